Background: an optimization exercise with open tools, aiming at small area and few clock cycles. Do not read the settings as production practice.
Only simulation tests tie the RTL to the original design; equivalence was not proved.
Order is by start time. A run may have started before the one above it ended, and the first run may already hold edits.
Some runs may be left out. An edit can pass the tests and still lose a function that they never use.

## flow/design.v

```verilog
module i2cc_crc8 (
    input  wire [15:0] crc_in,
    input  wire [7:0]  data,
    output wire [15:0] crc_out
);
    wire [15:0] c0 = crc_in;
    wire [15:0] c1 = {c0[14:0], 1'b0} ^ ((c0[15] ^ data[7]) ? 16'h8005 : 16'h0000);
    wire [15:0] c2 = {c1[14:0], 1'b0} ^ ((c1[15] ^ data[6]) ? 16'h8005 : 16'h0000);
    wire [15:0] c3 = {c2[14:0], 1'b0} ^ ((c2[15] ^ data[5]) ? 16'h8005 : 16'h0000);
    wire [15:0] c4 = {c3[14:0], 1'b0} ^ ((c3[15] ^ data[4]) ? 16'h8005 : 16'h0000);
    wire [15:0] c5 = {c4[14:0], 1'b0} ^ ((c4[15] ^ data[3]) ? 16'h8005 : 16'h0000);
    wire [15:0] c6 = {c5[14:0], 1'b0} ^ ((c5[15] ^ data[2]) ? 16'h8005 : 16'h0000);
    wire [15:0] c7 = {c6[14:0], 1'b0} ^ ((c6[15] ^ data[1]) ? 16'h8005 : 16'h0000);
    wire [15:0] c8 = {c7[14:0], 1'b0} ^ ((c7[15] ^ data[0]) ? 16'h8005 : 16'h0000);
    assign crc_out = c8;
endmodule
module i2cc_top (
    input  wire        clk,
    input  wire        rst,
    input  wire        host_req,
    input  wire        host_we,
    input  wire [10:0] host_addr,
    input  wire [31:0] host_wdata,
    output reg  [31:0] host_rdata,
    output reg         host_err,
    output wire        irq,
    output reg         bus_req,
    output reg  [2:0]  bus_act,
    output reg  [7:0]  bus_data,
    input  wire        bus_done,
    input  wire [1:0]  bus_resp,
    input  wire        bus_rx_valid,
    input  wire [7:0]  bus_rx_data
);
    localparam MAXC = 64;             
    localparam RXS  = 64;             
    localparam DBS  = MAXC - 9;       
    localparam [7:0] R_OK = 8'h00, R_DEV = 8'h01, R_UNK = 8'h02,
                     R_COMM = 8'h10, R_RSF = 8'h11,
                     R_FTL = 8'h20, R_FSH = 8'h21, R_CRC = 8'h22, R_FCE = 8'h23,
                     R_BADC = 8'h30, R_SEQ = 8'h31, R_BLEN = 8'h32;
    localparam [3:0] P_IDLE = 4'd0, P_CHECK = 4'd1, P_CRC = 4'd2, P_MARSHAL = 4'd3,
                     P_UNM = 4'd4, P_WAKE = 4'd5, P_WRITE = 4'd6, P_RESYNC = 4'd7,
                     P_WAIT = 4'd8, P_RC = 4'd9, P_RB = 4'd10, P_READ = 4'd11;
    localparam [2:0] TS_IDLE = 3'd0, TS_ADDRW = 3'd1, TS_DSENT = 3'd2,
                     TS_RSP = 3'd4, TS_ADDRR = 3'd5, TS_DREC = 3'd6, TS_FAIL = 3'd7;
    localparam [2:0] A_START = 3'd1, A_RSTART = 3'd2, A_STOP = 3'd3, A_WRBYTE = 3'd4,
                     A_RDBYTES = 3'd5, A_DUMMY = 3'd6, A_WAKE = 3'd7;
    reg        ctrl_ie;
    reg [2:0]  ctrl_retries;
    reg        busy, done, ovr;
    reg [2:0]  tstate;
    reg [3:0]  phase;
    reg [3:0]  attempts;
    reg [31:0] cmd;
    reg [7:0]  result;
    reg [6:0]  dev_addr;
    reg [15:0] waddr, ioaddr;
    reg [7:0]  opcode, mode;
    reg [15:0] param1, param2;
    reg [31:0] dlen;
    reg [7:0]  wr_len, rd_len, crc_len, resp_len, frame_len, rx_len;
    reg [15:0] crc_reg;
    reg [7:0]  rsp_status;
    reg [3:0]  rsp_code;
    reg [7:0]  rsp_dlen;
    reg        rsp_valid;
    reg [7:0]  dbuf  [0:DBS-1];
    reg [7:0]  txbuf [0:MAXC-1];
    reg [7:0]  rxbuf [0:RXS-1];
    reg [7:0]  stg   [0:RXS-1];       
    assign irq = done & ctrl_ie;
    wire [6:0] h_bidx  = host_addr[8:2];
    wire [4:0] h_ridx  = host_addr[6:2];
    wire       h_align = (host_addr[1:0] == 2'b00);
    wire       h_isreg = (host_addr[10:9] == 2'd0) && (h_bidx < 7'd20);
    wire       h_isdb  = (host_addr[10:9] == 2'd1) && (h_bidx < DBS);
    wire       h_istx  = (host_addr[10:9] == 2'd2) && (h_bidx < MAXC);
    wire       h_isrx  = (host_addr[10:9] == 2'd3) && (h_bidx < RXS);
    wire       h_legal = h_align && (h_isreg || h_isdb || h_istx || h_isrx);
    wire       h_wr    = host_req && host_we && h_legal;
    reg [31:0] h_rd;
    always @* begin
        h_rd = 32'd0;
        if (h_isdb)      h_rd = {24'd0, dbuf[h_bidx]};
        else if (h_istx) h_rd = {24'd0, txbuf[h_bidx]};
        else if (h_isrx) h_rd = {24'd0, rxbuf[h_bidx]};
        else begin
            case (h_ridx)
                5'd0:  h_rd = {25'd0, ctrl_retries, 3'd0, ctrl_ie};
                5'd1:  h_rd = {16'd0, attempts, phase, 1'b0, tstate, 1'b0, ovr, done, busy};
                5'd2:  h_rd = cmd;
                5'd3:  h_rd = {24'd0, result};
                5'd4:  h_rd = {25'd0, dev_addr};
                5'd5:  h_rd = {16'd0, waddr};
                5'd6:  h_rd = {16'd0, ioaddr};
                5'd7:  h_rd = {24'd0, opcode};
                5'd8:  h_rd = {24'd0, mode};
                5'd9:  h_rd = {16'd0, param1};
                5'd10: h_rd = {16'd0, param2};
                5'd11: h_rd = dlen;
                5'd12: h_rd = {24'd0, wr_len};
                5'd13: h_rd = {24'd0, rd_len};
                5'd14: h_rd = {24'd0, crc_len};
                5'd15: h_rd = {24'd0, resp_len};
                5'd16: h_rd = {24'd0, frame_len};
                5'd17: h_rd = {24'd0, rx_len};
                5'd18: h_rd = {16'd0, crc_reg};
                5'd19: h_rd = {rsp_valid, 7'd0, rsp_dlen, 4'd0, rsp_code, rsp_status};
                default: h_rd = 32'd0;
            endcase
        end
    end
    always @(posedge clk) begin
        if (rst) begin
            host_rdata <= 32'd0;
            host_err   <= 1'b0;
        end else begin
            host_rdata <= (host_req && !host_we && h_legal) ? h_rd : 32'd0;
            host_err   <= host_req && !h_legal;
        end
    end
    localparam [4:0] M_IDLE = 5'd0, M_DEC = 5'd1, M_CRC = 5'd2, M_MAR = 5'd3,
                     M_UNM = 5'd4, M_UNF = 5'd5, M_WKW = 5'd6, M_WR = 5'd7,
                     M_WRW = 5'd8, M_RSW = 5'd9, M_WAIT = 5'd10, M_RC = 5'd11,
                     M_RCW = 5'd12, M_RCCHK = 5'd13, M_RBW = 5'd14, M_RFW = 5'd15,
                     M_BWW = 5'd16, M_BRW = 5'd17, M_RSYW = 5'd18, M_COPY = 5'd19;
    localparam [4:0] E_IDLE = 5'd0, E_START = 5'd1, E_ADW = 5'd2, E_WAH = 5'd3,
                     E_WAL = 5'd4, E_DATA = 5'd5, E_STOPW = 5'd6, E_RST = 5'd7,
                     E_ADR = 5'd8, E_RD = 5'd9, E_STOPR = 5'd10, E_NSTOP = 5'd11,
                     E_RS1 = 5'd12, E_RS2 = 5'd13, E_RSD = 5'd14, E_RSS = 5'd15,
                     E_WAKE = 5'd16;
    reg [4:0]  ms;
    reg [2:0]  retries_snap;
    reg [7:0]  m_i;
    reg [7:0]  m_n;
    reg [7:0]  m_c;
    reg [3:0]  m_att;
    reg [6:0]  m_w;
    reg [15:0] crc_acc;
    reg [7:0]  cp_base, cp_n;
    reg        cp_unm;
    reg [4:0]  es;
    reg        e_read;
    reg [7:0]  e_n;
    reg [15:0] e_wa;
    reg [7:0]  e_idx;
    reg [7:0]  e_cnt;
    reg        e_fin, e_ok;
    wire [3:0] c_op    = cmd[3:0];
    wire [1:0] c_src   = cmd[5:4];
    wire       c_wake  = cmd[8];
    wire       c_idle  = cmd[9];
    wire       c_legal = (cmd == 32'h1) || (cmd == 32'h11) || (cmd == 32'h21) ||
                         (cmd == 32'h2) || (cmd == 32'h3) || (cmd == 32'h4) ||
                         (cmd == 32'h5) || (cmd == 32'h6) ||
                         ((cmd & 32'hFFFF_FEFF) == 32'h7) || (cmd == 32'h8) ||
                         ((cmd & 32'hFFFF_FDFF) == 32'h9);
    wire       c_sleep = (c_op == 4'h9);
    wire [9:0]  dl_sum  = {2'b00, dlen[7:0]} + {2'b00, dlen[15:8]} +
                          {2'b00, dlen[23:16]} + {2'b00, dlen[31:24]};
    wire [9:0]  f_len   = c_sleep ? 10'd0 : dl_sum;
    wire [7:0]  f_op    = c_sleep ? 8'h11 : opcode;
    wire [7:0]  f_mode  = c_sleep ? (c_idle ? 8'h40 : 8'h00) : mode;
    wire [15:0] f_p1    = c_sleep ? 16'h0000 : param1;
    wire [15:0] f_p2    = c_sleep ? 16'h0000 : param2;
    wire [7:0]  f_count = 8'd9 + f_len[7:0];
    reg [7:0] f_byte;
    always @* begin
        case (m_i)
            8'd0: f_byte = f_count;
            8'd1: f_byte = f_op;
            8'd2: f_byte = f_mode;
            8'd3: f_byte = f_p1[15:8];
            8'd4: f_byte = f_p1[7:0];
            8'd5: f_byte = f_p2[15:8];
            8'd6: f_byte = f_p2[7:0];
            default: f_byte = dbuf[m_i - 8'd7];
        endcase
    end
    wire [6:0] proc_delay = 7'd4 + {1'b0, opcode[3:0], 2'b00} + {5'd0, mode[1:0]};
    reg  [7:0]  crc_data;
    wire [15:0] crc_next;
    always @* begin
        crc_data = rxbuf[m_i];
        if (ms == M_MAR) crc_data = f_byte;
        else if (ms == M_CRC) begin
            if (c_src == 2'd0)      crc_data = dbuf[m_i];
            else if (c_src == 2'd1) crc_data = txbuf[m_i];
            else                    crc_data = rxbuf[m_i];
        end
    end
    i2cc_crc8 u_crc (.crc_in(crc_acc), .data(crc_data), .crc_out(crc_next));
    reg [3:0] st_code;
    always @* begin
        case (rxbuf[1])
            8'h00: st_code = 4'd0;
            8'h02: st_code = 4'd1;
            8'h04: st_code = 4'd2;
            8'h08: st_code = 4'd3;
            8'h10: st_code = 4'd4;
            8'h20: st_code = 4'd5;
            8'h40: st_code = 4'd6;
            8'h50: st_code = 4'd7;
            8'h60: st_code = 4'd8;
            8'h70: st_code = 4'd9;
            8'h80: st_code = 4'd10;
            8'h90: st_code = 4'd11;
            default: st_code = 4'd14;
        endcase
    end
    always @* begin
        bus_req  = (es != E_IDLE);
        bus_act  = 3'd0;
        bus_data = 8'd0;
        case (es)
            E_START, E_RS1, E_RS2: bus_act = A_START;
            E_ADW:   begin bus_act = A_WRBYTE; bus_data = {dev_addr, 1'b0}; end
            E_WAH:   begin bus_act = A_WRBYTE; bus_data = e_wa[15:8]; end
            E_WAL:   begin bus_act = A_WRBYTE; bus_data = e_wa[7:0]; end
            E_DATA:  begin bus_act = A_WRBYTE; bus_data = txbuf[e_idx]; end
            E_STOPW, E_STOPR, E_NSTOP, E_RSS: bus_act = A_STOP;
            E_RST:   bus_act = A_RSTART;
            E_ADR:   begin bus_act = A_WRBYTE; bus_data = {dev_addr, 1'b1}; end
            E_RD:    begin bus_act = A_RDBYTES; bus_data = e_n; end
            E_RSD:   begin bus_act = A_DUMMY; bus_data = 8'hFF; end
            E_WAKE:  bus_act = A_WAKE;
            default: ;
        endcase
    end
    wire [7:0] e_cnt_nx = (es == E_RD && bus_rx_valid && e_cnt != 8'hFF) ? e_cnt + 8'd1 : e_cnt;
    always @(posedge clk) begin
        if (rst) begin
            ctrl_ie      <= 1'b0;
            ctrl_retries <= 3'd3;
            busy         <= 1'b0;
            done         <= 1'b0;
            ovr          <= 1'b0;
            tstate       <= TS_IDLE;
            phase        <= P_IDLE;
            attempts     <= 4'd0;
            cmd          <= 32'd0;
            result       <= 8'hFF;
            dev_addr     <= 7'h50;
            waddr        <= 16'h0000;
            ioaddr       <= 16'hFE00;
            opcode       <= 8'd0;
            mode         <= 8'd0;
            param1       <= 16'd0;
            param2       <= 16'd0;
            dlen         <= 32'd0;
            wr_len       <= 8'd0;
            rd_len       <= 8'd0;
            crc_len      <= 8'd0;
            resp_len     <= RXS;
            frame_len    <= 8'd0;
            rx_len       <= 8'd0;
            crc_reg      <= 16'd0;
            rsp_status   <= 8'd0;
            rsp_code     <= 4'hF;
            rsp_dlen     <= 8'd0;
            rsp_valid    <= 1'b0;
            ms           <= M_IDLE;
            retries_snap <= 3'd0;
            m_i          <= 8'd0;
            m_n          <= 8'd0;
            m_c          <= 8'd0;
            m_att        <= 4'd0;
            m_w          <= 7'd0;
            crc_acc      <= 16'd0;
            cp_base      <= 8'd0;
            cp_n         <= 8'd0;
            cp_unm       <= 1'b0;
            es           <= E_IDLE;
            e_read       <= 1'b0;
            e_n          <= 8'd0;
            e_wa         <= 16'd0;
            e_idx        <= 8'd0;
            e_cnt        <= 8'd0;
            e_fin        <= 1'b0;
            e_ok         <= 1'b0;
        end else begin
            if (h_wr) begin
                if (h_isreg) begin
                    case (h_ridx)
                        5'd0: begin ctrl_ie <= host_wdata[0]; ctrl_retries <= host_wdata[6:4]; end
                        5'd1: begin
                            if (host_wdata[1]) done <= 1'b0;
                            if (host_wdata[2]) ovr  <= 1'b0;
                        end
                        5'd2: begin
                            if (busy) ovr <= 1'b1;
                            else begin
                                cmd          <= host_wdata;
                                busy         <= 1'b1;
                                done         <= 1'b0;
                                attempts     <= 4'd0;
                                phase        <= P_CHECK;
                                retries_snap <= ctrl_retries;
                                ms           <= M_DEC;
                            end
                        end
                        5'd3, 5'd16, 5'd18, 5'd19: ;    
                        default: begin
                            if (busy) ovr <= 1'b1;
                            else begin
                                case (h_ridx)
                                    5'd4:  dev_addr <= host_wdata[6:0];
                                    5'd5:  waddr    <= host_wdata[15:0];
                                    5'd6:  ioaddr   <= host_wdata[15:0];
                                    5'd7:  opcode   <= host_wdata[7:0];
                                    5'd8:  mode     <= host_wdata[7:0];
                                    5'd9:  param1   <= host_wdata[15:0];
                                    5'd10: param2   <= host_wdata[15:0];
                                    5'd11: dlen     <= host_wdata;
                                    5'd12: wr_len   <= host_wdata[7:0];
                                    5'd13: rd_len   <= host_wdata[7:0];
                                    5'd14: crc_len  <= host_wdata[7:0];
                                    5'd15: resp_len <= host_wdata[7:0];
                                    5'd17: rx_len   <= host_wdata[7:0];
                                    default: ;
                                endcase
                            end
                        end
                    endcase
                end else begin
                    if (busy) ovr <= 1'b1;
                    else if (h_isdb) dbuf[h_bidx]  <= host_wdata[7:0];
                    else if (h_istx) txbuf[h_bidx] <= host_wdata[7:0];
                    else             rxbuf[h_bidx] <= host_wdata[7:0];
                end
            end
            e_fin <= 1'b0;
            if (es == E_RD) begin
                if (bus_rx_valid && e_cnt < RXS) stg[e_cnt[5:0]] <= bus_rx_data;
                e_cnt <= e_cnt_nx;
            end
            if (es != E_IDLE && bus_done) begin
                case (es)
                    E_START: begin
                        if (bus_resp == 2'd0) es <= E_ADW;
                        else begin tstate <= TS_FAIL; es <= E_IDLE; e_fin <= 1'b1; e_ok <= 1'b0; end
                    end
                    E_ADW, E_WAH, E_WAL, E_DATA, E_ADR: begin
                        if (bus_resp == 2'd0) begin
                            case (es)
                                E_ADW: begin tstate <= TS_ADDRW; es <= E_WAH; end
                                E_WAH: es <= E_WAL;
                                E_WAL: begin
                                    if (e_read) begin
                                        tstate <= TS_RSP; es <= E_RST;
                                    end else if (e_n == 8'd0) begin
                                        tstate <= TS_DSENT; es <= E_STOPW;
                                    end else begin
                                        e_idx <= 8'd0; es <= E_DATA;
                                    end
                                end
                                E_DATA: begin
                                    if (e_idx + 8'd1 == e_n) begin
                                        tstate <= TS_DSENT; es <= E_STOPW;
                                    end else e_idx <= e_idx + 8'd1;
                                end
                                default: begin    
                                    tstate <= TS_ADDRR; e_cnt <= 8'd0; es <= E_RD;
                                end
                            endcase
                        end else if (bus_resp == 2'd1) begin
                            es <= E_NSTOP;           
                        end else begin
                            tstate <= TS_FAIL; es <= E_IDLE; e_fin <= 1'b1; e_ok <= 1'b0;
                        end
                    end
                    E_STOPW, E_STOPR, E_RSS: begin
                        tstate <= TS_IDLE; es <= E_IDLE; e_fin <= 1'b1; e_ok <= 1'b1;
                    end
                    E_RST: begin
                        if (bus_resp == 2'd0) es <= E_ADR;
                        else begin tstate <= TS_FAIL; es <= E_IDLE; e_fin <= 1'b1; e_ok <= 1'b0; end
                    end
                    E_RD: begin
                        if (e_cnt_nx == e_n) begin tstate <= TS_DREC; es <= E_STOPR; end
                        else es <= E_NSTOP;
                    end
                    E_NSTOP: begin
                        tstate <= TS_FAIL; es <= E_IDLE; e_fin <= 1'b1; e_ok <= 1'b0;
                    end
                    E_RS1: es <= (bus_resp == 2'd0) ? E_RSD : E_RS2;
                    E_RS2: begin
                        if (bus_resp == 2'd0) es <= E_RSD;
                        else begin tstate <= TS_FAIL; es <= E_IDLE; e_fin <= 1'b1; e_ok <= 1'b0; end
                    end
                    E_RSD: es <= E_RSS;
                    E_WAKE: begin es <= E_IDLE; e_fin <= 1'b1; e_ok <= 1'b1; end
                    default: es <= E_IDLE;
                endcase
            end
            case (ms)
                M_IDLE: ;
                M_DEC: begin
                    if (!c_legal) begin
                        result <= R_BADC; phase <= P_IDLE; busy <= 1'b0; done <= 1'b1; ms <= M_IDLE;
                    end else begin
                        case (c_op)
                            4'h1: begin
                                phase <= P_CRC;
                                if (crc_len > ((c_src == 2'd0) ? DBS : MAXC)) begin
                                    result <= R_BLEN; phase <= P_IDLE; busy <= 1'b0; done <= 1'b1; ms <= M_IDLE;
                                end else begin
                                    m_i <= 8'd0; crc_acc <= 16'd0; ms <= M_CRC;
                                end
                            end
                            4'h2: begin
                                phase <= P_MARSHAL;
                                if (f_len > DBS) begin
                                    result <= R_FTL; phase <= P_IDLE; busy <= 1'b0; done <= 1'b1; ms <= M_IDLE;
                                end else begin
                                    m_i <= 8'd0; crc_acc <= 16'd0; ms <= M_MAR;
                                end
                            end
                            4'h3: begin
                                phase <= P_UNM;
                                rsp_valid <= 1'b0; rsp_dlen <= 8'd0; rsp_code <= 4'hF; rsp_status <= 8'd0;
                                if (rx_len > RXS) begin
                                    result <= R_BLEN; phase <= P_IDLE; busy <= 1'b0; done <= 1'b1; ms <= M_IDLE;
                                end else if (rx_len < 8'd4) begin
                                    result <= R_FSH; phase <= P_IDLE; busy <= 1'b0; done <= 1'b1; ms <= M_IDLE;
                                end else begin
                                    m_n <= rx_len; m_i <= 8'd0; crc_acc <= 16'd0; ms <= M_UNM;
                                end
                            end
                            4'h4: begin
                                if (tstate == TS_FAIL) begin
                                    result <= R_SEQ; phase <= P_IDLE; busy <= 1'b0; done <= 1'b1; ms <= M_IDLE;
                                end else if (wr_len > MAXC) begin
                                    result <= R_BLEN; phase <= P_IDLE; busy <= 1'b0; done <= 1'b1; ms <= M_IDLE;
                                end else begin
                                    phase <= P_WRITE;
                                    e_read <= 1'b0; e_wa <= waddr; e_n <= wr_len; es <= E_START;
                                    ms <= M_BWW;
                                end
                            end
                            4'h5: begin
                                if (tstate == TS_FAIL) begin
                                    result <= R_SEQ; phase <= P_IDLE; busy <= 1'b0; done <= 1'b1; ms <= M_IDLE;
                                end else if (rd_len < 8'd1 || rd_len > RXS) begin
                                    result <= R_BLEN; phase <= P_IDLE; busy <= 1'b0; done <= 1'b1; ms <= M_IDLE;
                                end else begin
                                    phase <= P_READ;
                                    e_read <= 1'b1; e_wa <= waddr; e_n <= rd_len; es <= E_START;
                                    ms <= M_BRW;
                                end
                            end
                            4'h6: begin
                                phase <= P_RESYNC; es <= E_RS1; ms <= M_RSYW;
                            end
                            4'h7: begin
                                rsp_valid <= 1'b0; rsp_dlen <= 8'd0; rsp_code <= 4'hF; rsp_status <= 8'd0;
                                if (tstate == TS_FAIL) begin
                                    result <= R_SEQ; phase <= P_IDLE; busy <= 1'b0; done <= 1'b1; ms <= M_IDLE;
                                end else if (resp_len < 8'd4 || resp_len > RXS) begin
                                    result <= R_BLEN; phase <= P_IDLE; busy <= 1'b0; done <= 1'b1; ms <= M_IDLE;
                                end else if (f_len > DBS) begin
                                    result <= R_FTL; phase <= P_IDLE; busy <= 1'b0; done <= 1'b1; ms <= M_IDLE;
                                end else begin
                                    phase <= P_MARSHAL; m_i <= 8'd0; crc_acc <= 16'd0; ms <= M_MAR;
                                end
                            end
                            4'h8: begin
                                phase <= P_WAKE; es <= E_WAKE; ms <= M_WKW;
                            end
                            default: begin    
                                if (tstate == TS_FAIL) begin
                                    result <= R_SEQ; phase <= P_IDLE; busy <= 1'b0; done <= 1'b1; ms <= M_IDLE;
                                end else begin
                                    phase <= P_MARSHAL; m_i <= 8'd0; crc_acc <= 16'd0; ms <= M_MAR;
                                end
                            end
                        endcase
                    end
                end
                M_CRC: begin
                    if (m_i == crc_len) begin
                        crc_reg <= crc_acc;
                        result <= R_OK; phase <= P_IDLE; busy <= 1'b0; done <= 1'b1; ms <= M_IDLE;
                    end else begin
                        crc_acc <= crc_next; m_i <= m_i + 8'd1;
                    end
                end
                M_MAR: begin
                    if (m_i < 8'd7 + f_len[7:0]) begin
                        txbuf[m_i[5:0]] <= f_byte;
                        crc_acc <= crc_next;
                        m_i <= m_i + 8'd1;
                    end else begin
                        txbuf[m_i[5:0]]         <= crc_acc[15:8];
                        txbuf[m_i[5:0] + 6'd1]  <= crc_acc[7:0];
                        frame_len <= f_count;
                        if (c_op == 4'h2) begin
                            result <= R_OK; phase <= P_IDLE; busy <= 1'b0; done <= 1'b1; ms <= M_IDLE;
                        end else if (c_op == 4'h7 && c_wake) begin
                            phase <= P_WAKE; es <= E_WAKE; ms <= M_WKW;
                        end else begin
                            m_att <= 4'd1; ms <= M_WR;
                        end
                    end
                end
                M_WKW: begin
                    if (e_fin) begin
                        if (c_op == 4'h8) begin
                            result <= R_OK; phase <= P_IDLE; busy <= 1'b0; done <= 1'b1; ms <= M_IDLE;
                        end else begin
                            m_att <= 4'd1; ms <= M_WR;
                        end
                    end
                end
                M_WR: begin
                    phase <= P_WRITE; attempts <= m_att;
                    e_read <= 1'b0; e_wa <= ioaddr; e_n <= frame_len; es <= E_START;
                    ms <= M_WRW;
                end
                M_WRW: begin
                    if (e_fin) begin
                        if (e_ok) begin
                            if (c_sleep) begin
                                result <= R_OK; phase <= P_IDLE; busy <= 1'b0; done <= 1'b1; ms <= M_IDLE;
                            end else begin
                                phase <= P_WAIT; m_w <= proc_delay; ms <= M_WAIT;
                            end
                        end else begin
                            phase <= P_RESYNC; es <= E_RS1; ms <= M_RSW;
                        end
                    end
                end
                M_RSW: begin
                    if (e_fin) begin
                        if (!e_ok) begin
                            result <= R_RSF; phase <= P_IDLE; busy <= 1'b0; done <= 1'b1; ms <= M_IDLE;
                        end else if (m_att == {1'b0, retries_snap} + 4'd1) begin
                            result <= R_COMM; phase <= P_IDLE; busy <= 1'b0; done <= 1'b1; ms <= M_IDLE;
                        end else begin
                            m_att <= m_att + 4'd1; ms <= M_WR;
                        end
                    end
                end
                M_WAIT: begin
                    if (m_w == 7'd0) ms <= M_RC;
                    else m_w <= m_w - 7'd1;
                end
                M_RC: begin
                    phase <= P_RC;
                    e_read <= 1'b1; e_wa <= ioaddr; e_n <= 8'd1; es <= E_START;
                    ms <= M_RCW;
                end
                M_RCW: begin
                    if (e_fin) begin
                        if (e_ok) begin
                            rxbuf[0] <= stg[0]; rx_len <= 8'd1; m_c <= stg[0];
                            ms <= M_RCCHK;
                        end else begin
                            rx_len <= 8'd0; phase <= P_RESYNC; es <= E_RS1; ms <= M_RFW;
                        end
                    end
                end
                M_RCCHK: begin
                    if (m_c < 8'd4) begin
                        result <= R_FSH; phase <= P_IDLE; busy <= 1'b0; done <= 1'b1; ms <= M_IDLE;
                    end else if (m_c > resp_len) begin
                        result <= R_FCE; phase <= P_IDLE; busy <= 1'b0; done <= 1'b1; ms <= M_IDLE;
                    end else begin
                        phase <= P_RB;
                        e_read <= 1'b1; e_wa <= ioaddr; e_n <= m_c - 8'd1; es <= E_START;
                        ms <= M_RBW;
                    end
                end
                M_RBW: begin
                    if (e_fin) begin
                        if (e_ok) begin
                            cp_base <= 8'd1; cp_n <= m_c - 8'd1; cp_unm <= 1'b1; m_i <= 8'd0;
                            ms <= M_COPY;
                        end else begin
                            rx_len <= 8'd0; phase <= P_RESYNC; es <= E_RS1; ms <= M_RFW;
                        end
                    end
                end
                M_RFW: begin
                    if (e_fin) begin
                        result <= e_ok ? R_COMM : R_RSF;
                        phase <= P_IDLE; busy <= 1'b0; done <= 1'b1; ms <= M_IDLE;
                    end
                end
                M_COPY: begin
                    if (m_i == cp_n) begin
                        if (cp_unm) begin
                            rx_len <= m_c; phase <= P_UNM;
                            m_n <= m_c; m_i <= 8'd0; crc_acc <= 16'd0; ms <= M_UNM;
                        end else begin
                            rx_len <= cp_n;
                            result <= R_OK; phase <= P_IDLE; busy <= 1'b0; done <= 1'b1; ms <= M_IDLE;
                        end
                    end else begin
                        rxbuf[cp_base[5:0] + m_i[5:0]] <= stg[m_i[5:0]];
                        m_i <= m_i + 8'd1;
                    end
                end
                M_UNM: begin
                    if (m_i == m_n - 8'd2) ms <= M_UNF;
                    else begin
                        crc_acc <= crc_next; m_i <= m_i + 8'd1;
                    end
                end
                M_UNF: begin
                    if (crc_acc != {rxbuf[m_n[5:0] - 6'd2], rxbuf[m_n[5:0] - 6'd1]}) begin
                        result <= R_CRC;
                    end else if (rxbuf[0] != m_n) begin
                        result <= R_FCE;
                    end else begin
                        rsp_valid <= 1'b1; rsp_dlen <= m_n - 8'd4; rsp_code <= st_code;
                        rsp_status <= rxbuf[1];
                        result <= (st_code == 4'd0) ? R_OK : (st_code == 4'd14) ? R_UNK : R_DEV;
                    end
                    phase <= P_IDLE; busy <= 1'b0; done <= 1'b1; ms <= M_IDLE;
                end
                M_BWW: begin
                    if (e_fin) begin
                        result <= e_ok ? R_OK : R_COMM;
                        phase <= P_IDLE; busy <= 1'b0; done <= 1'b1; ms <= M_IDLE;
                    end
                end
                M_BRW: begin
                    if (e_fin) begin
                        if (e_ok) begin
                            cp_base <= 8'd0; cp_n <= rd_len; cp_unm <= 1'b0; m_i <= 8'd0;
                            ms <= M_COPY;
                        end else begin
                            rx_len <= 8'd0;
                            result <= R_COMM; phase <= P_IDLE; busy <= 1'b0; done <= 1'b1; ms <= M_IDLE;
                        end
                    end
                end
                M_RSYW: begin
                    if (e_fin) begin
                        result <= e_ok ? R_OK : R_RSF;
                        phase <= P_IDLE; busy <= 1'b0; done <= 1'b1; ms <= M_IDLE;
                    end
                end
                default: ms <= M_IDLE;
            endcase
        end
    end
endmodule
```

## flow/run.sh

```bash
#!/bin/bash
# synth_recipe.tcl (not shown) runs the flow's synth.tcl, then flattens the netlist and writes it again
# the make line also repeats each setting of config.mk as NAME=value (left out here)
make -C /OpenROAD-flow-scripts/flow DESIGN_CONFIG=/design/flow/config.mk WORK_HOME=/design/flow/orfs CLKGATE_MAP_FILE= SYNTH_SCRIPT=/design/flow/synth_recipe.tcl finish
```

## flow/config.mk

```make
export PLATFORM = sky130hd
export DESIGN_NAME = i2cc_top
export DESIGN_NICKNAME = i2cc_top
export VERILOG_FILES = /design/flow/design.v
export SDC_FILE = /design/flow/constraint.sdc
export NUM_CORES = 8
export LEC_CHECK = 0
export CAP_MARGIN = 20
export CORE_MARGIN = 2
export CORE_UTILIZATION = 25
export PLACE_DENSITY = 0.45
export SLEW_MARGIN = 20
```

## flow/constraint.sdc

```tcl
create_clock -name core_clock -period 10.0 [get_ports {clk}]
set_input_delay 2.0000 -clock core_clock [delete_from_list [all_inputs] [get_ports {clk}]]
set_output_delay 2.0000 -clock core_clock [all_outputs]
set_load 0.01 [all_outputs]
```

==> notes.md, run 1 <==
* Status: complete, no violations
* Root buffer cell: clkbuf_16
* Post-route setup TNS at 0 ps
* Required time of the critical path at 8000 ps
* Post-Synthesis Cells at 12800
* Die Y at 776 um
* Layout area overhead at 13.7%
* Slew headroom at approximately 6.6%
* Number of synthesized flops with an enable pin at between 1500 and 2000
* DRT Pass-1 Iters at 9
* Average size of a mapped cell at ~12 sq um
* Hold buffers post-CTS at 0
* Reg-to-reg slack, setup at about 2700 ps
* Buffers on Ports at 104
* Slew Limit Fails at 0
* M1 WL at 303000 um
* GRT overflow at 0
* Vias in the first global route at 116000
* Clock Sinks at 2399
* Worst-path maximum fanout at 49
* Most frequent cells in the layout: 1976 x edfxtp_1, 1631 x nand2_1, 1419 x mux4_2
* Initial antenna violation count at 96
* Post-DP HPWL at ~550000 um
* CP most frequent cell: mux4_2
* CP startpoint kind: register
* Clock slew at reported path FFs at about 60 ps
* Clock H-tree levels at 5
* DRT iter0 DRCs at 21200
* Met2 WL at 330000 um
* Post-synth top flop: edfxtp_1
* Routed Antenna Nets at 0
* Worst skew pair latency at between 1000 and 1500 ps
* Setup CP Type: reg -> out
* Nets at 12600
* Fillers at roughly 61000
* Hold Path Class: reg -> reg
* Fin. Hold Viols at 0
* Maximum clock insertion buffer count at 4
* Netlist Area Pre-Place at approximately 0.15 sq mm
* Post-cts resize count at 0
* Highest Signal Layer: met5
* Critical Path Max Stage Delay at 860 ps
* Endpoint, Worst Hold: result[2]$_SDFFE_PP1P_
* Yosys warns at 1
* Worst Hold Depth at 1
* Minimum clock period after layout at 7670 ps
* Largest net degree at the start of global routing at 173
* Die area at ~0.60 sq mm
* # DRC at 0
* Total GRT Usage at 25.5%
* Num rows at 283
* WL met3 at roughly 100000 um
* Die W at approximately 780 um
* Num CTS Buffers at about 300
* Sequential share of the synthesized area at 45.6%
* Worst R2R Start: m_i[1]$_SDFFE_PP0P_
* Arrival time worst endpoint at 5670 ps
* First-pass GRT wire length at 1070000 um
* Fmax at 130 MHz
* Commonest non-fill, non-tap cell in the layout: edfxtp_1
* DR vias/cell at 6.18
* Ys async rst share at 0%
* IO Pins at between 100 and 150
* Post-synth cell types at ~110
* Buffer count from post-CTS setup fixing at 0
* Via Count at 127000
* RSZ-0062 raised after global routing: no
* Starting Density at 25.1%
* Gpl congestion at 1.04
* Crit-path cells: buf_12 -> mux4_2 -> mux4_2 -> mux4_2 -> nand2_1 -> nand4_1 -> clkdlybuf4s50_1
* Hold Path Origin: result[2]$_SDFFE_PP1P_
* Cell at the slowest stage of the critical path: dfxtp_4
* TritonCTS clock tree: built
* Skew final at 117 ps
* Share of cells above drive strength 1 at 21.2%
* Post-Syn Nets at 12900
* R2r worst-path depth at 16
* Final wirelength at around 800000 um
* CP Capture Type: output pin
* FF-to-FF End: txbuf[14][3]$_DFFE_PP_
* DR WL/cell at approximately 40 um
* Synth Register Bits at ~2400
* # setup viols final at 0
* Core ar. at roughly 0.6 sq mm
* Period utilization at 76.7%
* Max-cap violations at 0
* Tightest Pin Transition at 1400 ps
-- cell type report --
| type | count | area [sq um] | area share (%) |
|---|---|---|---|
| Clock inverter | 164 | 1780 | 1.05 |
| Sequential cell | 2399 | 67900 | 40.1 |
| Timing Repair Buffer | 628 | 5310 | 3.14 |
| Antenna cell | 62 | 155 | 0.0917 |
| Tap cell | 7837 | 9810 | 5.80 |
| Clock buffer | 383 | 8190 | 4.84 |
| Inverter | 95 | 360 | 0.213 |
| Multi-Input combinational cell | 9025 | 75700 | 44.7 |
-- synth_stat cells, drive strengths merged (22+ instances only) --
cell | instances | area [sq um]
mux4 | 1433 | 32300
ha | 49 | 613
o211ai | 110 | 826
a21oi | 544 | 2740
mux2 | 45 | 507
clkbuf | 841 | 3180
nor2 | 870 | 3280
dfxtp | 423 | 8470
o2bb2ai | 92 | 806
or3 | 58 | 363
nand4 | 106 | 663
a311oi | 30 | 269
nor2b | 59 | 369
edfxtp | 1976 | 59300
o22ai | 136 | 851
nand3 | 435 | 2180
nand2b | 57 | 357
o21ai | 1090 | 5460
inv | 92 | 345
nor3 | 612 | 3070
xor2 | 54 | 488
o31ai | 133 | 998
a22oi | 199 | 1490
and3 | 36 | 225
a221oi | 51 | 459
nand3b | 22 | 165
xnor2 | 99 | 916
a31oi | 152 | 951
a22o | 27 | 236
and2 | 41 | 256
nand2 | 1639 | 6150
buf | 421 | 2640
a211oi | 71 | 538
mux2i | 358 | 3600
nor4 | 70 | 457
o221ai | 27 | 236
-- logic make-up after synthesis --
group / after synthesis / share of synthesized area (%)
xor gates and xnor gates: 158 / 1.02
and+or+nand+nor: 4076 / 12.2
muxes: 1836 / 24.5
DFF: 2399 / 45.6
buffers and inverters: 1358 / 4.16
AOI/OAI and AO/OA: 2890 / 12.0
adders and majority gates: 65 / 0.627
-- through the flow --
| stage | utilization (%) | instances | cell area (sq um) | hold WS [ps] | worst slack (ps) |
|---|---|---|---|---|---|
| floorplan | - | 12800 | 149000 | 427 | 4600 |
| global placement | 26.8 | 20000 | 159000 | 434 | 2960 |
| detailed placement | 26.8 | 20000 | 159000 | 440 | 3010 |
| CTS | 28.5 | 20500 | 169000 | 453 | 2360 |
| global route | 28.5 | 20500 | 169000 | 480 | 2280 |
| finish | 28.5 | 20600 | 169000 | 454 | 2330 |
-- worst max-delay path: cells and delay by family (launching register included) --
kind                   cells  cell delay, ps
multiplexers               3            1960
AND/OR/NAND/NOR            2             610
flip-flops                 1             860
buffers and inverters      2            1010
-- per-layer routing --
layer  up-vias  global-route usage, %
met5         -                  0.190
met4        51                   16.1
met3      2162                   9.02
met2      9969                   36.2
met1     65300                   33.0
li1      49700                      -
-- worst max-delay path by stage --
stage	from	to	slack [ps]
after CTS	register	bus_data[6]	2360
final	register	bus_data[3]	2330
after floorplan	dlen[1]$_SDFFE_PP0P_	txbuf[43][0]$_DFFE_PP_	4600
after global placement	dlen[2]$_SDFFE_PP0P_	txbuf[31][6]$_DFFE_PP_	2960
after detailed placement	dlen[2]$_SDFFE_PP0P_	txbuf[22][6]$_DFFE_PP_	3010
after global routing	register	bus_data[3]	2280
Testbench counts, summed over its fixed seeds: cycles 117,875.
Power of run 1 is not shown: the default activity estimate is doubtful for this run.
==> run 2, diff against run 1 <==
==> flow/design.v (replaced) <==
module i2cc_crc8 (
    input  wire [15:0] crc_in,
    input  wire [7:0]  data,
    output wire [15:0] crc_out
);
    wire [7:0] t = crc_in[15:8] ^ data;
    wire       p = ^t;
    assign crc_out = {crc_in[7] ^ p, crc_in[6:2], crc_in[1] ^ t[7], crc_in[0] ^ t[6] ^ t[7],
                      t[5] ^ t[6], t[4] ^ t[5], t[3] ^ t[4], t[2] ^ t[3], t[1] ^ t[2], t[0] ^ t[1],
                      p ^ t[0], p};
endmodule
module i2cc_top (
    input  wire        clk,
    input  wire        rst,
    input  wire        host_req,
    input  wire        host_we,
    input  wire [10:0] host_addr,
    input  wire [31:0] host_wdata,
    output reg  [31:0] host_rdata,
    output reg         host_err,
    output wire        irq,
    output wire        bus_req,
    output reg  [2:0]  bus_act,
    output reg  [7:0]  bus_data,
    input  wire        bus_done,
    input  wire [1:0]  bus_resp,
    input  wire        bus_rx_valid,
    input  wire [7:0]  bus_rx_data
);
    localparam MAXC = 64;             
    localparam RXS  = 64;             
    localparam DBS  = MAXC - 9;       
    localparam [7:0] R_OK = 8'h00, R_DEV = 8'h01, R_UNK = 8'h02,
                     R_COMM = 8'h10, R_RSF = 8'h11,
                     R_FTL = 8'h20, R_FSH = 8'h21, R_CRC = 8'h22, R_FCE = 8'h23,
                     R_BADC = 8'h30, R_SEQ = 8'h31, R_BLEN = 8'h32;
    localparam [3:0] P_IDLE = 4'd0, P_CHECK = 4'd1, P_CRC = 4'd2, P_MARSHAL = 4'd3,
                     P_UNM = 4'd4, P_WAKE = 4'd5, P_WRITE = 4'd6, P_RESYNC = 4'd7,
                     P_WAIT = 4'd8, P_RC = 4'd9, P_RB = 4'd10, P_READ = 4'd11;
    localparam [2:0] TS_IDLE = 3'd0, TS_ADDRW = 3'd1, TS_DSENT = 3'd2,
                     TS_RSP = 3'd4, TS_ADDRR = 3'd5, TS_DREC = 3'd6, TS_FAIL = 3'd7;
    localparam [2:0] A_START = 3'd1, A_RSTART = 3'd2, A_STOP = 3'd3, A_WRBYTE = 3'd4,
                     A_RDBYTES = 3'd5, A_DUMMY = 3'd6, A_WAKE = 3'd7;
    reg        ctrl_ie;
    reg [2:0]  ctrl_retries;
    reg        done, ovr;
    reg [2:0]  tstate;
    reg [3:0]  phase;
    reg [3:0]  attempts;
    reg [31:0] cmd;
    reg [7:0]  result;
    reg [6:0]  dev_addr;
    reg [15:0] waddr, ioaddr;
    reg [7:0]  opcode, mode;
    reg [15:0] param1, param2;
    reg [31:0] dlen;
    reg [7:0]  wr_len, rd_len, crc_len, resp_len, frame_len, rx_len;
    reg [15:0] crc_reg;
    reg [7:0]  rsp_status;
    reg [3:0]  rsp_code;
    reg [7:0]  rsp_dlen;
    reg        rsp_valid;
    reg [7:0]  dbuf  [0:DBS-1];
    reg [7:0]  txbuf [0:MAXC-1];
    reg [7:0]  rxbuf [0:RXS-1];
    reg [7:0]  undo  [0:RXS-1];       
    localparam [4:0] S_IDLE = 5'd0, S_DEC = 5'd1, S_CRC = 5'd2, S_MAR = 5'd3,
                     S_UNM = 5'd4, S_WAKE = 5'd6, S_WR = 5'd7,
                     S_RSW = 5'd8, S_GAP = 5'd9, S_RC = 5'd10, S_RB = 5'd11,
                     S_RF = 5'd12, S_BW = 5'd13, S_BR = 5'd14, S_RSY = 5'd15,
                     S_FIN = 5'd16, S_RF0 = 5'd17;
    localparam [2:0] G_WR = 3'd0, G_WAKE = 3'd1, G_RSW = 3'd2,
                     G_RC = 3'd4, G_RB = 3'd5;
    localparam [4:0] E_IDLE = 5'd0, E_START = 5'd1, E_ADW = 5'd2, E_WAH = 5'd3,
                     E_WAL = 5'd4, E_DATA = 5'd5, E_STOPW = 5'd6, E_RST = 5'd7,
                     E_ADR = 5'd8, E_RD = 5'd9, E_STOPR = 5'd10, E_NSTOP = 5'd11,
                     E_RS1 = 5'd12, E_RS2 = 5'd13, E_RSD = 5'd14, E_RSS = 5'd15,
                     E_WAKE = 5'd16;
    reg [4:0]  st;
    reg [2:0]  gnext;
    reg [2:0]  retries_snap;
    reg [6:0]  j;             
    reg [15:0] crc_acc;
    reg        mar_act;       
    reg        rest_act;      
    reg        rbase;         
    reg [4:0]  es;
    reg        dv;            
    reg [6:0]  bp;            
    wire busy = (st != S_IDLE);
    assign irq = done & ctrl_ie;
    wire [6:0] h_bidx  = host_addr[8:2];
    wire [4:0] h_ridx  = host_addr[6:2];
    wire       h_align = (host_addr[1:0] == 2'b00);
    wire       h_isreg = (host_addr[10:9] == 2'd0) && (h_bidx < 7'd20);
    wire       h_isdb  = (host_addr[10:9] == 2'd1) && (h_bidx < DBS);
    wire       h_istx  = (host_addr[10:9] == 2'd2) && (h_bidx < MAXC);
    wire       h_isrx  = (host_addr[10:9] == 2'd3) && (h_bidx < RXS);
    wire       h_legal = h_align && (h_isreg || h_isdb || h_istx || h_isrx);
    wire       h_wr    = host_req && host_we && h_legal;
    wire       h_rw    = h_wr && h_isreg;
    wire       h_dbrd  = host_req && !host_we && (host_addr[10:9] == 2'd1);
    wire       grant   = !h_dbrd;
    wire       w_ctrl  = h_rw && (h_ridx == 5'd0);
    wire       w_stat  = h_rw && (h_ridx == 5'd1);
    wire       w_cmd   = h_rw && (h_ridx == 5'd2) && !busy;
    wire       w_par   = h_rw && !busy;
    wire       w_drop  = h_wr && busy && (!h_isreg ||
                         !(h_ridx == 5'd0 || h_ridx == 5'd1 || h_ridx == 5'd3 ||
                           h_ridx == 5'd16 || h_ridx == 5'd18 || h_ridx == 5'd19));
    always @(posedge clk) begin
        if (rst || w_ctrl) begin
            ctrl_ie      <= !rst && host_wdata[0];
            ctrl_retries <= rst ? 3'd3 : host_wdata[6:4];
        end
        if (rst || w_cmd)                       cmd      <= rst ? 32'd0 : host_wdata;
        if (rst || (w_par && h_ridx == 5'd4))   dev_addr <= rst ? 7'h50 : host_wdata[6:0];
        if (rst || (w_par && h_ridx == 5'd5))   waddr    <= rst ? 16'h0000 : host_wdata[15:0];
        if (rst || (w_par && h_ridx == 5'd6))   ioaddr   <= rst ? 16'hFE00 : host_wdata[15:0];
        if (rst || (w_par && h_ridx == 5'd7))   opcode   <= rst ? 8'd0 : host_wdata[7:0];
        if (rst || (w_par && h_ridx == 5'd8))   mode     <= rst ? 8'd0 : host_wdata[7:0];
        if (rst || (w_par && h_ridx == 5'd9))   param1   <= rst ? 16'd0 : host_wdata[15:0];
        if (rst || (w_par && h_ridx == 5'd10))  param2   <= rst ? 16'd0 : host_wdata[15:0];
        if (rst || (w_par && h_ridx == 5'd11))  dlen     <= rst ? 32'd0 : host_wdata;
        if (rst || (w_par && h_ridx == 5'd12))  wr_len   <= rst ? 8'd0 : host_wdata[7:0];
        if (rst || (w_par && h_ridx == 5'd13))  rd_len   <= rst ? 8'd0 : host_wdata[7:0];
        if (rst || (w_par && h_ridx == 5'd14))  crc_len  <= rst ? 8'd0 : host_wdata[7:0];
        if (rst || (w_par && h_ridx == 5'd15))  resp_len <= rst ? 8'd64 : host_wdata[7:0];
    end
    wire [3:0] c_op    = cmd[3:0];
    wire [1:0] c_src   = cmd[5:4];
    wire       c_wake  = cmd[8];
    wire       c_idle  = cmd[9];
    wire       c_legal = (cmd == 32'h1) || (cmd == 32'h11) || (cmd == 32'h21) ||
                         (cmd == 32'h2) || (cmd == 32'h3) || (cmd == 32'h4) ||
                         (cmd == 32'h5) || (cmd == 32'h6) ||
                         ((cmd & 32'hFFFF_FEFF) == 32'h7) || (cmd == 32'h8) ||
                         ((cmd & 32'hFFFF_FDFF) == 32'h9);
    wire       c_sleep = (c_op == 4'h9);
    wire [9:0]  dl_sum  = {2'b00, dlen[7:0]} + {2'b00, dlen[15:8]} +
                          {2'b00, dlen[23:16]} + {2'b00, dlen[31:24]};
    wire [9:0]  f_len   = c_sleep ? 10'd0 : dl_sum;
    wire [7:0]  f_op    = c_sleep ? 8'h11 : opcode;
    wire [7:0]  f_mode  = c_sleep ? (c_idle ? 8'h40 : 8'h00) : mode;
    wire [15:0] f_p1    = c_sleep ? 16'h0000 : param1;
    wire [15:0] f_p2    = c_sleep ? 16'h0000 : param2;
    wire [7:0]  f_count = 8'd9 + f_len[7:0];
    wire [6:0]  f_dend  = 7'd7 + f_len[6:0];      
    wire [6:0]  j_p2    = j + 7'd2;
    wire        j_data  = (j >= 7'd7) && (j_p2 < frame_len[6:0]);
    wire        j_crc0  = (j_p2 == frame_len[6:0]);
    wire        j_last  = (j + 7'd1 == frame_len[6:0]);
    wire        e_read  = (st == S_BR) || (st == S_RC) || (st == S_RB);
    wire        e_base  = (st == S_RB);
    wire [15:0] e_wa    = (c_op == 4'h4 || c_op == 4'h5) ? waddr : ioaddr;
    wire [7:0]  rb0     = rxbuf[0];
    reg  [7:0]  e_n;
    always @* begin
        if (c_op == 4'h4)      e_n = wr_len;
        else if (c_op == 4'h5) e_n = rd_len;
        else if (st == S_RC)   e_n = 8'd1;
        else if (st == S_RB)   e_n = rb0;
        else                   e_n = frame_len;
    end
    wire [6:0] proc_delay = 7'd4 + {1'b0, opcode[3:0], 2'b00} + {5'd0, mode[1:0]};
    reg e_fin, e_ok;
    always @* begin
        e_fin = 1'b0; e_ok = 1'b0;
        if (bus_req && bus_done) begin
            case (es)
                E_START, E_RST, E_RS2: e_fin = (bus_resp != 2'd0);
                E_ADW, E_WAH, E_WAL, E_DATA, E_ADR: e_fin = bus_resp[1];
                E_STOPW, E_STOPR, E_RSS, E_WAKE: begin e_fin = 1'b1; e_ok = 1'b1; end
                E_NSTOP: e_fin = 1'b1;
                default: ;
            endcase
        end
    end
    wire       mar_port  = mar_act && j_data;
    wire       fetch_w   = !e_read && (es == E_WAL || es == E_DATA) && (bp != e_n[6:0]) &&
                           (!mar_act || (bp < j));
    wire       fetch_ok  = fetch_w && grant;
    wire [6:0] j_m7      = j - 7'd7;
    reg        e_atx;
    reg  [5:0] e_aidx;
    always @* begin
        if (fetch_w) begin
            e_atx = 1'b1; e_aidx = bp[5:0];
        end else if (mar_act) begin
            e_atx = 1'b0; e_aidx = j_m7[5:0];
        end else begin
            e_atx = c_src[0]; e_aidx = j[5:0];
        end
    end
    wire       a_eng = busy && !h_dbrd;
    wire       a_tx  = a_eng ? e_atx : host_addr[10];
    wire [5:0] a_idx = a_eng ? e_aidx : host_addr[7:2];
    wire [5:0] b_idx = !busy ? host_addr[7:2] : (es == E_RD) ? bp[5:0] : j[5:0];
    reg [7:0] pa, pb;
    integer k;
    always @* begin
        pa = 8'd0;
        for (k = 0; k < DBS; k = k + 1)  if (!a_tx && a_idx == k) pa = pa | dbuf[k];
        for (k = 0; k < MAXC; k = k + 1) if (a_tx && a_idx == k)  pa = pa | txbuf[k];
        pb = 8'd0;
        for (k = 0; k < RXS; k = k + 1)  if (b_idx == k) pb = pb | rxbuf[k];
    end
    reg [31:0] h_reg;
    always @* begin
        case (h_ridx)
            5'd0:  h_reg = {25'd0, ctrl_retries, 3'd0, ctrl_ie};
            5'd1:  h_reg = {16'd0, attempts, phase, 1'b0, tstate, 1'b0, ovr, done, busy};
            5'd2:  h_reg = cmd;
            5'd3:  h_reg = {24'd0, result};
            5'd4:  h_reg = {25'd0, dev_addr};
            5'd5:  h_reg = {16'd0, waddr};
            5'd6:  h_reg = {16'd0, ioaddr};
            5'd7:  h_reg = {24'd0, opcode};
            5'd8:  h_reg = {24'd0, mode};
            5'd9:  h_reg = {16'd0, param1};
            5'd10: h_reg = {16'd0, param2};
            5'd11: h_reg = dlen;
            5'd12: h_reg = {24'd0, wr_len};
            5'd13: h_reg = {24'd0, rd_len};
            5'd14: h_reg = {24'd0, crc_len};
            5'd15: h_reg = {24'd0, resp_len};
            5'd16: h_reg = {24'd0, frame_len};
            5'd17: h_reg = {24'd0, rx_len};
            5'd18: h_reg = {16'd0, crc_reg};
            5'd19: h_reg = {rsp_valid, 7'd0, rsp_dlen, 4'd0, rsp_code, rsp_status};
            default: h_reg = 32'd0;
        endcase
    end
    always @(posedge clk) begin
        case (host_addr[10:9])
            2'd0:    host_rdata <= h_reg;
            2'd3:    host_rdata <= {24'd0, pb};
            default: host_rdata <= {24'd0, pa};
        endcase
        if (rst) host_err <= 1'b0;
        else     host_err <= host_req && !h_legal;
    end
    reg [7:0] f_hdr;
    always @* begin
        case (j[2:0])
            3'd0: f_hdr = frame_len;
            3'd1: f_hdr = f_op;
            3'd2: f_hdr = f_mode;
            3'd3: f_hdr = f_p1[15:8];
            3'd4: f_hdr = f_p1[7:0];
            3'd5: f_hdr = f_p2[15:8];
            default: f_hdr = f_p2[7:0];
        endcase
    end
    wire       mar_go   = mar_act && (!mar_port || (grant && !fetch_w));
    wire [7:0] mar_byte = (j < 7'd7) ? f_hdr : j_data ? pa :
                          j_crc0 ? crc_acc[15:8] : crc_acc[7:0];
    wire       mar_last = j_last;
    wire       rx_in    = (es == E_RD) && bus_rx_valid;
    wire       rx_wr    = rx_in && !bp[6];
    wire [6:0] bp_nx    = (rx_in && bp != 7'h7F) ? bp + 7'd1 : bp;
    wire [6:0] bp_eff   = bp[6] ? 7'd64 : bp;
    wire [6:0] rest_t   = j + bp_eff;
    wire       rest_wr  = rest_act && rest_t[6] && !(rbase && rest_t[5:0] == 6'd0);
    wire       rest_any = (bp_eff != {6'd0, e_base});    
    wire       crc_go   = (st == S_CRC) && (c_src[1] || grant);
    reg  [7:0]  crc_data;
    wire [15:0] crc_next;
    always @* begin
        if (st == S_RC || st == S_RB)        crc_data = bus_rx_data;
        else if (mar_act)                    crc_data = mar_byte;
        else if (st == S_CRC && !c_src[1])   crc_data = pa;
        else                                 crc_data = pb;
    end
    i2cc_crc8 u_crc (.crc_in(crc_acc), .data(crc_data), .crc_out(crc_next));
    reg [3:0] st_code;
    always @* begin
        case (rxbuf[1])
            8'h00: st_code = 4'd0;
            8'h02: st_code = 4'd1;
            8'h04: st_code = 4'd2;
            8'h08: st_code = 4'd3;
            8'h10: st_code = 4'd4;
            8'h20: st_code = 4'd5;
            8'h40: st_code = 4'd6;
            8'h50: st_code = 4'd7;
            8'h60: st_code = 4'd8;
            8'h70: st_code = 4'd9;
            8'h80: st_code = 4'd10;
            8'h90: st_code = 4'd11;
            default: st_code = 4'd14;
        endcase
    end
    wire       unm_exec = (st == S_RB);
    wire [7:0] unm_n    = unm_exec ? rb0 : rx_len;
    wire       unm_crc  = unm_exec ? (crc_acc != 16'd0) : (crc_next != 16'd0);
    wire       unm_fce  = !unm_exec && (rb0 != rx_len);
    wire [7:0] unm_res  = unm_crc ? R_CRC : unm_fce ? R_FCE :
                          (st_code == 4'd0) ? R_OK : (st_code == 4'd14) ? R_UNK : R_DEV;
    wire       unm_good = !unm_crc && !unm_fce;
    wire [5:0] w_idx  = !busy ? host_addr[7:2] : rx_in ? bp[5:0] : rest_act ? rest_t[5:0] : j[5:0];
    wire [7:0] w_dtx  = !busy ? host_wdata[7:0] : mar_byte;
    wire [7:0] w_drx  = !busy ? host_wdata[7:0] : rx_in ? bus_rx_data : undo[RXS-1];
    wire       w_db   = !busy && h_wr && h_isdb;
    wire       w_tx   = busy ? mar_go : (h_wr && h_istx);
    wire       w_rx   = busy ? (rx_wr || rest_wr) : (h_wr && h_isrx);
    wire       u_sh   = rx_wr || rest_act;
    always @(posedge clk) begin
        if (w_db) dbuf[w_idx] <= host_wdata[7:0];
        if (w_tx) txbuf[w_idx] <= w_dtx;
        if (w_rx) rxbuf[w_idx] <= w_drx;
        if (u_sh) begin
            undo[0] <= pb;
            for (k = 1; k < RXS; k = k + 1) undo[k] <= undo[k-1];
        end
    end
    assign bus_req = (es != E_IDLE) && (es != E_DATA || dv);
    always @* begin
        case (es)
            E_START, E_RS1, E_RS2: bus_act = A_START;
            E_ADW, E_WAH, E_WAL, E_DATA, E_ADR: bus_act = A_WRBYTE;
            E_STOPW, E_STOPR, E_NSTOP, E_RSS: bus_act = A_STOP;
            E_RST:   bus_act = A_RSTART;
            E_RD:    bus_act = A_RDBYTES;
            E_RSD:   bus_act = A_DUMMY;
            E_WAKE:  bus_act = A_WAKE;
            default: bus_act = 3'd0;
        endcase
    end
    always @(posedge clk) begin
        if (rst) begin
            done         <= 1'b0;
            ovr          <= 1'b0;
            tstate       <= TS_IDLE;
            phase        <= P_IDLE;
            attempts     <= 4'd0;
            result       <= 8'hFF;
            frame_len    <= 8'd0;
            rx_len       <= 8'd0;
            crc_reg      <= 16'd0;
            rsp_status   <= 8'd0;
            rsp_code     <= 4'hF;
            rsp_dlen     <= 8'd0;
            rsp_valid    <= 1'b0;
            st           <= S_IDLE;
            gnext        <= G_WR;
            retries_snap <= 3'd0;
            j            <= 7'd0;
            crc_acc      <= 16'd0;
            mar_act      <= 1'b0;
            rest_act     <= 1'b0;
            rbase        <= 1'b0;
            es           <= E_IDLE;
            bus_data     <= 8'd0;
            dv           <= 1'b0;
            bp           <= 7'd0;
        end else begin
            if (w_stat) begin
                if (host_wdata[1]) done <= 1'b0;
                if (host_wdata[2]) ovr  <= 1'b0;
            end
            if (w_drop) ovr <= 1'b1;
            if (w_par && h_ridx == 5'd17) rx_len <= host_wdata[7:0];
            if (w_cmd) begin
                done         <= 1'b0;
                attempts     <= 4'd0;
                phase        <= P_CHECK;
                retries_snap <= ctrl_retries;
                st           <= S_DEC;
            end
            if (es == E_DATA && !dv && fetch_ok) begin
                bus_data <= pa; dv <= 1'b1; bp <= bp + 7'd1;
            end
            if (es == E_RD) begin
                bp <= bp_nx;
                if (bus_rx_valid) crc_acc <= crc_next;
            end
            if (bus_req && bus_done) begin
                case (es)
                    E_START: begin
                        if (bus_resp == 2'd0) begin es <= E_ADW; bus_data <= {dev_addr, 1'b0}; end
                        else begin tstate <= TS_FAIL; es <= E_IDLE; end
                    end
                    E_ADW, E_WAH, E_WAL, E_DATA, E_ADR: begin
                        if (bus_resp == 2'd0) begin
                            case (es)
                                E_ADW: begin tstate <= TS_ADDRW; es <= E_WAH; bus_data <= e_wa[15:8]; end
                                E_WAH: begin es <= E_WAL; bus_data <= e_wa[7:0]; end
                                E_ADR: begin tstate <= TS_ADDRR; es <= E_RD; bus_data <= e_n - {7'd0, e_base}; end
                                default: begin    
                                    if (e_read) begin
                                        tstate <= TS_RSP; es <= E_RST;
                                    end else if (bp == e_n[6:0]) begin
                                        tstate <= TS_DSENT; es <= E_STOPW;
                                    end else begin
                                        es <= E_DATA;
                                        if (fetch_ok) begin bus_data <= pa; dv <= 1'b1; bp <= bp + 7'd1; end
                                        else dv <= 1'b0;
                                    end
                                end
                            endcase
                        end else if (bus_resp == 2'd1) begin
                            es <= E_NSTOP;           
                        end else begin
                            tstate <= TS_FAIL; es <= E_IDLE;
                        end
                    end
                    E_STOPW, E_STOPR, E_RSS: begin
                        tstate <= TS_IDLE; es <= E_IDLE;
                    end
                    E_RST: begin
                        if (bus_resp == 2'd0) begin es <= E_ADR; bus_data <= {dev_addr, 1'b1}; end
                        else begin tstate <= TS_FAIL; es <= E_IDLE; end
                    end
                    E_RD: begin
                        if (bp_nx == e_n[6:0]) begin tstate <= TS_DREC; es <= E_STOPR; end
                        else es <= E_NSTOP;
                    end
                    E_NSTOP: begin
                        tstate <= TS_FAIL; es <= E_IDLE;
                    end
                    E_RS1: begin
                        if (bus_resp == 2'd0) begin es <= E_RSD; bus_data <= 8'hFF; end
                        else es <= E_RS2;
                    end
                    E_RS2: begin
                        if (bus_resp == 2'd0) begin es <= E_RSD; bus_data <= 8'hFF; end
                        else begin tstate <= TS_FAIL; es <= E_IDLE; end
                    end
                    E_RSD: es <= E_RSS;
                    E_WAKE: es <= E_IDLE;
                    default: es <= E_IDLE;
                endcase
            end
            if (mar_go) begin
                if (!j_crc0 && !j_last) crc_acc <= crc_next;
                j <= j + 7'd1;
                if (mar_last) mar_act <= 1'b0;
            end
            if (rest_act) begin
                j <= j + 7'd1;
                if (j == 7'd63) rest_act <= 1'b0;
            end
            case (st)
                S_IDLE: ;
                S_DEC: begin
                    if (!c_legal) begin
                        result <= R_BADC; phase <= P_IDLE; done <= 1'b1; st <= S_IDLE;
                    end else begin
                        case (c_op)
                            4'h1: begin
                                phase <= P_CRC;
                                if (crc_len > ((c_src == 2'd0) ? DBS : MAXC)) begin
                                    result <= R_BLEN; phase <= P_IDLE; done <= 1'b1; st <= S_IDLE;
                                end else if (crc_len == 8'd0) begin
                                    crc_reg <= 16'd0;
                                    result <= R_OK; phase <= P_IDLE; done <= 1'b1; st <= S_IDLE;
                                end else begin
                                    j <= 7'd0; crc_acc <= 16'd0; st <= S_CRC;
                                end
                            end
                            4'h2: begin
                                phase <= P_MARSHAL;
                                if (f_len > DBS) begin
                                    result <= R_FTL; phase <= P_IDLE; done <= 1'b1; st <= S_IDLE;
                                end else begin
                                    frame_len <= f_count;
                                    j <= 7'd0; crc_acc <= 16'd0; mar_act <= 1'b1; st <= S_MAR;
                                end
                            end
                            4'h3: begin
                                phase <= P_UNM;
                                rsp_valid <= 1'b0; rsp_dlen <= 8'd0; rsp_code <= 4'hF; rsp_status <= 8'd0;
                                if (rx_len > RXS) begin
                                    result <= R_BLEN; phase <= P_IDLE; done <= 1'b1; st <= S_IDLE;
                                end else if (rx_len < 8'd4) begin
                                    result <= R_FSH; phase <= P_IDLE; done <= 1'b1; st <= S_IDLE;
                                end else begin
                                    j <= 7'd0; crc_acc <= 16'd0; st <= S_UNM;
                                end
                            end
                            4'h4: begin
                                if (tstate == TS_FAIL) begin
                                    result <= R_SEQ; phase <= P_IDLE; done <= 1'b1; st <= S_IDLE;
                                end else if (wr_len > MAXC) begin
                                    result <= R_BLEN; phase <= P_IDLE; done <= 1'b1; st <= S_IDLE;
                                end else begin
                                    phase <= P_WRITE;
                                    es <= E_START; bp <= 7'd0; dv <= 1'b0;
                                    st <= S_BW;
                                end
                            end
                            4'h5: begin
                                if (tstate == TS_FAIL) begin
                                    result <= R_SEQ; phase <= P_IDLE; done <= 1'b1; st <= S_IDLE;
                                end else if (rd_len < 8'd1 || rd_len > RXS) begin
                                    result <= R_BLEN; phase <= P_IDLE; done <= 1'b1; st <= S_IDLE;
                                end else begin
                                    phase <= P_READ;
                                    es <= E_START; bp <= 7'd0;
                                    st <= S_BR;
                                end
                            end
                            4'h6: begin
                                phase <= P_RESYNC; es <= E_RS1; st <= S_RSY;
                            end
                            4'h7: begin
                                rsp_valid <= 1'b0; rsp_dlen <= 8'd0; rsp_code <= 4'hF; rsp_status <= 8'd0;
                                if (tstate == TS_FAIL) begin
                                    result <= R_SEQ; phase <= P_IDLE; done <= 1'b1; st <= S_IDLE;
                                end else if (resp_len < 8'd4 || resp_len > RXS) begin
                                    result <= R_BLEN; phase <= P_IDLE; done <= 1'b1; st <= S_IDLE;
                                end else if (f_len > DBS) begin
                                    result <= R_FTL; phase <= P_IDLE; done <= 1'b1; st <= S_IDLE;
                                end else begin
                                    phase <= P_MARSHAL;
                                    frame_len <= f_count;
                                    j <= 7'd0; crc_acc <= 16'd0; mar_act <= 1'b1;
                                    st <= S_GAP;
                                    if (c_wake) begin gnext <= G_WAKE; bp <= f_dend + 7'd1; end
                                    else begin        gnext <= G_WR;   bp <= f_dend + 7'd2; end
                                end
                            end
                            4'h8: begin
                                phase <= P_WAKE; es <= E_WAKE; st <= S_WAKE;
                            end
                            default: begin    
                                if (tstate == TS_FAIL) begin
                                    result <= R_SEQ; phase <= P_IDLE; done <= 1'b1; st <= S_IDLE;
                                end else begin
                                    frame_len <= f_count;
                                    j <= 7'd0; crc_acc <= 16'd0; mar_act <= 1'b1;
                                    phase <= P_WRITE; attempts <= 4'd1;
                                    es <= E_START; bp <= 7'd0; dv <= 1'b0;
                                    st <= S_WR;
                                end
                            end
                        endcase
                    end
                end
                S_GAP: begin
                    if (bp == 7'd1) begin
                        case (gnext)
                            G_WR: begin
                                phase <= P_WRITE; attempts <= attempts + 4'd1;
                                es <= E_START; bp <= 7'd0; dv <= 1'b0;
                                st <= S_WR;
                            end
                            G_WAKE: begin
                                phase <= P_WAKE; es <= E_WAKE; st <= S_WAKE;
                            end
                            G_RSW: begin
                                phase <= P_RESYNC; es <= E_RS1; st <= S_RSW;
                            end
                            G_RC: begin
                                phase <= P_RC; es <= E_START; bp <= 7'd0; crc_acc <= 16'd0;
                                st <= S_RC;
                            end
                            default: begin    
                                phase <= P_RB; es <= E_START; bp <= 7'd1;
                                st <= S_RB;
                            end
                        endcase
                    end else bp <= bp - 7'd1;
                end
                S_CRC: begin
                    if (crc_go) begin
                        crc_acc <= crc_next; j <= j + 7'd1;
                        if ({1'b0, j} + 8'd1 == crc_len) begin
                            crc_reg <= crc_next;
                            result <= R_OK; phase <= P_IDLE; done <= 1'b1; st <= S_IDLE;
                        end
                    end
                end
                S_MAR: begin
                    if (mar_go && mar_last) begin
                        result <= R_OK; phase <= P_IDLE; done <= 1'b1; st <= S_IDLE;
                    end
                end
                S_UNM: begin
                    crc_acc <= crc_next;
                    j <= j + 7'd1;
                    if ({1'b0, j} + 8'd1 == rx_len) begin
                        result <= unm_res;
                        if (unm_good) begin
                            rsp_valid <= 1'b1; rsp_dlen <= unm_n - 8'd4; rsp_code <= st_code;
                            rsp_status <= rxbuf[1];
                        end
                        phase <= P_IDLE; done <= 1'b1; st <= S_IDLE;
                    end
                end
                S_WAKE: begin
                    if (e_fin) begin
                        if (c_op == 4'h8) begin
                            result <= R_OK; phase <= P_IDLE; done <= 1'b1; st <= S_IDLE;
                        end else begin
                            gnext <= G_WR; bp <= 7'd2; st <= S_GAP;
                        end
                    end
                end
                S_WR: begin
                    if (e_fin) begin
                        if (e_ok) begin
                            if (c_sleep) begin
                                result <= R_OK; phase <= P_IDLE; done <= 1'b1; st <= S_IDLE;
                            end else begin
                                phase <= P_WAIT; gnext <= G_RC; bp <= proc_delay + 7'd3; st <= S_GAP;
                            end
                        end else begin
                            gnext <= G_RSW; bp <= 7'd1; st <= S_GAP;
                        end
                    end
                end
                S_RSW: begin
                    if (e_fin) begin
                        if (!e_ok) begin
                            result <= R_RSF; st <= S_FIN;
                        end else if (attempts == {1'b0, retries_snap} + 4'd1) begin
                            result <= R_COMM; st <= S_FIN;
                        end else begin
                            gnext <= G_WR; bp <= 7'd2; st <= S_GAP;
                        end
                    end
                end
                S_RC: begin
                    if (e_fin) begin
                        if (e_ok) begin
                            rx_len <= 8'd1;
                            if (rb0 < 8'd4) begin
                                result <= R_FSH; phase <= P_IDLE; done <= 1'b1; st <= S_IDLE;
                            end else if (rb0 > resp_len) begin
                                result <= R_FCE; phase <= P_IDLE; done <= 1'b1; st <= S_IDLE;
                            end else begin
                                gnext <= G_RB; bp <= 7'd2; st <= S_GAP;
                            end
                        end else begin
                            rx_len <= 8'd0;
                            j <= 7'd0; rest_act <= rest_any; rbase <= 1'b0;
                            st <= S_RF0;
                        end
                    end
                end
                S_RB: begin
                    if (e_fin) begin
                        if (e_ok) begin
                            rx_len <= rb0;
                            result <= unm_res;
                            if (unm_good) begin
                                rsp_valid <= 1'b1; rsp_dlen <= unm_n - 8'd4; rsp_code <= st_code;
                                rsp_status <= rxbuf[1];
                            end
                            phase <= P_IDLE; done <= 1'b1; st <= S_IDLE;
                        end else begin
                            rx_len <= 8'd0;
                            j <= 7'd0; rest_act <= rest_any; rbase <= 1'b1;
                            st <= S_RF0;
                        end
                    end
                end
                S_RF0: begin
                    phase <= P_RESYNC; es <= E_RS1; st <= S_RF;
                end
                S_RF: begin
                    if (e_fin) begin
                        result <= e_ok ? R_COMM : R_RSF;
                        st <= S_FIN;
                    end
                end
                S_BW: begin
                    if (e_fin) begin
                        result <= e_ok ? R_OK : R_COMM;
                        phase <= P_IDLE; done <= 1'b1; st <= S_IDLE;
                    end
                end
                S_BR: begin
                    if (e_fin) begin
                        if (e_ok) begin
                            rx_len <= rd_len;
                            result <= R_OK; phase <= P_IDLE; done <= 1'b1; st <= S_IDLE;
                        end else begin
                            rx_len <= 8'd0; result <= R_COMM;
                            j <= 7'd0; rest_act <= rest_any; rbase <= 1'b0;
                            st <= S_FIN;
                        end
                    end
                end
                S_RSY: begin
                    if (e_fin) begin
                        result <= e_ok ? R_OK : R_RSF;
                        phase <= P_IDLE; done <= 1'b1; st <= S_IDLE;
                    end
                end
                S_FIN: begin
                    if (!rest_act && !mar_act) begin
                        phase <= P_IDLE; done <= 1'b1; st <= S_IDLE;
                    end
                end
                default: st <= S_IDLE;
            endcase
        end
    end
endmodule
--- a/flow/config.mk
+++ b/flow/config.mk
@@ -9,4 +9,5 @@
 export CORE_MARGIN = 2
 export CORE_UTILIZATION = 25
 export PLACE_DENSITY = 0.45
+export SETUP_SLACK_MARGIN = 0.2
 export SLEW_MARGIN = 20
==> notes.md, run 2 <==
* Starting Density at 25.1%
* Num CTS Buffers at 278
* Die W at approximately 630 um
* Fin. Hold Viols at 0
* Arrival time worst endpoint at between 10000 and 15000 ps
* Post-synth top flop: edfxtp_1
* Layout area overhead at 24.0%
* CP startpoint kind: register
* Fmax at approximately 100 MHz
* Worst Hold Depth at 0
* Hold Path Class: reg -> reg
* Post-Syn Nets at 7253
* Die Y at 629 um
* Die area at 0.396 sq mm
* Ys async rst share at 0%
* Clock Sinks at 2331
* Worst R2R Start: cmd[0]$_DFFE_PP_
* Nets at 8148
* Most common cell in the netlist: edfxtp_1
* Slew Limit Fails at 0
* CP delay by family, top: compound AO/OA/AOI/OAI gates
* Worst skew pair latency at 950 ps
* CP Capture Type: register
* Maximum clock insertion buffer count at 4
* Routed Antenna Nets at 0
* Synth area leader: edfxtp_1
* Sequential share of the synthesized area at between 60% and 70%
* Synth Register Bits at 2331
* Setup CP Type: reg -> reg
* Vias in the first global route at 71300
* Synth top cells by count: 2163 x edfxtp_1, 562 x nor2_1, 460 x nand2_1
* Commonest non-fill, non-tap cell in the layout: edfxtp_1
* Final wirelength at 551000 um
* Placed Area at 0.112 sq mm
* Bufs and invs on worst path at 7
* Tightest Pin Transition at 1380 ps
* Critical Path Max Stage Delay at around 900 ps
* Total GRT Usage at roughly 27%
* TritonCTS clock tree: built
* Share of cells above drive strength 1 at 19.3%
* Finished layout cell area at 0.121 sq mm
* Hold Path Origin: undo[60][2]$_DFFE_PP_
* Largest net degree at the start of global routing at 174
* Number of synthesized flops with an enable pin at approximately 2200
* R2r worst-path depth at 29
* Reg-to-reg slack, setup at between 300 and 400 ps
* DR WL/cell at 41.0 um
* RSZ-0062 raised after global routing: no
* DR vias/cell at 5.71
* Buffers on Ports at ~100
* Average size of a mapped cell at around 14 sq um
* Status: complete, no violations
* CP most frequent cell: buf_4
* IO Pins at between 100 and 150
* FF-to-FF End: rsp_status[5]$_SDFFE_PP0P_
* Post-synth cell types at roughly 130
* Num rows at between 200 and 250
* Post-Synthesis Cells at 7111
* # setup viols final at 0
* Synth top area cells: edfxtp_1 66%, dfxtp_1 3.4%, a22oi_1 2.9%
* Gpl congestion at 1.04
* Slew headroom at 7.61%
* Clock slew at reported path FFs at ~60 ps
* Clock H-tree levels at 5
* Layout Cells excl Fill at around 13000
* # DRC at 0
* Hold buffers post-CTS at 0
* Cell at the slowest stage of the critical path: a2111oi_0
* Minimum clock period after layout at ~9600 ps
* Period utilization at between 90 and 100%
* Endpoint, Worst Hold: undo[61][2]$_DFFE_PP_
* Skew final at about 81 ps
* Required time of the critical path at 10840 ps
* Hold Slack at 408 ps
* Initial antenna violation count at 59
* DRT iter0 DRCs at 13400
* Buffer count from post-CTS setup fixing at 0
* Top-area cell type share of the netlist area at 66.4%
* Most frequent cells in the layout: 2163 x edfxtp_1, 805 x buf_4, 469 x nor2_1
* GRT overflow at 0
* Core ar. at 0.389 sq mm
* Root buffer cell: clkbuf_16
* Dpl cells at roughly 13000
* Netlist Area Pre-Place at 0.0978 sq mm
* First-pass GRT wire length at approximately 710000 um
* Via Count at 76800
* Post-DP HPWL at between 400000 and 500000 um
* Worst-path maximum fanout at 35
* Yosys warns at 2
* DRT Pass-1 Iters at 6
* Max-cap violations at 0
[run 2: cell count changes in the layout (fill, tap and decap cells not counted), sizes merged, moves of 141 or more]
| cell | before | now |
|---|---|---|
| nand3 | 435 | 294 |
| mux2i | 358 | 101 |
| nor3 | 612 | 209 |
| edfxtp | 1976 | 2163 |
| a22oi | 199 | 383 |
| nor2 | 870 | 563 |
| a21oi | 544 | 315 |
| o21ai | 1090 | 220 |
| nand2 | 1639 | 465 |
| buf | 540 | 901 |
| dfxtp | 423 | 168 |
| mux4 | 1433 | 0 |
[run 2: layer usage]
metal  track usage, %  routed length (um)  part of all wire [%]
met4             13.3               32700                   5.9
met1             37.1              230000                    42
met3             6.21               55700                    10
met2             39.3              232000                    42
met5                0                 132                 0.024
[run 2: how the worst max path moves through the flow]
| stage | from | to | slack (ps) | cells after the start |
|---|---|---|---|---|
| 6_report | cmd[0]$_DFFE_PP_ | rsp_status[5]$_SDFFE_PP0P_ | 350 | 29 |
| 5_1_grt | cmd[0]$_DFFE_PP_ | rsp_status[5]$_SDFFE_PP0P_ | 210 | 29 |
| 4_1_cts | st[2]$_SDFF_PP0_ | rsp_status[5]$_SDFFE_PP0P_ | 200 | 30 |
| 3_5_place_dp | host_addr[9] | rsp_status[0]$_SDFFE_PP0P_ | -550 | 30 |
| 3_3_place_gp | host_addr[10] | rsp_code[3]$_SDFFE_PP1P_ | -960 | 34 |
| 2_1_floorplan | bus_rx_valid | undo[0][0]$_DFFE_PP_ | 790 | 4 |
[run 2: kinds of logic (layout without fill, tap and decap cells)]
family / after synthesis / count (layout) / share of synthesized area (%)
flops: 2331 / 2331 / 69.8
simple gates: 2182 / 2182 / 11.1
compound gates: 1762 / 1762 / 13.1
buf+inv: 496 / 1612 / 2.18
mux: 133 / 133 / 1.40
xor+xnor: 123 / 123 / 1.21
fa+ha+maj: 84 / 84 / 1.20
other cells: 0 / 28 / 0
[run 2: what timing repair did]
item / in CTS / in global routing
setup endpoints to repair: 22 / 21
cloned: 0 / 0
pin swaps: 1 / 0
hold endpoints to repair: 0 / 0
resized for setup: 6 / 7
[run 2: cell type report]
class,instances,area [sq um]
fill,38700,268000
sequential,2331,68300
timing repair buffer,996,8770
clock inverter,152,1460
clock buffer,349,7510
inverter,115,432
multi-input combinational,4284,28300
tap,5197,6500
antenna,28,70.1
[run 2: metrics by stage]
| step | TNS (ps) | utilization [%] | setup WS (ps) |
|---|---|---|---|
| after floorplan | 0 | - | 792 |
| after global placement | -20420 | 28.8 | -962 |
| after detailed placement | -10900 | 28.8 | -551 |
| after CTS | 0 | 31.1 | 200 |
| after global routing | 0 | 31.1 | 212 |
| final | 0 | 31.2 | 352 |
Testbench counts for the RTL of run 2, summed over its fixed seeds: cycles 107,398.
Power of run 2 is not shown: the default activity estimate is doubtful for this run.
==> run 3, diff against run 2 <==
==> flow/flow/run.sh (new file) <==
#!/bin/bash
set -euo pipefail
HERE=$(pwd)
python3 - "$HERE" <<'PY'
import sys, re, os
here = sys.argv[1]
flow_home = os.environ["FLOW_HOME"]
# ORFS's synth.tcl with its abc call given our script
s = open(os.path.join(flow_home, "scripts", "synth.tcl")).read()
old = "log_cmd abc {*}$abc_args"
assert s.count(old) == 1, "abc call not found in synth.tcl"
s = s.replace(old, "log_cmd abc -script %s/flow/abc.script {*}[lrange $abc_args 2 end]" % here)
open(os.path.join(here, "synth_abc.tcl"), "w").write(s)
# The standard flow's synthesis script, sourcing that copy
b = open(os.path.join(here, "synth_recipe.tcl")).read()
old = "source $::env(SCRIPTS_DIR)/synth.tcl"
assert b.count(old) == 1, "synth.tcl not sourced by synth_recipe.tcl"
open(os.path.join(here, "own_synth.tcl"), "w").write(b.replace(old, "source %s/synth_abc.tcl" % here))
# standard.sh, with that synthesis script
t = open(os.path.join(here, "standard.sh")).read()
t2, n = re.subn(r"SYNTH_SCRIPT=\S+", "SYNTH_SCRIPT=%s/own_synth.tcl" % here, t)
assert n == 1, "SYNTH_SCRIPT not found in standard.sh"
open(os.path.join(here, "own_standard.sh"), "w").write(t2)
PY
# synthesis with our ABC script, then the rest of the standard flow
bash own_standard.sh synth > synth.log 2>&1
bash standard.sh > layout.log 2>&1
==> flow/flow/abc.script (new file) <==
strash
&get -n
&st
&deepsyn -T 60
&dch -f
&nf
&put
==> flow/standard.sh (new file) <==
#!/bin/bash
# synth_recipe.tcl (not shown) runs the flow's synth.tcl, then flattens the netlist and writes it again
# the make line also repeats each setting of config.mk as NAME=value (left out here)
make -C /OpenROAD-flow-scripts/flow DESIGN_CONFIG=/design/flow/config.mk WORK_HOME=/design/flow/orfs CLKGATE_MAP_FILE= SYNTH_SCRIPT=/design/flow/synth_recipe.tcl "${@:-finish}"
--- a/flow/config.mk
+++ b/flow/config.mk
@@ -5,9 +5,9 @@
 export SDC_FILE = /design/flow/constraint.sdc
 export NUM_CORES = 8
 export LEC_CHECK = 0
-export CAP_MARGIN = 20
+export CAP_MARGIN = 30
 export CORE_MARGIN = 2
 export CORE_UTILIZATION = 25
 export PLACE_DENSITY = 0.45
 export SETUP_SLACK_MARGIN = 0.2
-export SLEW_MARGIN = 20
+export SLEW_MARGIN = 30
removed: flow/run.sh
==> notes.md, run 3 <==
* Netlist Area Pre-Place at 0.0901 sq mm
* Nets at between 7000 and 8000
* IO Pins at 105
* Status: complete, no violations
* Commonest non-fill, non-tap cell in the layout: edfxtp_1
* Vias in the first global route at 64500
* Synth area leader: edfxtp_1
* Clock Sinks at 2331
* Hold Path Class: reg -> reg
* Required time of the critical path at 10810 ps
* Most frequent cells in the layout: 2163 x edfxtp_1, 733 x nand3_1, 724 x buf_4
* Cell at the slowest stage of the critical path: a32oi_1
* Final wirelength at 468000 um
* TritonCTS clock tree: built
* Yosys warns at 2
* Synth top cells by count: 2163 x edfxtp_1, 734 x nand3_1, 527 x nor2_1
* Num rows at 220
* Starting Density at 25.1%
* RSZ-0062 raised after global routing: no
* Hold buffers post-CTS at 0
* First-pass GRT wire length at 611000 um
* Slew headroom at 23.9%
* Ys async rst share at 0%
* Fillers at 35500
* Bufs and invs on worst path at 13
* CP delay by family, top: buffers and inverters
* Post-synth cell types at 66
* Average size of a mapped cell at between 15 and 20 sq um
* Layout area overhead at 27.4%
* Number of synthesized flops with an enable pin at 2163
* Minimum clock period after layout at 9650 ps
* Synth top area cells: edfxtp_1 72%, nand3_1 4.1%, dfxtp_1 3.7%
* Post-Synthesis Cells at 5957
* Num CTS Buffers at ~280
* Die Y at 604 um
* Worst skew pair latency at 950 ps
* DR vias/cell at 5.60
* Gpl congestion at between 1 and 1.5
* Fin. Hold Viols at 0
* CP most frequent cell: buf_4
* Synth Register Bits at 2331
* Share of cells above drive strength 1 at between 20% and 30%
* Top-area cell type share of the netlist area at between 70 and 80%
* Tightest Pin Transition at 1140 ps
* Fmax at 104 MHz
* Total GRT Usage at about 25%
* # DRC at 0
* Worst-path maximum fanout at 20
* Post-synth top flop: edfxtp_1
* Maximum clock insertion buffer count at 4
* DR WL/cell at 38.5 um
* Initial antenna violation count at 38
* Critical Path Max Stage Delay at 640 ps
* Sequential share of the synthesized area at 75.8%
* Routed Antenna Nets at 0
* DRT Pass-1 Iters at 10
* Worst setup margin at between 300 and 400 ps
* Pre-CTS WS at -828 ps
* Post-DP HPWL at about 330000 um
* Die W at 604 um
* Max-cap violations at 0
* Largest net degree at the start of global routing at 164
* GRT overflow at 0
* Period utilization at 96.5%
* Die area at 0.365 sq mm
* Skew final at 105 ps
* Setup CP Type: in -> reg
* Post-Syn Nets at 6099
* Core ar. at 0.359 sq mm
* Arrival time worst endpoint at 10460 ps
* Via Count at 68200
* Root buffer cell: clkbuf_16
* # setup viols final at 0
* CP Capture Type: register
* DRT iter0 DRCs at about 12000
* Slew Limit Fails at 0
* CP startpoint kind: input pin
* Buffers on Ports at about 100
* Clock slew at reported path FFs at 60 ps
* Clock H-tree levels at 5
* Most common cell in the netlist: edfxtp_1
[run 3: cell count changes after synthesis, moves of 90 or more]
cell,previous run,this run
nand3_1,291,734
a21oi_1,314,132
and3_1,129,29
a32oi_1,50,170
clkbuf_1,235,0
buf_2,90,0
a222oi_1,24,155
mux2i_1,101,6
inv_1,115,0
a22oi_1,382,144
nor3_1,206,67
[run 3: timing repair]
item	4_1_cts	5_1_grt
pin swaps	1	6
gates resized for setup	8	19
endpoints found under the setup margin	24	24
cloned	0	0
setup buffers	0	2
[run 3: cell families (layout without fill, tap and decap cells)]
group	Yosys count	after routing	synth area share [%]
buffers and inverters	80	1503	0.333
AND/OR/NAND/NOR	2285	2285	12.3
other	0	8	0
XOR/XNOR	97	97	0.974
multiplexers	7	7	0.0792
AO/OA/AOI/OAI	1074	1074	9.20
adder cells (fa/ha/maj)	83	83	1.29
flip-flops	2331	2331	75.8
[run 3: metal layers]
layer	GRT usage, %	part of all wire (%)	up-vias
met5	0	0.030	-
met4	12.9	6.2	18
li1	-	-	26900
met2	37.3	43	4892
met3	5.75	11	983
met1	33.3	40	35400
[run 3: final timing paths]
kind	start	endpoint	slack, ps	cells after the start
setup / recovery	host_addr[10]	rsp_dlen[6]$_SDFFE_PP0P_	350	39
hold / removal	undo[53][3]$_DFFE_PP_	undo[54][3]$_DFFE_PP_	360	0
setup reg to reg	st[4]$_SDFF_PP0_	rsp_dlen[6]$_SDFFE_PP0P_	470	40
hold reg to reg	undo[53][3]$_DFFE_PP_	undo[54][3]$_DFFE_PP_	360	0
[run 3: through the flow]
stage / utilization, % / hold slack [ps] / TNS [ps] / cells / instance area, sq um
finish: 32.0 / 360 / 0 / 12200 / 115000
global route: 32.0 / 365 / 0 / 12200 / 115000
CTS: 31.9 / 351 / 0 / 12100 / 115000
detailed placement: 29.5 / 405 / -18080 / 11700 / 106000
global placement: 29.4 / 400 / -28670 / 11700 / 105000
floorplan: - / 400 / -104830 / 5957 / 90200
[run 3: final cells by class]
class | count | area [sq um] | share of cell area (%)
clock inverter | 144 | 1440 | 1.25
timing repair buffer | 933 | 8480 | 7.39
antenna | 8 | 20.0 | 0.0174
clock buffer | 346 | 7330 | 6.39
tap | 4773 | 5970 | 5.20
inverter | 80 | 300 | 0.262
multi-input combinational | 3546 | 22900 | 20.0
sequential | 2331 | 68300 | 59.5
[run 3: worst reg2reg max path: cells and delay by family (launching register included)]
family	cells	cell delay, ps
AND/OR/NAND/NOR	15	3100
AO/OA/AOI/OAI	10	2760
buffers and inverters	10	2010
XOR/XNOR	4	1010
flip-flops	1	390
adder cells (fa/ha/maj)	1	180
Power of run 3 is not shown: the default activity estimate is doubtful for this run.
==> run 4, diff against run 3 <==
--- a/flow/config.mk
+++ b/flow/config.mk
@@ -8,6 +8,8 @@
 export CAP_MARGIN = 30
 export CORE_MARGIN = 2
 export CORE_UTILIZATION = 25
+export CTS_BUF_LIST = sky130_fd_sc_hd__clkbuf_8
+export CTS_CLUSTER_SIZE = 30
 export PLACE_DENSITY = 0.45
 export SETUP_SLACK_MARGIN = 0.2
 export SLEW_MARGIN = 30
==> notes.md, run 4 <==
* Status: complete, no violations
* Initial antenna violation count at 34
* CP most frequent cell: buf_4
* Routed Antenna Nets at 0
* IO Pins at 105
* Post-Syn Nets at 6099
* Max-cap violations at 0
* Vias in the first global route at 65400
* Die Y at 604 um
* Die W at 604 um
* Total GRT Usage at 24.9%
* Hold Path Origin: undo[3][1]$_DFFE_PP_
* Post-DP HPWL at 335000 um
* Tightest Pin Transition at around 1100 ps
* Hold Path Class: reg -> reg
* Post-synth top flop: edfxtp_1
* Post-Synthesis Cells at about 6000
* RSZ-0062 raised after global routing: no
* Arrival time worst endpoint at around 11000 ps
* Pre-CTS WS at -828 ps
* Clock H-tree levels at 5
* Most common cell in the netlist: edfxtp_1
* Slew headroom at between 20 and 25%
* DR WL/cell at approximately 38 um
* Starting Density at 25.1%
* Core ar. at between 0.3 and 0.4 sq mm
* Synth top cells by count: 2163 x edfxtp_1, 734 x nand3_1, 527 x nor2_1
* Share of cells above drive strength 1 at between 20% and 30%
* Nets at between 7000 and 8000
* DRT Pass-1 Iters at 7
* Maximum clock insertion buffer count at 4
* Cell at the slowest stage of the critical path: or4b_1
* TritonCTS clock tree: built
* Clock Sinks at 2331
* Worst setup margin at ~430 ps
* Slew Limit Fails at 0
* Period utilization at 95.7%
* Setup CP Type: reg -> reg
* Num rows at 220
* DRT iter0 DRCs at 12000
* CP Capture Type: register
* Post-synth cell types at 66
* Gpl congestion at 1.02
* Via Count at 68800
* Skew final at 140 ps
* Required time of the critical path at 11050 ps
* Synth top area cells: edfxtp_1 72%, nand3_1 4.1%, dfxtp_1 3.7%
* Sequential share of the synthesized area at approximately 76%
* Largest net degree at the start of global routing at 164
* Number of synthesized flops with an enable pin at 2163
* Worst-path maximum fanout at 20
* Fmax at about 100 MHz
* Final wirelength at 470000 um
* Buffers on Ports at between 100 and 150
* Fin. Hold Viols at 0
* Synth Register Bits at 2331
* Num CTS Buffers at 411
* Layout area overhead at 26.5%
* Ys async rst share at 0%
* Netlist Area Pre-Place at around 0.090 sq mm
* Most frequent cells in the layout: 2163 x edfxtp_1, 733 x nand3_1, 724 x buf_4
* Die area at ~0.37 sq mm
* Finished layout cell area at about 0.11 sq mm
* Placed Area at 0.106 sq mm
* Crit path launch: cmd[1]$_DFFE_PP_
* # DRC at 0
* Synth area leader: edfxtp_1
* Critical Path Max Stage Delay at 540 ps
* Root buffer cell: clkbuf_8
* GRT overflow at 0
* Yosys warns at 2
* Worst skew pair latency at 1200 ps
* DR vias/cell at approximately 5.5
* Worst R2R Start: cmd[1]$_DFFE_PP_
* First-pass GRT wire length at 614000 um
* # setup viols final at 0
* Minimum clock period after layout at ~9600 ps
* Clock slew at reported path FFs at approximately 60 ps
* CP startpoint kind: register
* Average size of a mapped cell at between 15 and 20 sq um
* Commonest non-fill, non-tap cell in the layout: edfxtp_1
* Top-area cell type share of the netlist area at 72.1%
-- run 4: cell counts after synthesis --
No cell type changed its count.
-- run 4: cells by family (layout without fill, tap and decap cells) --
family | Yosys count | after routing | share of synthesized area [%]
compound gates | 1074 | 1074 | 9.20
fa+ha+maj | 83 | 83 | 1.29
other cells | 0 | 21 | 0
buf+inv | 80 | 1760 | 0.333
xor+xnor | 97 | 97 | 0.974
flops | 2331 | 2331 | 75.8
simple gates | 2285 | 2285 | 12.3
mux | 7 | 7 | 0.0792
-- run 4: timing repair --
action / in CTS / in global routing
hold buffers: 0 / 0
endpoints found under the setup margin: 24 / 24
gates resized for setup: 7 / 17
pin swaps: 1 / 3
setup buffers: 0 / 2
-- run 4: metal layers --
| metal | routed length [um] | global-route usage [%] | up-vias | share of wire [%] |
|---|---|---|---|---|
| li1 | - | - | 27200 | - |
| met1 | 189000 | 33.5 | 35600 | 40 |
| met2 | 204000 | 37.3 | 4892 | 43 |
| met3 | 49200 | 5.75 | 1017 | 10 |
| met4 | 28000 | 13.1 | 6 | 6.0 |
| met5 | 41 | 0 | - | 0.0087 |
-- run 4: per-stage QoR --
stage | instances | hold WS (ps) | util [%] | TNS [ps]
finish | 12400 | 381 | 31.7 | 0
global route | 12400 | 358 | 31.7 | 0
CTS | 12400 | 331 | 31.7 | 0
detailed placement | 11700 | 405 | 29.5 | -18080
global placement | 11700 | 400 | 29.4 | -28670
floorplan | 5957 | 400 | - | -104830
-- run 4: final timing paths --
| check | slack [ps] | depth (start not counted) | to |
|---|---|---|---|
| worst max-delay path | 430 | 37 | rsp_dlen[6]$_SDFFE_PP0P_ |
| worst min-delay path | 380 | 0 | undo[4][1]$_DFFE_PP_ |
| worst max register to register | 430 | 37 | rsp_dlen[6]$_SDFFE_PP0P_ |
| worst min register to register | 380 | 0 | undo[4][1]$_DFFE_PP_ |
-- run 4: final cells by class --
class / count / area (sq um)
clock inverter: 318 / 2040
tap: 4773 / 5970
sequential: 2331 / 68300
multi-input combinational: 3546 / 22900
antenna: 21 / 52.6
inverter: 80 / 300
fill: 35700 / 245000
timing repair buffer: 934 / 8510
clock buffer: 428 / 5890
-- run 4: critical path, delay by kind of cell (launching register included) --
family | cells | cell delay [ps]
xor gates and xnor gates | 4 | 1060
adders and majority gates | 1 | 170
buffers and inverters | 7 | 1470
AOI/OAI and AO/OA | 10 | 2680
and+or+nand+nor | 15 | 3610
DFF | 1 | 440
Power of run 4 is not shown: the default activity estimate is doubtful for this run.
==> run 5, diff against run 4 <==
--- a/flow/design.v
+++ b/flow/design.v
@@ -65,7 +65,7 @@
     reg [7:0]  rxbuf [0:RXS-1];
     reg [7:0]  undo  [0:RXS-1];       
     localparam [4:0] S_IDLE = 5'd0, S_DEC = 5'd1, S_CRC = 5'd2, S_MAR = 5'd3,
-                     S_UNM = 5'd4, S_WAKE = 5'd6, S_WR = 5'd7,
+                     S_UNM = 5'd4, S_UNF = 5'd5, S_WAKE = 5'd6, S_WR = 5'd7,
                      S_RSW = 5'd8, S_GAP = 5'd9, S_RC = 5'd10, S_RB = 5'd11,
                      S_RF = 5'd12, S_BW = 5'd13, S_BR = 5'd14, S_RSY = 5'd15,
                      S_FIN = 5'd16, S_RF0 = 5'd17;
@@ -180,11 +180,12 @@
     wire       fetch_w   = !e_read && (es == E_WAL || es == E_DATA) && (bp != e_n[6:0]) &&
                            (!mar_act || (bp < j));
     wire       fetch_ok  = fetch_w && grant;
+    wire       a_fetch   = (es == E_WAL || es == E_DATA) && (!mar_act || (bp < j));
     wire [6:0] j_m7      = j - 7'd7;
     reg        e_atx;
     reg  [5:0] e_aidx;
     always @* begin
-        if (fetch_w) begin
+        if (a_fetch) begin
             e_atx = 1'b1; e_aidx = bp[5:0];
         end else if (mar_act) begin
             e_atx = 1'b0; e_aidx = j_m7[5:0];
@@ -252,7 +253,7 @@
             default: f_hdr = f_p2[7:0];
         endcase
     end
-    wire       mar_go   = mar_act && (!mar_port || (grant && !fetch_w));
+    wire       mar_go   = mar_act && (!mar_port || (grant && !a_fetch));
     wire [7:0] mar_byte = (j < 7'd7) ? f_hdr : j_data ? pa :
                           j_crc0 ? crc_acc[15:8] : crc_acc[7:0];
     wire       mar_last = j_last;
@@ -293,7 +294,7 @@
     end
     wire       unm_exec = (st == S_RB);
     wire [7:0] unm_n    = unm_exec ? rb0 : rx_len;
-    wire       unm_crc  = unm_exec ? (crc_acc != 16'd0) : (crc_next != 16'd0);
+    wire       unm_crc  = (crc_acc != 16'd0);
     wire       unm_fce  = !unm_exec && (rb0 != rx_len);
     wire [7:0] unm_res  = unm_crc ? R_CRC : unm_fce ? R_FCE :
                           (st_code == 4'd0) ? R_OK : (st_code == 4'd14) ? R_UNK : R_DEV;
@@ -580,14 +581,15 @@
                 S_UNM: begin
                     crc_acc <= crc_next;
                     j <= j + 7'd1;
-                    if ({1'b0, j} + 8'd1 == rx_len) begin
-                        result <= unm_res;
-                        if (unm_good) begin
-                            rsp_valid <= 1'b1; rsp_dlen <= unm_n - 8'd4; rsp_code <= st_code;
-                            rsp_status <= rxbuf[1];
-                        end
-                        phase <= P_IDLE; done <= 1'b1; st <= S_IDLE;
+                    if ({1'b0, j} + 8'd1 == rx_len) st <= S_UNF;
+                end
+                S_UNF: begin
+                    result <= unm_res;
+                    if (unm_good) begin
+                        rsp_valid <= 1'b1; rsp_dlen <= unm_n - 8'd4; rsp_code <= st_code;
+                        rsp_status <= rxbuf[1];
                     end
+                    phase <= P_IDLE; done <= 1'b1; st <= S_IDLE;
                 end
                 S_WAKE: begin
                     if (e_fin) begin
--- a/flow/flow/run.sh
+++ b/flow/flow/run.sh
@@ -2,7 +2,7 @@
 set -euo pipefail
 HERE=$(pwd)
 python3 - "$HERE" <<'PY'
-import sys, re, os
+import sys, re, os, shlex
 here = sys.argv[1]
 flow_home = os.environ["FLOW_HOME"]
 # ORFS's synth.tcl with its abc call given our script
@@ -21,7 +21,13 @@
 t2, n = re.subn(r"SYNTH_SCRIPT=\S+", "SYNTH_SCRIPT=%s/own_synth.tcl" % here, t)
 assert n == 1, "SYNTH_SCRIPT not found in standard.sh"
 open(os.path.join(here, "own_standard.sh"), "w").write(t2)
+# standard.sh, with our clock tree synthesis arguments
+args = " ".join(open(os.path.join(here, "flow", "cts_args.txt")).read().split())
+t3, n = re.subn(r"SYNTH_SCRIPT=\S+", lambda m: m.group(0) + " " + shlex.quote("CTS_ARGS=" + args), t)
+assert n == 1
+open(os.path.join(here, "cts_standard.sh"), "w").write(t3)
 PY
-# synthesis with our ABC script, then the rest of the standard flow
 bash own_standard.sh synth > synth.log 2>&1
-bash standard.sh > layout.log 2>&1
+bash standard.sh place > place.log 2>&1
+bash cts_standard.sh cts > cts.log 2>&1
+bash standard.sh > route.log 2>&1
==> flow/flow/cts_args.txt (new file) <==
-sink_clustering_enable -repair_clock_nets -sink_clustering_size 25 -sink_clustering_max_diameter 60 -buf_list sky130_fd_sc_hd__clkbuf_16 -dont_use_dummy_load
==> flow/config.mk (replaced) <==
export PLATFORM = sky130hd
export DESIGN_NAME = i2cc_top
export DESIGN_NICKNAME = i2cc_top
export VERILOG_FILES = /design/flow/design.v
export SDC_FILE = /design/flow/constraint.sdc
export NUM_CORES = 8
export LEC_CHECK = 0
export CAP_MARGIN = 30
export CORE_MARGIN = 2
export CORE_UTILIZATION = 50
export PLACE_DENSITY = 0.7
export SETUP_SLACK_MARGIN = 0.2
export SLEW_MARGIN = 30
==> notes.md, run 5 <==
* Hold Path Class: reg -> reg
* Hold buffers post-CTS at 0
* Post-Synthesis Cells at 5878
* Synth top area cells: edfxtp_1 72%, nand3_1 4.3%, dfxtp_1 3.8%
* Cell at the slowest stage of the critical path: or3b_1
* Critical path depth at 25
* Worst-path maximum fanout at 23
* Max-cap violations at 0
* Number of synthesized flops with an enable pin at between 2000 and 2500
* Layout area overhead at 14.5%
* Most common cell in the netlist: edfxtp_1
* IO Pins at 105
* Num CTS Buffers at 158
* R2r worst-path depth at 29
* Fin. Hold Viols at 0
* Synth top cells by count: 2163 x edfxtp_1, 774 x nand3_1, 463 x nor2_1
* Num rows at about 160
* Netlist Area Pre-Place at 0.0896 sq mm
* Starting Density at 50.3%
* Setup CP Type: in -> reg
* DR vias/cell at 7.45
* Tightest Pin Transition at between 1000 and 1500 ps
* Core ar. at 0.178 sq mm
* Slew Limit Fails at 0
* Post-Syn Nets at 6019
* Critical Path Max Stage Delay at 760 ps
* Sequential share of the synthesized area at 76.2%
* Post-synth cell types at 67
* Maximum clock insertion buffer count at 3
* Ys async rst share at 0%
* GRT overflow at 0
* CP Capture Type: register
* RSZ-0062 raised after global routing: no
* Skew final at 124 ps
* Nets at 6735
* DRT iter0 DRCs at 14200
* Minimum clock period after layout at 9260 ps
* Die W at 427 um
* Via Count at 66800
* # setup viols final at 0
* Clock H-tree levels at 4
* Die area at approximately 0.18 sq mm
* Buffers on Ports at 104
* Root buffer cell: clkbuf_16
* Average size of a mapped cell at 15.2 sq um
* Post-cts resize count at 0
* CP delay by family, top: simple AND/OR/NAND/NOR gates
* Share of cells above drive strength 1 at 12.7%
* Worst skew pair latency at 880 ps
* Total area of sequential cells at just under 0.07 sq mm
* Commonest non-fill, non-tap cell in the layout: edfxtp_1
* Arrival time worst endpoint at 10020 ps
* Synth area leader: edfxtp_1
* Largest net degree at the start of global routing at 177
* Synth Register Bits at 2331
* # DRC at 0
* Gpl congestion at between 1 and 1.5
* Required time of the critical path at about 11000 ps
* Period utilization at between 90 and 100%
* Vias in the first global route at 60500
* DR WL/cell at between 40 and 50 um
* Top-area cell type share of the netlist area at between 70% and 80%
* Bufs and invs on worst path at 5
* Status: complete, no violations
* Worst setup margin at roughly 740 ps
* Yosys warns at 2
* Buffer count from post-CTS setup fixing at 0
* Worst Hold Depth at 0
* DRT Pass-1 Iters at 10
* TritonCTS clock tree: built
* Most frequent cells in the layout: 2163 x edfxtp_1, 773 x nand3_1, 407 x buf_4
* Final wirelength at 390000 um
* Slew headroom at 22.6%
* Pre-CTS WS at 302 ps
* Initial antenna violation count at 24
* Clock slew at reported path FFs at ~90 ps
* Clock Sinks at approximately 2300
* CP startpoint kind: input pin
* Die Y at 427 um
* Routed Antenna Nets at 0
* Total GRT Usage at 42.1%
* Area of the multi-input gates at 0.0222 sq mm
* Post-synth top flop: edfxtp_1
* Hold Slack at approximately 360 ps
* Fmax at 108 MHz
* Fillers at 13900
* Post-DP HPWL at 265000 um
* Post-route setup TNS at 0 ps
* First-pass GRT wire length at roughly 520000 um
[run 5: through the flow]
step	cells	cell area (sq um)	util (%)
after global placement	8775	98000	55.0
after global routing	8948	103000	57.6
after floorplan	5878	89700	-
after detailed placement	8783	98500	55.3
final	8968	103000	57.6
after CTS	8941	102000	57.5
[run 5: final timing paths]
check,end,slack (ps),startpoint
worst max-delay path,crc_acc[15]$_SDFF_PP0_,740,host_addr[10]
worst min-delay path,undo[28][5]$_DFFE_PP_,360,undo[27][5]$_DFFE_PP_
worst max register to register,crc_acc[15]$_SDFF_PP0_,1170,j[1]$_SDFF_PP0_
worst min register to register,undo[28][5]$_DFFE_PP_,360,undo[27][5]$_DFFE_PP_
[run 5: area by class of cell]
| cell class | count | share of cell area (%) |
|---|---|---|
| flip-flops and latches | 2331 | 66.6 |
| inverters | 81 | 0.296 |
| well taps | 2355 | 2.87 |
| clock buffers | 158 | 3.85 |
| diodes | 21 | 0.0512 |
| repair buffers | 556 | 4.74 |
| multi-input cells | 3466 | 21.6 |
[run 5: kinds of logic after synthesis]
group	count (synthesis)	synth area share (%)
flip-flops	2331	76.2
AND/OR/NAND/NOR	2229	12.1
AO/OA/AOI/OAI	1052	9.02
XOR/XNOR	99	1.00
adder cells (fa/ha/maj)	82	1.29
buffers and inverters	81	0.339
multiplexers	4	0.0461
[run 5: layer usage]
layer | part of all wire (%) | global-route usage, % | vias to the layer above
met4 | 8.0 | 26.2 | 18
met3 | 17 | 18.8 | 1481
li1 | - | - | 25400
met5 | 0.040 | 0.212 | -
met1 | 35 | 55.7 | 33000
met2 | 40 | 56.4 | 6857
Testbench counts for the RTL of run 5, summed over its fixed seeds: cycles 107,415.
Power of run 5 is not shown: the default activity estimate is doubtful for this run.
==> run 6, diff against run 5 <==
==> flow/flow/cts_args.txt (replaced) <==
-sink_clustering_enable -repair_clock_nets -sink_clustering_size 20 -sink_clustering_max_diameter 80 -buf_list sky130_fd_sc_hd__clkbuf_16 -dont_use_dummy_load
==> notes.md, run 6 <==
* TritonCTS clock tree: built
* Synth top area cells: edfxtp_1 72%, nand3_1 4.3%, dfxtp_1 3.8%
* Worst setup margin at 863 ps
* Layout area overhead at 14.2%
* Buffer count from post-CTS setup fixing at 0
* Starting Density at between 50 and 60%
* Slew headroom at 21.2%
* Vias in the first global route at approximately 60000
* Top-area cell type share of the netlist area at 72.5%
* Critical Path Max Stage Delay at 800 ps
* Synth top cells by count: 2163 x edfxtp_1, 774 x nand3_1, 463 x nor2_1
* Tightest Pin Transition at 1180 ps
* Finished layout cell area at approximately 0.1 sq mm
* Number of synthesized flops with an enable pin at 2163
* RSZ-0062 raised after global routing: no
* Max-cap violations at 0
* DR WL/cell at 43.5 um
* Worst R2R Start: j[1]$_SDFF_PP0_
* Clock slew at reported path FFs at 80 ps
* Post-synth cell types at 67
* Root buffer cell: clkbuf_16
* Initial antenna violation count at 32
* DR vias/cell at 7.46
* Maximum clock insertion buffer count at 3
* Required time of the critical path at about 11000 ps
* Post-synth top flop: edfxtp_1
* Worst Hold Depth at 0
* Fillers at 13900
* DRT iter0 DRCs at 15200
* Fin. Hold Viols at 0
* Most frequent cells in the layout: 2163 x edfxtp_1, 773 x nand3_1, 407 x buf_4
* Clock H-tree levels at 4
* Num rows at 155
* Die Y at ~430 um
* IO Pins at 105
* Slew Limit Fails at 0
* Pre-CTS WS at 302 ps
* Ys async rst share at 0%
* Largest net degree at the start of global routing at 177
* Placed Area at 0.0985 sq mm
* Post-Syn Nets at 6019
* Nets at roughly 6700
* Die area at ~0.18 sq mm
* Endpoint, Worst Hold: undo[27][0]$_DFFE_PP_
* CP startpoint kind: input pin
* Post-route setup TNS at 0 ps
* Status: complete, no violations
* Hold buffers post-CTS at 0
* Synth Register Bits at 2331
* Most common cell in the netlist: edfxtp_1
* Total GRT Usage at 42.1%
* Setup CP Type: in -> reg
* Die W at 427 um
* Cell at the slowest stage of the critical path: nor4_1
* Reg-to-reg slack, setup at about 1100 ps
* Minimum clock period after layout at 9140 ps
* Yosys warns at 2
* Worst skew pair latency at 870 ps
* Crit-path cells: clkdlybuf4s50_1 -> clkinv_1 -> ha_1 -> nand2_1 -> or2_0 -> nand2_1 -> a2111oi_0 -> a31o_1 -> or3b_1 -> nor2_4 -> buf_4 -> nand3_1 -> nand4_1 -> nor4_1 -> nand4_1 -> nor4_2 -> buf_4 -> a211oi_1 -> o221ai_1 -> xor2_1 -> xnor2_1 -> xnor3_1 -> xor3_1 -> o21ai_0
* Final wirelength at 390000 um
* DRT Pass-1 Iters at 9
* Share of cells above drive strength 1 at 12.5%
* Sequential share of the synthesized area at around three quarters
* Hold Path Origin: undo[26][0]$_DFFE_PP_
* CP Capture Type: register
* Hold Path Class: reg -> reg
* Skew final at 125 ps
* Buffers on Ports at about 100
* Fmax at 109 MHz
* Post-DP HPWL at 265000 um
* # DRC at 0
* Commonest non-fill, non-tap cell in the layout: edfxtp_1
* Worst-path maximum fanout at 16
* GRT overflow at 0
* Clock Sinks at 2331
* Period utilization at 91.4%
* Netlist Area Pre-Place at about 0.09 sq mm
* FF-to-FF End: crc_acc[15]$_SDFF_PP0_
* Core ar. at 0.178 sq mm
* Via Count at 66800
* Num CTS Buffers at 146
* Post-Synthesis Cells at 5878
* Average size of a mapped cell at 15.2 sq um
* Routed Antenna Nets at 0
* # setup viols final at 0
* Final core utilization at between 50 and 60%
* First-pass GRT wire length at 517000 um
* Arrival time worst endpoint at 9900 ps
* R2r worst-path depth at 27
* Gpl congestion at roughly 1.1
* Synth area leader: edfxtp_1
* Post-cts resize count at 0
-- run 6: cell counts after synthesis --
No cell type changed its count.
-- run 6: logic make-up (layout without fill, tap and decap cells) --
kind of cell / count (synthesis) / in the layout / share of synthesized area, %
other cells: 0 / 24 / 0
flops: 2331 / 2331 / 76.2
xor+xnor: 99 / 99 / 1.00
mux: 4 / 4 / 0.0461
compound gates: 1052 / 1052 / 9.02
fa+ha+maj: 82 / 82 / 1.29
buf+inv: 81 / 780 / 0.339
simple gates: 2229 / 2229 / 12.1
-- run 6: worst max-delay path: cells and delay by family --
| family | cells | cell delay [ps] |
|---|---|---|
| adders and majority gates | 1 | 250 |
| buffers and inverters | 4 | 1460 |
| AOI/OAI and AO/OA | 5 | 1170 |
| xor gates and xnor gates | 4 | 1320 |
| and+or+nand+nor | 10 | 3640 |
-- run 6: worst max path at each step --
| stage | depth (start not counted) | slack (ps) | to | from |
|---|---|---|---|---|
| 2_1_floorplan | 2 | -210 | undo[0][0]$_DFFE_PP_ | bus_rx_valid |
| 3_3_place_gp | 25 | 410 | crc_acc[15]$_SDFF_PP0_ | host_addr[10] |
| 3_5_place_dp | 25 | 300 | crc_acc[15]$_SDFF_PP0_ | host_addr[10] |
| 4_1_cts | 25 | 1160 | crc_acc[15]$_SDFF_PP0_ | host_addr[10] |
| 5_1_grt | 25 | 820 | crc_acc[15]$_SDFF_PP0_ | host_addr[10] |
| 6_report | 24 | 860 | crc_acc[15]$_SDFF_PP0_ | host_addr[10] |
-- run 6: routing by layer --
| metal | vias up | GRT usage [%] | wire, um |
|---|---|---|---|
| met5 | - | 0.582 | 308 |
| met3 | 1482 | 18.1 | 66500 |
| met2 | 6771 | 56.2 | 155000 |
| li1 | 25400 | - | - |
| met1 | 33100 | 56.0 | 137000 |
| met4 | 26 | 26.7 | 31000 |
-- run 6: cell type report --
class / instances / area (sq um) / share of cell area (%)
well taps: 2355 / 2950 / 2.88
repair buffers: 553 / 4840 / 4.73
multi-input cells: 3466 / 22200 / 21.7
flip-flops and latches: 2331 / 68300 / 66.8
diodes: 24 / 60.1 / 0.0587
inverters: 81 / 304 / 0.297
clock buffers: 146 / 3650 / 3.57
-- run 6: through the flow --
stage               hold WS, ps  std cells
floorplan                   400       5878
global placement            400       8775
detailed placement          405       8783
CTS                         367       8929
global route                397       8934
finish                      370       8956
Power of run 6 is not shown: the default activity estimate is doubtful for this run.
==> run 7, diff against run 6 <==
==> flow/config.mk (replaced) <==
export PLATFORM = sky130hd
export DESIGN_NAME = i2cc_top
export DESIGN_NICKNAME = i2cc_top
export VERILOG_FILES = /design/flow/design.v
export SDC_FILE = /design/flow/constraint.sdc
export NUM_CORES = 8
export LEC_CHECK = 0
export CAP_MARGIN = 20
export CORE_MARGIN = 2
export CORE_UTILIZATION = 50
export PLACE_DENSITY = 0.7
export SETUP_SLACK_MARGIN = 0.1
export SLEW_MARGIN = 20
==> notes.md, run 7 <==
* Die W at 427 um
* DRT iter0 DRCs at ~16000
* GRT overflow at 0
* Post-cts resize count at 0
* Commonest non-fill, non-tap cell in the layout: edfxtp_1
* Worst-path maximum fanout at 8
* Fmax at ~110 MHz
* First-pass GRT wire length at approximately 550000 um
* Nets at 6482
* Total GRT Usage at 45.4%
* Layout area overhead at 13.5%
* Synth area leader: edfxtp_1
* Hold Path Class: reg -> reg
* Area of the multi-input gates at 0.0217 sq mm
* Minimum clock period after layout at roughly 8800 ps
* Gpl congestion at 1.15
* Clock Sinks at 2331
* Num rows at 155
* Slew headroom at 12.2%
* Fin. Hold Viols at 0
* Root buffer cell: clkbuf_16
* Die Y at 427 um
* CP startpoint kind: input pin
* Hold buffers post-CTS at 0
* Die area at 0.182 sq mm
* RSZ-0062 raised after global routing: no
* Max-cap violations at 0
* Initial antenna violation count at 36
* Maximum clock insertion buffer count at 3
* Largest net degree at the start of global routing at 202
* Hold Path Origin: undo[44][5]$_DFFE_PP_
* CP Capture Type: register
* Core ar. at 0.178 sq mm
* Worst skew pair latency at 880 ps
* Vias in the first global route at 59500
* Crit path launch: host_addr[9]
* Most common cell in the netlist: edfxtp_1
* Post-synth top flop: edfxtp_1
* DRT Pass-1 Iters at 11
* Arrival time worst endpoint at 9610 ps
* Clock slew at reported path FFs at ~80 ps
* Post-DP HPWL at 295000 um
* Most frequent cells in the layout: 2163 x edfxtp_1, 409 x nand4_1, 407 x nand2_1
* Num CTS Buffers at 150
* Synth top cells by count: 2163 x edfxtp_1, 444 x nor2_1, 432 x nand2_1
* Skew final at about 120 ps
* Ys async rst share at 0%
* Setup CP Type: in -> reg
* Total area of sequential cells at 0.0683 sq mm
* # setup viols final at 0
* Starting Density at 50.2%
* Routed Antenna Nets at 0
* DR WL/cell at 48.3 um
* # DRC at 0
* Post-Synthesis Cells at approximately 5700
* Period utilization at 88.4%
* Share of cells above drive strength 1 at 11.9%
* Status: complete, no violations
* Buffer count from post-CTS setup fixing at 0
* TritonCTS clock tree: built
* DR vias/cell at 7.64
* Number of synthesized flops with an enable pin at 2163
* IO Pins at 105
* Post-Syn Nets at roughly 5800
* Yosys warns at 2
* Post-synth cell types at 71
* Average size of a mapped cell at 15.8 sq um
* Fillers at 13800
* Slew Limit Fails at 0
* Clock H-tree levels at 4
* Top-area cell type share of the netlist area at 72.6%
* Buffers on Ports at 104
* Final wirelength at 420000 um
* Netlist Area Pre-Place at 0.0895 sq mm
* Hold Slack at 398 ps
* Required time of the critical path at ~11000 ps
* Synth Register Bits at 2331
* Sequential share of the synthesized area at 76.4%
* Via Count at 66600
* Synth top area cells: edfxtp_1 73%, dfxtp_1 3.8%, nand4_1 2.9%
* Tightest Pin Transition at 1320 ps
* Worst R2R Start: j[1]$_SDFF_PP0_
-- run 7: cell count changes in the layout (fill, tap and decap cells not counted), sizes merged, moves of 68 or more --
cell	change
a222oi	+68
a22oi	+113
a32oi	-76
and3	+93
nand3	-662
nand4	+246
-- run 7: final timing paths --
| kind | cells past startpoint | slack [ps] | to |
|---|---|---|---|
| hold reg to reg | 0 | 400 | undo[45][5]$_DFFE_PP_ |
| setup reg to reg | 26 | 1450 | crc_acc[15]$_SDFF_PP0_ |
| hold / removal | 0 | 400 | undo[45][5]$_DFFE_PP_ |
| setup / recovery | 25 | 1160 | crc_acc[15]$_SDFF_PP0_ |
-- run 7: cell families after synthesis --
| family | after synthesis | share of synthesized area (%) |
|---|---|---|
| xor+xnor | 108 | 1.09 |
| fa+ha+maj | 82 | 1.29 |
| buf+inv | 81 | 0.340 |
| compound gates | 1158 | 10.1 |
| mux | 3 | 0.0336 |
| flops | 2331 | 76.4 |
| simple gates | 1909 | 10.8 |
-- run 7: layout make-up --
class / count / share of cell area (%)
Sequential cell: 2331 / 67.3
Multi-Input combinational cell: 3260 / 21.3
Timing Repair Buffer: 517 / 4.43
Clock buffer: 150 / 3.70
Tap cell: 2355 / 2.90
Inverter: 81 / 0.299
Antenna cell: 18 / 0.0444
-- run 7: routing by layer --
metal  track usage, %  part of all wire [%]  vias up
met4             23.1                   6.7       30
li1                 -                     -    24800
met5             2.06                  0.17        -
met1             61.3                    36    33400
met3             21.0                    17     1326
met2             61.0                    40     6972
-- run 7: worst max-delay path, stage by stage --
cell and delay [ps]:
clkdlybuf4s50_1 670, ha_1 390, nand2_1 110, nor2_1 100, nor2_1 310, buf_4 230
nor2_1 70, a311oi_1 450, buf_4 270, nor4_4 60, buf_4 210, buf_4 200
and3_1 490, a222oi_1 810, nand4_1 170, or4_1 560, and4b_1 470, buf_4 190
a211oi_1 90, o221ai_1 240, xor2_1 250, xnor2_1 200, xnor3_1 500, xor3_1 390
o21ai_0 170
-- run 7: stage by stage --
step	util [%]	setup slack (ps)	instances	instance area, sq um	TNS [ps]
floorplan	-	-184	5672	89500	-94060
global placement	54.7	305	8532	97400	0
detailed placement	54.8	804	8540	97600	0
CTS	56.9	1620	8690	101000	0
global route	57.0	1270	8696	101000	0
finish	57.0	1160	8712	102000	0
Power of run 7 is not shown: the default activity estimate is doubtful for this run.
==> run 8, diff against run 7 <==
--- a/flow/config.mk
+++ b/flow/config.mk
@@ -8,6 +8,7 @@
 export CAP_MARGIN = 20
 export CORE_MARGIN = 2
 export CORE_UTILIZATION = 50
+export GPL_TIMING_DRIVEN = 0
 export PLACE_DENSITY = 0.7
 export SETUP_SLACK_MARGIN = 0.1
 export SLEW_MARGIN = 20
==> notes.md, run 8 <==
* Netlist Area Pre-Place at ~0.09 sq mm
* Routed Antenna Nets at 0
* TritonCTS clock tree: built
* Number of synthesized flops with an enable pin at 2163
* RSZ-0062 raised after global routing: no
* Most common cell in the netlist: edfxtp_1
* Clock Sinks at roughly 2300
* Synth area leader: edfxtp_1
* Fmax at 98.5 MHz
* DRT iter0 DRCs at 14700
* Synth top cells by count: 2163 x edfxtp_1, 774 x nand3_1, 463 x nor2_1
* Status: complete, but fails checks
* Gpl congestion at 1.05
* Share of cells above drive strength 1 at 11.7%
* Sequential share of the synthesized area at about three quarters
* Root buffer cell: clkbuf_16
* Largest net degree at the start of global routing at 78
* Nets at between 6000 and 7000
* Post-synth top flop: edfxtp_1
* Buffers on Ports at approximately 100
* Most frequent cells in the layout: 2163 x edfxtp_1, 772 x nand3_1, 374 x nand2_1
* Worst-path maximum fanout at 20
* Fin. Hold Viols at 0
* Starting Density at 50.3%
* Commonest non-fill, non-tap cell in the layout: edfxtp_1
* Post-synth cell types at 67
* DR vias/cell at 7.47
* DR WL/cell at 40.3 um
* Synth top area cells: edfxtp_1 72%, nand3_1 4.3%, dfxtp_1 3.8%
* Maximum clock insertion buffer count at 3
* Average size of a mapped cell at 15.2 sq um
* Skew final at 109 ps
* Setup CP Type: in -> reg
* Clock H-tree levels at 4
* CP Capture Type: register
* Total GRT Usage at 38.0%
* Clock slew at reported path FFs at 80 ps
* Via Count at 65500
* SO Faults: negative setup slack
* Yosys warns at 2
* Worst skew pair latency at about 860 ps
* Slew headroom at 10.9%
* Max-cap violations at 0
* Final wirelength at 354000 um
* Die Y at around 430 um
* Slew Limit Fails at 0
* Worst R2R Start: j[1]$_SDFF_PP0_
* Final core utilization at 57.8%
* Core ar. at 0.178 sq mm
* Post-DP HPWL at 241000 um
* Arrival time worst endpoint at 10920 ps
* Minimum clock period after layout at 10150 ps
* Initial antenna violation count at 27
* Post-Syn Nets at 6019
* Post-route setup TNS at -366 ps
* First-pass GRT wire length at approximately 480000 um
* # setup viols final at 4
* Crit path launch: host_addr[10]
* # DRC at 0
* GRT overflow at 0
* DRT Pass-1 Iters at 22
* Layout area overhead at 15.0%
* Num CTS Buffers at 143
* CP startpoint kind: input pin
* Required time of the critical path at 10770 ps
* Tightest Pin Transition at 1340 ps
* Worst setup margin at -148 ps
* Vias in the first global route at 59800
* Die W at about 430 um
* Num rows at ~160
* Die area at roughly 0.18 sq mm
* Ys async rst share at 0%
* Hold Path Origin: undo[9][7]$_DFFE_PP_
* Hold buffers post-CTS at 0
* Synth Register Bits at 2331
* IO Pins at between 100 and 150
* Hold Path Class: reg -> reg
* Post-Synthesis Cells at slightly below 6000
* Top-area cell type share of the netlist area at 72.5%
* Period utilization at 101%
[run 8: stage by stage]
step | hold slack, ps | worst slack, ps | cells | instance area (sq um)
6_report | 373 | -148 | 8769 | 103000
5_1_grt | 380 | 54.3 | 8755 | 103000
4_1_cts | 361 | 132 | 8739 | 103000
3_5_place_dp | 405 | -815 | 8596 | 99200
3_3_place_gp | 401 | -7320 | 8337 | 93700
2_1_floorplan | 400 | -213 | 5878 | 89700
[run 8: cells by family (layout without fill, tap and decap cells)]
logic type                 after synthesis  in the layout  share of synthesized area, %
buffers and inverters                   81            601                         0.339
muxes                                    4              4                        0.0461
adders and majority gates               82             82                          1.29
AOI/OAI and AO/OA                     1052           1052                          9.02
other                                    0             16                             0
xor gates and xnor gates                99             99                          1.00
and+or+nand+nor                       2229           2229                          12.1
DFF                                   2331           2331                          76.2
[run 8: layer usage]
metal	vias to the layer above	GRT usage, %	part of all wire (%)
li1	25000	-	-
met2	6777	52.5	40
met4	34	24.2	8.7
met5	-	2.78	0.26
met3	1826	17.7	18
met1	31900	47.8	33
[run 8: timing repair]
action                     4_1_cts  5_1_grt
hold endpoints to repair         0        0
gates resized for setup          2       11
setup endpoints to repair        2        8
pin swaps                        0        2
setup buffers                    0        6
[run 8: critical path, stage by stage]
cell             delay (ps)
clkdlybuf4s50_1         760
clkinv_1                180
ha_1                    260
nand2_1                 100
or2_0                   350
nand2_1                 350
a2111oi_0               780
a31o_1                  330
or3_1                   690
nor2_4                  330
buf_16                  280
buf_16                  190
nand3_1                 100
nand4_1                 230
nor4_1                  950
nand4_1                 400
nor4_2                  590
buf_2                   330
a211o_1                 230
nand3_1                 100
o2111ai_1               200
xor2_1                  130
xnor2_1                 480
xor3_1                  340
o21ai_0                 180
[run 8: worst paths after layout]
check,endpoint,slack [ps],cells after the start
worst min-delay path,undo[10][7]$_DFFE_PP_,370,0
worst max register to register,crc_reg[15]$_SDFFE_PP0P_,-20,26
worst min register to register,undo[10][7]$_DFFE_PP_,370,0
worst max-delay path,crc_reg[15]$_SDFFE_PP0P_,-150,25
[run 8: final cells by class]
type	instances	area, sq um
clock buffers	143	3580
inverters	81	305
fillers	13300	75200
flip-flops and latches	2331	68300
well taps	2355	2950
repair buffers	377	5410
diodes	16	40.0
multi-input cells	3466	22400
Power of run 8 is not shown: the default activity estimate is doubtful for this run.
==> run 9, diff against run 8 <==
==> flow/config.mk (replaced) <==
export PLATFORM = sky130hd
export DESIGN_NAME = i2cc_top
export DESIGN_NICKNAME = i2cc_top
export VERILOG_FILES = /design/flow/design.v
export SDC_FILE = /design/flow/constraint.sdc
export NUM_CORES = 8
export LEC_CHECK = 0
export CAP_MARGIN = 30
export CORE_MARGIN = 2
export CORE_UTILIZATION = 60
export PLACE_DENSITY = 0.8
export SETUP_SLACK_MARGIN = 0.2
export SLEW_MARGIN = 30
==> notes.md, run 9 <==
* Clock Sinks at between 2000 and 2500
* Endpoint, Worst Hold: undo[54][1]$_DFFE_PP_
* Gpl congestion at 1.12
* Number of synthesized flops with an enable pin at 2163
* Total GRT Usage at 50.7%
* Synth top area cells: edfxtp_1 72%, nand3_1 4.3%, dfxtp_1 3.8%
* Die Y at 390 um
* Post-Syn Nets at 6019
* Synth Register Bits at 2331
* Period utilization at 91.4%
* M1 WL at 126000 um
* Hold buffers post-CTS at 0
* Die area at 0.152 sq mm
* Highest Signal Layer: met5
* Final wirelength at about 390000 um
* Max-cap violations at 0
* FF-to-FF End: crc_acc[15]$_SDFF_PP0_
* Post-Synthesis Cells at 5878
* Num CTS Buffers at around 140
* Commonest non-fill, non-tap cell in the layout: edfxtp_1
* Worst R2R Start: j[1]$_SDFF_PP0_
* DRT iter0 DRCs at 16800
* Fin. Hold Viols at 0
* Nets at 6636
* Reg-to-reg slack, setup at 860 ps
* Worst-path maximum fanout at 52
* Dpl cells at approximately 8300
* Slew Limit Fails at 0
* Placed Area at 0.0972 sq mm
* First-pass GRT wire length at 521000 um
* Worst Hold Depth at 0
* Clock H-tree levels at 4
* Most common cell in the netlist: edfxtp_1
* Finished layout cell area at 0.101 sq mm
* Slew headroom at 14.3%
* Setup CP Type: reg -> reg
* Status: complete, no violations
* Share of cells above drive strength 1 at 11.7%
* Clock slew at reported path FFs at 90 ps
* Sequential share of the synthesized area at 76.2%
* Num rows at 141
* Layout area overhead at 12.6%
* Ys async rst share at 0%
* Average size of a mapped cell at 15.2 sq um
* Via Count at 68400
* TritonCTS clock tree: built
* DR WL/cell at about 46 um
* Starting Density at 60.6%
* Root buffer cell: clkbuf_16
* Initial antenna violation count at 34
* RSZ-0062 raised after global routing: no
* Fmax at about 110 MHz
* Tightest Pin Transition at 1280 ps
* Post-synth top flop: edfxtp_1
* Post-cts resize count at 0
* # setup viols final at 0
* DR vias/cell at 8.10
* Arrival time worst endpoint at about 9800 ps
* Required time of the critical path at 10680 ps
* Largest net degree at the start of global routing at 186
* Die W at 390 um
* Skew final at roughly 130 ps
* Synth top cells by count: 2163 x edfxtp_1, 774 x nand3_1, 463 x nor2_1
* Yosys warns at 2
* Post-synth cell types at 67
* Hold Path Origin: undo[53][1]$_DFFE_PP_
* Hold Slack at 405 ps
* Minimum clock period after layout at 9140 ps
* Netlist Area Pre-Place at 0.0896 sq mm
* Layout Cells excl Fill at 8446
* Routed Antenna Nets at 0
* CP Capture Type: register
* IO Pins at 105
* Post-DP HPWL at 259000 um
* Most frequent cells in the layout: 2163 x edfxtp_1, 773 x nand3_1, 374 x nand2_1
* Worst skew pair latency at 850 ps
* GRT overflow at 0
* WL met3 at 79900 um
* Maximum clock insertion buffer count at 3
* Met2 WL at 152000 um
* DRT Pass-1 Iters at 14
* Synth area leader: edfxtp_1
* # DRC at 0
* CP startpoint kind: register
* Core ar. at 0.148 sq mm
* Buffer count from post-CTS setup fixing at 0
* Buffers on Ports at 104
* R2r worst-path depth at 27
* Vias in the first global route at 62200
* Top-area cell type share of the netlist area at between 70% and 80%
* Hold Path Class: reg -> reg
==> run 9: metrics by stage <==
stage	TNS [ps]	setup WS, ps	utilization [%]
3_5_place_dp	0	679	65.7
5_1_grt	0	749	68.2
6_report	0	863	68.2
2_1_floorplan	-109260	-213	-
4_1_cts	0	1420	68.0
3_3_place_gp	0	618	65.3
==> run 9: routing by layer <==
layer  vias up  track usage [%]
met5         -             2.36
met4        40             29.8
met3      2081             28.2
met2      8363             67.0
met1     32800             65.1
li1      25100                -
==> run 9: worst max-delay path by stage <==
stage | to | cells past startpoint | start | slack (ps)
CTS | crc_acc[15]$_SDFF_PP0_ | 24 | host_addr[10] | 1420
global route | crc_acc[15]$_SDFF_PP0_ | 27 | j[1]$_SDFF_PP0_ | 750
finish | crc_acc[15]$_SDFF_PP0_ | 27 | j[1]$_SDFF_PP0_ | 860
detailed placement | crc_acc[0]$_SDFF_PP0_ | 25 | host_addr[10] | 680
floorplan | undo[0][0]$_DFFE_PP_ | 2 | bus_rx_valid | -210
global placement | crc_reg[15]$_SDFFE_PP0P_ | 24 | host_addr[10] | 620
==> run 9: cell families after synthesis <==
kind of cell / after synthesis / share of synthesized area (%)
DFF: 2331 / 76.2
and+or+nand+nor: 2229 / 12.1
AOI/OAI and AO/OA: 1052 / 9.02
xor gates and xnor gates: 99 / 1.00
adders and majority gates: 82 / 1.29
buffers and inverters: 81 / 0.339
muxes: 4 / 0.0461
==> run 9: final cells by class <==
type                       count  area (sq um)
inverter                      81           304
fill                        9838         47100
clock buffer                 141          3530
antenna                       23          57.6
timing repair buffer         474          4100
multi-input combinational   3466         22200
sequential                  2331         68300
tap                         1930          2410
==> run 9: critical path, stage by stage, from the launching register on <==
cell      delay, ps
dfxtp_1         750
clkinv_1        440
ha_1            390
a21o_1          150
a21o_1          170
a21o_1          170
a21o_1          170
a21o_1          180
a21oi_1         280
o21ai_0         290
nand3_1         210
o221a_1         680
buf_4           320
nor2_4           60
buf_4           400
a32oi_1         450
nand4_1         160
nor3_1          870
nand4_1         310
nor3_1          590
buf_4           240
o21ai_0          90
a31oi_1         250
xnor2_1         140
xnor2_1         280
xnor3_1         420
xor3_1          380
o21ai_0         170
Power of run 9 is not shown: the default activity estimate is doubtful for this run.
==> run 10, diff against run 9 <==
==> flow/flow/abc.script (replaced) <==
strash
&get -n
&st
&deepsyn -T 60
&put
dch -f
amap
--- a/flow/config.mk
+++ b/flow/config.mk
@@ -7,7 +7,7 @@
 export LEC_CHECK = 0
 export CAP_MARGIN = 30
 export CORE_MARGIN = 2
-export CORE_UTILIZATION = 60
-export PLACE_DENSITY = 0.8
+export CORE_UTILIZATION = 50
+export PLACE_DENSITY = 0.7
 export SETUP_SLACK_MARGIN = 0.2
 export SLEW_MARGIN = 30
==> notes.md, run 10 <==
* Post-synth cell types at 59
* Synth Register Bits at approximately 2300
* DRT Pass-1 Iters at 12
* Largest net degree at the start of global routing at ~160
* Fin. Hold Viols at 0
* RSZ-0062 raised after global routing: no
* Hold buffers post-CTS at 0
* Post-DP HPWL at slightly above 300000 um
* Required time of the critical path at 10630 ps
* Clock H-tree levels at 4
* Worst Hold Depth at 0
* IO Pins at 105
* Most common cell in the netlist: edfxtp_1
* Synth top cells by count: 2163 x edfxtp_1, 736 x nor2_1, 422 x clkinv_1
* First-pass GRT wire length at 554000 um
* Number of synthesized flops with an enable pin at 2163
* Tightest Pin Transition at 1200 ps
* Arrival time worst endpoint at 10080 ps
* Final wirelength at 426000 um
* Final core utilization at 57.7%
* DR WL/cell at 47.2 um
* Num rows at 154
* Share of cells above drive strength 1 at 13.6%
* Num CTS Buffers at 145
* Met2 WL at 167000 um
* CP startpoint kind: input pin
* Highest Signal Layer: met5
* # setup viols final at 0
* Maximum clock insertion buffer count at 3
* Clock Sinks at 2331
* M1 WL at 153000 um
* # DRC at 0
* Buffers on Ports at 104
* Post-Syn Nets at 6002
* Post-Synthesis Cells at 5861
* Hold Path Class: reg -> reg
* Status: complete, no violations
* R2r worst-path depth at 36
* Slew Limit Fails at 0
* Starting Density at 50.3%
* DRT iter0 DRCs at around 15000
* Root buffer cell: clkbuf_16
* Worst setup margin at 547 ps
* Critical Path Max Stage Delay at between 800 and 900 ps
* Nets at 6821
* Synth area leader: edfxtp_1
* GRT overflow at 0
* Synth top area cells: edfxtp_1 73%, dfxtp_1 3.8%, nor2_1 3.1%
* Fillers at between 10000 and 15000
* Skew final at 85.7 ps
* Worst skew pair latency at 860 ps
* Layout area overhead at 14.7%
* Yosys warns at 2
* Netlist Area Pre-Place at 0.0887 sq mm
* Core ar. at 0.176 sq mm
* Most frequent cells in the layout: 2163 x edfxtp_1, 596 x nor2_1, 546 x buf_4
* Via Count at 66500
* TritonCTS clock tree: built
* Die W at 425 um
* Slew headroom at 20.0%
* Die area at around 0.18 sq mm
* Initial antenna violation count at 36
* Ys async rst share at 0%
* Pre-CTS WS at around 62 ps
* Total GRT Usage at between 40% and 50%
* Die Y at 425 um
* WL met3 at ~75000 um
* Worst-path maximum fanout at 7
* Cell at the slowest stage of the critical path: a22oi_1
* Top-area cell type share of the netlist area at 73.2%
* Commonest non-fill, non-tap cell in the layout: edfxtp_1
* Vias in the first global route at 60200
* Fmax at about 110 MHz
* Setup CP Type: in -> reg
* DR vias/cell at 7.36
* Routed Antenna Nets at 0
* Max-cap violations at 0
* Minimum clock period after layout at between 9000 and 10000 ps
* Post-synth top flop: edfxtp_1
* Average size of a mapped cell at 15.1 sq um
* Gpl congestion at 1.15
* Sequential share of the synthesized area at ~77%
* Period utilization at 94.5%
* CP Capture Type: register
* Clock slew at reported path FFs at around 80 ps
==> run 10: cell count changes after synthesis, moves of 113 or more <==
cell and change:
nand3_1 -670, o22ai_1 +166, clkinv_1 +341, a22oi_1 +210
nand2_1 -113, a32oi_1 -138, nor2_1 +273
==> run 10: stage by stage <==
step                      hold WS (ps)  instance area (sq um)  cells  setup TNS, ps
final                              414                 102000   9039              0
after global routing               420                 102000   9018              0
after CTS                          413                 102000   9012              0
after detailed placement           405                  98000   8867              0
after global placement             400                  97600   8859           -274
after floorplan                    400                  88700   5861              0
==> run 10: final cells by class <==
type                    instances  area, sq um  share of cell area [%]
well taps                    2340         2930                    2.88
multi-input cells            3097        19600                    19.2
flip-flops and latches       2331        68300                    67.1
inverters                     422         1580                    1.56
diodes                         21         52.6                  0.0516
repair buffers                683         5710                    5.61
clock buffers                 145         3630                    3.56
==> run 10: critical path: cells and delay by family <==
family / cells / cell delay, ps
AOI/OAI and AO/OA: 12 / 2980
and+or+nand+nor: 11 / 2690
buffers and inverters: 9 / 2200
adders and majority gates: 1 / 180
==> run 10: final timing paths <==
| kind | from | endpoint | slack [ps] |
|---|---|---|---|
| setup reg to reg | j[2]$_SDFF_PP0_ | crc_acc[15]$_SDFF_PP0_ | 990 |
| hold reg to reg | undo[19][0]$_DFFE_PP_ | undo[20][0]$_DFFE_PP_ | 410 |
| setup / recovery | host_addr[10] | crc_acc[15]$_SDFF_PP0_ | 550 |
| hold / removal | undo[19][0]$_DFFE_PP_ | undo[20][0]$_DFFE_PP_ | 410 |
==> run 10: routing by layer <==
layer  vias up  track usage [%]
li1      25000                -
met1     33100             61.9
met2      6942             61.9
met3      1415             22.8
met4        24             25.0
met5         -            0.556
==> run 10: kinds of logic after synthesis <==
logic type | count (synthesis) | synth area share [%]
xor gates and xnor gates | 2 | 0.0197
and+or+nand+nor | 1608 | 8.23
AOI/OAI and AO/OA | 1405 | 11.6
adders and majority gates | 82 | 1.30
buffers and inverters | 433 | 1.83
DFF | 2331 | 77.0
==> run 10: timing repair <==
action / CTS / global route
setup endpoints to repair: 0 / 2
setup buffers: 0 / 0
gates resized for setup: 0 / 1
Power of run 10 is not shown: the default activity estimate is doubtful for this run.
==> run 11, diff against run 10 <==
==> flow/flow/run.sh (replaced) <==
#!/bin/bash
set -euo pipefail
HERE=$(pwd)
python3 - "$HERE" <<'PY'
import sys, re, os, shlex
here = sys.argv[1]
flow_home = os.environ["FLOW_HOME"]
# ORFS's synth.tcl with its abc call given our script
s = open(os.path.join(flow_home, "scripts", "synth.tcl")).read()
old = "log_cmd abc {*}$abc_args"
assert s.count(old) == 1, "abc call not found in synth.tcl"
s = s.replace(old, "log_cmd abc -script %s/flow/abc.script {*}[lrange $abc_args 2 end]" % here)
open(os.path.join(here, "synth_abc.tcl"), "w").write(s)
# The standard flow's synthesis script, sourcing that copy
b = open(os.path.join(here, "synth_recipe.tcl")).read()
old = "source $::env(SCRIPTS_DIR)/synth.tcl"
assert b.count(old) == 1, "synth.tcl not sourced by synth_recipe.tcl"
open(os.path.join(here, "own_synth.tcl"), "w").write(b.replace(old, "source %s/synth_abc.tcl" % here))
# standard.sh with that synthesis script and our placement and CTS settings
t = open(os.path.join(here, "standard.sh")).read()
args = " ".join(open(os.path.join(here, "flow", "cts_args.txt")).read().split())
extra = " ".join(shlex.quote(x) for x in [
    "SYNTH_SCRIPT=%s/own_synth.tcl" % here,
    "CTS_ARGS=" + args,
    "POST_GLOBAL_PLACE_TCL=%s/flow/post_gp.tcl" % here])
t2, n = re.subn(r"SYNTH_SCRIPT=\S+", lambda m: extra, t)
assert n == 1, "SYNTH_SCRIPT not found in standard.sh"
open(os.path.join(here, "own_standard.sh"), "w").write(t2)
PY
bash own_standard.sh synth > synth.log 2>&1
bash own_standard.sh > layout.log 2>&1
==> flow/flow/abc.script (replaced) <==
strash
&get -n
&st
&deepsyn -T 60
&dch -f
&nf
&put
==> flow/flow/post_gp.tcl (new file) <==
# After timing-driven global placement: drop the buffers it added (and the
# port buffers), then buffer the ports again. The later repair steps add back
# the buffers that slew, capacitance and timing need.
remove_buffers
buffer_ports
==> notes.md, run 11 <==
* Status: complete, no violations
* Post-Syn Nets at 6019
* Num CTS Buffers at around 150
* Fmax at approximately 100 MHz
* Met2 WL at 154000 um
* Worst-path maximum fanout at 11
* Core ar. at around 0.18 sq mm
* WL met3 at 62600 um
* Root buffer cell: clkbuf_16
* Bufs and invs on worst path at 2
* Minimum clock period after layout at 9830 ps
* Total GRT Usage at 41.2%
* Pre-CTS WS at -486 ps
* Slew headroom at 19.1%
* # DRC at 0
* CP startpoint kind: input pin
* DRT Pass-1 Iters at 10
* Die area at 0.183 sq mm
* Tightest Pin Transition at 1210 ps
* Period utilization at 98.3%
* Starting Density at 50.3%
* Number of synthesized flops with an enable pin at 2163
* Max-cap violations at 0
* Post-Synthesis Cells at 5878
* Largest net degree at the start of global routing at 90
* Dpl cells at 8525
* Final core utilization at 58.1%
* Crit path launch: host_addr[10]
* Clock slew at reported path FFs at 80 ps
* Buffer count from post-CTS setup fixing at 0
* Sequential share of the synthesized area at 76.2%
* Post-synth cell types at 67
* DR WL/cell at roughly 44 um
* IO Pins at 105
* GRT overflow at 0
* Layout area overhead at 15.5%
* R2r worst-path depth at 25
* Most frequent cells in the layout: 2163 x edfxtp_1, 771 x nand3_1, 373 x nand2_1
* Netlist Area Pre-Place at 0.0896 sq mm
* End of the critical path: crc_acc[15]$_SDFF_PP0_
* Num rows at 155
* Fillers at 13600
* Highest Signal Layer: met5
* Average size of a mapped cell at around 15 sq um
* Yosys warns at 2
* Most common cell in the netlist: edfxtp_1
* Ys async rst share at 0%
* Vias in the first global route at 59000
* Critical Path Max Stage Delay at ~800 ps
* Die W at 427 um
* Slew Limit Fails at 0
* Share of cells above drive strength 1 at 11.5%
* Initial antenna violation count at 23
* Top-area cell type share of the netlist area at 72.5%
* Cell at the slowest stage of the critical path: nor3_2
* FF-to-FF End: crc_acc[15]$_SDFF_PP0_
* Final wirelength at 381000 um
* Synth Register Bits at 2331
* Hold buffers post-CTS at 0
* Via Count at around 65000
* DRT iter0 DRCs at 14700
* RSZ-0062 raised after global routing: no
* Maximum clock insertion buffer count at 3
* Routed Antenna Nets at 0
* DR vias/cell at 7.51
* Reg-to-reg slack, setup at around 400 ps
* Clock Sinks at between 2000 and 2500
* # setup viols final at 0
* Hold Path Class: reg -> reg
* Worst R2R Start: j[2]$_SDFF_PP0_
* Setup CP Type: in -> reg
* Clock H-tree levels at 4
* CP Capture Type: register
* Skew final at about 130 ps
* Placed Area at 0.0996 sq mm
* Commonest non-fill, non-tap cell in the layout: edfxtp_1
* Post-synth top flop: edfxtp_1
* Post-DP HPWL at about 270000 um
* Nets at 6465
* Buffers on Ports at 208
* Synth top cells by count: 2163 x edfxtp_1, 774 x nand3_1, 463 x nor2_1
* Critical path depth at 21
* CP delay by family, top: simple AND/OR/NAND/NOR gates
* Crit-path cells: clkdlybuf4s50_1 -> clkinv_1 -> ha_1 -> nand2_1 -> or2_0 -> nand2_1 -> a2111oi_0 -> a31o_1 -> or3b_2 -> nor4_4 -> a22oi_1 -> nand3_1 -> nor4_4 -> nand4_1 -> nor3_2 -> a21oi_1 -> o221ai_1 -> xor2_1 -> xnor2_1 -> xor3_1 -> o21ai_0
* TritonCTS clock tree: built
* Arrival time worst endpoint at roughly 11000 ps
* Required time of the critical path at approximately 11000 ps
* Worst setup margin at 175 ps
* Synth area leader: edfxtp_1
* Finished layout cell area at 0.104 sq mm
* Fin. Hold Viols at 0
* Worst skew pair latency at 880 ps
* Synth top area cells: edfxtp_1 72%, nand3_1 4.3%, dfxtp_1 3.8%
* Die Y at about 430 um
* M1 WL at between 100000 and 150000 um
* Worst Hold Depth at 0
* Layout Cells excl Fill at slightly below 9000
* First-pass GRT wire length at 508000 um
==> run 11: cell types whose count changed after synthesis, moves of 27 or more <==
cell      change
xnor2_1      +64
nor2_1      -273
a21o_1       +30
a22oi_1     -210
xor2_1       +31
nand2b_1     +32
a21oi_1      -27
nand2_1     +113
clkinv_1    -341
o22ai_1     -166
a221oi_1     -29
a32oi_1     +138
o21ai_0      -28
nand3_1     +670
==> run 11: cells by family after synthesis <==
| family | share of synthesized area (%) |
|---|---|
| buf+inv | 0.339 |
| simple gates | 12.1 |
| fa+ha+maj | 1.29 |
| compound gates | 9.02 |
| flops | 76.2 |
| xor+xnor | 1.00 |
| mux | 0.0461 |
==> run 11: metal layers <==
metal,global-route usage [%],up-vias
met1,56.2,32700
met3,16.3,1289
li1,-,24900
met4,23.4,22
met5,0,-
met2,56.0,6445
==> run 11: area by class of cell <==
type | count | area, sq um | area share, %
Sequential cell | 2331 | 68300 | 66.0
Multi-Input combinational cell | 3466 | 23200 | 22.4
Timing Repair Buffer | 297 | 5000 | 4.83
Clock buffer | 147 | 3680 | 3.55
Tap cell | 2355 | 2950 | 2.85
Inverter | 81 | 305 | 0.295
Antenna cell | 22 | 55.1 | 0.0532
==> run 11: what timing repair did <==
action	in CTS	in global routing
hold endpoints to repair	0	0
gates resized for setup	0	3
endpoints found under the setup margin	0	4
==> run 11: how the worst min path moves through the flow <==
stage / startpoint / endpoint / slack [ps]
after global placement: undo[60][6]$_DFFE_PP_ / undo[61][6]$_DFFE_PP_ / 400
after floorplan: undo[9][0]$_DFFE_PP_ / undo[10][0]$_DFFE_PP_ / 400
after global routing: undo[27][5]$_DFFE_PP_ / undo[28][5]$_DFFE_PP_ / 380
after CTS: undo[27][5]$_DFFE_PP_ / undo[28][5]$_DFFE_PP_ / 370
final: undo[27][5]$_DFFE_PP_ / undo[28][5]$_DFFE_PP_ / 350
after detailed placement: undo[12][3]$_DFFE_PP_ / undo[13][3]$_DFFE_PP_ / 400
==> run 11: worst register-to-register path, cell delays in order, from the launching register on <==
cell	delay [ps]
dfxtp_1	880
clkinv_1	460
ha_1	400
a21o_1	160
a21o_1	170
a21o_1	170
a21o_1	180
a21oi_1	290
o21ai_0	350
nand3_1	280
o221a_2	790
nor2_4	290
buf_16	260
buf_16	220
a32oi_1	580
nand3_1	260
nor4_4	810
nand4_1	500
nor4_4	770
a211o_1	310
nand3_1	90
o2111ai_1	230
xor2_1	140
xnor2_1	490
xor3_1	320
o21ai_0	160
==> run 11: per-stage QoR <==
stage,setup TNS (ps),hold slack [ps]
2_1_floorplan,-109260,400
6_report,0,353
3_3_place_gp,0,400
3_5_place_dp,-3660,405
5_1_grt,0,379
4_1_cts,0,365
Power of run 11 is not shown: the default activity estimate is doubtful for this run.
==> run 12, diff against run 11 <==
--- a/flow/flow/run.sh
+++ b/flow/flow/run.sh
@@ -16,16 +16,18 @@
 old = "source $::env(SCRIPTS_DIR)/synth.tcl"
 assert b.count(old) == 1, "synth.tcl not sourced by synth_recipe.tcl"
 open(os.path.join(here, "own_synth.tcl"), "w").write(b.replace(old, "source %s/synth_abc.tcl" % here))
-# standard.sh with that synthesis script and our placement and CTS settings
+# standard.sh, with that synthesis script
 t = open(os.path.join(here, "standard.sh")).read()
-args = " ".join(open(os.path.join(here, "flow", "cts_args.txt")).read().split())
-extra = " ".join(shlex.quote(x) for x in [
-    "SYNTH_SCRIPT=%s/own_synth.tcl" % here,
-    "CTS_ARGS=" + args,
-    "POST_GLOBAL_PLACE_TCL=%s/flow/post_gp.tcl" % here])
-t2, n = re.subn(r"SYNTH_SCRIPT=\S+", lambda m: extra, t)
+t2, n = re.subn(r"SYNTH_SCRIPT=\S+", "SYNTH_SCRIPT=%s/own_synth.tcl" % here, t)
 assert n == 1, "SYNTH_SCRIPT not found in standard.sh"
 open(os.path.join(here, "own_standard.sh"), "w").write(t2)
+# standard.sh, with our clock tree synthesis arguments
+args = " ".join(open(os.path.join(here, "flow", "cts_args.txt")).read().split())
+t3, n = re.subn(r"SYNTH_SCRIPT=\S+", lambda m: m.group(0) + " " + shlex.quote("CTS_ARGS=" + args), t)
+assert n == 1
+open(os.path.join(here, "cts_standard.sh"), "w").write(t3)
 PY
 bash own_standard.sh synth > synth.log 2>&1
-bash own_standard.sh > layout.log 2>&1
+bash standard.sh place > place.log 2>&1
+bash cts_standard.sh cts > cts.log 2>&1
+bash standard.sh > route.log 2>&1
==> flow/flow/cts_args.txt (replaced) <==
-sink_clustering_enable -repair_clock_nets -sink_clustering_size 25 -sink_clustering_max_diameter 80 -buf_list sky130_fd_sc_hd__clkbuf_16 -dont_use_dummy_load
removed: flow/flow/post_gp.tcl
==> notes.md, run 12 <==
* Num CTS Buffers at ~130
* Crit-path cells: clkdlybuf4s50_1 -> clkinv_1 -> ha_1 -> nand2_1 -> or2_0 -> nand2_1 -> nor3_1 -> or3_1 -> buf_12 -> nor4_2 -> buf_4 -> a32oi_1 -> nand3_1 -> or4_1 -> nor3_1 -> buf_4 -> a211oi_1 -> o221ai_1 -> xor2_1 -> xnor3_1 -> xnor3_1 -> xnor3_1 -> a22o_1
* Vias in the first global route at 58500
* Status: complete, no violations
* Worst skew pair latency at 870 ps
* Pre-CTS WS at about 170 ps
* # setup viols final at 0
* DR WL/cell at ~49 um
* CP most frequent cell: xnor3_1
* Final wirelength at 420000 um
* Share of cells above drive strength 1 at 14.0%
* Gpl congestion at around 1.1
* Minimum clock period after layout at 9520 ps
* Die W at about 430 um
* Bufs and invs on worst path at 5
* Average size of a mapped cell at 16.1 sq um
* Post-synth cell types at 65
* Via Count at 65100
* Slew Limit Fails at 0
* Num rows at 154
* Hold Path Class: reg -> reg
* Starting Density at 50.3%
* Crit path launch: host_addr[10]
* Post-Synthesis Cells at 5520
* Worst setup margin at between 400 and 500 ps
* # DRC at 0
* Commonest non-fill, non-tap cell in the layout: edfxtp_1
* First-pass GRT wire length at around 550000 um
* Post-synth top flop: edfxtp_1
* Skew final at 112 ps
* CP Capture Type: register
* Critical Path Max Stage Delay at 720 ps
* Core ar. at 0.176 sq mm
* Root buffer cell: clkbuf_16
* Nets at 6402
* Cell at the slowest stage of the critical path: or3_1
* Clock slew at reported path FFs at approximately 90 ps
* Max-cap violations at 0
* Ys async rst share at 0%
* Fin. Hold Viols at 0
* Period utilization at 95.2%
* Synth top cells by count: 2163 x edfxtp_1, 463 x nor2_1, 397 x nand2_1
* Setup CP Type: in -> reg
* IO Pins at around 110
* RSZ-0062 raised after global routing: no
* Layout area overhead at 14.2%
* CP startpoint kind: input pin
* Largest net degree at the start of global routing at 206
* DR vias/cell at 7.55
* Maximum clock insertion buffer count at 3
* Most common cell in the netlist: edfxtp_1
* Synth area leader: edfxtp_1
* Synth Register Bits at 2331
* Slew headroom at 20.3%
* Netlist Area Pre-Place at 0.0886 sq mm
* Hold Slack at 414 ps
* Synth top area cells: edfxtp_1 73%, dfxtp_1 3.8%, a22oi_1 2.2%
* Post-DP HPWL at 295000 um
* GRT overflow at 0
* Worst R2R Start: j[1]$_SDFF_PP0_
* Fmax at 105 MHz
* Post-cts resize count at 0
* Worst-path maximum fanout at 19
* Hold Path Origin: undo[57][1]$_DFFE_PP_
* Yosys warns at 2
* Number of synthesized flops with an enable pin at 2163
* Post-route setup TNS at 0 ps
* DRT iter0 DRCs at around 16000
* DRT Pass-1 Iters at 10
* Sequential share of the synthesized area at between 70% and 80%
* TritonCTS clock tree: built
* Post-Syn Nets at 5661
* Initial antenna violation count at 39
* Die area at 0.181 sq mm
* Clock H-tree levels at 4
* Total GRT Usage at roughly 46%
* Buffer count from post-CTS setup fixing at 0
* Die Y at 425 um
* Buffers on Ports at 104
* CP delay by family, top: simple AND/OR/NAND/NOR gates
* Tightest Pin Transition at 1190 ps
* Required time of the critical path at around 11000 ps
* Top-area cell type share of the netlist area at 73.3%
* Clock Sinks at about 2300
* Most frequent cells in the layout: 2163 x edfxtp_1, 470 x buf_4, 390 x nand2_1
* Arrival time worst endpoint at between 10000 and 15000 ps
* Routed Antenna Nets at 0
* Hold buffers post-CTS at 0
## run 12: changes by cell type after synthesis, sizes merged, moves of 17 or more
cell / change
nor3: +36
nand3: -586
a22oi: +121
a221oi: +60
nand4: -42
a32o: +31
o22ai: +17
## run 12: path summary, 6_finish.rpt
check	endpoint	slack, ps	depth (start not counted)
max	crc_acc[15]$_SDFF_PP0_	480	23
min	undo[58][1]$_DFFE_PP_	410	0
max reg2reg	crc_acc[15]$_SDFF_PP0_	770	27
min reg2reg	undo[58][1]$_DFFE_PP_	410	0
## run 12: logic make-up (layout without fill, tap and decap cells)
family | after synthesis | after routing | share of synthesized area (%)
fa+ha+maj | 82 | 82 | 1.30
compound gates | 1294 | 1294 | 11.4
other cells | 0 | 25 | 0
simple gates | 1633 | 1633 | 8.76
flops | 2331 | 2331 | 77.1
buf+inv | 70 | 809 | 0.296
xor+xnor | 104 | 104 | 1.07
mux | 6 | 6 | 0.0678
## run 12: area by class of cell
class | instances | area, sq um
inverters | 70 | 263
diodes | 25 | 62.6
repair buffers | 608 | 5120
fillers | 13600 | 74900
clock buffers | 131 | 3280
well taps | 2340 | 2930
multi-input cells | 3119 | 21300
flip-flops and latches | 2331 | 68300
## run 12: routing by layer
metal / global-route usage (%) / routed length (um)
met5: 0.265 / 176
met4: 26.4 / 31000
met3: 18.8 / 70200
met2: 62.1 / 169000
met1: 61.9 / 151000
## run 12: per-stage QoR
step | utilization, % | area [sq um] | cells
after floorplan | - | 88600 | 5520
after global placement | 55.2 | 97200 | 8446
after detailed placement | 55.5 | 97800 | 8463
after CTS | 57.4 | 101000 | 8594
after global routing | 57.4 | 101000 | 8601
final | 57.5 | 101000 | 8624
Power of run 12 is not shown: the default activity estimate is doubtful for this run.
==> run 13, diff against run 12 <==
==> flow/flow/cts_args.txt (replaced) <==
-sink_clustering_enable -repair_clock_nets -sink_clustering_size 30 -sink_clustering_max_diameter 70 -buf_list sky130_fd_sc_hd__clkbuf_16 -dont_use_dummy_load
==> notes.md, run 13 <==
* Hold Path Origin: undo[0][3]$_DFFE_PP_
* Slew Limit Fails at 0
* Most frequent cells in the layout: 2163 x edfxtp_1, 471 x buf_4, 390 x nand2_1
* Average size of a mapped cell at 16.1 sq um
* Hold Path Class: reg -> reg
* Fillers at 13600
* CP Capture Type: register
* Setup CP Type: in -> reg
* Largest net degree at the start of global routing at a little over 200
* Tightest Pin Transition at 1160 ps
* Clock Sinks at roughly 2300
* DRT iter0 DRCs at between 15000 and 20000
* R2r worst-path depth at 27
* Buffer count from post-CTS setup fixing at 0
* Synth area leader: edfxtp_1
* Period utilization at 94.6%
* IO Pins at about 110
* Ys async rst share at 0%
* Die W at around 430 um
* Minimum clock period after layout at 9460 ps
* Commonest non-fill, non-tap cell in the layout: edfxtp_1
* Post-synth cell types at 65
* Synth top cells by count: 2163 x edfxtp_1, 463 x nor2_1, 397 x nand2_1
* Maximum clock insertion buffer count at 3
* Starting Density at between 50 and 60%
* # setup viols final at 0
* Gpl congestion at 1.13
* Worst Hold Depth at 0
* Synth Register Bits at ~2300
* FF-to-FF End: crc_acc[15]$_SDFF_PP0_
* Max-cap violations at 0
* DRT Pass-1 Iters at 11
* Clock H-tree levels at 4
* DR WL/cell at 48.8 um
* Nets at 6411
* Area of the multi-input gates at around 0.021 sq mm
* Initial antenna violation count at 39
* Total area of sequential cells at slightly below 0.07 sq mm
* Final core utilization at a little under three fifths
* DR vias/cell at 7.55
* Status: complete, no violations
* Top-area cell type share of the netlist area at 73.3%
* Die area at 0.181 sq mm
* Root buffer cell: clkbuf_16
* Final wirelength at approximately 420000 um
* Hold buffers post-CTS at 0
* Synth top area cells: edfxtp_1 73%, dfxtp_1 3.8%, a22oi_1 2.2%
* Total GRT Usage at 45.8%
* CP startpoint kind: input pin
* Netlist Area Pre-Place at 0.0886 sq mm
* Required time of the critical path at about 11000 ps
* Worst R2R Start: j[1]$_SDFF_PP0_
* Skew final at 106 ps
* Num CTS Buffers at 138
* Via Count at 65200
* Most common cell in the netlist: edfxtp_1
* Routed Antenna Nets at 0
* Worst skew pair latency at around 860 ps
* Arrival time worst endpoint at 10180 ps
* Buffers on Ports at between 100 and 150
* Layout area overhead at 14.4%
* Num rows at roughly 150
* Worst-path maximum fanout at 19
* Fin. Hold Viols at 0
* Clock slew at reported path FFs at 90 ps
* Slew headroom at 22.2%
* Yosys warns at 2
* Die Y at 425 um
* Post-DP HPWL at 295000 um
* GRT overflow at 0
* Fmax at 106 MHz
* Post-cts resize count at 0
* Share of cells above drive strength 1 at 14.2%
* RSZ-0062 raised after global routing: no
* Vias in the first global route at 58600
* Post-synth top flop: edfxtp_1
* Sequential share of the synthesized area at 77.1%
* First-pass GRT wire length at 547000 um
* Core ar. at 0.176 sq mm
* # DRC at 0
* Post-Syn Nets at 5661
* Endpoint, Worst Hold: undo[1][3]$_DFFE_PP_
* Post-Synthesis Cells at 5520
* TritonCTS clock tree: built
* Number of synthesized flops with an enable pin at around 2200
* Reg-to-reg slack, setup at 730 ps
## run 13: cell counts after synthesis
Identical to the previous run, type by type.
## run 13: worst max path at each step
stage | start | end
after global routing | host_addr[10] | crc_acc[15]$_SDFF_PP0_
final | host_addr[10] | crc_acc[15]$_SDFF_PP0_
after detailed placement | host_addr[10] | crc_acc[15]$_SDFF_PP0_
after CTS | host_addr[10] | crc_acc[15]$_SDFF_PP0_
after floorplan | host_addr[10] | txbuf[0][4]$_DFFE_PP_
after global placement | host_addr[10] | crc_acc[15]$_SDFF_PP0_
## run 13: cell families after synthesis
kind of cell / count (synthesis) / synth area share (%)
adders and majority gates: 82 / 1.30
DFF: 2331 / 77.1
buffers and inverters: 70 / 0.296
AOI/OAI and AO/OA: 1294 / 11.4
xor gates and xnor gates: 104 / 1.07
muxes: 6 / 0.0678
and+or+nand+nor: 1633 / 8.76
## run 13: layout make-up
cell class / count / share of cell area (%)
Antenna cell: 19 / 0.0469
Clock buffer: 138 / 3.41
Inverter: 70 / 0.259
Multi-Input combinational cell: 3119 / 21.0
Sequential cell: 2331 / 67.4
Tap cell: 2340 / 2.89
Timing Repair Buffer: 610 / 5.07
## run 13: worst max-delay path: stages
cell and delay [ps]:
clkdlybuf4s50_1 490, clkinv_1 90, ha_1 220, nand2_1 240
or2_0 220, nand2_1 280, nor3_1 590, or3_1 720
buf_12 280, nor4_2 140, buf_4 220, a32oi_1 620
nand3_1 540, or4_1 670, nor3_1 690, buf_4 290
a211oi_1 110, o221ai_1 270, xor2_1 230, xnor3_1 260
xnor3_1 490, xnor3_1 270, a22o_1 210
## run 13: stage by stage
step	setup WS [ps]	instances	instance area, sq um	TNS [ps]	hold slack (ps)
final	543	8627	101000	0	377
after global routing	768	8613	101000	0	383
after CTS	1000	8601	101000	0	369
after detailed placement	171	8463	97800	0	405
after global placement	-163	8446	97200	-308	403
after floorplan	430	5520	88600	0	400
## run 13: layer usage
| metal | part of all wire [%] | global-route usage (%) | vias up |
|---|---|---|---|
| met1 | 36 | 62.0 | 32600 |
| met4 | 7.2 | 24.9 | 34 |
| met3 | 17 | 19.0 | 1309 |
| met2 | 40 | 62.6 | 6908 |
| li1 | - | - | 24300 |
| met5 | 0.084 | 0 | - |
Power of run 13 is not shown: the default activity estimate is doubtful for this run.
==> run 14, diff against run 13 <==
--- a/flow/design.v
+++ b/flow/design.v
@@ -615,10 +615,10 @@
                 end
                 S_RSW: begin
                     if (e_fin) begin
-                        if (!e_ok) begin
-                            result <= R_RSF; st <= S_FIN;
-                        end else if (attempts == {1'b0, retries_snap} + 4'd1) begin
-                            result <= R_COMM; st <= S_FIN;
+                        if (!e_ok || attempts == {1'b0, retries_snap} + 4'd1) begin
+                            result <= e_ok ? R_COMM : R_RSF;
+                            if (mar_act) st <= S_FIN;
+                            else begin phase <= P_IDLE; done <= 1'b1; st <= S_IDLE; end
                         end else begin
                             gnext <= G_WR; bp <= 7'd2; st <= S_GAP;
                         end
@@ -665,7 +665,8 @@
                 S_RF: begin
                     if (e_fin) begin
                         result <= e_ok ? R_COMM : R_RSF;
-                        st <= S_FIN;
+                        if (rest_act) st <= S_FIN;
+                        else begin phase <= P_IDLE; done <= 1'b1; st <= S_IDLE; end
                     end
                 end
                 S_BW: begin
@@ -682,7 +683,8 @@
                         end else begin
                             rx_len <= 8'd0; result <= R_COMM;
                             j <= 7'd0; rest_act <= rest_any; rbase <= 1'b0;
-                            st <= S_FIN;
+                            if (rest_any) st <= S_FIN;
+                            else begin phase <= P_IDLE; done <= 1'b1; st <= S_IDLE; end
                         end
                     end
                 end
==> flow/flow/cts_args.txt (replaced) <==
-sink_clustering_enable -repair_clock_nets -sink_clustering_size 25 -sink_clustering_max_diameter 80 -buf_list sky130_fd_sc_hd__clkbuf_16 -dont_use_dummy_load
==> notes.md, run 14 <==
* RSZ-0062 raised after global routing: no
* First-pass GRT wire length at 560000 um
* Ys async rst share at 0%
* Tightest Pin Transition at 1150 ps
* GRT overflow at 0
* Commonest non-fill, non-tap cell in the layout: edfxtp_1
* Final wirelength at 433000 um
* Maximum clock insertion buffer count at 3
* CP startpoint kind: input pin
* Via Count at 66900
* Synth top area cells: edfxtp_1 73%, dfxtp_1 3.8%, a22oi_1 3.0%
* DRT Pass-1 Iters at 11
* Post-synth top flop: edfxtp_1
* Top-area cell type share of the netlist area at 73.4%
* Number of synthesized flops with an enable pin at 2163
* Buffers on Ports at around 100
* Hold buffers post-CTS at 0
* Required time of the critical path at 10760 ps
* Clock Sinks at 2331
* Skew final at about 110 ps
* Placed Area at 0.0981 sq mm
* Worst skew pair latency at approximately 870 ps
* Fillers at around 13000
* Fin. Hold Viols at 0
* Largest net degree at the start of global routing at 186
* Finished layout cell area at about 0.10 sq mm
* Post-cts resize count at 0
* Layout area overhead at 14.9%
* DRT iter0 DRCs at between 15000 and 20000
* Synth Register Bits at 2331
* Die W at 425 um
* Nets at 6455
* CP Capture Type: register
* Critical Path Max Stage Delay at 660 ps
* Post-Syn Nets at 5640
* Slew Limit Fails at 0
* Most common cell in the netlist: edfxtp_1
* Die Y at ~420 um
* Total GRT Usage at 47.3%
* Most frequent cells in the layout: 2163 x edfxtp_1, 538 x buf_4, 406 x nand2_1
* Clock H-tree levels at 4
* Average size of a mapped cell at 16.1 sq um
* Root buffer cell: clkbuf_16
* Vias in the first global route at roughly 60000
* CP most frequent cell: buf_4
* DR vias/cell at 7.70
* Share of cells above drive strength 1 at 15.2%
* TritonCTS clock tree: built
* Setup CP Type: in -> reg
* Bufs and invs on worst path at 7
* Starting Density at 50.3%
* IO Pins at between 100 and 150
* Synth top cells by count: 2163 x edfxtp_1, 461 x nor2_1, 422 x nand2_1
* Post-Synthesis Cells at 5499
* Fmax at 104 MHz
* # DRC at 0
* Routed Antenna Nets at 0
* Yosys warns at 2
* Gpl congestion at 1.16
* Period utilization at 96.5%
* Post-synth cell types at 69
* Num rows at 154
* Max-cap violations at 0
* Num CTS Buffers at 133
* Initial antenna violation count at 61
* Clock slew at reported path FFs at ~90 ps
* Sequential share of the synthesized area at 77.2%
* Core ar. at 0.176 sq mm
* Post-DP HPWL at 310000 um
* DR WL/cell at roughly 50 um
* CP delay by family, top: simple AND/OR/NAND/NOR gates
* Minimum clock period after layout at 9650 ps
* Hold Path Class: reg -> reg
* # setup viols final at 0
* Status: complete, no violations
* Worst-path maximum fanout at 20
* Netlist Area Pre-Place at 0.0885 sq mm
* Slew headroom at a little under a quarter
* Arrival time worst endpoint at approximately 10000 ps
* Cell at the slowest stage of the critical path: clkdlybuf4s50_1
* Synth area leader: edfxtp_1
* Die area at 0.180 sq mm
* Buffer count from post-CTS setup fixing at 0
run 14: cell count changes after synthesis, moves of 14 or more:
cell | previous run | this run
a32o_1 | 41 | 16
o22ai_1 | 34 | 13
a21o_1 | 33 | 19
o2111ai_1 | 2 | 18
a222oi_1 | 158 | 186
a32oi_1 | 153 | 27
nand3_1 | 188 | 124
a22o_1 | 97 | 134
nor4_1 | 105 | 120
a22oi_1 | 260 | 350
nand2_1 | 397 | 422
run 14: cell families after synthesis:
logic type	Yosys count	share of synthesized area [%]
AOI/OAI and AO/OA	1305	11.5
xor gates and xnor gates	105	1.09
adders and majority gates	82	1.30
buffers and inverters	79	0.335
DFF	2331	77.2
muxes	3	0.0339
and+or+nand+nor	1594	8.52
run 14: layout make-up:
type                       count  area, sq um  area share [%]
multi-input combinational   3089        21000            20.6
tap                         2340         2930            2.88
clock buffer                 133         3330            3.27
inverter                      79          297           0.292
timing repair buffer         680         5710            5.62
sequential                  2331        68300            67.2
antenna                       37         92.6          0.0911
run 14: per-stage QoR:
stage	std cells	setup TNS, ps	hold WS (ps)	util (%)	setup WS [ps]
3_3_place_gp	8507	0	401	55.5	6.56
5_1_grt	8658	0	391	57.7	496
3_5_place_dp	8515	-166	405	55.8	-97.3
6_report	8689	0	389	57.8	348
4_1_cts	8648	0	388	57.7	805
2_1_floorplan	5499	-116240	400	-	-227
run 14: worst paths after layout:
kind | cells past startpoint | to | slack, ps | from
max | 26 | crc_acc[15]$_SDFF_PP0_ | 350 | host_addr[10]
min | 0 | undo[21][4]$_DFFE_PP_ | 390 | undo[20][4]$_DFFE_PP_
max reg2reg | 28 | crc_acc[15]$_SDFF_PP0_ | 1100 | bp[1]$_SDFF_PP0_
min reg2reg | 0 | undo[21][4]$_DFFE_PP_ | 390 | undo[20][4]$_DFFE_PP_
run 14: routing by layer:
metal  track usage (%)  wire (um)  vias to the layer above
met5              2.72        944                        -
met4              25.6      31400                       40
met3              24.5      77200                     1627
met2              63.1     170000                     7434
met1              61.8     154000                    33500
li1                  -          -                    24300
run 14: worst register-to-register path, delay by kind of cell, from the launching register on:
kind | cells | cell delay [ps]
buffers and inverters | 5 | 1280
XOR/XNOR | 4 | 1320
adder cells (fa/ha/maj) | 1 | 340
flip-flops | 1 | 670
AND/OR/NAND/NOR | 5 | 1940
AO/OA/AOI/OAI | 13 | 3340
Testbench counts for the RTL of run 14, summed over its fixed seeds: cycles 107,364.
Power of run 14 is not shown: the default activity estimate is doubtful for this run.

## separate check: timing with driven ports
In the flow no input, the clock included, has a driving cell. The finished layouts below were timed again as built, in two steps. Step 1, drivers: a clkbuf_16 drives clk and a buf_2 each remaining input, both assumed. Step 2 times the ports against the registers' clock, not the clock port: input delays grow and output delays shrink by t, the midpoint of the rising clock arrivals with the driver on. Slacks: ideal ports / drivers / drivers and shift; pairs: ideal ports / drivers.
run | shift t [ns] | setup slack, ns | hold WS [ns] | clock arrival spread, ns
run 1 | 1.104 | 2.331 / 2.194 / 2.714 | 0.454 / 0.454 / 0.454 | 0.139 / 0.139
run 2 | 1.025 | 0.352 / 0.352 / -0.395 | 0.408 / 0.408 / 0.408 | 0.092 / 0.092
run 3 | 1.005 | 0.348 / 0.424 / -0.581 | 0.360 / 0.360 / 0.360 | 0.117 / 0.118
run 4 | 1.217 | 0.435 / 0.435 / -0.593 | 0.381 / 0.381 / 0.381 | 0.141 / 0.140
run 5 | 0.909 | 0.737 / 0.797 / -0.112 | 0.360 / 0.360 / 0.360 | 0.123 / 0.123
run 6 | 0.899 | 0.863 / 0.923 / 0.024 | 0.370 / 0.370 / 0.370 | 0.126 / 0.126
run 7 | 0.921 | 1.157 / 1.200 / 0.279 | 0.398 / 0.398 / 0.398 | 0.122 / 0.122
run 8 | 0.887 | -0.148 / -0.091 / -0.979 | 0.373 / 0.373 / 0.373 | 0.109 / 0.109
run 9 | 0.872 | 0.863 / 0.863 / 0.227 | 0.405 / 0.405 / 0.405 | 0.132 / 0.132
run 10 | 0.915 | 0.547 / 0.627 / -0.288 | 0.414 / 0.414 / 0.414 | 0.096 / 0.096
run 11 | 0.901 | 0.175 / 0.229 / -0.672 | 0.353 / 0.353 / 0.353 | 0.130 / 0.129
run 12 | 0.922 | 0.482 / 0.557 / -0.365 | 0.414 / 0.414 / 0.414 | 0.112 / 0.112
run 13 | 0.907 | 0.543 / 0.610 / -0.297 | 0.377 / 0.377 / 0.377 | 0.108 / 0.107
run 14 | 0.919 | 0.348 / 0.410 / -0.509 | 0.389 / 0.389 / 0.389 | 0.110 / 0.110
With both steps, setup timing fails in 9 of these runs, where it was met with ideal ports. For run 4, which loses most, drivers alone change the setup slack by 0.000 ns; drivers and shift together by -1.028 ns.
